From an optimization exercise on the open Yosys and OpenROAD flow, aimed at small area; shortcuts taken in it are not production practice. Where RTL was checked, it was by simulation tests only, not by an equivalence proof against the original. Order is by start time. A run may have started before the one above it ended, and the first run may already hold edits. Not every run is shown, and edits may drop behaviour that the tests do not exercise. For runs 7 and 8, only the layout was checked, not whether the RTL still works. Power figures rest on the tool's default switching activity, not on a simulated workload. No driver is modelled on the clock port, so clocking that relies on it looks cheaper here than on a real chip.

### design/flow/config.mk
export PLATFORM = sky130hd
export DESIGN_NAME = jk2_frame_decoder
export DESIGN_NICKNAME = jk2_frame_decoder
export VERILOG_FILES = /design/flow/design.v
export SDC_FILE = /design/flow/constraint.sdc
export NUM_CORES = 4
export LEC_CHECK = 0
export CAP_MARGIN = 40
export CORE_MARGIN = 2
export CORE_UTILIZATION = 30
export PLACE_DENSITY = 0.45
export SLEW_MARGIN = 40
### design/flow/constraint.sdc
create_clock -name core_clock -period 20.0 [get_ports {clk}]
set_input_delay 4.0000 -clock core_clock [delete_from_list [all_inputs] [get_ports {clk}]]
set_output_delay 4.0000 -clock core_clock [all_outputs]
set_load 0.01 [all_outputs]
### design/flow/design.v
module jk2_frame_decoder #(
    parameter integer LEN_LIMIT = 100,             
    parameter integer CAP       = LEN_LIMIT + 3,   
    parameter integer AW        = 9
) (
    input  wire          clk,
    input  wire          rst,
    input  wire          in_valid,
    input  wire [7:0]    in_byte,
    output wire          in_ready,
    input  wire          take,
    output wire          frame_valid,
    output wire [2:0]    state,
    output wire [AW-1:0] count,
    output wire [AW-1:0] frame_len,
    input  wire [AW-1:0] rd_addr,
    output wire [7:0]    rd_data,
    output wire [3:0]    evt
);
    localparam [2:0] ST_EMPTY = 3'd0;
    localparam [2:0] ST_SAW1  = 3'd1;
    localparam [2:0] ST_AWLEN = 3'd2;
    localparam [2:0] ST_ACC   = 3'd3;
    localparam [2:0] ST_COMP  = 3'd4;
    localparam [3:0] EV_NONE       = 4'd0;
    localparam [3:0] EV_SKIP       = 4'd1;
    localparam [3:0] EV_PUSH       = 4'd2;
    localparam [3:0] EV_COMPLETE   = 4'd3;
    localparam [3:0] EV_HDR2_ERR   = 4'd4;
    localparam [3:0] EV_LEN_REJECT = 4'd5;
    localparam [3:0] EV_RESYNC     = 4'd6;
    localparam [3:0] EV_CSUM_ERR   = 4'd7;
    localparam [3:0] EV_OVERFLOW   = 4'd8;
    localparam [3:0] EV_TAKEN      = 4'd9;
    localparam [7:0] HDR1 = 8'hAA;
    localparam [7:0] HDR2 = 8'h55;
    reg [2:0]    st;
    reg [AW-1:0] cnt;
    reg [AW-1:0] len;
    reg [3:0]    ev;
    reg [7:0]    buf_mem [0:CAP-1];
    reg [7:0]    csum;
    reg [2:0]    st_n;
    reg [AW-1:0] cnt_n;
    reg [AW-1:0] len_n;
    reg [3:0]    ev_n;
    reg [7:0]    csum_n;
    reg          wr_en;       
    wire reserved_st = (st > ST_COMP);
    wire do_take     = (st == ST_COMP) && take;
    wire do_adv      = (st != ST_COMP) && !reserved_st && in_valid;
    wire [AW-1:0] last_idx  = cnt - 1'b1;
    wire [7:0]    last_byte = buf_mem[last_idx];
    wire len_ok = (in_byte != 8'd0) && ({1'b0, in_byte} < LEN_LIMIT);
    wire [AW-1:0] cnt_inc = cnt + 1'b1;
    wire [7:0]    csum_upd = csum ^ in_byte;
    always @(*) begin
        st_n   = st;
        cnt_n  = cnt;
        len_n  = len;
        ev_n   = EV_NONE;
        csum_n = csum;
        wr_en  = 1'b0;
        if (reserved_st) begin
            st_n   = ST_EMPTY;
            cnt_n  = {AW{1'b0}};
            len_n  = {AW{1'b0}};
            csum_n = 8'd0;
        end else if (do_take) begin
            st_n   = ST_EMPTY;
            cnt_n  = {AW{1'b0}};
            len_n  = {AW{1'b0}};
            csum_n = 8'd0;
            ev_n   = EV_TAKEN;
        end else if (do_adv) begin
            case (st)
                ST_EMPTY: begin
                    if (in_byte == HDR1) begin
                        wr_en = 1'b1;
                        cnt_n = cnt_inc;
                        st_n  = ST_SAW1;
                        ev_n  = EV_PUSH;
                    end else begin
                        ev_n  = EV_SKIP;
                    end
                end
                ST_SAW1: begin
                    if (in_byte == HDR2) begin
                        wr_en = 1'b1;
                        cnt_n = cnt_inc;
                        st_n  = ST_AWLEN;
                        ev_n  = EV_PUSH;
                    end else begin
                        cnt_n = {AW{1'b0}};
                        len_n = {AW{1'b0}};
                        st_n  = ST_EMPTY;
                        ev_n  = EV_HDR2_ERR;
                    end
                end
                ST_AWLEN: begin
                    if (len_ok) begin
                        wr_en  = 1'b1;
                        cnt_n  = cnt_inc;
                        len_n  = {{(AW-8){1'b0}}, in_byte} + 4;
                        csum_n = in_byte;
                        st_n   = ST_ACC;
                        ev_n   = EV_PUSH;
                    end else begin
                        ev_n   = EV_LEN_REJECT;
                    end
                end
                ST_ACC: begin
                    if (last_byte == HDR1 && in_byte == HDR2) begin
                        wr_en  = 1'b0;
                        cnt_n  = 2;
                        len_n  = {AW{1'b0}};
                        csum_n = 8'd0;
                        st_n   = ST_AWLEN;
                        ev_n   = EV_RESYNC;
                    end else if (cnt == CAP) begin
                        cnt_n  = {AW{1'b0}};
                        len_n  = {AW{1'b0}};
                        csum_n = 8'd0;
                        st_n   = ST_EMPTY;
                        ev_n   = EV_OVERFLOW;
                    end else begin
                        wr_en  = 1'b1;
                        cnt_n  = cnt_inc;
                        csum_n = csum_upd;
                        if (cnt_inc < len) begin
                            ev_n = EV_PUSH;
                        end else if (csum_upd == 8'd0) begin
                            st_n = ST_COMP;
                            ev_n = EV_COMPLETE;
                        end else begin
                            cnt_n  = {AW{1'b0}};
                            len_n  = {AW{1'b0}};
                            csum_n = 8'd0;
                            st_n   = ST_EMPTY;
                            ev_n   = EV_CSUM_ERR;
                        end
                    end
                end
                default: ;
            endcase
        end
    end
    always @(posedge clk) begin
        if (rst) begin
            st   <= ST_EMPTY;
            cnt  <= {AW{1'b0}};
            len  <= {AW{1'b0}};
            ev   <= EV_NONE;
            csum <= 8'd0;
        end else begin
            st   <= st_n;
            cnt  <= cnt_n;
            len  <= len_n;
            ev   <= ev_n;
            csum <= csum_n;
        end
    end
    integer i;
    always @(posedge clk) begin
        for (i = 0; i < CAP; i = i + 1) begin
            if (!rst && wr_en && cnt == i)
                buf_mem[i] <= in_byte;
        end
    end
    assign in_ready    = (st != ST_COMP);
    assign frame_valid = (st == ST_COMP);
    assign state       = st;
    assign count       = cnt;
    assign frame_len   = len;
    assign evt         = ev;
    assign rd_data     = (rd_addr < CAP) ? buf_mem[rd_addr] : 8'h00;
endmodule
### design/flow/run.sh
#!/bin/bash
# synth_recipe.tcl (not shown) runs the flow's synth.tcl, then flattens the netlist and writes it again
# the make line also repeats each setting of config.mk as NAME=value (left out here)
make -C /OpenROAD-flow-scripts/flow DESIGN_CONFIG=/design/flow/config.mk WORK_HOME=/design/flow/orfs CLKGATE_MAP_FILE= SYNTH_SCRIPT=/design/flow/synth_recipe.tcl finish
==> reports/qor.csv, run 1 <==
stage;metric;value;unit
clock_network;CTS Root Cell;clkbuf_16;
power;sw frac;27.96;%
synth;Cell Area, Synth;40220;sq um
job;max-cap violations;0;
critical_path;Worst EP arrival;9.21;ns
route;number of vias per cell;8.167;
global_routing;vias in the first global route;37300;
route;first-pass iteration count of the detailed router;8;
synth;yosys warns;2;
place;number of buffer cells added on primary ports;55;
critical_path;Worst setup EP type;output port;
critical_path;WS Path Type;in2out;
timing;Fin Setup TNS;0;ns
place;GP Congestion;1.229;
finish;fin area;49020;sq um
clock_network;clock slew at reported path FFs;0.06;ns
synth;#FFs+latches synth;857;
route;initial DRC count;11060;
synth;main area contributors after synthesis;edfxtp_1, a22oi_1, a22o_1, a221oi_1, nand3_1;
finish;Net count, final;3509;
global_routing;GR Util All Layers;58.32;%
power;Lkg Pwr;15.03;nW
floorplan;row cnt;134;
timing;Final Slew Violations;0;
synth;Synth cell types;93;
floorplan;die area;137000;sq um
finish;area growth from synthesis to layout;21.89;%
floorplan;core box area;133300;sq um
route;post-DR wirelength/cell;76.05;microns
floorplan;Initial Util;30.17;%
critical_path;CP cell instances;clkdlybuf4s50_1 > buf_4 > nor2_1 > nand2_1 > nor2_1 > buf_4 > nor4_1 > nand4_1 > nor4_1 > and3_1 > nand2_1 > a31oi_1 > clkdlybuf4s50_1;
clock_network;Worst-Skew Late Latency;0.79;ns
worst_hold_path;worst min path class;reg2reg;
timing;unrepaired setup endpoints after global routing;false;
clock_network;Max Root-Sink Buffers;3;
clock_network;Sink Count;857;
route;Total Wirelength;409.1;mm
finish;share of cells above drive strength 1;20.37;%
floorplan;Die Span Y;370.1;microns
clock_network;post-CTS setup buffers;0;
power;pwr dens;89.44;nW/um^2
clock_network;CTS tree;built;
critical_path;CP Launch Type;input port;
floorplan;DIE WIDTH;370.1;microns
critical_path;Req. time, crit path;16.00;ns
clock_network;PostCTS Resize Cnt;0;
route;vias;43930;
timing;Final Setup Violations;0;
synth;Yosys top cell by area;edfxtp_1;
clock_network;H-tree levels;3;
global_routing;GRT Residual Overflow;0;
timing;min cycle time layout;13.21;ns
timing;Hold Vio Cnt, Final;0;
timing;clock skew;0.05009;ns
timing;achievable clock frequency;75.71;MHz
synth;Post-synth ARST share;0;%
route;drt drc;0;
critical_path;CP max stage delay;0.68;ns
critical_path;critical-path maximum fanout;14;
power;net switching power;0.001226;W
finish;most frequent cells in the layout;edfxtp_1, buf_4, nand3_1;
finish;commonest non-fill, non-tap cell in the layout;edfxtp_1;
power;Pwr Total;0.004385;W
power;VDD IR max;0.00006894;V
route;antenna-violating nets left;0;
finish;Core Util, Final;36.78;%
global_routing;largest net degree at the start of global routing;63;
synth;Post-Syn Area per Cell;12.49;sq um
clock_network;CTS hold repair buffers;0;
critical_path;slowest CP cell;and3_1;
synth;share of the synthesized area in the top cell type;61.52;%
timing;max_slew headroom;27.63;%
power;Gate power share;9.3;%
floorplan;I/O pin cnt;56;
synth;cell count after synthesis;3221;
synth;Synth Flop Type;edfxtp_1;
timing;worst slew pin tran;1.074;ns
global_routing;initial antenna violation count;70;
clock_network;Num CTS Buffers;100;
run_status;run status;no timing/DRC/antenna violations;
synth;sequential area share after synthesis;63.17;%
place;area of placed instances;45210;sq um
timing;Tcrit/Tclk final;66.04;%
synth;number of synthesized flops with an enable pin;824;
power;P_int;0.003159;W
power;Clock power frac;45.8;%
power;Sequential Power Share;44.9;%
place;Final HPWL DP;312.0;mm
global_routing;first-pass GRT wire length;493.1;mm
==> per-stage QoR <==
step,cells,setup slack [ns],hold WS [ns]
floorplan,3221,9.812,0.4541
global placement,5093,6.894,0.4651
detailed placement,5120,7.192,0.4710
CTS,5302,7.175,0.4792
global route,5329,7.008,0.4976
finish,5379,6.792,0.4754
==> cell usage after synthesis, types with 20 or more instances <==
cell type,number
nor2_1,289
a32oi_1,20
a222oi_1,31
o22ai_1,39
nand4_1,125
dfxtp_1,33
clkbuf_1,140
nand3_1,270
nor3_1,37
a221oi_1,163
a31oi_1,40
nor4_1,62
and3_1,20
buf_1,43
nand2_1,169
a21oi_1,67
inv_1,26
a22oi_1,207
a22o_1,173
edfxtp_1,824
o21ai_0,60
o211ai_1,40
==> power groups by stage <==
stage	clock, W	combinational, W	sequential (W)
after floorplan	0	0.000135	0.00201
after global placement	0	0.000361	0.00201
after detailed placement	0	0.000360	0.00201
after CTS	0.00198	0.000361	0.00197
after global routing	0.00205	0.000385	0.00197
final	0.00201	0.000409	0.00197
==> path summary, 6_finish.rpt <==
path,start,end,slack [ns],cells past startpoint
setup / recovery,rd_addr[0],rd_data[2],6.79,13
hold / removal,len[4]$_SDFFE_PP0P_,len[4]$_SDFFE_PP0P_,0.48,2
hold reg to reg,len[4]$_SDFFE_PP0P_,len[4]$_SDFFE_PP0P_,0.48,2
setup reg to reg,cnt[1]$_SDFFE_PP0P_,buf_mem[6][3]$_DFFE_PP_,10.29,17
==> worst max-delay path, delay by kind of cell <==
family,cells,cell delay (ns)
AO/OA/AOI/OAI,1,0.43
buffers and inverters,4,1.72
AND/OR/NAND/NOR,8,3.02
==> cell families (layout without fill, tap and decap cells) <==
group           count (synthesis)  after routing  synth area share [%]
fa+ha+maj                      19             19                0.5911
flops                         857            857                 63.17
xor+xnor                       22             22                0.4791
buf+inv                       235            563                 2.411
compound gates                966            966                 18.70
other cells                     0             62                     0
mux                            29             29                0.9893
simple gates                 1093           1093                 13.66
==> registers in the layout, summed over array words and instances, names as in the netlist <==
| signal | count |
|---|---|
| st | 3 |
| len | 9 |
| buf_mem | 824 |
| cnt | 9 |
| csum | 8 |
| ev | 4 |
==> final cells by class <==
class	count	area, sq um
Antenna cell	62	155.1
Clock buffer	109	2536
Clock inverter	73	915.9
Fill cell	13040	84270
Inverter	26	97.59
Multi-Input combinational cell	2129	14770
Sequential cell	857	25400
Tap cell	1768	2212
Timing Repair Buffer	355	2934
==> layer usage <==
layer / track usage [%] / up-vias / part of all wire, % / wire length (microns)
li1: - / 13970 / - / -
met1: 66.85 / 22530 / 35 / 143200
met2: 74.52 / 5601 / 37 / 150700
met3: 34.71 / 1790 / 16 / 65880
met4: 52.70 / 34 / 12 / 48670
met5: 2.133 / - / 0.15 / 594
==> run 2: changes to the inputs <==
==> design/flow/design.v (replaced) <==
module jk2_frame_decoder #(
    parameter integer LEN_LIMIT = 100,             
    parameter integer CAP       = LEN_LIMIT + 3,   
    parameter integer AW        = 9
) (
    input  wire          clk,
    input  wire          rst,
    input  wire          in_valid,
    input  wire [7:0]    in_byte,
    output wire          in_ready,
    input  wire          take,
    output wire          frame_valid,
    output wire [2:0]    state,
    output wire [AW-1:0] count,
    output wire [AW-1:0] frame_len,
    input  wire [AW-1:0] rd_addr,
    output wire [7:0]    rd_data,
    output wire [3:0]    evt
);
    localparam [2:0] ST_EMPTY = 3'd0;
    localparam [2:0] ST_SAW1  = 3'd1;
    localparam [2:0] ST_AWLEN = 3'd2;
    localparam [2:0] ST_ACC   = 3'd3;
    localparam [2:0] ST_COMP  = 3'd4;
    localparam [3:0] EV_NONE       = 4'd0;
    localparam [3:0] EV_SKIP       = 4'd1;
    localparam [3:0] EV_PUSH       = 4'd2;
    localparam [3:0] EV_COMPLETE   = 4'd3;
    localparam [3:0] EV_HDR2_ERR   = 4'd4;
    localparam [3:0] EV_LEN_REJECT = 4'd5;
    localparam [3:0] EV_RESYNC     = 4'd6;
    localparam [3:0] EV_CSUM_ERR   = 4'd7;
    localparam [3:0] EV_TAKEN      = 4'd9;
    localparam integer LO = 3;         
    localparam integer HI = CAP - 2;   
    reg [2:0] st;
    reg [6:0] cnt;
    reg [6:0] len;
    reg [3:0] ev;
    reg [7:0] csum;      
    reg       last_aa;   
    reg [7:0] mem [LO:HI];
    reg [2:0] st_n;
    reg [6:0] cnt_n;
    reg [6:0] len_n;
    reg [3:0] ev_n;
    wire b_aa    = (in_byte == 8'hAA);
    wire b_55    = (in_byte == 8'h55);
    wire len_ok  = (in_byte != 8'd0) && (in_byte < LEN_LIMIT);
    wire [6:0] cnt_inc = cnt + 1'b1;
    wire is_last = (cnt_inc == len);
    wire csum_ok = (csum == in_byte);
    always @(*) begin
        st_n  = st;
        cnt_n = cnt;
        len_n = len;
        ev_n  = EV_NONE;
        if (st > ST_COMP) begin
            st_n  = ST_EMPTY;
            cnt_n = 7'd0;
            len_n = 7'd0;
        end else if (st == ST_COMP) begin
            if (take) begin
                st_n  = ST_EMPTY;
                cnt_n = 7'd0;
                len_n = 7'd0;
                ev_n  = EV_TAKEN;
            end
        end else if (in_valid) begin
            case (st)
                ST_EMPTY: begin
                    if (b_aa) begin
                        cnt_n = cnt_inc;
                        st_n  = ST_SAW1;
                        ev_n  = EV_PUSH;
                    end else begin
                        ev_n  = EV_SKIP;
                    end
                end
                ST_SAW1: begin
                    if (b_55) begin
                        cnt_n = cnt_inc;
                        st_n  = ST_AWLEN;
                        ev_n  = EV_PUSH;
                    end else begin
                        cnt_n = 7'd0;
                        len_n = 7'd0;
                        st_n  = ST_EMPTY;
                        ev_n  = EV_HDR2_ERR;
                    end
                end
                ST_AWLEN: begin
                    if (len_ok) begin
                        cnt_n = cnt_inc;
                        len_n = in_byte[6:0] + 7'd4;
                        st_n  = ST_ACC;
                        ev_n  = EV_PUSH;
                    end else begin
                        ev_n  = EV_LEN_REJECT;
                    end
                end
                default: begin  
                    if (last_aa && b_55) begin
                        cnt_n = 7'd2;
                        len_n = 7'd0;
                        st_n  = ST_AWLEN;
                        ev_n  = EV_RESYNC;
                    end else if (!is_last) begin
                        cnt_n = cnt_inc;
                        ev_n  = EV_PUSH;
                    end else if (csum_ok) begin
                        cnt_n = cnt_inc;
                        st_n  = ST_COMP;
                        ev_n  = EV_COMPLETE;
                    end else begin
                        cnt_n = 7'd0;
                        len_n = 7'd0;
                        st_n  = ST_EMPTY;
                        ev_n  = EV_CSUM_ERR;
                    end
                end
            endcase
        end
    end
    always @(posedge clk) begin
        if (rst) begin
            st  <= ST_EMPTY;
            cnt <= 7'd0;
            len <= 7'd0;
            ev  <= EV_NONE;
        end else begin
            st  <= st_n;
            cnt <= cnt_n;
            len <= len_n;
            ev  <= ev_n;
        end
    end
    always @(posedge clk) begin
        if (in_valid && st == ST_AWLEN)
            csum <= in_byte;
        else if (in_valid && st == ST_ACC && !is_last)
            csum <= csum ^ in_byte;
        if (in_valid && st != ST_COMP)
            last_aa <= b_aa;
    end
    integer i;
    always @(posedge clk) begin
        for (i = LO; i <= HI; i = i + 1) begin
            if (cnt == i)
                mem[i] <= in_byte;
        end
    end
    wire [6:0]   len_m4 = len - 7'd4;
    wire [102:0] rsel;
    jk2_rd_dec u_rd_dec (.a(rd_addr[6:0]), .sel(rsel));
    localparam integer NG = (HI - LO + 1) / 3;    
    wire [NG-1:0] grp_n [0:7];
    genvar gb, gg;
    generate
        for (gb = 0; gb < 8; gb = gb + 1) begin : g_bit
            for (gg = 0; gg < NG; gg = gg + 1) begin : g_grp
                jk2_aoi3 u_aoi (
                    .d({mem[LO+3*gg+2][gb], mem[LO+3*gg+1][gb], mem[LO+3*gg][gb]}),
                    .s(rsel[LO+3*gg+2:LO+3*gg]),
                    .y_n(grp_n[gb][gg])
                );
            end
        end
    endgenerate
    reg [7:0] rd;
    integer k;
    always @(*) begin
        for (k = 0; k < 8; k = k + 1)
            rd[k] = ~&grp_n[k];
        rd = rd | ({8{rsel[0]}} & 8'hAA)
                | ({8{rsel[1]}} & 8'h55)
                | ({8{rsel[2]}} & {1'b0, len_m4})
                | ({8{rsel[102]}} & csum);
    end
    assign in_ready    = (st != ST_COMP);
    assign frame_valid = (st == ST_COMP);
    assign state       = st;
    assign count       = {2'b00, cnt};
    assign frame_len   = {2'b00, len};
    assign evt         = ev;
    assign rd_data     = rd;
endmodule
module jk2_rd_dec (
    input  wire [6:0]   a,
    output wire [102:0] sel
);
    wire [3:0] pa = 4'b0001 << a[1:0];
    wire [3:0] pb = 4'b0001 << a[3:2];
    wire [7:0] pc = 8'b00000001 << a[6:4];
    genvar k;
    generate
        for (k = 0; k < 103; k = k + 1) begin : g
            assign sel[k] = pa[k % 4] & pb[(k / 4) % 4] & pc[k / 16];
        end
    endgenerate
endmodule
module jk2_aoi3 (
    input  wire [2:0] d,
    input  wire [2:0] s,
    output wire       y_n
);
    assign y_n = ~|(d & s);
endmodule
--- a/design/flow/config.mk
+++ b/design/flow/config.mk
@@ -7,6 +7,7 @@
 export LEC_CHECK = 0
 export CAP_MARGIN = 40
 export CORE_MARGIN = 2
-export CORE_UTILIZATION = 30
-export PLACE_DENSITY = 0.45
+export CORE_UTILIZATION = 60
+export PLACE_DENSITY = 0.7
 export SLEW_MARGIN = 40
+export SYNTH_HIERARCHICAL = 1
==> reports/qor.csv, run 2 <==
stage;metric;value;unit;change
finish;Largest register FFs;792;;-3.9%
critical_path;R2R cell count;7;;-10
clock_network;clock slew at reported path FFs;0.07;ns;about the same
synth;Yosys top cell by area;edfxtp_1;;
timing;Final Slew Violations;0;;unchanged
global_routing;initial antenna violation count;1;;-99%
power;VDD IR max;0.00009563;V;+39%
synth;Post-Syn Area per Cell;17.93;sq um;+44%
clock_network;PostCTS Resize Cnt;0;;unchanged
floorplan;row cnt;82;;-39%
run_status;run status;no timing/DRC/antenna violations;;
finish;fill count;3286;;-75%
timing;max_slew headroom;31.26;%;+3.6 points
critical_path;critical path buffer and inverter count;2;;-2
finish;most frequent cells in the layout;edfxtp_1, a222oi_1, nor2_1;;
clock_network;CTS tree;built;;
floorplan;Initial Util;60.94;%;+31 points
synth;XOR/XNOR share of the synthesized area;0.9393;%;+0.46 points
clock_network;CTS Root Cell;clkbuf_16;;
finish;area growth from synthesis to layout;12.66;%;
global_routing;largest net degree at the start of global routing;94;;+49%
synth;main combinational cell family by area after synthesis;compound AO/OA/AOI/OAI gates;;
clock_network;Sink Count;822;;-4.1%
clock_network;Max Root-Sink Buffers;3;;unchanged
route;vias;18420;;-58%
finish;Net count, final;1831;;-48%
finish;Antenna Cells;0;;-100%
timing;Final Setup Violations;0;;unchanged
synth;adder-cell share of the synthesized area;0.4084;%;-0.18 points
place;placed insts;2389;;-53%
global_routing;GRT Residual Overflow;0;;unchanged
route;number of vias per cell;7.272;;-11%
critical_path;CP cell instances;clkdlybuf4s50_1 > nand4bb_1 > nor2_1 > a222oi_1 > nand4_1 > nor4_1 > nand3_1 > clkdlybuf4s50_1;;
place;number of buffer cells added on primary ports;49;;-11%
place;GP Congestion;0.9274;;-25%
timing;Fin Setup TNS;0;ns;unchanged
worst_hold_path;Hold Path Cell Cnt;2;;unchanged
finish;commonest non-fill, non-tap cell in the layout;edfxtp_1;;
critical_path;crit-path most repeated cell;clkdlybuf4s50_1;;
power;Lkg Pwr;10.61;nW;-29%
route;initial DRC count;4231;;-62%
timing;Tcrit/Tclk final;63.18;%;-2.9 points
finish;Finished Layout Cells;2533;;-53%
floorplan;core box area;50270;sq um;-62%
power;pwr dens;101.6;nW/um^2;+14%
clock_network;Worst-Skew Late Latency;0.65;ns;-0.14 ns
route;antenna-violating nets left;0;;unchanged
floorplan;die area;52880;sq um;-61%
synth;Synth cell types;71;;-24%
critical_path;Crit. path cell count;8;;-5
timing;clock skew;0.01924;ns;-0.03086 ns
route;first-pass iteration count of the detailed router;14;;+6
worst_hold_path;worst min path class;reg2reg;;
critical_path;CP Launch Type;input port;;
timing;worst slew pin tran;1.022;ns;-0.05252 ns
route;metal2 WL;38.80;mm;-74%
critical_path;WS Path Type;in2out;;
power;sw frac;19.90;%;-8.1 points
synth;#FFs+latches synth;822;;-4.1%
timing;achievable clock frequency;79.15;MHz;+4.5%
global_routing;GR Util All Layers;31.43;%;-27 points
critical_path;Worst EP arrival;8.63;ns;-0.58 ns
global_routing;vias in the first global route;17870;;-52%
synth;cell count after synthesis;1709;;-47%
route;met3 WL;10.31;mm;-84%
synth;share of the synthesized area in the top cell type;78.51;%;+17 points
critical_path;cell family with most CP delay;simple AND/OR/NAND/NOR gates;;
route;drt drc;0;;unchanged
global_routing;first-pass GRT wire length;119.5;mm;-76%
synth;number of synthesized flops with an enable pin;801;;-2.8%
timing;unrepaired setup endpoints after global routing;false;;
critical_path;critical-path maximum fanout;16;;+2
synth;count leader, synth;edfxtp_1;;
power;P_int;0.002808;W;-11%
synth;Cell Area, Synth;30640;sq um;-24%
floorplan;Die Span Y;230.0;microns;-38%
floorplan;I/O pin cnt;56;;unchanged
timing;Hold Vio Cnt, Final;0;;unchanged
synth;sequential area share after synthesis;79.88;%;+17 points
critical_path;slowest CP cell;nor4_1;;
finish;Biggest register;mem;;
power;Sequential Power Share;53.9;%;+9.0 points
route;Total Wirelength;82.60;mm;-80%
route;post-DR wirelength/cell;32.61;microns;-57%
route;routed metal-1 wirelength;30.32;mm;-79%
power;net switching power;0.0006976;W;-43%
clock_network;post-CTS setup buffers;0;;unchanged
clock_network;H-tree levels;3;;unchanged
finish;top flop regs;mem x792, csum x8;;
synth;mux cell area share after synthesis;0.1184;%;-0.87 points
power;Clock power frac;43.5;%;-2.3 points
route;Highest Signal Layer;met5;;
clock_network;Num CTS Buffers;81;;-19%
synth;yosys warns;9;;+7
synth;Synth Flop Type;edfxtp_1;;
job;max-cap violations;0;;unchanged
synth;top cells by count, synth;edfxtp_1, a222oi_1, nor2_1, nand4_1, nand2_1;;
clock_network;CTS hold repair buffers;0;;unchanged
floorplan;DIE WIDTH;230.0;microns;-38%
synth;Simple-Gate Fraction of Synth Area;6.992;%;-6.7 points
timing;min cycle time layout;12.64;ns;-0.5726 ns
synth;post-synthesis compound-gate area fraction;10.54;%;-8.2 points
critical_path;CP max stage delay;0.91;ns;+0.23 ns
synth;Post-synth ARST share;0;%;unchanged
place;Final HPWL DP;51.07;mm;-84%
critical_path;Worst setup EP type;output port;;
finish;share of cells above drive strength 1;9.833;%;-11 points
synth;main area contributors after synthesis;edfxtp_1, a222oi_1, nor2_1, dfxtp_1, nand4_1;;
power;Gate power share;2.6;%;-6.7 points
critical_path;Req. time, crit path;16.00;ns;about the same
==> run 2: Yosys stat by module (local to each module, per instance) <==
module | area, sq um | cells inside | times used | flops+latches
jk2_frame_decoder | 27270 | 1297 | 1 | 822
jk2_rd_dec | 724.4 | 148 | 1 | 0
jk2_aoi3 | 10.01 | 1 | 264 | 0
==> run 2: final cells by class <==
class	count	area, sq um	area share (%)
Clock inverter	42	494.2	1.432
Tap cell	672	840.8	2.436
Clock buffer	102	2167	6.279
Inverter	13	50.05	0.1450
Sequential cell	822	24470	70.91
Timing Repair Buffer	60	575.6	1.668
Multi-Input combinational cell	822	5913	17.13
==> run 2: per-layer routing <==
layer / GRT usage, % / up-vias
met5: 0 / -
met4: 12.86 / 2
met3: 7.577 / 179
met2: 48.01 / 1381
met1: 44.14 / 9216
li1: - / 7641
==> run 2: cell families (layout without fill, tap and decap cells) <==
logic type / count (synthesis) / count (layout)
compound gates: 342 / 342
xor+xnor: 32 / 32
fa+ha+maj: 10 / 10
buf+inv: 68 / 217
flops: 822 / 822
mux: 3 / 3
other cells: 1 / 4
simple gates: 431 / 431
==> run 2: path summary, 6_finish.rpt <==
check                 startpoint             endpoint  slack [ns]
min          len[0]$_SDFFE_PP0P_  len[0]$_SDFFE_PP0P_        0.57
max                   rd_addr[3]           rd_data[0]        7.37
max reg2reg  cnt[0]$_SDFFE_PP0P_  cnt[4]$_SDFFE_PP0P_       16.65
min reg2reg  len[0]$_SDFFE_PP0P_  len[0]$_SDFFE_PP0P_        0.57
==> run 2: through the flow <==
stage	total power, W	setup WS [ns]	area, sq um	utilization [%]	hold slack [ns]
3_5_place_dp	0.002012	7.632	31810	63.28	0.5442
5_1_grt	0.003580	7.479	34510	68.65	0.6234
6_report	0.003505	7.365	34510	68.65	0.5669
2_1_floorplan	0.001953	10.42	30650	-	0.5352
4_1_cts	0.003506	7.606	34470	68.57	0.5581
3_3_place_gp	0.002009	7.520	31740	63.13	0.5468
==> run 2: worst reg2reg max path, stage by stage (launching register included) <==
cell	delay, ns
dfxtp_1	0.53
ha_1	0.47
nand3_2	0.53
nor3_1	0.50
o211ai_2	0.16
nor4_1	0.65
nor2_1	0.12
a221o_1	0.28
==> run 2: power groups by stage <==
stage / clock network, W / registers [W] / logic (W)
after floorplan: 0 / 0.00193 / 0.0000276
after global placement: 0 / 0.00193 / 0.0000836
after detailed placement: 0 / 0.00193 / 0.0000871
after CTS: 0.00153 / 0.00189 / 0.0000876
after global routing: 0.00160 / 0.00189 / 0.0000935
final: 0.00153 / 0.00189 / 0.0000903
==> run 3: changes to the inputs <==
--- a/design/flow/config.mk
+++ b/design/flow/config.mk
@@ -8,6 +8,9 @@
 export CAP_MARGIN = 40
 export CORE_MARGIN = 2
 export CORE_UTILIZATION = 60
+export CTS_BUF_LIST = sky130_fd_sc_hd__clkbuf_16
+export CTS_CLUSTER_DIAMETER = 70
+export CTS_CLUSTER_SIZE = 25
 export PLACE_DENSITY = 0.7
 export SLEW_MARGIN = 40
 export SYNTH_HIERARCHICAL = 1
==> reports/qor.csv, run 3 <==
stage;metric;value;unit;change
finish;Biggest register;mem;;
synth;cell count after synthesis;1709;;unchanged
place;number of buffer cells added on primary ports;49;;unchanged
critical_path;CP cell instances;clkdlybuf4s50_1 > nand4b_1 > nor2_1 > a222oi_1 > nand4_1 > nor4_1 > nand3_1 > clkdlybuf4s50_1;;
timing;clock skew;0.03124;ns;+0.01200 ns
power;sw frac;20.59;%;+0.69 points
critical_path;critical path buffer and inverter count;2;;unchanged
timing;max_slew headroom;34.13;%;+2.9 points
clock_network;Worst-Skew Late Latency;0.61;ns;-0.04 ns
synth;top cells by count, synth;edfxtp_1, a222oi_1, nor2_1, nand4_1, nand2_1;;
floorplan;row cnt;82;;unchanged
critical_path;CP max stage delay;0.82;ns;-0.09 ns
clock_network;post-CTS setup buffers;0;;unchanged
synth;Post-Syn Area per Cell;17.93;sq um;unchanged
power;Lkg Pwr;9.937;nW;-6.3%
synth;#FFs+latches synth;822;;unchanged
finish;Net count, final;1791;;-2.2%
power;Gate power share;3.1;%;+0.5 points
route;post-DR wirelength/cell;33.01;microns;+1.2%
power;net switching power;0.0005981;W;-14%
critical_path;Req. time, crit path;16.00;ns;about the same
worst_hold_path;worst min path class;reg2reg;;
finish;fill count;3457;;+5.2%
critical_path;Worst EP arrival;8.54;ns;-0.09 ns
job;max-cap violations;0;;unchanged
timing;Tcrit/Tclk final;62.72;%;-0.45 points
critical_path;cell family with most CP delay;simple AND/OR/NAND/NOR gates;;
power;P_int;0.002306;W;-18%
critical_path;CP Launch Type;input port;;
global_routing;first-pass GRT wire length;117.3;mm;-1.8%
critical_path;crit-path most repeated cell;clkdlybuf4s50_1;;
timing;Hold Vio Cnt, Final;0;;unchanged
timing;worst slew pin tran;0.9790;ns;-0.04275 ns
global_routing;GR Util All Layers;30.78;%;-0.65 points
global_routing;GRT Residual Overflow;0;;unchanged
finish;commonest non-fill, non-tap cell in the layout;edfxtp_1;;
finish;share of cells above drive strength 1;6.906;%;-2.9 points
critical_path;WS Path Type;in2out;;
route;number of vias per cell;7.338;;+0.91%
power;Sequential Power Share;64.9;%;+11 points
clock_network;CTS tree;built;;
floorplan;core box area;50270;sq um;unchanged
finish;top flop regs;mem x792, csum x8;;
finish;most frequent cells in the layout;edfxtp_1, a222oi_1, nor2_1;;
finish;Finished Layout Cells;2454;;-3.1%
synth;count leader, synth;edfxtp_1;;
synth;Yosys top cell by area;edfxtp_1;;
global_routing;initial antenna violation count;0;;-1
route;first-pass iteration count of the detailed router;13;;-1
finish;area growth from synthesis to layout;7.911;%;
floorplan;Die Span Y;230.0;microns;unchanged
route;vias;18010;;-2.2%
run_status;run status;no timing/DRC/antenna violations;;
synth;number of synthesized flops with an enable pin;801;;unchanged
timing;achievable clock frequency;79.71;MHz;+0.72%
synth;sequential area share after synthesis;79.88;%;unchanged
global_routing;largest net degree at the start of global routing;94;;unchanged
clock_network;Max Root-Sink Buffers;3;;unchanged
clock_network;PostCTS Resize Cnt;0;;unchanged
synth;Synth cell types;71;;unchanged
timing;min cycle time layout;12.54;ns;-0.09026 ns
critical_path;critical-path maximum fanout;16;;unchanged
synth;Cell Area, Synth;30640;sq um;unchanged
power;VDD IR max;0.00008337;V;-13%
clock_network;H-tree levels;2;;-1
floorplan;Initial Util;60.94;%;unchanged
place;area of placed instances;31810;sq um;unchanged
global_routing;vias in the first global route;17380;;-2.8%
timing;Final Slew Violations;0;;unchanged
synth;main area contributors after synthesis;edfxtp_1, a222oi_1, nor2_1, dfxtp_1, nand4_1;;
finish;fin area;33060;sq um;-4.2%
finish;Largest register FFs;792;;unchanged
timing;Final Setup Violations;0;;unchanged
route;drt drc;0;;unchanged
timing;unrepaired setup endpoints after global routing;false;;
place;Final HPWL DP;51.07;mm;unchanged
critical_path;slowest CP cell;nand4b_1;;
floorplan;I/O pin cnt;56;;unchanged
clock_network;CTS hold repair buffers;0;;unchanged
route;initial DRC count;4039;;-4.5%
floorplan;die area;52880;sq um;unchanged
power;pwr dens;87.84;nW/um^2;-14%
synth;yosys warns;9;;unchanged
power;Clock power frac;32.0;%;-12 points
route;antenna-violating nets left;0;;unchanged
place;GP Congestion;0.9274;;unchanged
critical_path;Worst setup EP type;output port;;
floorplan;DIE WIDTH;230.0;microns;unchanged
clock_network;Num CTS Buffers;41;;-49%
synth;share of the synthesized area in the top cell type;78.51;%;unchanged
place;placed insts;2389;;unchanged
clock_network;CTS Root Cell;clkbuf_16;;
route;Total Wirelength;81.00;mm;-1.9%
synth;Post-synth ARST share;0;%;unchanged
synth;Synth Flop Type;edfxtp_1;;
clock_network;clock slew at reported path FFs;0.09;ns;+0.02 ns
clock_network;Sink Count;822;;unchanged
timing;Fin Setup TNS;0;ns;unchanged
run 3: cell counts after synthesis:
No cell type changed its count.
run 3: final timing paths:
check | startpoint | endpoint | slack [ns] | cells past startpoint
max | rd_addr[0] | rd_data[7] | 7.46 | 8
min | len[0]$_SDFFE_PP0P_ | len[0]$_SDFFE_PP0P_ | 0.56 | 2
max reg2reg | cnt[0]$_SDFFE_PP0P_ | cnt[4]$_SDFFE_PP0P_ | 16.65 | 7
min reg2reg | len[0]$_SDFFE_PP0P_ | len[0]$_SDFFE_PP0P_ | 0.56 | 2
run 3: cell families after synthesis:
group | after synthesis | share of synthesized area [%]
AO/OA/AOI/OAI | 342 | 10.54
XOR/XNOR | 32 | 0.9393
adder cells (fa/ha/maj) | 10 | 0.4084
buffers and inverters | 68 | 1.111
flip-flops | 822 | 79.88
multiplexers | 3 | 0.1184
other | 1 | 0.01224
AND/OR/NAND/NOR | 431 | 6.992
run 3: area by class of cell:
cell class                 count  area [sq um]  share of cell area [%]
sequential                   822         24470                   74.03
timing repair buffer          60         575.6                   1.741
clock inverter                21         135.1                  0.4087
antenna                        1         2.502                0.007569
inverter                      13         50.05                  0.1514
tap                          672         840.8                   2.543
multi-input combinational    822          5907                   17.87
clock buffer                  43          1076                   3.255
run 3: routing by layer:
layer	vias up	GRT usage, %	share of wire, %	wire (microns)
met1	9006	44.29	37	30020
met4	0	10.56	3.6	2884
met5	-	0	0	0
li1	7504	-	-	-
met3	157	6.399	12	9998
met2	1340	47.60	47	38100
run 3: stage by stage:
stage / hold WS (ns) / total power (W) / utilization (%) / setup slack (ns)
final: 0.5627 / 0.002904 / 65.76 / 7.455
after global routing: 0.6267 / 0.002968 / 65.76 / 7.495
after CTS: 0.5615 / 0.002905 / 65.68 / 7.608
after detailed placement: 0.5442 / 0.002012 / 63.28 / 7.632
after global placement: 0.5468 / 0.002009 / 63.13 / 7.520
after floorplan: 0.5352 / 0.001953 / - / 10.42
run 3: power by group through the flow:
stage                     clock [W]  sequential (W)  combinational (W)
final                      0.000929         0.00189          0.0000895
after global routing       0.000989         0.00189          0.0000930
after CTS                  0.000931         0.00189          0.0000875
after detailed placement          0         0.00193          0.0000871
after global placement            0         0.00193          0.0000836
after floorplan                   0         0.00193          0.0000276
run 3: tightest hold or removal path, stage by stage, from the launching register on:
cell and delay [ns]:
dfxtp_1 0.38, nand3_1 0.09, a21oi_1 0.06
run 3: Yosys stat by module, one instance, submodules excluded:
| module | flops+latches | cell area [sq um] | copies in the design |
|---|---|---|---|
| jk2_rd_dec | 0 | 724.4 | 1 |
| jk2_frame_decoder | 822 | 27270 | 1 |
| jk2_aoi3 | 0 | 10.01 | 264 |
==> run 4: changes to the inputs <==
--- a/design/flow/config.mk
+++ b/design/flow/config.mk
@@ -9,8 +9,8 @@
 export CORE_MARGIN = 2
 export CORE_UTILIZATION = 60
 export CTS_BUF_LIST = sky130_fd_sc_hd__clkbuf_16
-export CTS_CLUSTER_DIAMETER = 70
-export CTS_CLUSTER_SIZE = 25
+export CTS_CLUSTER_DIAMETER = 100
+export CTS_CLUSTER_SIZE = 30
 export PLACE_DENSITY = 0.7
 export SLEW_MARGIN = 40
 export SYNTH_HIERARCHICAL = 1
==> reports/qor.csv, run 4 <==
stage;metric;value;unit;change
run_status;run status;no timing/DRC/antenna violations;;
place;GP Congestion;0.9274;;unchanged
floorplan;die area;52880;sq um;unchanged
clock_network;H-tree levels;1;;-1
route;vias;17890;;-0.66%
clock_network;Sink Count;822;;unchanged
global_routing;GR Util All Layers;30.42;%;-0.36 points
synth;Post-synth ARST share;0;%;unchanged
finish;fin area;32720;sq um;-1.0%
place;area of placed instances;31810;sq um;unchanged
clock_network;PostCTS Resize Cnt;0;;unchanged
finish;Antenna Cells;0;;-1
power;VDD IR max;0.00008901;V;+6.8%
synth;Cell Area, Synth;30640;sq um;unchanged
finish;Net count, final;1781;;-0.56%
clock_network;Worst-Skew Late Latency;0.64;ns;+0.03 ns
route;initial DRC count;4128;;+2.2%
place;worst slack, placed;7.632;ns;unchanged
place;Final HPWL DP;51.07;mm;unchanged
synth;sequential area share after synthesis;79.88;%;unchanged
timing;unrepaired setup endpoints after global routing;false;;
floorplan;Die Span Y;230.0;microns;unchanged
clock_network;CTS hold repair buffers;0;;unchanged
finish;Largest register FFs;792;;unchanged
synth;share of the synthesized area in the top cell type;78.51;%;unchanged
timing;achievable clock frequency;79.49;MHz;-0.28%
power;net switching power;0.0005546;W;-7.3%
finish;commonest non-fill, non-tap cell in the layout;edfxtp_1;;
clock_network;post-CTS setup buffers;0;;unchanged
critical_path;Worst setup EP type;output port;;
clock_network;Num CTS Buffers;31;;-24%
critical_path;Worst EP arrival;8.58;ns;+0.04 ns
clock_network;Max Root-Sink Buffers;3;;unchanged
synth;top cells by count, synth;edfxtp_1, a222oi_1, nor2_1, nand4_1, nand2_1;;
route;first-pass iteration count of the detailed router;13;;unchanged
timing;worst slew pin tran;0.9498;ns;-0.02918 ns
timing;clock skew;0.02286;ns;-0.008379 ns
timing;min cycle time layout;12.58;ns;+0.03557 ns
critical_path;CP Launch Type;input port;;
route;antenna-violating nets left;0;;unchanged
clock_network;CTS Root Cell;clkbuf_16;;
timing;Hold Vio Cnt, Final;0;;unchanged
synth;Post-Syn Area per Cell;17.93;sq um;unchanged
floorplan;DIE WIDTH;230.0;microns;unchanged
finish;most frequent cells in the layout;edfxtp_1, a222oi_1, nor2_1;;
route;post-DR wirelength/cell;32.86;microns;-0.44%
power;P_int;0.002194;W;-4.9%
global_routing;vias in the first global route;17160;;-1.2%
finish;area growth from synthesis to layout;6.800;%;
synth;number of synthesized flops with an enable pin;801;;unchanged
finish;fill count;3476;;+0.55%
timing;Final Setup Violations;0;;unchanged
finish;Biggest register;mem;;
synth;main area contributors after synthesis;edfxtp_1, a222oi_1, nor2_1, dfxtp_1, nand4_1;;
global_routing;first-pass GRT wire length;116.5;mm;-0.71%
critical_path;Req. time, crit path;16.00;ns;about the same
power;sw frac;20.18;%;-0.41 points
global_routing;largest net degree at the start of global routing;94;;unchanged
critical_path;WS Path Type;in2out;;
global_routing;GRT Residual Overflow;0;;unchanged
floorplan;I/O pin cnt;56;;unchanged
power;pwr dens;83.99;nW/um^2;-4.4%
route;number of vias per cell;7.314;;-0.33%
timing;final worst-path setup slack;7.420;ns;-0.03557 ns
power;Gate power share;3.2;%;about the same
worst_hold_path;worst min path class;reg2reg;;
synth;yosys warns;9;;unchanged
synth;count leader, synth;edfxtp_1;;
job;max-cap violations;0;;unchanged
finish;FF/Latch Area;24470;sq um;unchanged
route;Total Wirelength;80.38;mm;-0.77%
synth;#FFs+latches synth;822;;unchanged
finish;top flop regs;mem x792, csum x8;;
power;Clock power frac;28.1;%;-3.9 points
floorplan;Initial Util;60.94;%;unchanged
floorplan;core box area;50270;sq um;unchanged
power;Sequential Power Share;68.6;%;+3.7 points
synth;Synth cell types;71;;unchanged
place;number of buffer cells added on primary ports;49;;unchanged
synth;Yosys top cell by area;edfxtp_1;;
finish;share of cells above drive strength 1;5.581;%;-1.3 points
timing;Tcrit/Tclk final;62.90;%;+0.18 points
critical_path;critical-path maximum fanout;16;;unchanged
clock_network;CTS tree;built;;
clock_network;clock slew at reported path FFs;0.11;ns;+0.02 ns
global_routing;initial antenna violation count;1;;+1
finish;area of the multi-input gates;5897;sq um;-0.17%
route;drt drc;0;;unchanged
timing;Final Slew Violations;0;;unchanged
power;Lkg Pwr;9.813;nW;-1.3%
synth;Synth Flop Type;edfxtp_1;;
synth;cell count after synthesis;1709;;unchanged
floorplan;row cnt;82;;unchanged
timing;max_slew headroom;36.32;%;+2.2 points
timing;Fin Setup TNS;0;ns;unchanged
-- run 4: cell counts after synthesis --
Identical to the previous run, type by type.
-- run 4: kinds of logic after synthesis --
kind of cell	share of synthesized area [%]
flops	79.88
simple gates	6.992
compound gates	10.54
buf+inv	1.111
xor+xnor	0.9393
fa+ha+maj	0.4084
mux	0.1184
other cells	0.01224
-- run 4: layer usage --
| metal | up-vias | track usage (%) | routed length, microns | share of wire (%) |
|---|---|---|---|---|
| li1 | 7472 | - | - | - |
| met2 | 1281 | 48.07 | 38470 | 48 |
| met1 | 9000 | 44.31 | 29490 | 37 |
| met3 | 134 | 5.295 | 10060 | 13 |
| met4 | 2 | 8.690 | 2355 | 2.9 |
| met5 | - | 0 | 13 | 0.016 |
-- run 4: critical path, cell delays in order --
cell             delay [ns]
clkdlybuf4s50_1        0.84
or4_1                  0.74
nor2_1                 0.36
a222oi_1               0.62
nand4_1                0.33
nor4_1                 0.76
nand3_1                0.34
clkdlybuf4s50_1        0.58
-- run 4: final timing paths --
| path | depth (start not counted) | start | to | slack, ns |
|---|---|---|---|---|
| min reg2reg | 2 | len[0]$_SDFFE_PP0P_ | len[0]$_SDFFE_PP0P_ | 0.57 |
| min | 2 | len[0]$_SDFFE_PP0P_ | len[0]$_SDFFE_PP0P_ | 0.57 |
| max | 8 | rd_addr[1] | rd_data[7] | 7.42 |
| max reg2reg | 7 | cnt[0]$_SDFFE_PP0P_ | cnt[4]$_SDFFE_PP0P_ | 16.64 |
-- run 4: stage by stage --
stage                     hold WS (ns)  std cells  total power [W]  utilization, %
after global placement          0.5468       2387         0.002009           63.13
after detailed placement        0.5442       2389         0.002012           63.28
final                           0.5677       2446         0.002748           65.08
after global routing            0.6314       2446         0.002809           65.08
after floorplan                 0.5352       1712         0.001953               -
after CTS                       0.5638       2446         0.002746           65.03
-- run 4: cell type report --
cell class | count | area share (%)
inverters | 13 | 0.1530
repair buffers | 60 | 1.759
clock buffers | 31 | 2.371
clock inverters | 26 | 0.3289
flip-flops and latches | 822 | 74.80
multi-input cells | 822 | 18.02
well taps | 672 | 2.570
-- run 4: power groups by stage --
stage / combinational [W] / clock [W] / sequential [W]
after floorplan: 0.0000276 / 0 / 0.00193
after global placement: 0.0000836 / 0 / 0.00193
after detailed placement: 0.0000871 / 0 / 0.00193
after CTS: 0.0000874 / 0.000773 / 0.00189
after global routing: 0.0000928 / 0.000830 / 0.00189
final: 0.0000893 / 0.000773 / 0.00189
-- run 4: per-module statistics from Yosys (local to each module, per instance) --
module	times used	flip-flops and latches	area, sq um
jk2_frame_decoder	1	822	27270
jk2_rd_dec	1	0	724.4
jk2_aoi3	264	0	10.01
==> run 5: changes to the inputs <==
--- a/design/flow/design.v
+++ b/design/flow/design.v
@@ -35,35 +35,35 @@
     localparam integer HI = CAP - 2;   
     reg [2:0] st;
     reg [6:0] cnt;
-    reg [6:0] len;
+    reg [6:0] lbyte;     
     reg [3:0] ev;
     reg [7:0] csum;      
     reg       last_aa;   
     reg [7:0] mem [LO:HI];
     reg [2:0] st_n;
     reg [6:0] cnt_n;
-    reg [6:0] len_n;
     reg [3:0] ev_n;
+    wire st_awlen = (st == ST_AWLEN);
+    wire st_acc   = (st == ST_ACC);
+    wire st_comp  = (st == ST_COMP);
+    wire [6:0] len     = lbyte + 7'd4;
+    wire [6:0] cnt_inc = cnt + 1'b1;
     wire b_aa    = (in_byte == 8'hAA);
     wire b_55    = (in_byte == 8'h55);
     wire len_ok  = (in_byte != 8'd0) && (in_byte < LEN_LIMIT);
-    wire [6:0] cnt_inc = cnt + 1'b1;
     wire is_last = (cnt_inc == len);
     wire csum_ok = (csum == in_byte);
     always @(*) begin
         st_n  = st;
         cnt_n = cnt;
-        len_n = len;
         ev_n  = EV_NONE;
         if (st > ST_COMP) begin
             st_n  = ST_EMPTY;
             cnt_n = 7'd0;
-            len_n = 7'd0;
-        end else if (st == ST_COMP) begin
+        end else if (st_comp) begin
             if (take) begin
                 st_n  = ST_EMPTY;
                 cnt_n = 7'd0;
-                len_n = 7'd0;
                 ev_n  = EV_TAKEN;
             end
         end else if (in_valid) begin
@@ -84,7 +84,6 @@
                         ev_n  = EV_PUSH;
                     end else begin
                         cnt_n = 7'd0;
-                        len_n = 7'd0;
                         st_n  = ST_EMPTY;
                         ev_n  = EV_HDR2_ERR;
                     end
@@ -92,7 +91,6 @@
                 ST_AWLEN: begin
                     if (len_ok) begin
                         cnt_n = cnt_inc;
-                        len_n = in_byte[6:0] + 7'd4;
                         st_n  = ST_ACC;
                         ev_n  = EV_PUSH;
                     end else begin
@@ -102,7 +100,6 @@
                 default: begin  
                     if (last_aa && b_55) begin
                         cnt_n = 7'd2;
-                        len_n = 7'd0;
                         st_n  = ST_AWLEN;
                         ev_n  = EV_RESYNC;
                     end else if (!is_last) begin
@@ -114,7 +111,6 @@
                         ev_n  = EV_COMPLETE;
                     end else begin
                         cnt_n = 7'd0;
-                        len_n = 7'd0;
                         st_n  = ST_EMPTY;
                         ev_n  = EV_CSUM_ERR;
                     end
@@ -126,33 +122,34 @@
         if (rst) begin
             st  <= ST_EMPTY;
             cnt <= 7'd0;
-            len <= 7'd0;
             ev  <= EV_NONE;
         end else begin
             st  <= st_n;
             cnt <= cnt_n;
-            len <= len_n;
             ev  <= ev_n;
         end
     end
     always @(posedge clk) begin
-        if (in_valid && st == ST_AWLEN)
-            csum <= in_byte;
-        else if (in_valid && st == ST_ACC && !is_last)
-            csum <= csum ^ in_byte;
-        if (in_valid && st != ST_COMP)
+        if (st_awlen) begin
+            lbyte <= in_byte[6:0];
+            csum  <= in_byte;
+        end else if (in_valid && st_acc && !is_last) begin
+            csum  <= csum ^ in_byte;
+        end
+        if (in_valid)
             last_aa <= b_aa;
     end
+    wire [102:0] wsel;
+    jk2_dec103 u_wr_dec (.a(cnt), .sel(wsel));
     integer i;
     always @(posedge clk) begin
         for (i = LO; i <= HI; i = i + 1) begin
-            if (cnt == i)
+            if (wsel[i])
                 mem[i] <= in_byte;
         end
     end
-    wire [6:0]   len_m4 = len - 7'd4;
     wire [102:0] rsel;
-    jk2_rd_dec u_rd_dec (.a(rd_addr[6:0]), .sel(rsel));
+    jk2_dec103 u_rd_dec (.a(rd_addr[6:0]), .sel(rsel));
     localparam integer NG = (HI - LO + 1) / 3;    
     wire [NG-1:0] grp_n [0:7];
     genvar gb, gg;
@@ -174,30 +171,42 @@
             rd[k] = ~&grp_n[k];
         rd = rd | ({8{rsel[0]}} & 8'hAA)
                 | ({8{rsel[1]}} & 8'h55)
-                | ({8{rsel[2]}} & {1'b0, len_m4})
+                | ({8{rsel[2]}} & {1'b0, lbyte})
                 | ({8{rsel[102]}} & csum);
     end
-    assign in_ready    = (st != ST_COMP);
-    assign frame_valid = (st == ST_COMP);
+    assign in_ready    = !st_comp;
+    assign frame_valid = st_comp;
     assign state       = st;
     assign count       = {2'b00, cnt};
-    assign frame_len   = {2'b00, len};
+    assign frame_len   = {2'b00, (st_acc || st_comp) ? len : 7'd0};
     assign evt         = ev;
     assign rd_data     = rd;
 endmodule
-module jk2_rd_dec (
+module jk2_dec103 (
     input  wire [6:0]   a,
     output wire [102:0] sel
 );
-    wire [3:0] pa = 4'b0001 << a[1:0];
-    wire [3:0] pb = 4'b0001 << a[3:2];
-    wire [7:0] pc = 8'b00000001 << a[6:4];
+    wire [7:0]  lo_n;
+    wire [12:0] hi_n;
     genvar k;
     generate
+        for (k = 0; k < 8; k = k + 1) begin : g_lo
+            assign lo_n[k] = (a[2:0] != k);
+        end
+        for (k = 0; k < 13; k = k + 1) begin : g_hi
+            assign hi_n[k] = (a[6:3] != k);
+        end
         for (k = 0; k < 103; k = k + 1) begin : g
-            assign sel[k] = pa[k % 4] & pb[(k / 4) % 4] & pc[k / 16];
+            jk2_nor2 u_nor (.a(lo_n[k % 8]), .b(hi_n[k / 8]), .y(sel[k]));
         end
     endgenerate
+endmodule
+module jk2_nor2 (
+    input  wire a,
+    input  wire b,
+    output wire y
+);
+    assign y = ~(a | b);
 endmodule
 module jk2_aoi3 (
     input  wire [2:0] d,
==> reports/qor.csv, run 5 <==
stage;metric;value;unit;change
run_status;run status;no timing/DRC/antenna violations;;
clock_network;clock slew at reported path FFs;0.11;ns;about the same
clock_network;H-tree levels;1;;unchanged
clock_network;Sink Count;822;;unchanged
floorplan;die area;52090;sq um;-1.5%
floorplan;row cnt;82;;unchanged
clock_network;post-CTS setup buffers;0;;unchanged
clock_network;CTS Root Cell;clkbuf_16;;
critical_path;WS Path Type;in2out;;
global_routing;first-pass GRT wire length;108.0;mm;-7.3%
critical_path;critical path buffer and inverter count;2;;unchanged
floorplan;Initial Util;60.50;%;-0.44 points
timing;Hold Vio Cnt, Final;0;;unchanged
finish;share of cells above drive strength 1;5.235;%;-0.35 points
timing;Fin Setup TNS;0;ns;unchanged
timing;min cycle time layout;12.29;ns;-0.2877 ns
finish;most frequent cells in the layout;edfxtp_1, a222oi_1, nor2_1;;
global_routing;initial antenna violation count;3;;+2
finish;area growth from synthesis to layout;7.469;%;
floorplan;Die Span Y;228.2;microns;-0.75%
critical_path;critical-path maximum fanout;13;;-3
global_routing;vias in the first global route;16350;;-4.7%
timing;Final Setup Violations;0;;unchanged
place;number of buffer cells added on primary ports;49;;unchanged
finish;Largest register FFs;792;;unchanged
route;vias;17220;;-3.8%
critical_path;Req. time, crit path;16.00;ns;about the same
critical_path;Worst setup EP type;output port;;
power;pwr dens;84.45;nW/um^2;+0.54%
critical_path;CP max stage delay;0.88;ns;+0.04 ns
critical_path;cell family with most CP delay;simple AND/OR/NAND/NOR gates;;
critical_path;CP cell instances;clkdlybuf4s50_1 > nand4b_1 > nor2_1 > a222oi_1 > nand4_1 > nor4_2 > nand3_1 > clkdlybuf4s50_1;;
critical_path;CP Launch Type;input port;;
route;Total Wirelength;74.57;mm;-7.2%
floorplan;I/O pin cnt;56;;unchanged
timing;Tcrit/Tclk final;61.46;%;-1.4 points
clock_network;PostCTS Resize Cnt;0;;unchanged
job;max-cap violations;0;;unchanged
synth;Post-Syn Area per Cell;18.77;sq um;+4.7%
place;GP Congestion;0.9063;;-2.3%
route;post-DR wirelength/cell;31.41;microns;-4.4%
finish;fin area;32420;sq um;-0.91%
finish;Net count, final;1712;;-3.9%
timing;Final Slew Violations;0;;unchanged
route;antenna-violating nets left;0;;unchanged
floorplan;core box area;49860;sq um;-0.82%
clock_network;Num CTS Buffers;31;;unchanged
worst_hold_path;worst min path class;reg2reg;;
synth;yosys warns;9;;unchanged
finish;commonest non-fill, non-tap cell in the layout;edfxtp_1;;
place;Final HPWL DP;47.02;mm;-7.9%
timing;worst slew pin tran;0.8919;ns;-0.05793 ns
place;area of placed instances;31530;sq um;-0.88%
global_routing;largest net degree at the start of global routing;94;;unchanged
timing;clock skew;0.02054;ns;-0.002324 ns
timing;unrepaired setup endpoints after global routing;false;;
clock_network;CTS tree;built;;
synth;cell count after synthesis;1607;;-6.0%
clock_network;Worst-Skew Late Latency;0.64;ns;about the same
floorplan;DIE WIDTH;228.2;microns;-0.75%
power;Lkg Pwr;9.598;nW;-2.2%
finish;top flop regs;mem x792, csum x8;;
critical_path;Worst EP arrival;8.29;ns;-0.29 ns
power;Pwr Total;0.002738;W;-0.38%
global_routing;GRT Residual Overflow;0;;unchanged
timing;max_slew headroom;40.54;%;+4.2 points
critical_path;crit-path most repeated cell;clkdlybuf4s50_1;;
power;VDD IR max;0.00007188;V;-19%
place;worst slack, placed;7.849;ns;+0.2170 ns
critical_path;slowest CP cell;clkdlybuf4s50_1;;
clock_network;Max Root-Sink Buffers;3;;unchanged
route;number of vias per cell;7.251;;-0.85%
route;initial DRC count;3320;;-20%
clock_network;CTS hold repair buffers;0;;unchanged
timing;achievable clock frequency;81.35;MHz;+2.3%
route;drt drc;0;;unchanged
global_routing;GR Util All Layers;28.28;%;-2.1 points
route;first-pass iteration count of the detailed router;14;;+1
finish;Biggest register;mem;;
synth;Cell Area, Synth;30170;sq um;-1.5%
timing;final worst-path setup slack;7.707;ns;+0.2877 ns
[run 5: routing by layer]
layer / track usage, % / wire (microns) / part of all wire [%]
met2: 45.07 / 35550 / 48
met4: 8.252 / 2257 / 3.0
met3: 5.200 / 8990 / 12
met5: 0 / 13 / 0.017
met1: 40.64 / 27760 / 37
[run 5: through the flow]
stage,utilization [%],cells,hold slack (ns)
after floorplan,-,1610,0.5739
after global placement,63.07,2323,0.6173
after detailed placement,63.24,2327,0.6249
after CTS,64.96,2371,0.6479
after global routing,65.01,2372,0.6892
final,65.02,2374,0.6597
[run 5: cell type report]
class	count	area (sq um)
diodes	2	5.005
clock buffers	32	800.8
clock inverters	12	57.56
fillers	3431	17440
inverters	4	15.01
multi-input cells	762	5517
flip-flops and latches	822	24550
well taps	672	840.8
repair buffers	68	640.6
[run 5: path summary, 6_finish.rpt]
| kind | cells after the start | end | slack, ns | from |
|---|---|---|---|---|
| worst max-delay path | 8 | rd_data[2] | 7.71 | rd_addr[6] |
| worst min-delay path | 1 | st[0]$_SDFFE_PP0P_ | 0.66 | st[0]$_SDFFE_PP0P_ |
| worst max register to register | 2 | mem[62][2]$_DFFE_PP_ | 17.14 | cnt[5]$_SDFFE_PP0P_ |
| worst min register to register | 1 | st[0]$_SDFFE_PP0P_ | 0.66 | st[0]$_SDFFE_PP0P_ |
[run 5: power by group]
group | total (W) | switching (W) | internal (W)
Clock | 0.000765 | 0.000474 | 0.000292
Combinational | 0.0000845 | 0.0000642 | 0.0000203
Sequential | 0.00189 | 0.000000268 | 0.00189
Total | 0.00274 | 0.000538 | 0.00220
==> run 6: changes to the inputs <==
==> design/flow/flow/run.sh (new file) <==
#!/bin/bash
# Own layout flow: the standard flow (standard.sh, unchanged synthesis,
# floorplan, power grid and routing) with two placement/CTS arguments changed:
#  - port buffers use the smallest buffer (buf_1) instead of the default pick;
#  - clock tree: larger sink clusters of clkbuf_16 and no dummy loads.
# The full make output goes to standard_finish.log in this folder; ORFS keeps
# each step's own log under orfs/logs/.
set -euo pipefail
bash standard.sh \
  "BUFFER_PORTS_ARGS=-buffer_cell sky130_fd_sc_hd__buf_1" \
  "CTS_ARGS=-sink_clustering_enable -repair_clock_nets -buf_list sky130_fd_sc_hd__clkbuf_16 -sink_clustering_size 30 -sink_clustering_max_diameter 100 -dont_use_dummy_load" \
  finish > standard_finish.log 2>&1
==> design/flow/standard.sh (new file) <==
#!/bin/bash
# synth_recipe.tcl (not shown) runs the flow's synth.tcl, then flattens the netlist and writes it again
# the make line also repeats each setting of config.mk as NAME=value (left out here)
make -C /OpenROAD-flow-scripts/flow DESIGN_CONFIG=/design/flow/config.mk WORK_HOME=/design/flow/orfs CLKGATE_MAP_FILE= SYNTH_SCRIPT=/design/flow/synth_recipe.tcl "${@:-finish}"
removed: design/flow/run.sh
==> reports/qor.csv, run 6 <==
stage;metric;value;unit;change
run_status;run status;no timing/DRC/antenna violations;;
clock_network;H-tree levels;1;;unchanged
place;number of buffer cells added on primary ports;49;;unchanged
critical_path;Req. time, crit path;16.00;ns;about the same
timing;max_slew headroom;41.14;%;+0.60 points
floorplan;row cnt;82;;unchanged
clock_network;PostCTS Resize Cnt;0;;unchanged
critical_path;CP Launch Type;input port;;
route;met3 WL;8.999;mm;+0.10%
route;Total Wirelength;75.60;mm;+1.4%
floorplan;die area;52090;sq um;unchanged
finish;most frequent cells in the layout;edfxtp_1, a222oi_1, nor2_1;;
critical_path;Worst EP arrival;7.45;ns;-0.84 ns
place;GP Congestion;0.8971;;-1.0%
finish;Largest register FFs;792;;unchanged
timing;clock skew;0.05249;ns;+0.03196 ns
synth;yosys warns;9;;unchanged
critical_path;R2R cell count;7;;+5
route;drt drc;0;;unchanged
route;initial DRC count;3210;;-3.3%
floorplan;core box area;49860;sq um;unchanged
clock_network;post-CTS setup buffers;0;;unchanged
floorplan;Initial Util;60.50;%;unchanged
critical_path;WS Path Type;in2out;;
global_routing;vias in the first global route;16710;;+2.2%
place;placed insts;2330;;+0.13%
route;first-pass iteration count of the detailed router;11;;-3
place;Final HPWL DP;48.23;mm;+2.6%
clock_network;CTS hold repair buffers;0;;unchanged
global_routing;GRT Residual Overflow;0;;unchanged
timing;Final Slew Violations;0;;unchanged
route;post-DR wirelength/cell;31.97;microns;+1.8%
timing;achievable clock frequency;87.36;MHz;+7.4%
timing;min cycle time layout;11.45;ns;-0.8453 ns
floorplan;I/O pin cnt;56;;unchanged
clock_network;Sink Count;822;;unchanged
timing;Fin Setup TNS;0;ns;unchanged
finish;top flop regs;mem x792, csum x8;;
timing;worst slew pin tran;0.8828;ns;-0.009028 ns
clock_network;Num CTS Buffers;31;;unchanged
finish;Finished Layout Cells;2365;;-0.38%
global_routing;GR Util All Layers;28.84;%;+0.56 points
critical_path;critical-path maximum fanout;13;;unchanged
power;VDD IR max;0.00007087;V;-1.4%
floorplan;DIE WIDTH;228.2;microns;unchanged
timing;Tcrit/Tclk final;57.24;%;-4.2 points
finish;commonest non-fill, non-tap cell in the layout;edfxtp_1;;
job;max-cap violations;0;;unchanged
synth;Cell Area, Synth;30170;sq um;unchanged
finish;FF/Latch Area;24550;sq um;unchanged
route;antenna-violating nets left;0;;unchanged
finish;Biggest register;mem;;
synth;Post-Syn Area per Cell;18.77;sq um;unchanged
clock_network;Worst-Skew Late Latency;0.63;ns;about the same
power;Pwr Total;0.002709;W;-1.1%
clock_network;CTS tree;built;;
global_routing;first-pass GRT wire length;110.3;mm;+2.2%
power;pwr dens;84.32;nW/um^2;-0.14%
timing;Hold Vio Cnt, Final;0;;unchanged
clock_network;Max Root-Sink Buffers;3;;unchanged
global_routing;largest net degree at the start of global routing;88;;-6.4%
finish;area growth from synthesis to layout;6.470;%;
power;Lkg Pwr;9.440;nW;-1.6%
route;Highest Signal Layer;met5;;
floorplan;Die Span Y;228.2;microns;unchanged
synth;cell count after synthesis;1607;;unchanged
critical_path;Worst setup EP type;output port;;
clock_network;clock slew at reported path FFs;0.12;ns;about the same
route;vias;17230;;+0.081%
worst_hold_path;worst min path class;reg2reg;;
timing;Final Setup Violations;0;;unchanged
route;metal2 WL;36.29;mm;+2.1%
finish;Net count, final;1716;;+0.23%
route;number of vias per cell;7.285;;+0.46%
global_routing;initial antenna violation count;5;;+2
worst_hold_path;Hold Path Cell Cnt;2;;+1
finish;fill count;3442;;+0.32%
finish;area of the multi-input gates;5527;sq um;+0.18%
timing;unrepaired setup endpoints after global routing;false;;
finish;share of cells above drive strength 1;5.618;%;+0.38 points
clock_network;CTS Root Cell;clkbuf_16;;
route;routed metal-1 wirelength;27.48;mm;-1.0%
## run 6: cell types whose count changed in the layout (fill, tap and decap cells not counted), moves of 2 or more
cell,before,now
buf_1,0,41
buf_6,8,4
clkbuf_4,0,8
clkdlybuf4s50_1,41,0
inv_1,15,4
nor2_1,213,211
nor2_2,4,6
## run 6: report_power, final
part	switching [W]	total (W)	internal, W
combinational	0.0000650	0.0000799	0.0000149
clock	0.000462	0.000741	0.000278
sequential	0.000000276	0.00189	0.00189
total	0.000528	0.00271	0.00218
## run 6: worst paths after layout
check | from | slack, ns | endpoint
hold / removal | st[2]$_SDFFE_PP0P_ | 0.64 | st[2]$_SDFFE_PP0P_
setup / recovery | rd_addr[6] | 8.55 | rd_data[2]
setup reg to reg | cnt[0]$_SDFFE_PP0P_ | 17.04 | csum[2]$_DFFE_PP_
hold reg to reg | st[2]$_SDFFE_PP0P_ | 0.64 | st[2]$_SDFFE_PP0P_
## run 6: layout make-up
cell class	count	share of cell area (%)
antenna	2	0.01558
clock buffer	31	2.415
inverter	4	0.04674
multi-input combinational	762	17.21
sequential	822	76.42
tap	672	2.618
timing repair buffer	72	1.282
## run 6: through the flow
step	area, sq um	hold WS, ns	setup WS, ns	util, %
2_1_floorplan	30180	0.5739	10.46	-
3_3_place_gp	31200	0.6081	8.447	62.57
3_5_place_dp	31290	0.6212	8.737	62.75
4_1_cts	32060	0.6340	8.737	64.30
5_1_grt	32120	0.6781	8.492	64.41
6_report	32120	0.6411	8.553	64.42
## run 6: per-layer routing
metal,vias up,GRT usage (%)
met2,1094,46.20
met3,148,6.400
met4,4,10.36
li1,7236,-
met1,8747,39.59
met5,-,0
## run 6: critical path, cell delays in order
cell and delay [ns]:
buf_1 0.37, nand4b_1 0.54, nor2_1 0.32, a222oi_1 0.59, nand4_1 0.35, nor4_2 0.80
nand3_1 0.27, buf_1 0.19
==> run 7: changes to the inputs <==
--- a/design/flow/design.v
+++ b/design/flow/design.v
@@ -31,15 +31,14 @@
     localparam [3:0] EV_RESYNC     = 4'd6;
     localparam [3:0] EV_CSUM_ERR   = 4'd7;
     localparam [3:0] EV_TAKEN      = 4'd9;
-    localparam integer LO = 3;         
-    localparam integer HI = CAP - 2;   
+    localparam integer NS = CAP - 4;   
     reg [2:0] st;
     reg [6:0] cnt;
     reg [6:0] lbyte;     
     reg [3:0] ev;
     reg [7:0] csum;      
     reg       last_aa;   
-    reg [7:0] mem [LO:HI];
+    reg [7:0] sr [0:NS-1];
     reg [2:0] st_n;
     reg [6:0] cnt_n;
     reg [3:0] ev_n;
@@ -139,40 +138,48 @@
         if (in_valid)
             last_aa <= b_aa;
     end
-    wire [102:0] wsel;
-    jk2_dec103 u_wr_dec (.a(cnt), .sel(wsel));
+    wire shift = in_valid && !st_comp && (cnt != 7'd102);
     integer i;
     always @(posedge clk) begin
-        for (i = LO; i <= HI; i = i + 1) begin
-            if (wsel[i])
-                mem[i] <= in_byte;
-        end
-    end
-    wire [102:0] rsel;
-    jk2_dec103 u_rd_dec (.a(rd_addr[6:0]), .sel(rsel));
-    localparam integer NG = (HI - LO + 1) / 3;    
+        if (shift) begin
+            sr[0] <= in_byte;
+            for (i = 1; i < NS; i = i + 1)
+                sr[i] <= sr[i-1];
+        end
+    end
+    wire [6:0] ra    = rd_addr[6:0];
+    wire       c103  = (cnt == 7'd103);
+    wire [6:0] pos   = {cnt[6:1], cnt[0] & !c103} + ~ra;
+    wire       low3  = (ra[6:2] == 5'd0) && !(ra[1] && ra[0]);
+    wire [98:0] psel;
+    jk2_dec99 u_rd_dec (.a(pos), .en_n(low3), .sel(psel));
+    localparam integer NG = NS / 3;    
     wire [NG-1:0] grp_n [0:7];
     genvar gb, gg;
     generate
         for (gb = 0; gb < 8; gb = gb + 1) begin : g_bit
             for (gg = 0; gg < NG; gg = gg + 1) begin : g_grp
                 jk2_aoi3 u_aoi (
-                    .d({mem[LO+3*gg+2][gb], mem[LO+3*gg+1][gb], mem[LO+3*gg][gb]}),
-                    .s(rsel[LO+3*gg+2:LO+3*gg]),
+                    .d({sr[3*gg+2][gb], sr[3*gg+1][gb], sr[3*gg][gb]}),
+                    .s(psel[3*gg+2:3*gg]),
                     .y_n(grp_n[gb][gg])
                 );
             end
         end
     endgenerate
+    wire s0   = (ra == 7'd0);
+    wire s1   = (ra == 7'd1);
+    wire s2   = (ra == 7'd2);
+    wire s102 = (ra == 7'd102);
     reg [7:0] rd;
     integer k;
     always @(*) begin
         for (k = 0; k < 8; k = k + 1)
             rd[k] = ~&grp_n[k];
-        rd = rd | ({8{rsel[0]}} & 8'hAA)
-                | ({8{rsel[1]}} & 8'h55)
-                | ({8{rsel[2]}} & {1'b0, lbyte})
-                | ({8{rsel[102]}} & csum);
+        rd = rd | ({8{s0}} & 8'hAA)
+                | ({8{s1}} & 8'h55)
+                | ({8{s2}} & {1'b0, lbyte})
+                | ({8{s102}} & csum);
     end
     assign in_ready    = !st_comp;
     assign frame_valid = st_comp;
@@ -182,21 +189,22 @@
     assign evt         = ev;
     assign rd_data     = rd;
 endmodule
-module jk2_dec103 (
-    input  wire [6:0]   a,
-    output wire [102:0] sel
+module jk2_dec99 (
+    input  wire [6:0]  a,
+    input  wire        en_n,
+    output wire [98:0] sel
 );
     wire [7:0]  lo_n;
     wire [12:0] hi_n;
     genvar k;
     generate
         for (k = 0; k < 8; k = k + 1) begin : g_lo
-            assign lo_n[k] = (a[2:0] != k);
+            assign lo_n[k] = (a[2:0] != k) || en_n;
         end
         for (k = 0; k < 13; k = k + 1) begin : g_hi
             assign hi_n[k] = (a[6:3] != k);
         end
-        for (k = 0; k < 103; k = k + 1) begin : g
+        for (k = 0; k < 99; k = k + 1) begin : g
             jk2_nor2 u_nor (.a(lo_n[k % 8]), .b(hi_n[k / 8]), .y(sel[k]));
         end
     endgenerate
==> design/flow/config.mk (replaced) <==
export PLATFORM = sky130hd
export DESIGN_NAME = jk2_frame_decoder
export DESIGN_NICKNAME = jk2_frame_decoder
export VERILOG_FILES = /design/flow/design.v
export SDC_FILE = /design/flow/constraint.sdc
export NUM_CORES = 4
export LEC_CHECK = 0
export CAP_MARGIN = 10
export CORE_MARGIN = 2
export CORE_UTILIZATION = 60
export PLACE_DENSITY = 0.7
export SLEW_MARGIN = 10
export SYNTH_HIERARCHICAL = 1
==> reports/qor.csv, run 7 <==
stage;metric;value;unit;change
floorplan;row cnt;81;;-1.2%
route;vias;16700;;-3.1%
clock_network;PostCTS Resize Cnt;0;;unchanged
route;antenna-violating nets left;0;;unchanged
timing;Fin Setup TNS;0;ns;unchanged
route;Total Wirelength;65.88;mm;-13%
finish;area of the multi-input gates;5331;sq um;-3.5%
run_status;run status;no timing/DRC/antenna violations;;
global_routing;vias in the first global route;15460;;-7.5%
critical_path;crit-path most repeated cell;inv_1;;
clock_network;CTS hold repair buffers;0;;unchanged
critical_path;critical-path maximum fanout;13;;unchanged
timing;worst slew pin tran;1.217;ns;+0.3343 ns
clock_network;CTS tree;built;;
global_routing;largest net degree at the start of global routing;235;;+170%
worst_hold_path;worst min path class;reg2reg;;
finish;Biggest register;sr;;
place;number of buffer cells added on primary ports;49;;unchanged
route;post-DR wirelength/cell;28.52;microns;-11%
critical_path;flop-to-flop setup slack;14.78;ns;-2.26 ns
floorplan;die area;51770;sq um;-0.63%
critical_path;CP max stage delay;0.72;ns;-0.08 ns
synth;Post-synth ARST share;0;%;
finish;commonest non-fill, non-tap cell in the layout;edfxtp_1;;
power;Lkg Pwr;9.218;nW;-2.4%
timing;Hold Vio Cnt, Final;0;;unchanged
floorplan;core box area;49150;sq um;-1.4%
worst_hold_path;hold worst-path end;sr[4][4]$_DFFE_PP_;;
timing;max_slew headroom;18.11;%;-23 points
critical_path;Worst setup EP type;output port;;
timing;final hold slack;0.4221;ns;-0.2190 ns
synth;share of the synthesized area in the top cell type;80.94;%;
place;Final HPWL DP;43.21;mm;-10%
critical_path;R2R cell count;7;;unchanged
critical_path;R2R Path Start;st[1]$_SDFFE_PP0P_;;
synth;yosys warns;9;;unchanged
finish;Antenna Cells;0;;-2
timing;Final Slew Violations;0;;unchanged
synth;Yosys top cell by area;edfxtp_1;;
synth;main area contributors after synthesis;edfxtp_1, a222oi_1, nor2_1, nand4_1, dfxtp_1;;
timing;Tcrit/Tclk final;68.89;%;+12 points
synth;sequential area share after synthesis;81.87;%;
clock_network;CTS Root Cell;clkbuf_16;;
critical_path;Req. time, crit path;16.00;ns;about the same
critical_path;slowest CP cell;a211oi_1;;
timing;min cycle time layout;13.78;ns;+2.330 ns
route;first-pass iteration count of the detailed router;13;;+2
synth;Synth Flop Type;edfxtp_1;;
global_routing;first-pass GRT wire length;96.32;mm;-13%
clock_network;Worst-Skew Late Latency;0.60;ns;-0.03 ns
synth;Cell Area, Synth;29980;sq um;-0.63%
clock_network;clock slew at reported path FFs;0.11;ns;about the same
timing;clock skew;0.04072;ns;-0.01177 ns
critical_path;critical path buffer and inverter count;6;;+4
finish;share of cells above drive strength 1;4.313;%;-1.3 points
floorplan;Initial Util;60.99;%;+0.48 points
critical_path;cell family with most CP delay;compound AO/OA/AOI/OAI gates;;
floorplan;DIE WIDTH;227.5;microns;-0.31%
synth;#FFs+latches synth;822;;
finish;FF/Latch Area;24540;sq um;about the same
timing;Final Setup Violations;0;;unchanged
finish;fill count;3296;;-4.2%
global_routing;GRT Residual Overflow;0;;unchanged
worst_hold_path;hold_sp;sr[3][4]$_DFFE_PP_;;
power;Pwr Total;0.002857;W;+5.5%
global_routing;GR Util All Layers;25.23;%;-3.6 points
power;VDD IR max;0.00009142;V;+29%
synth;Synth cell types;62;;
critical_path;Worst EP arrival;9.78;ns;+2.33 ns
timing;achievable clock frequency;72.58;MHz;-17%
floorplan;Die Span Y;227.5;microns;-0.31%
critical_path;WS Path Type;in2out;;
clock_network;H-tree levels;2;;+1
global_routing;initial antenna violation count;0;;-5
synth;top cells by count, synth;edfxtp_1, a222oi_1, nor2_1, nand4_1, nand2_1;;
synth;cell count after synthesis;1554;;-3.3%
synth;count leader, synth;edfxtp_1;;
route;drt drc;0;;unchanged
critical_path;CP Launch Type;input port;;
synth;Post-Syn Area per Cell;19.29;sq um;+2.8%
finish;top flop regs;sr x792, csum x8;;
job;max-cap violations;0;;unchanged
clock_network;Sink Count;822;;unchanged
critical_path;Worst R2R End;sr[35][3]$_DFFE_PP_;;
route;number of vias per cell;7.230;;-0.76%
clock_network;Num CTS Buffers;34;;+9.7%
finish;area growth from synthesis to layout;6.766;%;
critical_path;CP cell instances;buf_1 > inv_1 > ha_1 > inv_1 > fa_1 > inv_1 > a21oi_1 > o21bai_1 > a21o_1 > a21oi_1 > xnor2_2 > buf_4 > nand4bb_1 > nor2_1 > a222oi_1 > nand4_1 > nor4_1 > o41ai_1 > a211oi_1 > nand4_1 > buf_1;;
finish;most frequent cells in the layout;edfxtp_1, a222oi_1, nor2_1;;
finish;Largest register FFs;792;;unchanged
power;pwr dens;89.28;nW/um^2;+5.9%
finish;Net count, final;1679;;-2.2%
floorplan;I/O pin cnt;56;;unchanged
synth;number of synthesized flops with an enable pin;808;;
place;GP Congestion;0.8394;;-6.4%
worst_hold_path;Hold Path Cell Cnt;0;;-2
route;initial DRC count;3721;;+16%
clock_network;Max Root-Sink Buffers;3;;unchanged
timing;unrepaired setup endpoints after global routing;false;;
clock_network;post-CTS setup buffers;0;;unchanged
run 7: final cells by class:
| class | instances | share of cell area (%) |
|---|---|---|
| sequential | 822 | 76.68 |
| inverter | 18 | 0.2111 |
| multi-input combinational | 700 | 16.66 |
| timing repair buffer | 72 | 1.192 |
| clock buffer | 34 | 2.658 |
| tap | 664 | 2.596 |
run 7: per-layer routing:
| layer | wire, microns | track usage, % | part of all wire [%] | vias up |
|---|---|---|---|---|
| met5 | 0 | 0 | 0 | - |
| met4 | 1720 | 7.611 | 2.6 | 0 |
| met3 | 5875 | 3.820 | 8.9 | 88 |
| met2 | 30960 | 39.21 | 47 | 978 |
| met1 | 27320 | 37.62 | 41 | 8527 |
| li1 | - | - | - | 7108 |
run 7: cells by family (layout without fill, tap and decap cells):
| logic type | Yosys count | in the layout | share of synthesized area [%] |
|---|---|---|---|
| multiplexers | 2 | 2 | 0.07095 |
| adder cells (fa/ha/maj) | 10 | 10 | 0.4424 |
| XOR/XNOR | 38 | 38 | 1.110 |
| AO/OA/AOI/OAI | 325 | 325 | 10.30 |
| other | 1 | 4 | 0.01251 |
| flip-flops | 822 | 822 | 81.87 |
| AND/OR/NAND/NOR | 321 | 321 | 5.660 |
| buffers and inverters | 35 | 124 | 0.5342 |
run 7: metrics by stage:
stage | area (sq um) | utilization [%] | std cells | setup slack, ns
after CTS | 32000 | 65.10 | 2310 | 6.277
after global placement | 31150 | 63.37 | 2276 | 6.360
after detailed placement | 31150 | 63.37 | 2276 | 6.303
after floorplan | 30000 | - | 1557 | 2.555
after global routing | 32010 | 65.11 | 2310 | 5.942
final | 32010 | 65.11 | 2310 | 6.223
run 7: where the power goes:
group / switching, W / internal [W]
clock: 0.000476 / 0.000309
combinational: 0.0000830 / 0.0000244
sequential: 0.0000249 / 0.00194
total: 0.000584 / 0.00227
run 7: worst max-delay path by stage:
stage | from | to | slack [ns] | cells after the start
floorplan | in_valid | sr[0][0]$_DFFE_PP_ | 2.55 | 2
global placement | rd_addr[0] | rd_data[7] | 6.36 | 21
detailed placement | rd_addr[0] | rd_data[7] | 6.30 | 21
CTS | rd_addr[0] | rd_data[7] | 6.28 | 21
global route | rd_addr[0] | rd_data[7] | 5.94 | 21
finish | rd_addr[0] | rd_data[7] | 6.22 | 21
run 7: modules after synthesis (local to each module, per instance):
module,times used,cell area (sq um)
jk2_aoi3,264,10.01
jk2_frame_decoder,1,26730
jk2_nor2,99,3.754
jk2_dec99,1,231.5
run 7: worst reg2reg max path, stage by stage (launching register included):
cell	delay [ns]
dfxtp_1	0.67
nor2_1	0.12
nand2_1	0.18
nand2_1	0.13
a21oi_4	0.78
buf_4	0.97
buf_4	0.91
buf_4	1.04
==> run 8: changes to the inputs <==
--- a/design/flow/design.v
+++ b/design/flow/design.v
@@ -31,14 +31,15 @@
     localparam [3:0] EV_RESYNC     = 4'd6;
     localparam [3:0] EV_CSUM_ERR   = 4'd7;
     localparam [3:0] EV_TAKEN      = 4'd9;
-    localparam integer NS = CAP - 4;   
+    localparam integer LO = 3;         
+    localparam integer HI = CAP - 2;   
     reg [2:0] st;
     reg [6:0] cnt;
     reg [6:0] lbyte;     
     reg [3:0] ev;
     reg [7:0] csum;      
     reg       last_aa;   
-    reg [7:0] sr [0:NS-1];
+    reg [7:0] mem [LO:HI];
     reg [2:0] st_n;
     reg [6:0] cnt_n;
     reg [3:0] ev_n;
@@ -138,48 +139,40 @@
         if (in_valid)
             last_aa <= b_aa;
     end
-    wire shift = in_valid && !st_comp && (cnt != 7'd102);
+    wire [102:0] wsel;
+    jk2_dec103 u_wr_dec (.a(cnt), .sel(wsel));
     integer i;
     always @(posedge clk) begin
-        if (shift) begin
-            sr[0] <= in_byte;
-            for (i = 1; i < NS; i = i + 1)
-                sr[i] <= sr[i-1];
-        end
-    end
-    wire [6:0] ra    = rd_addr[6:0];
-    wire       c103  = (cnt == 7'd103);
-    wire [6:0] pos   = {cnt[6:1], cnt[0] & !c103} + ~ra;
-    wire       low3  = (ra[6:2] == 5'd0) && !(ra[1] && ra[0]);
-    wire [98:0] psel;
-    jk2_dec99 u_rd_dec (.a(pos), .en_n(low3), .sel(psel));
-    localparam integer NG = NS / 3;    
+        for (i = LO; i <= HI; i = i + 1) begin
+            if (wsel[i])
+                mem[i] <= in_byte;
+        end
+    end
+    wire [102:0] rsel;
+    jk2_dec103 u_rd_dec (.a(rd_addr[6:0]), .sel(rsel));
+    localparam integer NG = (HI - LO + 1) / 3;    
     wire [NG-1:0] grp_n [0:7];
     genvar gb, gg;
     generate
         for (gb = 0; gb < 8; gb = gb + 1) begin : g_bit
             for (gg = 0; gg < NG; gg = gg + 1) begin : g_grp
                 jk2_aoi3 u_aoi (
-                    .d({sr[3*gg+2][gb], sr[3*gg+1][gb], sr[3*gg][gb]}),
-                    .s(psel[3*gg+2:3*gg]),
+                    .d({mem[LO+3*gg+2][gb], mem[LO+3*gg+1][gb], mem[LO+3*gg][gb]}),
+                    .s(rsel[LO+3*gg+2:LO+3*gg]),
                     .y_n(grp_n[gb][gg])
                 );
             end
         end
     endgenerate
-    wire s0   = (ra == 7'd0);
-    wire s1   = (ra == 7'd1);
-    wire s2   = (ra == 7'd2);
-    wire s102 = (ra == 7'd102);
     reg [7:0] rd;
     integer k;
     always @(*) begin
         for (k = 0; k < 8; k = k + 1)
             rd[k] = ~&grp_n[k];
-        rd = rd | ({8{s0}} & 8'hAA)
-                | ({8{s1}} & 8'h55)
-                | ({8{s2}} & {1'b0, lbyte})
-                | ({8{s102}} & csum);
+        rd = rd | ({8{rsel[0]}} & 8'hAA)
+                | ({8{rsel[1]}} & 8'h55)
+                | ({8{rsel[2]}} & {1'b0, lbyte})
+                | ({8{rsel[102]}} & csum);
     end
     assign in_ready    = !st_comp;
     assign frame_valid = st_comp;
@@ -189,25 +182,62 @@
     assign evt         = ev;
     assign rd_data     = rd;
 endmodule
-module jk2_dec99 (
-    input  wire [6:0]  a,
-    input  wire        en_n,
-    output wire [98:0] sel
-);
+module jk2_dec103 (
+    input  wire [6:0]   a,
+    output wire [102:0] sel
+);
+    wire [6:0]  a_n;
     wire [7:0]  lo_n;
     wire [12:0] hi_n;
     genvar k;
     generate
+        for (k = 0; k < 7; k = k + 1) begin : g_inv
+            jk2_inv u_inv (.a(a[k]), .y(a_n[k]));
+        end
         for (k = 0; k < 8; k = k + 1) begin : g_lo
-            assign lo_n[k] = (a[2:0] != k) || en_n;
+            jk2_nand3 u_nand (
+                .a(k[0] ? a[0] : a_n[0]),
+                .b(k[1] ? a[1] : a_n[1]),
+                .c(k[2] ? a[2] : a_n[2]),
+                .y(lo_n[k])
+            );
         end
         for (k = 0; k < 13; k = k + 1) begin : g_hi
-            assign hi_n[k] = (a[6:3] != k);
-        end
-        for (k = 0; k < 99; k = k + 1) begin : g
+            jk2_nand4 u_nand (
+                .a(k[0] ? a[3] : a_n[3]),
+                .b(k[1] ? a[4] : a_n[4]),
+                .c(k[2] ? a[5] : a_n[5]),
+                .d(k[3] ? a[6] : a_n[6]),
+                .y(hi_n[k])
+            );
+        end
+        for (k = 0; k < 103; k = k + 1) begin : g
             jk2_nor2 u_nor (.a(lo_n[k % 8]), .b(hi_n[k / 8]), .y(sel[k]));
         end
     endgenerate
+endmodule
+module jk2_inv (
+    input  wire a,
+    output wire y
+);
+    assign y = ~a;
+endmodule
+module jk2_nand3 (
+    input  wire a,
+    input  wire b,
+    input  wire c,
+    output wire y
+);
+    assign y = ~(a & b & c);
+endmodule
+module jk2_nand4 (
+    input  wire a,
+    input  wire b,
+    input  wire c,
+    input  wire d,
+    output wire y
+);
+    assign y = ~(a & b & c & d);
 endmodule
 module jk2_nor2 (
     input  wire a,
==> reports/qor.csv, run 8 <==
stage;metric;value;unit;change
floorplan;Initial Util;61.07;%;+0.079 points
floorplan;die area;51830;sq um;+0.13%
finish;Largest register FFs;792;;unchanged
critical_path;critical-path maximum fanout;13;;unchanged
power;VDD IR max;0.00006549;V;-28%
run_status;run status;no timing/DRC/antenna violations;;
clock_network;H-tree levels;1;;-1
critical_path;WS Path Type;in2out;;
finish;area growth from synthesis to layout;6.324;%;
global_routing;GR Util All Layers;29.53;%;+4.3 points
clock_network;post-CTS setup buffers;0;;unchanged
route;post-DR wirelength/cell;32.04;microns;+12%
clock_network;clock slew at reported path FFs;0.07;ns;-0.04 ns
place;GP Congestion;0.9357;;+11%
clock_network;Sink Count;822;;unchanged
clock_network;CTS Root Cell;clkbuf_16;;
global_routing;largest net degree at the start of global routing;107;;-54%
route;initial DRC count;3536;;-5.0%
timing;Hold Vio Cnt, Final;0;;unchanged
timing;final worst-path setup slack;8.021;ns;+1.799 ns
worst_hold_path;Hold Path Cell Cnt;1;;+1
floorplan;Die Span Y;227.7;microns;about the same
floorplan;core box area;49150;sq um;unchanged
job;max-cap violations;0;;unchanged
timing;Final Setup Violations;0;;unchanged
finish;fill count;3371;;+2.3%
route;Total Wirelength;75.77;mm;+15%
clock_network;Num CTS Buffers;31;;-8.8%
power;Clock power frac;27.4;%;about the same
finish;Net count, final;1726;;+2.8%
power;P_int;0.002180;W;-4.1%
clock_network;CTS tree;built;;
place;Final HPWL DP;47.54;mm;+10%
clock_network;PostCTS Resize Cnt;0;;unchanged
floorplan;row cnt;81;;unchanged
place;number of buffer cells added on primary ports;49;;unchanged
timing;max_slew headroom;12.04;%;-6.1 points
finish;share of cells above drive strength 1;4.115;%;-0.20 points
power;Gate power share;2.9;%;-0.9 points
clock_network;Max Root-Sink Buffers;3;;unchanged
critical_path;Worst setup EP type;output port;;
floorplan;DIE WIDTH;227.7;microns;about the same
finish;commonest non-fill, non-tap cell in the layout;edfxtp_1;;
critical_path;Worst R2R End;mem[95][0]$_DFFE_PP_;;
synth;Post-Syn Area per Cell;18.61;sq um;-3.5%
synth;Cell Area, Synth;30020;sq um;+0.13%
timing;clock skew;0.04535;ns;+0.004625 ns
power;pwr dens;84.85;nW/um^2;-5.0%
worst_hold_path;hold worst-path end;st[0]$_SDFFE_PP0P_;;
power;Sequential Power Share;69.7;%;+0.9 points
critical_path;flop-to-flop setup slack;16.82;ns;+2.04 ns
timing;min cycle time layout;11.98;ns;-1.799 ns
synth;yosys warns;9;;unchanged
floorplan;I/O pin cnt;56;;unchanged
critical_path;R2R Path Start;cnt[0]$_SDFFE_PP0P_;;
timing;unrepaired setup endpoints after global routing;false;;
global_routing;GRT Residual Overflow;0;;unchanged
finish;top flop regs;mem x792, csum x8;;
worst_hold_path;worst min path class;reg2reg;;
clock_network;Worst-Skew Late Latency;0.63;ns;+0.03 ns
synth;cell count after synthesis;1613;;+3.8%
route;antenna-violating nets left;0;;unchanged
route;vias;17540;;+5.0%
timing;Tcrit/Tclk final;59.89;%;-9.0 points
global_routing;first-pass GRT wire length;109.7;mm;+14%
place;worst slack, placed;8.355;ns;+2.052 ns
route;drt drc;0;;unchanged
route;number of vias per cell;7.416;;+2.6%
critical_path;Req. time, crit path;16.00;ns;about the same
critical_path;CP Launch Type;input port;;
power;sw frac;19.50;%;-0.94 points
global_routing;initial antenna violation count;0;;unchanged
route;first-pass iteration count of the detailed router;14;;+1
timing;achievable clock frequency;83.48;MHz;+15%
finish;Antenna Cells;0;;unchanged
power;Lkg Pwr;9.408;nW;+2.1%
timing;final hold slack;0.6420;ns;+0.2199 ns
critical_path;Worst EP arrival;7.98;ns;-1.80 ns
critical_path;R2R cell count;2;;-5
timing;worst slew pin tran;1.316;ns;+0.09849 ns
clock_network;CTS hold repair buffers;0;;unchanged
finish;Biggest register;mem;;
worst_hold_path;hold_sp;st[0]$_SDFFE_PP0P_;;
timing;Final Slew Violations;0;;unchanged
global_routing;vias in the first global route;16750;;+8.4%
finish;most frequent cells in the layout;edfxtp_1, a222oi_1, nor2_1;;
power;net switching power;0.0005281;W;-9.6%
timing;Fin Setup TNS;0;ns;unchanged
[run 8: power groups by stage]
stage	sequential, W	clock (W)	combinational (W)
after floorplan	0.00193	0	0.0000231
after global placement	0.00193	0	0.0000739
after detailed placement	0.00193	0	0.0000766
after CTS	0.00189	0.000745	0.0000767
after global routing	0.00189	0.000796	0.0000826
final	0.00189	0.000741	0.0000786
[run 8: how the worst max path moves through the flow]
stage | startpoint | end | depth (start not counted)
6_report | rd_addr[0] | rd_data[4] | 9
5_1_grt | rd_addr[0] | rd_data[4] | 9
4_1_cts | rd_addr[0] | rd_data[4] | 9
3_5_place_dp | rd_addr[0] | rd_data[4] | 9
3_3_place_gp | rd_addr[0] | rd_data[4] | 9
2_1_floorplan | rd_addr[0] | rd_data[5] | 7
[run 8: stage by stage]
stage	power, W	std cells	instance area, sq um	utilization, %
5_1_grt	0.002767	2365	31910	64.93
2_1_floorplan	0.001951	1616	30030	-
3_3_place_gp	0.002002	2333	31120	63.32
3_5_place_dp	0.002004	2333	31120	63.32
6_report	0.002708	2365	31910	64.93
4_1_cts	0.002711	2364	31900	64.90
[run 8: routing by layer]
layer | up-vias | global-route usage (%) | part of all wire [%]
met4 | 0 | 10.37 | 4.0
met5 | - | 0 | 0
met2 | 1225 | 46.10 | 47
li1 | 7258 | - | -
met3 | 166 | 5.142 | 12
met1 | 8889 | 42.81 | 37
[run 8: critical path: stages]
cell and delay, ns:
buf_1 0.17, inv_1 0.12, nand3_1 0.94, nor2_1 0.34, a222oi_1 0.52, nand4_1 0.31, nor4_1 1.00, nand3_1 0.35
buf_1 0.22
[run 8: area by class of cell]
type	count	area (sq um)	share of cell area, %
flip-flops and latches	822	24540	76.90
multi-input cells	762	5333	16.71
well taps	664	830.8	2.603
clock buffers	31	775.7	2.431
repair buffers	68	364.1	1.141
inverters	18	67.56	0.2117
==> run 9: changes to the inputs <==
--- a/design/flow/design.v
+++ b/design/flow/design.v
@@ -31,15 +31,14 @@
     localparam [3:0] EV_RESYNC     = 4'd6;
     localparam [3:0] EV_CSUM_ERR   = 4'd7;
     localparam [3:0] EV_TAKEN      = 4'd9;
-    localparam integer LO = 3;         
-    localparam integer HI = CAP - 2;   
+    localparam integer NS = CAP - 4;   
     reg [2:0] st;
     reg [6:0] cnt;
     reg [6:0] lbyte;     
     reg [3:0] ev;
     reg [7:0] csum;      
     reg       last_aa;   
-    reg [7:0] mem [LO:HI];
+    reg [7:0] sr [0:NS-1];
     reg [2:0] st_n;
     reg [6:0] cnt_n;
     reg [3:0] ev_n;
@@ -139,40 +138,48 @@
         if (in_valid)
             last_aa <= b_aa;
     end
-    wire [102:0] wsel;
-    jk2_dec103 u_wr_dec (.a(cnt), .sel(wsel));
+    wire shift = in_valid && !st_comp && (cnt != 7'd102);
     integer i;
     always @(posedge clk) begin
-        for (i = LO; i <= HI; i = i + 1) begin
-            if (wsel[i])
-                mem[i] <= in_byte;
-        end
-    end
-    wire [102:0] rsel;
-    jk2_dec103 u_rd_dec (.a(rd_addr[6:0]), .sel(rsel));
-    localparam integer NG = (HI - LO + 1) / 3;    
+        if (shift) begin
+            sr[0] <= in_byte;
+            for (i = 1; i < NS; i = i + 1)
+                sr[i] <= sr[i-1];
+        end
+    end
+    wire [6:0] ra    = rd_addr[6:0];
+    wire       c103  = (cnt == 7'd103);
+    wire [6:0] pos   = {cnt[6:1], cnt[0] & !c103} + ~ra;
+    wire       low3  = (ra[6:2] == 5'd0) && !(ra[1] && ra[0]);
+    wire [98:0] psel;
+    jk2_dec99 u_rd_dec (.a(pos), .en_n(low3), .sel(psel));
+    localparam integer NG = NS / 3;    
     wire [NG-1:0] grp_n [0:7];
     genvar gb, gg;
     generate
         for (gb = 0; gb < 8; gb = gb + 1) begin : g_bit
             for (gg = 0; gg < NG; gg = gg + 1) begin : g_grp
                 jk2_aoi3 u_aoi (
-                    .d({mem[LO+3*gg+2][gb], mem[LO+3*gg+1][gb], mem[LO+3*gg][gb]}),
-                    .s(rsel[LO+3*gg+2:LO+3*gg]),
+                    .d({sr[3*gg+2][gb], sr[3*gg+1][gb], sr[3*gg][gb]}),
+                    .s(psel[3*gg+2:3*gg]),
                     .y_n(grp_n[gb][gg])
                 );
             end
         end
     endgenerate
+    wire s0   = (ra == 7'd0);
+    wire s1   = (ra == 7'd1);
+    wire s2   = (ra == 7'd2);
+    wire s102 = (ra == 7'd102);
     reg [7:0] rd;
     integer k;
     always @(*) begin
         for (k = 0; k < 8; k = k + 1)
             rd[k] = ~&grp_n[k];
-        rd = rd | ({8{rsel[0]}} & 8'hAA)
-                | ({8{rsel[1]}} & 8'h55)
-                | ({8{rsel[2]}} & {1'b0, lbyte})
-                | ({8{rsel[102]}} & csum);
+        rd = rd | ({8{s0}} & 8'hAA)
+                | ({8{s1}} & 8'h55)
+                | ({8{s2}} & {1'b0, lbyte})
+                | ({8{s102}} & csum);
     end
     assign in_ready    = !st_comp;
     assign frame_valid = st_comp;
@@ -182,23 +189,27 @@
     assign evt         = ev;
     assign rd_data     = rd;
 endmodule
-module jk2_dec103 (
-    input  wire [6:0]   a,
-    output wire [102:0] sel
+module jk2_dec99 (
+    input  wire [6:0]  a,
+    input  wire        en_n,
+    output wire [98:0] sel
 );
     wire [6:0]  a_n;
+    wire        en;
     wire [7:0]  lo_n;
     wire [12:0] hi_n;
+    jk2_inv u_inv_en (.a(en_n), .y(en));
     genvar k;
     generate
         for (k = 0; k < 7; k = k + 1) begin : g_inv
             jk2_inv u_inv (.a(a[k]), .y(a_n[k]));
         end
         for (k = 0; k < 8; k = k + 1) begin : g_lo
-            jk2_nand3 u_nand (
+            jk2_nand4 u_nand (
                 .a(k[0] ? a[0] : a_n[0]),
                 .b(k[1] ? a[1] : a_n[1]),
                 .c(k[2] ? a[2] : a_n[2]),
+                .d(en),
                 .y(lo_n[k])
             );
         end
@@ -211,7 +222,7 @@
                 .y(hi_n[k])
             );
         end
-        for (k = 0; k < 103; k = k + 1) begin : g
+        for (k = 0; k < 99; k = k + 1) begin : g
             jk2_nor2 u_nor (.a(lo_n[k % 8]), .b(hi_n[k / 8]), .y(sel[k]));
         end
     endgenerate
@@ -221,14 +232,6 @@
     output wire y
 );
     assign y = ~a;
-endmodule
-module jk2_nand3 (
-    input  wire a,
-    input  wire b,
-    input  wire c,
-    output wire y
-);
-    assign y = ~(a & b & c);
 endmodule
 module jk2_nand4 (
     input  wire a,
==> reports/qor.csv, run 9 <==
stage;metric;value;unit;change
run_status;run status;no timing/DRC/antenna violations;;
global_routing;GRT Residual Overflow;0;;unchanged
timing;unrepaired setup endpoints after global routing;false;;
timing;final worst-path setup slack;6.424;ns;-1.597 ns
timing;worst slew pin tran;1.180;ns;-0.1358 ns
power;VDD IR max;0.00007481;V;+14%
place;worst slack, placed;6.528;ns;-1.827 ns
floorplan;Initial Util;60.80;%;-0.27 points
synth;main area contributors after synthesis;edfxtp_1, a222oi_1, nand4_1, nor2_1, dfxtp_1;;
synth;sequential area share after synthesis;82.30;%;
global_routing;GR Util All Layers;25.05;%;-4.5 points
clock_network;PostCTS Resize Cnt;0;;unchanged
critical_path;Worst EP arrival;9.58;ns;+1.60 ns
finish;area growth from synthesis to layout;6.259;%;about the same
job;max-cap violations;0;;unchanged
power;Lkg Pwr;9.112;nW;-3.2%
route;drt drc;0;;unchanged
synth;#FFs+latches synth;822;;
timing;Final Setup Violations;0;;unchanged
finish;most frequent cells in the layout;edfxtp_1, a222oi_1, nor2_1;;
clock_network;Worst-Skew Late Latency;0.64;ns;about the same
global_routing;initial antenna violation count;1;;+1
finish;Finished Layout Cells;2303;;-2.6%
finish;Core Util, Final;64.61;%;-0.32 points
critical_path;WS Path Type;in2out;;
finish;Net count, final;1672;;-3.1%
global_routing;first-pass GRT wire length;95.46;mm;-13%
timing;max_slew headroom;21.34;%;+9.3 points
clock_network;CTS tree;built;;
global_routing;grt met2 use;36.00;%;-10 points
clock_network;post-CTS setup buffers;0;;unchanged
route;post-DR wirelength/cell;28.45;microns;-11%
clock_network;CTS hold repair buffers;0;;unchanged
critical_path;Worst setup EP type;output port;;
floorplan;Die Span Y;227.0;microns;-0.31%
synth;yosys warns;9;;unchanged
clock_network;Num CTS Buffers;31;;unchanged
global_routing;most used routing layer;met1;;
timing;Hold Vio Cnt, Final;0;;unchanged
synth;Synth Flop Type;edfxtp_1;;
place;number of buffer cells added on primary ports;49;;unchanged
power;pwr dens;88.79;nW/um^2;+4.6%
synth;Synth cell types;52;;
synth;share of the synthesized area in the top cell type;81.36;%;
route;number of vias per cell;7.245;;-2.3%
power;Pwr Total;0.002814;W;+3.9%
finish;Biggest register;sr;;
critical_path;CP Launch Type;input port;;
timing;Fin Setup TNS;0;ns;unchanged
worst_hold_path;worst min path class;reg2reg;;
route;antenna-violating nets left;0;;unchanged
timing;Tcrit/Tclk final;67.88;%;+8.0 points
place;Final HPWL DP;43.45;mm;-8.6%
synth;cell count after synthesis;1555;;-3.6%
clock_network;CTS Root Cell;clkbuf_16;;
synth;Yosys top cell by area;edfxtp_1;;
synth;Post-Syn Area per Cell;19.18;sq um;+3.1%
finish;Largest register FFs;792;;unchanged
global_routing;met3 Resource Use GR;4.143;%;-1.0 points
floorplan;DIE WIDTH;227.0;microns;-0.31%
global_routing;largest net degree at the start of global routing;215;;+100%
finish;share of cells above drive strength 1;3.112;%;-1.0 points
synth;top cells by count, synth;edfxtp_1, a222oi_1, nor2_1, nand4_1, nand2_1;;
synth;Cell Area, Synth;29820;sq um;-0.64%
synth;Post-synth ARST share;0;%;
synth;number of synthesized flops with an enable pin;808;;
route;first-pass iteration count of the detailed router;14;;unchanged
synth;count leader, synth;edfxtp_1;;
floorplan;row cnt;81;;unchanged
critical_path;Req. time, crit path;16.00;ns;about the same
global_routing;vias in the first global route;15060;;-10%
finish;commonest non-fill, non-tap cell in the layout;edfxtp_1;;
timing;clock skew;0.03687;ns;-0.008477 ns
timing;achievable clock frequency;73.66;MHz;-12%
place;placed insts;2272;;-2.6%
critical_path;critical-path maximum fanout;8;;-5
route;Total Wirelength;65.53;mm;-14%
clock_network;clock slew at reported path FFs;0.11;ns;+0.04 ns
floorplan;core box area;49050;sq um;-0.21%
finish;top flop regs;sr x792, csum x8;;
timing;min cycle time layout;13.58;ns;+1.597 ns
timing;Final Slew Violations;0;;unchanged
place;GP Congestion;0.8963;;-4.2%
global_routing;met1 Use GR;39.85;%;-3.0 points
finish;Antenna Cells;0;;unchanged
route;vias;16690;;-4.9%
clock_network;Max Root-Sink Buffers;3;;unchanged
floorplan;I/O pin cnt;56;;unchanged
route;initial DRC count;4043;;+14%
floorplan;die area;51510;sq um;-0.63%
clock_network;Sink Count;822;;unchanged
clock_network;H-tree levels;1;;unchanged
[run 9: cell type report]
type / count / area (sq um)
fill: 3359 / 17360
inverter: 26 / 97.59
tap: 664 / 830.8
multi-input combinational: 695 / 5126
sequential: 822 / 24540
clock buffer: 31 / 775.7
timing repair buffer: 65 / 316.6
[run 9: logic make-up (layout without fill, tap and decap cells)]
logic type / after synthesis / after routing / synth area share [%]
AO/OA/AOI/OAI: 317 / 317 / 10.03
XOR/XNOR: 40 / 40 / 1.221
adder cells (fa/ha/maj): 10 / 10 / 0.4447
buffers and inverters: 41 / 122 / 0.5915
flip-flops: 822 / 822 / 82.30
multiplexers: 1 / 1 / 0.03356
other: 1 / 4 / 0.01257
AND/OR/NAND/NOR: 323 / 323 / 5.374
[run 9: modules after synthesis, one instance, submodules excluded, excerpt]
| module | times used | flip-flops and latches | area (sq um) | cells |
|---|---|---|---|---|
| jk2_nand4 | 21 | 0 | 6.256 | 1 |
| jk2_inv | 8 | 0 | 3.754 | 1 |
| jk2_aoi3 | 264 | 0 | 10.01 | 1 |
| jk2_frame_decoder | 1 | 822 | 26650 | 1163 |
| jk2_nor2 | 99 | 0 | 3.754 | 1 |
[run 9: critical path, cell delays in order]
cell,delay (ns)
buf_1,0.15
inv_1,0.09
ha_1,0.16
inv_1,0.06
fa_1,0.40
nor2b_1,0.13
o21ai_0,0.09
a21boi_0,0.25
o21a_1,0.15
nor2_1,0.04
xnor2_1,0.51
inv_1,0.28
nand4_1,0.42
nor2_1,0.24
a222oi_1,1.00
nand4_1,0.42
nor4_1,0.70
nand4_1,0.27
buf_1,0.18
[run 9: path summary, 6_finish.rpt]
check	slack, ns	startpoint	end	cells past startpoint
setup / recovery	6.42	rd_addr[0]	rd_data[1]	19
hold / removal	0.43	sr[32][5]$_DFFE_PP_	sr[33][5]$_DFFE_PP_	0
setup reg to reg	15.72	st[0]$_SDFFE_PP0P_	sr[97][4]$_DFFE_PP_	6
hold reg to reg	0.43	sr[32][5]$_DFFE_PP_	sr[33][5]$_DFFE_PP_	0
[run 9: through the flow]
stage / hold slack, ns / instance area (sq um)
after global placement: 0.4276 / 30910
final: 0.4290 / 31690
after CTS: 0.4289 / 31690
after detailed placement: 0.4319 / 30910
after global routing: 0.4329 / 31690
after floorplan: 0.4260 / 29850
[run 9: power breakdown]
part / internal, W / leakage (nW) / switching, W
clock network: 0.000278 / 0.382 / 0.000467
logic: 0.0000206 / 1.91 / 0.0000812
registers: 0.00194 / 6.82 / 0.0000266
[run 9: per-layer routing]
layer | part of all wire (%) | routed length, microns
met3 | 12 | 7635
met4 | 3.3 | 2132
met1 | 41 | 26890
met5 | 0 | 0
met2 | 44 | 28870
==> run 10: changes to the inputs <==
--- a/design/flow/design.v
+++ b/design/flow/design.v
@@ -37,8 +37,8 @@
     reg [6:0] lbyte;     
     reg [3:0] ev;
     reg [7:0] csum;      
-    reg       last_aa;   
     reg [7:0] sr [0:NS-1];
+    wire last_aa = (sr[0] == 8'hAA);
     reg [2:0] st_n;
     reg [6:0] cnt_n;
     reg [3:0] ev_n;
@@ -135,8 +135,6 @@
         end else if (in_valid && st_acc && !is_last) begin
             csum  <= csum ^ in_byte;
         end
-        if (in_valid)
-            last_aa <= b_aa;
     end
     wire shift = in_valid && !st_comp && (cnt != 7'd102);
     integer i;
--- a/design/flow/config.mk
+++ b/design/flow/config.mk
@@ -7,7 +7,7 @@
 export LEC_CHECK = 0
 export CAP_MARGIN = 10
 export CORE_MARGIN = 2
-export CORE_UTILIZATION = 60
-export PLACE_DENSITY = 0.7
+export CORE_UTILIZATION = 75
+export PLACE_DENSITY = 0.85
 export SLEW_MARGIN = 10
 export SYNTH_HIERARCHICAL = 1
==> reports/qor.csv, run 10 <==
stage;metric;value;unit;change
place;GP Congestion;0.9562;;+6.7%
synth;sequential area share after synthesis;82.11;%;-0.19 points
power;pwr dens;89.12;nW/um^2;+0.37%
worst_hold_path;worst min path class;reg2reg;;
power;VDD IR max;0.00008357;V;+12%
route;initial DRC count;4424;;+9.4%
critical_path;CP max stage delay;0.66;ns;-0.34 ns
synth;count leader, synth;edfxtp_1;;
critical_path;cell family with most CP delay;simple AND/OR/NAND/NOR gates;;
route;antenna-violating nets left;0;;unchanged
clock_network;CTS hold repair buffers;0;;unchanged
route;vias;17480;;+4.8%
critical_path;critical-path maximum fanout;8;;unchanged
critical_path;WS Path Type;in2out;;
synth;share of the synthesized area in the top cell type;81.17;%;-0.19 points
critical_path;slowest CP cell;a222oi_1;;
synth;Synth Flop Type;edfxtp_1;;
finish;Largest register FFs;792;;unchanged
floorplan;Initial Util;75.49;%;+15 points
floorplan;Die Span Y;203.5;microns;-10%
floorplan;I/O pin cnt;56;;unchanged
critical_path;Req. time, crit path;16.00;ns;about the same
synth;main area contributors after synthesis;edfxtp_1, a222oi_1, nand4_1, nor2_1, dfxtp_1;;
finish;share of cells above drive strength 1;4.022;%;+0.91 points
power;Lkg Pwr;9.138;nW;+0.29%
route;post-DR wirelength/cell;32.44;microns;+14%
floorplan;core box area;39550;sq um;-19%
clock_network;Max Root-Sink Buffers;3;;unchanged
finish;Net count, final;1674;;+0.12%
timing;min cycle time layout;14.00;ns;+0.4219 ns
global_routing;vias in the first global route;16020;;+6.4%
route;first-pass iteration count of the detailed router;14;;unchanged
critical_path;Worst setup EP type;output port;;
timing;unrepaired setup endpoints after global routing;false;;
critical_path;Worst EP arrival;10.00;ns;+0.42 ns
floorplan;die area;41420;sq um;-20%
place;Final HPWL DP;45.52;mm;+4.7%
clock_network;post-CTS setup buffers;0;;unchanged
job;max-cap violations;0;;unchanged
finish;commonest non-fill, non-tap cell in the layout;edfxtp_1;;
timing;Fin Setup TNS;0;ns;unchanged
route;number of vias per cell;8.064;;+11%
timing;Hold Vio Cnt, Final;0;;unchanged
timing;final worst-path setup slack;6.003;ns;-0.4219 ns
timing;worst slew pin tran;1.223;ns;+0.04339 ns
global_routing;GR Util All Layers;33.49;%;+8.4 points
critical_path;CP cell instances;buf_1 > inv_1 > ha_1 > inv_1 > fa_1 > inv_1 > a21oi_1 > o21bai_1 > a21o_1 > a21oi_1 > xnor2_1 > inv_1 > nand4_1 > nor2_1 > a222oi_1 > nand4_1 > or4_1 > a211oi_1 > nand4_1 > buf_1;;
finish;Biggest register;sr;;
clock_network;CTS Root Cell;clkbuf_16;;
timing;Tcrit/Tclk final;69.99;%;+2.1 points
timing;achievable clock frequency;71.44;MHz;-3.0%
critical_path;crit-path most repeated cell;inv_1;;
finish;top flop regs;sr x792, csum x8;;
place;worst slack, placed;6.088;ns;-0.4408 ns
synth;Post-Syn Area per Cell;19.27;sq um;+0.49%
route;Total Wirelength;70.34;mm;+7.3%
run_status;run status;no timing/DRC/antenna violations;;
timing;max_slew headroom;18.45;%;-2.9 points
clock_network;Sink Count;821;;-0.12%
global_routing;largest net degree at the start of global routing;229;;+6.5%
clock_network;Num CTS Buffers;31;;unchanged
global_routing;initial antenna violation count;1;;unchanged
synth;Yosys top cell by area;edfxtp_1;;
synth;top cells by count, synth;edfxtp_1, a222oi_1, nor2_1, nand4_1, nand2_1;;
synth;cell count after synthesis;1549;;-0.39%
finish;Core Util, Final;79.93;%;+15 points
finish;most frequent cells in the layout;edfxtp_1, a222oi_1, nor2_1;;
floorplan;row cnt;73;;-9.9%
global_routing;first-pass GRT wire length;101.9;mm;+6.7%
clock_network;Worst-Skew Late Latency;0.62;ns;-0.02 ns
synth;#FFs+latches synth;821;;-0.12%
synth;Post-synth ARST share;0;%;unchanged
timing;Final Slew Violations;0;;unchanged
synth;Cell Area, Synth;29850;sq um;+0.10%
critical_path;CP Launch Type;input port;;
floorplan;DIE WIDTH;203.5;microns;-10%
finish;Finished Layout Cells;2168;;-5.9%
timing;final hold slack;0.4066;ns;-0.02239 ns
timing;clock skew;0.04517;ns;+0.008299 ns
synth;number of synthesized flops with an enable pin;807;;-0.12%
synth;Synth cell types;62;;+19%
timing;Final Setup Violations;0;;unchanged
clock_network;H-tree levels;1;;unchanged
clock_network;CTS tree;built;;
finish;area growth from synthesis to layout;5.884;%;
clock_network;clock slew at reported path FFs;0.11;ns;about the same
place;number of buffer cells added on primary ports;49;;unchanged
route;drt drc;0;;unchanged
place;placed insts;2135;;-6.0%
critical_path;critical path buffer and inverter count;6;;+1
synth;yosys warns;9;;unchanged
clock_network;PostCTS Resize Cnt;0;;unchanged
global_routing;GRT Residual Overflow;0;;unchanged
==> run 10: changes by cell type after synthesis, sizes merged, moves of 4 or more <==
cell	delta
clkbuf	-7
xor2	-8
a21o	+4
a32oi	-4
a21oi	-6
nand2	+7
nand4	-10
xnor2	+5
nor2	-4
==> run 10: cell families after synthesis <==
logic type | Yosys count | synth area share, %
xor+xnor | 37 | 1.182
flops | 821 | 82.11
mux | 4 | 0.1509
buf+inv | 36 | 0.5155
other cells | 1 | 0.01256
simple gates | 320 | 5.381
compound gates | 320 | 10.20
fa+ha+maj | 10 | 0.4442
==> run 10: final cells by class <==
class / instances / area [sq um]
flip-flops and latches: 821 / 24510
fillers: 1879 / 7938
inverters: 27 / 101.3
well taps: 525 / 656.9
multi-input cells: 695 / 5215
repair buffers: 67 / 344.1
diodes: 2 / 5.005
clock buffers: 31 / 775.7
==> run 10: worst paths after layout <==
kind                                            end                 from  slack, ns  depth (start not counted)
worst min-delay path            sr[18][1]$_DFFE_PP_  sr[17][1]$_DFFE_PP_       0.41                          0
worst max-delay path                     rd_data[7]           rd_addr[0]       6.00                         20
worst min register to register  sr[18][1]$_DFFE_PP_  sr[17][1]$_DFFE_PP_       0.41                          0
worst max register to register  sr[18][7]$_DFFE_PP_  cnt[3]$_SDFFE_PP0P_      15.85                          5
==> run 10: routing by layer <==
layer / wire [microns] / track usage (%) / part of all wire, %
met1: 24580 / 47.37 / 35
met2: 33810 / 53.83 / 48
met3: 8902 / 6.216 / 13
met4: 3038 / 11.97 / 4.3
met5: 0 / 0 / 0
==> run 10: stage by stage <==
stage,instance area [sq um],power [W]
floorplan,29880,0.002079
global placement,30830,0.002095
detailed placement,30830,0.002104
CTS,31600,0.002813
global route,31610,0.002873
finish,31610,0.002817
==> run 10: worst register-to-register path, stage by stage (launching register included) <==
cell	delay (ns)
dfxtp_1	0.59
nor2_1	0.09
and4_1	0.27
a21oi_4	0.79
buf_12	0.83
buf_12	0.92
==> run 10: power breakdown <==
group / leakage, nW / switching (W) / internal, W / total, W
registers: 6.81 / 0.0000270 / 0.00194 / 0.00197
clock network: 0.382 / 0.000468 / 0.000278 / 0.000747
logic: 1.94 / 0.0000822 / 0.0000232 / 0.000105
==> run 10: Yosys stat by module (local to each module, per instance), a selection <==
module,cells,copies in the design
jk2_inv,1,8
jk2_frame_decoder,1157,1
jk2_aoi3,1,264
jk2_nand4,1,21
jk2_nor2,1,99
==> run 11: changes to the inputs <==
--- a/design/flow/design.v
+++ b/design/flow/design.v
@@ -37,8 +37,8 @@
     reg [6:0] lbyte;     
     reg [3:0] ev;
     reg [7:0] csum;      
+    reg       last_aa;   
     reg [7:0] sr [0:NS-1];
-    wire last_aa = (sr[0] == 8'hAA);
     reg [2:0] st_n;
     reg [6:0] cnt_n;
     reg [3:0] ev_n;
@@ -135,6 +135,8 @@
         end else if (in_valid && st_acc && !is_last) begin
             csum  <= csum ^ in_byte;
         end
+        if (in_valid)
+            last_aa <= b_aa;
     end
     wire shift = in_valid && !st_comp && (cnt != 7'd102);
     integer i;
==> design/flow/flow/run.sh (replaced) <==
#!/bin/bash
# Own layout flow: the standard flow (standard.sh, unchanged synthesis,
# floorplan, power grid and routing) with two placement/CTS arguments changed:
#  - port buffers use the smallest buffer (buf_1) instead of the default pick;
#  - clock tree: sink clusters of 18 on clkbuf_8 and no dummy loads.
# The full make output goes to standard_finish.log in this folder; ORFS keeps
# each step's own log under orfs/logs/.
set -euo pipefail
bash standard.sh \
  "BUFFER_PORTS_ARGS=-buffer_cell sky130_fd_sc_hd__buf_1" \
  "CTS_ARGS=-sink_clustering_enable -repair_clock_nets -buf_list sky130_fd_sc_hd__clkbuf_8 -sink_clustering_size 18 -sink_clustering_max_diameter 60 -dont_use_dummy_load" \
  finish > standard_finish.log 2>&1
--- a/design/flow/config.mk
+++ b/design/flow/config.mk
@@ -7,7 +7,7 @@
 export LEC_CHECK = 0
 export CAP_MARGIN = 10
 export CORE_MARGIN = 2
-export CORE_UTILIZATION = 75
-export PLACE_DENSITY = 0.85
+export CORE_UTILIZATION = 60
+export PLACE_DENSITY = 0.7
 export SLEW_MARGIN = 10
 export SYNTH_HIERARCHICAL = 1
==> reports/qor.csv, run 11 <==
stage;metric;value;unit;change
synth;number of synthesized flops with an enable pin;808;;+0.12%
run_status;run status;no timing/DRC/antenna violations;;
finish;Biggest register;sr;;
timing;achievable clock frequency;73.65;MHz;+3.1%
place;number of buffer cells added on primary ports;49;;unchanged
floorplan;Die Span Y;227.0;microns;+12%
timing;clock skew;0.07222;ns;+0.02706 ns
timing;Fin Setup TNS;0;ns;unchanged
finish;most frequent cells in the layout;edfxtp_1, a222oi_1, nor2_1;;
route;first-pass iteration count of the detailed router;11;;-3
critical_path;slowest CP cell;a222oi_1;;
timing;min cycle time layout;13.58;ns;-0.4198 ns
timing;Final Setup Violations;0;;unchanged
power;VDD IR max;0.00006187;V;-26%
clock_network;H-tree levels;2;;+1
critical_path;Req. time, crit path;16.00;ns;about the same
power;sw frac;21.16;%;+0.65 points
synth;share of the synthesized area in the top cell type;81.36;%;+0.19 points
global_routing;first-pass GRT wire length;96.50;mm;-5.3%
critical_path;Worst setup EP type;output port;;
critical_path;CP Launch Type;input port;;
global_routing;initial antenna violation count;2;;+1
timing;final worst-path setup slack;6.422;ns;+0.4198 ns
finish;area growth from synthesis to layout;6.150;%;
critical_path;R2R cell count;6;;+1
timing;unrepaired setup endpoints after global routing;false;;
floorplan;die area;51510;sq um;+24%
critical_path;CP max stage delay;1.00;ns;+0.34 ns
synth;cell count after synthesis;1555;;+0.39%
clock_network;post-CTS setup buffers;0;;unchanged
synth;Cell Area, Synth;29820;sq um;-0.10%
critical_path;WS Path Type;in2out;;
timing;worst slew pin tran;1.208;ns;-0.01562 ns
power;Lkg Pwr;9.118;nW;-0.22%
place;worst slack, placed;6.528;ns;+0.4408 ns
clock_network;Num CTS Buffers;54;;+74%
critical_path;CP cell instances;buf_1 > inv_1 > ha_1 > inv_1 > fa_1 > nor2b_1 > o21ai_0 > a21boi_0 > o21a_1 > nor2_1 > xnor2_1 > inv_1 > nand4_1 > nor2_1 > a222oi_1 > nand4_1 > nor4_1 > nand4_1 > buf_1;;
synth;Post-Syn Area per Cell;19.18;sq um;-0.49%
finish;Net count, final;1695;;+1.3%
critical_path;Worst R2R End;sr[88][2]$_DFFE_PP_;;
timing;Final Slew Violations;0;;unchanged
synth;Synth Flop Type;edfxtp_1;;
worst_hold_path;hold worst-path end;sr[14][1]$_DFFE_PP_;;
timing;Tcrit/Tclk final;67.89;%;-2.1 points
place;area of placed instances;30910;sq um;+0.29%
route;initial DRC count;3893;;-12%
floorplan;core box area;49050;sq um;+24%
synth;adder-cell share of the synthesized area;0.4447;%;+0.00047 points
clock_network;Max Root-Sink Buffers;3;;unchanged
floorplan;DIE WIDTH;227.0;microns;+12%
worst_hold_path;Hold Path Cell Cnt;0;;unchanged
synth;main combinational cell family by area after synthesis;compound AO/OA/AOI/OAI gates;;
clock_network;CTS Root Cell;clkbuf_8;;
critical_path;Worst EP arrival;9.58;ns;-0.42 ns
power;Sequential Power Share;70.4;%;+0.6 points
finish;fin area;31660;sq um;+0.15%
synth;Post-synth ARST share;0;%;unchanged
synth;sequential area share after synthesis;82.30;%;+0.19 points
worst_hold_path;hold_sp;sr[13][1]$_DFFE_PP_;;
synth;Yosys top cell by area;edfxtp_1;;
power;Gate power share;3.6;%;about the same
timing;final hold slack;0.4109;ns;+0.004313 ns
finish;fill count;3370;;+79%
synth;XOR/XNOR share of the synthesized area;1.221;%;+0.039 points
route;antenna-violating nets left;0;;unchanged
synth;Synth cell types;52;;-16%
global_routing;met3 Resource Use GR;4.788;%;-1.4 points
timing;max_slew headroom;19.49;%;+1.0 points
clock_network;Sink Count;822;;+0.12%
finish;share of cells above drive strength 1;4.452;%;+0.43 points
clock_network;clock slew at reported path FFs;0.10;ns;about the same
global_routing;largest net degree at the start of global routing;215;;-6.1%
finish;Antenna Cells;0;;-2
clock_network;Worst-Skew Late Latency;0.68;ns;+0.06 ns
route;vias;16710;;-4.4%
finish;top flop regs;sr x792, csum x8;;
route;post-DR wirelength/cell;28.44;microns;-12%
critical_path;flop-to-flop setup slack;15.65;ns;-0.20 ns
global_routing;met1 Use GR;40.16;%;-7.2 points
global_routing;grt met2 use;35.54;%;-18 points
power;pwr dens;88.25;nW/um^2;-0.97%
finish;Largest register FFs;792;;unchanged
synth;#FFs+latches synth;822;;+0.12%
clock_network;PostCTS Resize Cnt;0;;unchanged
global_routing;most used routing layer;met1;;
global_routing;GR Util All Layers;25.53;%;-8.0 points
floorplan;row cnt;81;;+11%
critical_path;R2R Path Start;st[0]$_SDFFE_PP0P_;;
synth;post-synthesis compound-gate area fraction;10.03;%;-0.18 points
clock_network;CTS tree;built;;
power;Clock power frac;26.0;%;-0.5 points
synth;yosys warns;9;;unchanged
finish;commonest non-fill, non-tap cell in the layout;edfxtp_1;;
critical_path;critical-path maximum fanout;8;;unchanged
place;GP Congestion;0.8963;;-6.3%
synth;mux cell area share after synthesis;0.03356;%;-0.12 points
route;drt drc;0;;unchanged
job;max-cap violations;0;;unchanged
synth;Simple-Gate Fraction of Synth Area;5.374;%;-0.0069 points
power;P_int;0.002203;W;-1.6%
timing;Hold Vio Cnt, Final;0;;unchanged
worst_hold_path;worst min path class;reg2reg;;
synth;count leader, synth;edfxtp_1;;
floorplan;I/O pin cnt;56;;unchanged
route;Total Wirelength;66.16;mm;-5.9%
route;number of vias per cell;7.185;;-11%
finish;area of the multi-input gates;5126;sq um;-1.7%
place;Final HPWL DP;43.45;mm;-4.5%
global_routing;vias in the first global route;15280;;-4.6%
synth;top cells by count, synth;edfxtp_1, a222oi_1, nor2_1, nand4_1, nand2_1;;
floorplan;Initial Util;60.80;%;-15 points
synth;main area contributors after synthesis;edfxtp_1, a222oi_1, nand4_1, nor2_1, dfxtp_1;;
power;net switching power;0.0005911;W;+2.3%
global_routing;GRT Residual Overflow;0;;unchanged
clock_network;CTS hold repair buffers;0;;unchanged
finish;FF/Latch Area;24540;sq um;+0.12%
-- run 11: cell count changes after synthesis, moves of 5 or more --
cell	before	now
a21oi_1	11	17
xor2_1	7	17
xnor2_1	27	22
nand2_1	44	38
nand4_1	91	101
clkbuf_1	3	10
-- run 11: kinds of logic after synthesis --
| family | Yosys count |
|---|---|
| AO/OA/AOI/OAI | 317 |
| adder cells (fa/ha/maj) | 10 |
| buffers and inverters | 41 |
| AND/OR/NAND/NOR | 323 |
| XOR/XNOR | 40 |
| other | 1 |
| multiplexers | 1 |
| flip-flops | 822 |
-- run 11: stage by stage --
step / std cells / total power (W) / util [%]
2_1_floorplan: 1558 / 0.002082 / -
3_3_place_gp: 2272 / 0.002101 / 63.02
3_5_place_dp: 2272 / 0.002105 / 63.02
4_1_cts: 2326 / 0.002809 / 64.54
5_1_grt: 2326 / 0.002875 / 64.54
6_report: 2326 / 0.002794 / 64.54
-- run 11: worst max path at each step --
stage                           from                  to  slack (ns)  cells past startpoint
after floorplan             in_valid  sr[0][0]$_DFFE_PP_        2.55                      2
after global placement    rd_addr[0]          rd_data[1]        6.65                     19
after detailed placement  rd_addr[0]          rd_data[1]        6.53                     19
after CTS                 rd_addr[0]          rd_data[1]        6.50                     19
after global routing      rd_addr[0]          rd_data[1]        6.18                     19
final                     rd_addr[0]          rd_data[1]        6.42                     19
-- run 11: modules after synthesis (local to each module, per instance), excerpt --
module             cells inside  area (sq um)  times used
jk2_aoi3                      1         10.01         264
jk2_frame_decoder          1163         26650           1
jk2_inv                       1         3.754           8
jk2_nand4                     1         6.256          21
jk2_nor2                      1         3.754          99
-- run 11: layout make-up --
class	instances	share of cell area, %
sequential	822	77.53
multi-input combinational	695	16.19
tap	664	2.624
clock buffer	54	2.348
timing repair buffer	65	0.9999
inverter	26	0.3083
-- run 11: critical path: cells and delay by family --
| family | cells | cell delay [ns] |
|---|---|---|
| simple gates | 7 | 2.21 |
| compound gates | 4 | 1.49 |
| buf+inv | 5 | 0.77 |
| fa+ha+maj | 2 | 0.56 |
| xor+xnor | 1 | 0.53 |
-- run 11: per-layer routing --
layer  wire [microns]  vias up
met5               27        -
met4             2630        4
met3             7978      133
met2            28440     1114
met1            27080     8370
li1                 -     7092
-- run 11: power groups by stage --
| stage | Clock, W | Sequential (W) | Combinational [W] |
|---|---|---|---|
| floorplan | 0 | 0.00203 | 0.0000558 |
| global placement | 0 | 0.00200 | 0.0000985 |
| detailed placement | 0 | 0.00200 | 0.000101 |
| CTS | 0.000743 | 0.00197 | 0.000101 |
| global route | 0.000796 | 0.00197 | 0.000108 |
| finish | 0.000726 | 0.00197 | 0.000102 |
==> run 12: changes to the inputs <==
--- a/design/flow/design.v
+++ b/design/flow/design.v
@@ -32,19 +32,23 @@
     localparam [3:0] EV_CSUM_ERR   = 4'd7;
     localparam [3:0] EV_TAKEN      = 4'd9;
     localparam integer NS = CAP - 4;   
-    reg [2:0] st;
+    reg       comp;      
     reg [6:0] cnt;
     reg [6:0] lbyte;     
     reg [3:0] ev;
     reg [7:0] csum;      
     reg       last_aa;   
     reg [7:0] sr [0:NS-1];
-    reg [2:0] st_n;
+    wire cnt_ge3  = (cnt[6:2] != 5'd0) || (cnt[1] && cnt[0]);
+    wire st_empty = !comp && (cnt == 7'd0);
+    wire st_saw1  = !comp && (cnt == 7'd1);
+    wire st_awlen = !comp && (cnt == 7'd2);
+    wire st_acc   = !comp && cnt_ge3;
+    wire st_comp  = comp;
+    wire [2:0] st = comp ? ST_COMP : cnt_ge3 ? ST_ACC : {1'b0, cnt[1:0]};
+    reg       comp_n;
     reg [6:0] cnt_n;
     reg [3:0] ev_n;
-    wire st_awlen = (st == ST_AWLEN);
-    wire st_acc   = (st == ST_ACC);
-    wire st_comp  = (st == ST_COMP);
     wire [6:0] len     = lbyte + 7'd4;
     wire [6:0] cnt_inc = cnt + 1'b1;
     wire b_aa    = (in_byte == 8'hAA);
@@ -53,79 +57,65 @@
     wire is_last = (cnt_inc == len);
     wire csum_ok = (csum == in_byte);
     always @(*) begin
-        st_n  = st;
-        cnt_n = cnt;
-        ev_n  = EV_NONE;
-        if (st > ST_COMP) begin
-            st_n  = ST_EMPTY;
-            cnt_n = 7'd0;
-        end else if (st_comp) begin
+        comp_n = comp;
+        cnt_n  = cnt;
+        ev_n   = EV_NONE;
+        if (st_comp) begin
             if (take) begin
-                st_n  = ST_EMPTY;
-                cnt_n = 7'd0;
-                ev_n  = EV_TAKEN;
+                comp_n = 1'b0;
+                cnt_n  = 7'd0;
+                ev_n   = EV_TAKEN;
             end
         end else if (in_valid) begin
-            case (st)
-                ST_EMPTY: begin
-                    if (b_aa) begin
-                        cnt_n = cnt_inc;
-                        st_n  = ST_SAW1;
-                        ev_n  = EV_PUSH;
-                    end else begin
-                        ev_n  = EV_SKIP;
-                    end
-                end
-                ST_SAW1: begin
-                    if (b_55) begin
-                        cnt_n = cnt_inc;
-                        st_n  = ST_AWLEN;
-                        ev_n  = EV_PUSH;
-                    end else begin
-                        cnt_n = 7'd0;
-                        st_n  = ST_EMPTY;
-                        ev_n  = EV_HDR2_ERR;
-                    end
-                end
-                ST_AWLEN: begin
-                    if (len_ok) begin
-                        cnt_n = cnt_inc;
-                        st_n  = ST_ACC;
-                        ev_n  = EV_PUSH;
-                    end else begin
-                        ev_n  = EV_LEN_REJECT;
-                    end
-                end
-                default: begin  
-                    if (last_aa && b_55) begin
-                        cnt_n = 7'd2;
-                        st_n  = ST_AWLEN;
-                        ev_n  = EV_RESYNC;
-                    end else if (!is_last) begin
-                        cnt_n = cnt_inc;
-                        ev_n  = EV_PUSH;
-                    end else if (csum_ok) begin
-                        cnt_n = cnt_inc;
-                        st_n  = ST_COMP;
-                        ev_n  = EV_COMPLETE;
-                    end else begin
-                        cnt_n = 7'd0;
-                        st_n  = ST_EMPTY;
-                        ev_n  = EV_CSUM_ERR;
-                    end
-                end
-            endcase
+            if (st_empty) begin
+                if (b_aa) begin
+                    cnt_n = cnt_inc;
+                    ev_n  = EV_PUSH;
+                end else begin
+                    ev_n  = EV_SKIP;
+                end
+            end else if (st_saw1) begin
+                if (b_55) begin
+                    cnt_n = cnt_inc;
+                    ev_n  = EV_PUSH;
+                end else begin
+                    cnt_n = 7'd0;
+                    ev_n  = EV_HDR2_ERR;
+                end
+            end else if (st_awlen) begin
+                if (len_ok) begin
+                    cnt_n = cnt_inc;
+                    ev_n  = EV_PUSH;
+                end else begin
+                    ev_n  = EV_LEN_REJECT;
+                end
+            end else begin  
+                if (last_aa && b_55) begin
+                    cnt_n = 7'd2;
+                    ev_n  = EV_RESYNC;
+                end else if (!is_last) begin
+                    cnt_n = cnt_inc;
+                    ev_n  = EV_PUSH;
+                end else if (csum_ok) begin
+                    cnt_n  = cnt_inc;
+                    comp_n = 1'b1;
+                    ev_n   = EV_COMPLETE;
+                end else begin
+                    cnt_n = 7'd0;
+                    ev_n  = EV_CSUM_ERR;
+                end
+            end
         end
     end
     always @(posedge clk) begin
         if (rst) begin
-            st  <= ST_EMPTY;
-            cnt <= 7'd0;
-            ev  <= EV_NONE;
+            comp <= 1'b0;
+            cnt  <= 7'd0;
+            ev   <= EV_NONE;
         end else begin
-            st  <= st_n;
-            cnt <= cnt_n;
-            ev  <= ev_n;
+            comp <= comp_n;
+            cnt  <= cnt_n;
+            ev   <= ev_n;
         end
     end
     always @(posedge clk) begin
@@ -185,7 +175,7 @@
     assign frame_valid = st_comp;
     assign state       = st;
     assign count       = {2'b00, cnt};
-    assign frame_len   = {2'b00, (st_acc || st_comp) ? len : 7'd0};
+    assign frame_len   = {2'b00, cnt_ge3 ? len : 7'd0};
     assign evt         = ev;
     assign rd_data     = rd;
 endmodule
==> design/flow/flow/run.sh (replaced) <==
#!/bin/bash
# Own layout flow: the standard flow (standard.sh, unchanged synthesis,
# floorplan, power grid and routing) with two placement/CTS arguments changed:
#  - port buffers use the smallest buffer (buf_1) instead of the default pick;
#  - clock tree: larger sink clusters of clkbuf_16 and no dummy loads.
# The full make output goes to standard_finish.log in this folder; ORFS keeps
# each step's own log under orfs/logs/.
set -euo pipefail
bash standard.sh \
  "BUFFER_PORTS_ARGS=-buffer_cell sky130_fd_sc_hd__buf_1" \
  "CTS_ARGS=-sink_clustering_enable -repair_clock_nets -buf_list sky130_fd_sc_hd__clkbuf_16 -sink_clustering_size 30 -sink_clustering_max_diameter 100 -dont_use_dummy_load" \
  finish > standard_finish.log 2>&1
==> reports/qor.csv, run 12 <==
stage;metric;value;unit;change
run_status;run status;no timing/DRC/antenna violations;;
synth;cell count after synthesis;1539;;-1.0%
finish;fin area;31730;sq um;+0.22%
global_routing;most used routing layer;met1;;
timing;unrepaired setup endpoints after global routing;false;;
route;vias;16720;;+0.054%
finish;Antenna Cells;0;;unchanged
floorplan;row cnt;81;;unchanged
clock_network;CTS Root Cell;clkbuf_16;;
critical_path;CP Launch Type;input port;;
finish;Net count, final;1660;;-2.1%
synth;main area contributors after synthesis;edfxtp_1, a222oi_1, nand4_1, nor2_1, dfxtp_1;;
finish;fill count;3384;;+0.42%
finish;share of cells above drive strength 1;4.000;%;-0.45 points
job;max-cap violations;0;;unchanged
global_routing;first-pass GRT wire length;96.72;mm;+0.24%
critical_path;CP cell instances;buf_1 > inv_1 > ha_1 > fa_1 > a21oi_1 > nor2_1 > nor2_1 > o21bai_1 > a21oi_1 > xnor2_1 > inv_1 > nand4_1 > nor2_1 > a222oi_1 > nand4_1 > nor4_1 > nand4_1 > buf_1;;
timing;Final Setup Violations;0;;unchanged
place;area of placed instances;30950;sq um;+0.12%
clock_network;PostCTS Resize Cnt;0;;unchanged
critical_path;slowest CP cell;nor4_1;;
critical_path;Req. time, crit path;16.00;ns;about the same
floorplan;core box area;49050;sq um;unchanged
floorplan;Initial Util;60.86;%;+0.061 points
timing;clock skew;0.04036;ns;-0.03186 ns
timing;max_slew headroom;19.45;%;-0.044 points
critical_path;critical path buffer and inverter count;4;;-1
floorplan;Die Span Y;227.1;microns;about the same
floorplan;I/O pin cnt;56;;unchanged
synth;count leader, synth;edfxtp_1;;
floorplan;DIE WIDTH;227.1;microns;about the same
finish;commonest non-fill, non-tap cell in the layout;edfxtp_1;;
finish;area of the multi-input gates;5191;sq um;+1.3%
timing;Tcrit/Tclk final;67.81;%;-0.076 points
critical_path;R2R cell count;5;;-1
finish;top flop regs;sr x792, csum x8;;
route;antenna-violating nets left;0;;unchanged
place;number of buffer cells added on primary ports;49;;unchanged
synth;Cell Area, Synth;29850;sq um;+0.10%
place;Final HPWL DP;44.62;mm;+2.7%
critical_path;CP max stage delay;0.93;ns;-0.07 ns
global_routing;GRT Residual Overflow;0;;unchanged
place;GP Congestion;0.9091;;+1.4%
timing;Final Slew Violations;0;;unchanged
global_routing;grt met2 use;37.56;%;+2.0 points
clock_network;CTS hold repair buffers;0;;unchanged
critical_path;cell family with most CP delay;simple AND/OR/NAND/NOR gates;;
worst_hold_path;Hold Path Cell Cnt;0;;unchanged
synth;number of synthesized flops with an enable pin;808;;unchanged
synth;sequential area share after synthesis;82.08;%;-0.22 points
timing;min cycle time layout;13.56;ns;-0.01511 ns
clock_network;Max Root-Sink Buffers;3;;unchanged
finish;FF/Latch Area;24500;sq um;-0.16%
route;drt drc;0;;unchanged
route;number of vias per cell;7.305;;+1.7%
timing;final hold slack;0.4430;ns;+0.03212 ns
power;Pwr Total;0.003021;W;+8.1%
power;pwr dens;95.23;nW/um^2;+7.9%
timing;Hold Vio Cnt, Final;0;;unchanged
synth;Synth cell types;60;;+15%
worst_hold_path;worst min path class;reg2reg;;
global_routing;met3 Resource Use GR;5.253;%;+0.46 points
route;post-DR wirelength/cell;29.29;microns;+3.0%
clock_network;CTS tree;built;;
critical_path;Worst EP arrival;9.56;ns;-0.02 ns
global_routing;vias in the first global route;15190;;-0.64%
global_routing;initial antenna violation count;1;;-1
global_routing;GR Util All Layers;25.51;%;about the same
route;Total Wirelength;67.05;mm;+1.3%
clock_network;clock slew at reported path FFs;0.11;ns;about the same
finish;most frequent cells in the layout;edfxtp_1, a222oi_1, nor2_1;;
clock_network;Sink Count;820;;-0.24%
clock_network;Worst-Skew Late Latency;0.63;ns;-0.05 ns
critical_path;WS Path Type;in2out;;
synth;#FFs+latches synth;820;;-0.24%
clock_network;Num CTS Buffers;31;;-43%
timing;worst slew pin tran;1.208;ns;+0.0006569 ns
global_routing;largest net degree at the start of global routing;219;;+1.9%
finish;area growth from synthesis to layout;6.278;%;
clock_network;post-CTS setup buffers;0;;unchanged
critical_path;critical-path maximum fanout;8;;unchanged
synth;top cells by count, synth;edfxtp_1, a222oi_1, nor2_1, nand4_1, nand2_1;;
timing;Fin Setup TNS;0;ns;unchanged
synth;Synth Flop Type;edfxtp_1;;
route;initial DRC count;3706;;-4.8%
synth;yosys warns;9;;unchanged
finish;Biggest register;sr;;
power;VDD IR max;0.00008776;V;+42%
floorplan;die area;51560;sq um;about the same
critical_path;Crit. path cell count;18;;-1
synth;Post-Syn Area per Cell;19.40;sq um;+1.1%
clock_network;H-tree levels;1;;-1
route;first-pass iteration count of the detailed router;13;;+2
synth;Yosys top cell by area;edfxtp_1;;
finish;Largest register FFs;792;;unchanged
power;Lkg Pwr;9.057;nW;-0.67%
critical_path;Worst setup EP type;output port;;
timing;achievable clock frequency;73.73;MHz;+0.11%
global_routing;met1 Use GR;38.62;%;-1.5 points
synth;share of the synthesized area in the top cell type;81.27;%;-0.082 points
synth;Post-synth ARST share;0;%;unchanged
run 12: where the power goes:
part	internal [W]	leakage [nW]	switching [W]
Clock	0.000278	0.382	0.000462
Combinational	0.0000822	1.87	0.000222
Sequential	0.00194	6.81	0.0000345
Total	0.00230	9.06	0.000719
run 12: final timing paths:
check	start	to	slack, ns
hold reg to reg	sr[94][2]$_DFFE_PP_	sr[95][2]$_DFFE_PP_	0.44
hold / removal	sr[94][2]$_DFFE_PP_	sr[95][2]$_DFFE_PP_	0.44
setup reg to reg	cnt[0]$_SDFFE_PP0P_	sr[23][4]$_DFFE_PP_	15.74
setup / recovery	rd_addr[0]	rd_data[5]	6.44
run 12: per-stage QoR:
step,worst slack [ns],utilization [%],std cells
3_5_place_dp,6.731,63.10,2258
5_1_grt,6.171,64.68,2289
4_1_cts,6.656,64.68,2289
6_report,6.437,64.68,2289
3_3_place_gp,6.781,63.10,2258
2_1_floorplan,2.483,-,1542
run 12: area by class of cell:
type	instances	share of cell area, %
multi-input cells	685	16.36
well taps	664	2.619
inverters	22	0.2603
flip-flops and latches	820	77.23
repair buffers	67	1.084
clock buffers	31	2.445
run 12: layer usage:
layer | routed length (microns) | vias up | part of all wire, %
li1 | - | 7025 | -
met1 | 26900 | 8502 | 40
met2 | 30200 | 1101 | 45
met3 | 7538 | 92 | 11
met4 | 2412 | 2 | 3.6
met5 | 9 | - | 0.013
run 12: per-module statistics from Yosys, one instance, submodules excluded, excerpt:
module | flip-flops and latches | times used | cells
jk2_aoi3 | 0 | 264 | 1
jk2_nand4 | 0 | 21 | 1
jk2_inv | 0 | 8 | 1
jk2_frame_decoder | 820 | 1 | 1147
jk2_nor2 | 0 | 99 | 1
run 12: cell families after synthesis:
logic type | synth area share [%]
compound gates | 10.06
xor+xnor | 1.224
fa+ha+maj | 0.5281
buf+inv | 0.6077
flops | 82.08
other cells | 0.01256
simple gates | 5.486
==> run 13: changes to the inputs <==
--- a/design/flow/design.v
+++ b/design/flow/design.v
@@ -32,23 +32,19 @@
     localparam [3:0] EV_CSUM_ERR   = 4'd7;
     localparam [3:0] EV_TAKEN      = 4'd9;
     localparam integer NS = CAP - 4;   
-    reg       comp;      
+    reg [2:0] st;
     reg [6:0] cnt;
     reg [6:0] lbyte;     
     reg [3:0] ev;
     reg [7:0] csum;      
     reg       last_aa;   
     reg [7:0] sr [0:NS-1];
-    wire cnt_ge3  = (cnt[6:2] != 5'd0) || (cnt[1] && cnt[0]);
-    wire st_empty = !comp && (cnt == 7'd0);
-    wire st_saw1  = !comp && (cnt == 7'd1);
-    wire st_awlen = !comp && (cnt == 7'd2);
-    wire st_acc   = !comp && cnt_ge3;
-    wire st_comp  = comp;
-    wire [2:0] st = comp ? ST_COMP : cnt_ge3 ? ST_ACC : {1'b0, cnt[1:0]};
-    reg       comp_n;
+    reg [2:0] st_n;
     reg [6:0] cnt_n;
     reg [3:0] ev_n;
+    wire st_awlen = (st == ST_AWLEN);
+    wire st_acc   = (st == ST_ACC);
+    wire st_comp  = (st == ST_COMP);
     wire [6:0] len     = lbyte + 7'd4;
     wire [6:0] cnt_inc = cnt + 1'b1;
     wire b_aa    = (in_byte == 8'hAA);
@@ -57,65 +53,79 @@
     wire is_last = (cnt_inc == len);
     wire csum_ok = (csum == in_byte);
     always @(*) begin
-        comp_n = comp;
-        cnt_n  = cnt;
-        ev_n   = EV_NONE;
-        if (st_comp) begin
+        st_n  = st;
+        cnt_n = cnt;
+        ev_n  = EV_NONE;
+        if (st > ST_COMP) begin
+            st_n  = ST_EMPTY;
+            cnt_n = 7'd0;
+        end else if (st_comp) begin
             if (take) begin
-                comp_n = 1'b0;
-                cnt_n  = 7'd0;
-                ev_n   = EV_TAKEN;
+                st_n  = ST_EMPTY;
+                cnt_n = 7'd0;
+                ev_n  = EV_TAKEN;
             end
         end else if (in_valid) begin
-            if (st_empty) begin
-                if (b_aa) begin
-                    cnt_n = cnt_inc;
-                    ev_n  = EV_PUSH;
-                end else begin
-                    ev_n  = EV_SKIP;
-                end
-            end else if (st_saw1) begin
-                if (b_55) begin
-                    cnt_n = cnt_inc;
-                    ev_n  = EV_PUSH;
-                end else begin
-                    cnt_n = 7'd0;
-                    ev_n  = EV_HDR2_ERR;
-                end
-            end else if (st_awlen) begin
-                if (len_ok) begin
-                    cnt_n = cnt_inc;
-                    ev_n  = EV_PUSH;
-                end else begin
-                    ev_n  = EV_LEN_REJECT;
-                end
-            end else begin  
-                if (last_aa && b_55) begin
-                    cnt_n = 7'd2;
-                    ev_n  = EV_RESYNC;
-                end else if (!is_last) begin
-                    cnt_n = cnt_inc;
-                    ev_n  = EV_PUSH;
-                end else if (csum_ok) begin
-                    cnt_n  = cnt_inc;
-                    comp_n = 1'b1;
-                    ev_n   = EV_COMPLETE;
-                end else begin
-                    cnt_n = 7'd0;
-                    ev_n  = EV_CSUM_ERR;
-                end
-            end
+            case (st)
+                ST_EMPTY: begin
+                    if (b_aa) begin
+                        cnt_n = cnt_inc;
+                        st_n  = ST_SAW1;
+                        ev_n  = EV_PUSH;
+                    end else begin
+                        ev_n  = EV_SKIP;
+                    end
+                end
+                ST_SAW1: begin
+                    if (b_55) begin
+                        cnt_n = cnt_inc;
+                        st_n  = ST_AWLEN;
+                        ev_n  = EV_PUSH;
+                    end else begin
+                        cnt_n = 7'd0;
+                        st_n  = ST_EMPTY;
+                        ev_n  = EV_HDR2_ERR;
+                    end
+                end
+                ST_AWLEN: begin
+                    if (len_ok) begin
+                        cnt_n = cnt_inc;
+                        st_n  = ST_ACC;
+                        ev_n  = EV_PUSH;
+                    end else begin
+                        ev_n  = EV_LEN_REJECT;
+                    end
+                end
+                default: begin  
+                    if (last_aa && b_55) begin
+                        cnt_n = 7'd2;
+                        st_n  = ST_AWLEN;
+                        ev_n  = EV_RESYNC;
+                    end else if (!is_last) begin
+                        cnt_n = cnt_inc;
+                        ev_n  = EV_PUSH;
+                    end else if (csum_ok) begin
+                        cnt_n = cnt_inc;
+                        st_n  = ST_COMP;
+                        ev_n  = EV_COMPLETE;
+                    end else begin
+                        cnt_n = 7'd0;
+                        st_n  = ST_EMPTY;
+                        ev_n  = EV_CSUM_ERR;
+                    end
+                end
+            endcase
         end
     end
     always @(posedge clk) begin
         if (rst) begin
-            comp <= 1'b0;
-            cnt  <= 7'd0;
-            ev   <= EV_NONE;
+            st  <= ST_EMPTY;
+            cnt <= 7'd0;
+            ev  <= EV_NONE;
         end else begin
-            comp <= comp_n;
-            cnt  <= cnt_n;
-            ev   <= ev_n;
+            st  <= st_n;
+            cnt <= cnt_n;
+            ev  <= ev_n;
         end
     end
     always @(posedge clk) begin
@@ -161,12 +171,15 @@
     wire s1   = (ra == 7'd1);
     wire s2   = (ra == 7'd2);
     wire s102 = (ra == 7'd102);
+    wire [7:0] grp_or;
+    generate
+        for (gb = 0; gb < 8; gb = gb + 1) begin : g_or
+            jk2_nand33 u_or (.a_n(grp_n[gb]), .y(grp_or[gb]));
+        end
+    endgenerate
     reg [7:0] rd;
-    integer k;
     always @(*) begin
-        for (k = 0; k < 8; k = k + 1)
-            rd[k] = ~&grp_n[k];
-        rd = rd | ({8{s0}} & 8'hAA)
+        rd = grp_or | ({8{s0}} & 8'hAA)
                 | ({8{s1}} & 8'h55)
                 | ({8{s2}} & {1'b0, lbyte})
                 | ({8{s102}} & csum);
@@ -175,7 +188,7 @@
     assign frame_valid = st_comp;
     assign state       = st;
     assign count       = {2'b00, cnt};
-    assign frame_len   = {2'b00, cnt_ge3 ? len : 7'd0};
+    assign frame_len   = {2'b00, (st_acc || st_comp) ? len : 7'd0};
     assign evt         = ev;
     assign rd_data     = rd;
 endmodule
@@ -217,6 +230,12 @@
         end
     endgenerate
 endmodule
+module jk2_nand33 (
+    input  wire [32:0] a_n,
+    output wire        y
+);
+    assign y = ~&a_n;
+endmodule
 module jk2_inv (
     input  wire a,
     output wire y
==> design/flow/flow/run.sh (replaced) <==
#!/bin/bash
# Own layout flow: the standard flow (standard.sh, unchanged synthesis,
# floorplan, power grid and routing) with two placement/CTS arguments changed:
#  - port buffers use the smallest buffer (buf_1) instead of the default pick;
#  - clock tree: sink clusters of 18 on clkbuf_8 and no dummy loads.
# The full make output goes to standard_finish.log in this folder; ORFS keeps
# each step's own log under orfs/logs/.
set -euo pipefail
bash standard.sh \
  "BUFFER_PORTS_ARGS=-buffer_cell sky130_fd_sc_hd__buf_1" \
  "CTS_ARGS=-sink_clustering_enable -repair_clock_nets -buf_list sky130_fd_sc_hd__clkbuf_8 -sink_clustering_size 18 -sink_clustering_max_diameter 60 -dont_use_dummy_load" \
  finish > standard_finish.log 2>&1
==> reports/qor.csv, run 13 <==
stage;metric;value;unit;change
run_status;run status;no timing/DRC/antenna violations;;
synth;share of the synthesized area in the top cell type;81.48;%;+0.20 points
global_routing;GRT Residual Overflow;0;;unchanged
route;vias;16840;;+0.71%
finish;share of cells above drive strength 1;4.684;%;+0.68 points
finish;commonest non-fill, non-tap cell in the layout;edfxtp_1;;
route;first-pass iteration count of the detailed router;14;;+1
timing;Tcrit/Tclk final;68.19;%;+0.38 points
global_routing;largest net degree at the start of global routing;210;;-4.1%
critical_path;Worst setup EP type;output port;;
finish;most frequent cells in the layout;edfxtp_1, a222oi_1, nor2_1;;
clock_network;CTS hold repair buffers;0;;unchanged
finish;Core Util, Final;64.62;%;-0.065 points
finish;Antenna Cells;0;;unchanged
finish;top flop regs;sr x792, csum x8;;
global_routing;first-pass GRT wire length;99.13;mm;+2.5%
place;Final HPWL DP;44.78;mm;+0.34%
timing;Hold Vio Cnt, Final;0;;unchanged
synth;Synth Flop Type;edfxtp_1;;
power;net switching power;0.0005874;W;-18%
clock_network;Sink Count;822;;+0.24%
place;number of buffer cells added on primary ports;49;;unchanged
critical_path;critical-path maximum fanout;8;;unchanged
route;drt drc;0;;unchanged
timing;Fin Setup TNS;0;ns;unchanged
timing;unrepaired setup endpoints after global routing;false;;
finish;area growth from synthesis to layout;6.218;%;about the same
finish;fin area;31630;sq um;-0.31%
timing;Final Slew Violations;0;;unchanged
global_routing;initial antenna violation count;1;;unchanged
floorplan;DIE WIDTH;226.8;microns;-0.12%
place;GP Congestion;0.9097;;about the same
global_routing;vias in the first global route;15840;;+4.3%
synth;count leader, synth;edfxtp_1;;
place;area of placed instances;30900;sq um;-0.17%
power;P_int;0.002201;W;-4.4%
floorplan;Die Span Y;226.8;microns;-0.12%
synth;Synth cell types;54;;-10%
synth;sequential area share after synthesis;82.42;%;+0.34 points
clock_network;CTS tree;built;;
clock_network;PostCTS Resize Cnt;0;;unchanged
job;max-cap violations;0;;unchanged
route;initial DRC count;3736;;+0.81%
global_routing;GR Util All Layers;26.43;%;+0.92 points
timing;achievable clock frequency;73.32;MHz;-0.55%
route;number of vias per cell;7.296;;-0.12%
route;post-DR wirelength/cell;29.47;microns;+0.60%
timing;min cycle time layout;13.64;ns;+0.07556 ns
route;Total Wirelength;68.02;mm;+1.4%
synth;main area contributors after synthesis;edfxtp_1, a222oi_1, nand4_1, nor2_1, dfxtp_1;;
clock_network;clock slew at reported path FFs;0.10;ns;about the same
finish;Biggest register;sr;;
synth;#FFs+latches synth;822;;+0.24%
synth;Cell Area, Synth;29780;sq um;-0.25%
timing;clock skew;0.05592;ns;+0.01556 ns
power;VDD IR max;0.00005961;V;-32%
timing;Final Setup Violations;0;;unchanged
clock_network;H-tree levels;2;;+1
synth;yosys warns;9;;unchanged
floorplan;core box area;48950;sq um;-0.21%
critical_path;Worst EP arrival;9.64;ns;+0.08 ns
clock_network;Worst-Skew Late Latency;0.69;ns;+0.06 ns
finish;Largest register FFs;792;;unchanged
power;pwr dens;88.17;nW/um^2;-7.4%
synth;cell count after synthesis;1533;;-0.39%
finish;Net count, final;1677;;+1.0%
worst_hold_path;worst min path class;reg2reg;;
clock_network;Max Root-Sink Buffers;3;;unchanged
synth;Yosys top cell by area;edfxtp_1;;
floorplan;die area;51430;sq um;-0.25%
critical_path;Req. time, crit path;16.00;ns;about the same
synth;top cells by count, synth;edfxtp_1, a222oi_1, nor2_1, nand4_1, nand2_1;;
clock_network;post-CTS setup buffers;0;;unchanged
timing;max_slew headroom;15.01;%;-4.4 points
power;Lkg Pwr;9.098;nW;+0.45%
floorplan;Initial Util;60.83;%;about the same
floorplan;row cnt;81;;unchanged
floorplan;I/O pin cnt;56;;unchanged
power;Gate power share;3.7;%;-6.4 points
synth;number of synthesized flops with an enable pin;808;;unchanged
route;antenna-violating nets left;0;;unchanged
power;sw frac;21.06;%;-2.7 points
timing;worst slew pin tran;1.263;ns;+0.05495 ns
power;Clock power frac;25.7;%;+1.2 points
clock_network;CTS Root Cell;clkbuf_8;;
power;Sequential Power Share;70.6;%;+5.2 points
synth;Post-synth ARST share;0;%;unchanged
critical_path;WS Path Type;in2out;;
synth;Post-Syn Area per Cell;19.43;sq um;+0.14%
critical_path;CP Launch Type;input port;;
clock_network;Num CTS Buffers;53;;+71%
==> run 13: changes by cell type in the layout (fill, tap and decap cells not counted), sizes merged, moves of 8 or more <==
cell / delta
nand3: +8
nor3: -8
a21oi: -10
nand4: -13
clkbuf: +22
==> run 13: final timing paths <==
check,start,to,slack (ns),cells after the start
setup reg to reg,st[1]$_SDFFE_PP0P_,sr[23][3]$_DFFE_PP_,15.22,8
hold / removal,sr[88][6]$_DFFE_PP_,sr[89][6]$_DFFE_PP_,0.44,0
hold reg to reg,sr[88][6]$_DFFE_PP_,sr[89][6]$_DFFE_PP_,0.44,0
setup / recovery,rd_addr[0],rd_data[3],6.36,21
==> run 13: worst max-delay path, cell delays in order <==
cell	delay, ns
buf_1	0.11
inv_1	0.11
ha_1	0.17
inv_1	0.05
fa_1	0.40
inv_1	0.07
a21oi_1	0.06
o21bai_1	0.22
a21o_1	0.15
a21oi_1	0.07
xnor2_1	0.50
inv_1	0.28
nand4_1	0.46
nor2_1	0.26
a222oi_1	0.74
nand4_1	0.34
nor4_1	0.84
nand3_1	0.26
a221oi_1	0.28
nand2_1	0.12
buf_1	0.14
==> run 13: area by class of cell <==
| type | instances | area [sq um] |
|---|---|---|
| Sequential cell | 822 | 24540 |
| Fill cell | 3326 | 17320 |
| Multi-Input combinational cell | 680 | 5111 |
| Tap cell | 664 | 830.8 |
| Clock buffer | 53 | 729.5 |
| Timing Repair Buffer | 64 | 321.6 |
| Inverter | 25 | 93.84 |
==> run 13: power groups by stage <==
stage          sequential [W]  clock, W  combinational (W)
5_1_grt               0.00197  0.000790           0.000111
3_5_place_dp          0.00201         0           0.000103
3_3_place_gp          0.00200         0           0.000101
6_report              0.00197  0.000716           0.000104
2_1_floorplan         0.00203         0          0.0000578
4_1_cts               0.00197  0.000736           0.000103
==> run 13: cell families (layout without fill, tap and decap cells) <==
kind of cell	Yosys count	after routing	share of synthesized area [%]
AOI/OAI and AO/OA	313	313	10.08
other	1	4	0.01259
adders and majority gates	10	10	0.4454
DFF	822	822	82.42
and+or+nand+nor	314	314	5.298
buffers and inverters	34	142	0.4916
muxes	3	3	0.1008
xor gates and xnor gates	36	36	1.155
==> run 13: per-module statistics from Yosys, one instance, submodules excluded, a selection <==
module             area (sq um)  times used
jk2_aoi3                  10.01         264
jk2_frame_decoder         26030           1
jk2_inv                   3.754           8
jk2_nand33                71.32           8
jk2_nand4                 6.256          21
jk2_nor2                  3.754          99
==> run 13: per-stage QoR <==
stage / hold WS [ns] / total power (W) / worst slack (ns) / std cells
after floorplan: 0.4260 / 0.002086 / 2.554 / 1536
after global placement: 0.4289 / 0.002105 / 6.555 / 2255
after detailed placement: 0.4319 / 0.002109 / 6.355 / 2255
after CTS: 0.4338 / 0.002807 / 6.352 / 2308
after global routing: 0.4560 / 0.002874 / 6.101 / 2308
final: 0.4354 / 0.002789 / 6.362 / 2308
==> run 13: metal layers <==
layer	track usage (%)	up-vias	routed length (microns)
li1	-	7039	-
met1	39.14	8442	26830
met2	39.86	1219	30870
met3	5.468	140	7850
met4	8.807	0	2470
met5	0	-	0

==> what the ideal ports hide <==
How much do the figures lean on ideal ports? The routed layouts below were timed once more, with nothing changed but the port constraints.
Step 1 assumes that a clkbuf_16 drives the clock port and a buf_2 every other input.
Step 2 adds t to the input delays and takes it off the output delays; t is the mean of the earliest and latest rising clock arrival at the registers after step 1. Input paths then give back, and output paths get back, about the clock's delay inside the block.
Three values: ideal ports, drivers, drivers and shift; two values: the first two.
run | shift t [ns] | slack for setup (ns) | worst setup path after step 2 | latest minus earliest clock arrival (ns) | slew at the worst register clock pin (ns)
run 1 | 0.861 | 6.792 / 6.763 / 6.763 | input to output | 0.050 / 0.050 | 0.07 / 0.07
run 2 | 0.695 | 7.365 / 7.334 / 7.334 | input to output | 0.031 / 0.031 | 0.07 / 0.07
run 3 | 0.663 | 7.455 / 7.432 / 7.432 | input to output | 0.036 / 0.037 | 0.10 / 0.10
run 4 | 0.690 | 7.420 / 7.393 / 7.393 | input to output | 0.026 / 0.026 | 0.12 / 0.12
run 5 | 0.686 | 7.707 / 7.675 / 7.675 | input to output | 0.022 / 0.022 | 0.11 / 0.11
run 6 | 0.665 | 8.553 / 8.464 / 8.464 | input to output | 0.055 / 0.055 | 0.12 / 0.12
run 7 | 0.636 | 6.223 / 6.172 / 6.172 | input to output | 0.047 / 0.048 | 0.11 / 0.11
run 8 | 0.671 | 8.021 / 7.974 / 7.974 | input to output | 0.050 / 0.049 | 0.12 / 0.12
run 9 | 0.679 | 6.424 / 6.400 / 6.400 | input to output | 0.041 / 0.041 | 0.12 / 0.12
run 10 | 0.665 | 6.003 / 5.968 / 5.968 | input to output | 0.064 / 0.063 | 0.11 / 0.11
run 11 | 0.716 | 6.422 / 6.398 / 6.398 | input to output | 0.105 / 0.105 | 0.12 / 0.12
run 12 | 0.669 | 6.437 / 6.408 / 6.408 | input to output | 0.044 / 0.044 | 0.11 / 0.11
run 13 | 0.719 | 6.362 / 6.331 / 6.331 | input to output | 0.061 / 0.062 | 0.12 / 0.12
After both steps every run listed still meets setup and hold. The setup slack of run 6, which loses most, moves by -0.089 ns with the drivers and by -0.089 ns with both steps.
